This is an optimization exercise on Yosys and OpenROAD, whose aim is small area, not a production implementation.
Where RTL was checked, it was by simulation tests only, not by an equivalence proof against the original.
Order is by start time. A run may have started before the one above it ended, and the first run may already hold edits.
Some runs may be left out. An edit can pass the tests and still lose a function that they never use.
Function not checked in runs 3 to 7: the RTL went through the layout flow alone.
Power figures rest on the tool's default switching activity, not on a simulated workload.

--- flow/run.sh ---
#!/bin/bash
# synth_recipe.tcl (not shown) runs the flow's synth.tcl, then flattens the netlist and writes it again
# the make line also repeats each setting of config.mk as NAME=value (left out here)
make -C /OpenROAD-flow-scripts/flow DESIGN_CONFIG=/design/flow/config.mk WORK_HOME=/design/flow/orfs CLKGATE_MAP_FILE= SYNTH_SCRIPT=/design/flow/synth_recipe.tcl finish
--- flow/config.mk ---
export PLATFORM = sky130hd
export DESIGN_NAME = voice_filter
export DESIGN_NICKNAME = voice_filter
export VERILOG_FILES = /design/flow/design.v
export SDC_FILE = /design/flow/constraint.sdc
export NUM_CORES = 4
export LEC_CHECK = 0
export CAP_MARGIN = 20
export CORE_MARGIN = 2
export CORE_UTILIZATION = 40
export SLEW_MARGIN = 20
--- flow/constraint.sdc ---
create_clock -name core_clock -period 22.0 [get_ports {clk}]
set_input_delay 4.4000 -clock core_clock [delete_from_list [all_inputs] [get_ports {clk}]]
set_output_delay 4.4000 -clock core_clock [all_outputs]
set_load 0.01 [all_outputs]
--- flow/design.v ---
module voice_filter (
    input  wire        clk,
    input  wire        rst,        
    input  wire        start,
    input  wire [31:0] x,
    input  wire        topo,       
    input  wire [1:0]  ftype,      
    input  wire [31:0] a0,
    input  wire [31:0] a1,
    input  wire [31:0] a2,
    input  wire [31:0] b1,
    input  wire [31:0] b2,
    input  wire [31:0] f1,
    input  wire [31:0] q,
    output reg         done,
    output wire [31:0] y
);
    reg [31:0] x1, x2, y1, y2, low, band;
    reg        zx1, zx2, zy1, zy2, zlow, zband;
    reg [31:0] acc;                
    localparam [3:0] S_IDLE  = 4'd0,  S_MLOAD = 4'd1,  S_MIT   = 4'd2,
                     S_NORM  = 4'd3,  S_ROUND = 4'd4,  S_A0    = 4'd5,
                     S_SW1   = 4'd6,  S_SW2   = 4'd7,  S_A1    = 4'd8,
                     S_ALIGN = 4'd9,  S_LH    = 4'd10;
    reg [3:0]  st;
    reg [3:0]  pc;                 
    reg [3:0]  cnt;                
    reg [2:0]  pend;               
    reg        swapped;
    reg [27:0] H;
    reg [26:0] L;
    reg signed [9:0] EH;
    reg [7:0]  EL;
    reg        SH, SL;
    reg        nanF, infF;         
    reg        zL, iL, nL;         
    localparam [1:0] K_MUL = 2'd0, K_ADD = 2'd1, K_LH = 2'd2;
    localparam [3:0] B_R = 4'd0, B_X = 4'd1, B_X1 = 4'd2, B_X2 = 4'd3,
                     B_Y1 = 4'd4, B_Y2 = 4'd5, B_LOW = 4'd6, B_BAND = 4'd7,
                     B_ACC = 4'd8, B_A0 = 4'd9, B_A1 = 4'd10, B_A2 = 4'd11,
                     B_B1 = 4'd12, B_B2 = 4'd13, B_F1 = 4'd14, B_Q = 4'd15;
    localparam [2:0] D_NONE = 3'd0, D_ACC = 3'd1, D_LOW = 3'd2,
                     D_BAND = 3'd3, D_Y1 = 3'd4;
    function [15:0] prog;
        input       tp;
        input [1:0] ft;
        input [3:0] p;
        begin
            prog = 16'd0;
            if (!tp) begin
                case (p)
                    4'd0: prog = {K_MUL, B_X,   B_A0, 2'b00, D_ACC,  1'b0};
                    4'd1: prog = {K_MUL, B_X1,  B_A1, 2'b00, D_NONE, 1'b0};
                    4'd2: prog = {K_ADD, B_ACC, B_A0, 2'b00, D_ACC,  1'b0};
                    4'd3: prog = {K_MUL, B_X2,  B_A2, 2'b00, D_NONE, 1'b0};
                    4'd4: prog = {K_ADD, B_ACC, B_A0, 2'b00, D_ACC,  1'b0};
                    4'd5: prog = {K_MUL, B_Y1,  B_B1, 2'b00, D_NONE, 1'b0};
                    4'd6: prog = {K_ADD, B_ACC, B_A0, 2'b01, D_ACC,  1'b0};
                    4'd7: prog = {K_MUL, B_Y2,  B_B2, 2'b00, D_NONE, 1'b0};
                    default: prog = {K_ADD, B_ACC, B_A0, 2'b01, D_Y1, 1'b1};
                endcase
            end else begin
                case (p)
                    4'd0: prog = {K_MUL, B_BAND, B_Q,  2'b00, D_ACC,  1'b0};
                    4'd1: prog = {K_MUL, B_BAND, B_F1, 2'b00, D_NONE, 1'b0};
                    4'd2: prog = {K_ADD, B_LOW,  B_A0, 2'b00, D_LOW,  1'b0};
                    4'd3: prog = {K_ADD, B_X,    B_A0, 2'b01, D_NONE, 1'b0};
                    4'd4: prog = {K_ADD, B_ACC,  B_A0, 2'b10, D_ACC,  1'b0};
                    4'd5: prog = {K_MUL, B_R,    B_F1, 2'b00, D_NONE, 1'b0};
                    4'd6: prog = {K_ADD, B_BAND, B_A0, 2'b00, D_BAND, ft == 2'd1};
                    default: prog = {K_LH, (ft == 2'd0) ? B_LOW : B_ACC, B_A0,
                                     2'b00, D_NONE, 1'b1};
                endcase
            end
        end
    endfunction
    wire [15:0] cur = prog(topo, ftype, pc);
    wire [15:0] nxt = prog(topo, ftype, pc + 4'd1);
    wire [1:0]  c_kind = cur[15:14];
    wire [3:0]  c_src  = cur[13:10];
    wire [3:0]  c_coef = cur[9:6];
    wire        c_negx = cur[5];
    wire        c_negy = cur[4];
    wire [2:0]  c_dest = cur[3:1];
    wire        c_last = cur[0];
    wire [3:0]  n_first = (nxt[15:14] == K_MUL) ? S_MLOAD :
                          (nxt[15:14] == K_ADD) ? S_A0 : S_LH;
    wire        e_ovf = !EH[9] && (EH[8:0] >= 9'd255);
    wire [31:0] R = nanF ? 32'h7FC00000 :
                    (infF || e_ovf) ? {SH, 8'hFF, 23'd0} :
                    {SH, H[26] ? EH[7:0] : 8'd0, H[25:3]};
    assign y = R;
    wire [3:0] bsel = (st == S_MIT) ? c_coef : (st == S_SW1) ? B_R : c_src;
    reg  [31:0] bus;
    always @(*) begin
        case (bsel)
            B_R:    bus = R;
            B_X:    bus = x;
            B_X1:   bus = zx1   ? 32'd0 : x1;
            B_X2:   bus = zx2   ? 32'd0 : x2;
            B_Y1:   bus = zy1   ? 32'd0 : y1;
            B_Y2:   bus = zy2   ? 32'd0 : y2;
            B_LOW:  bus = zlow  ? 32'd0 : low;
            B_BAND: bus = zband ? 32'd0 : band;
            B_ACC:  bus = acc;
            B_A0:   bus = a0;
            B_A1:   bus = a1;
            B_A2:   bus = a2;
            B_B1:   bus = b1;
            B_B2:   bus = b2;
            B_F1:   bus = f1;
            default: bus = q;
        endcase
    end
    wire [7:0]  be    = bus[30:23];
    wire [22:0] bf    = bus[22:0];
    wire        bden  = (be == 8'd0);
    wire [23:0] bm    = {!bden, bf};
    wire [7:0]  bex   = bden ? 8'd1 : be;
    wire        bzero = bden && (bf == 23'd0);
    wire        binf  = (be == 8'hFF) && (bf == 23'd0);
    wire        bnan  = (be == 8'hFF) && (bf != 23'd0);
    wire        eff_sub = SH ^ SL;
    wire        addmode = (st == S_A1) || (st == S_ALIGN);
    wire        stk     = H[0] | (|L);
    wire        rnd     = H[2] & (H[1] | stk | H[3]);
    wire [28:0] p1 = (st == S_MIT) ? (L[3] ? {2'b00, bm, 3'b000} : 29'd0) :
                     addmode ? (eff_sub ? {1'b1, ~{1'b0, L}} : {2'b00, L}) :
                     (st == S_ROUND) ? {25'd0, rnd, 3'b000} : 29'd0;
    wire [28:0] p2 = (st == S_MIT && L[4]) ? {1'b0, bm, 4'b0000} : 29'd0;
    wire [28:0] sum = {1'b0, H} + p1 + p2 + {28'd0, addmode & eff_sub};
    wire signed [9:0] s_dn = 10'sd1 - EH;             
    wire [7:0]  d_al = EH[7:0] - EL;                  
    wire        sx = bus[31] ^ c_negx;
    wire        sy = SH ^ c_negy;
    wire        y_zero = (H[26:3] == 24'd0);
    wire        yinf   = infF || e_ovf;      
    reg fin;
    always @(*) begin
        fin = 1'b0;
        case (st)
            S_MIT:   fin = (cnt == 4'd11) && (nanF || infF);
            S_ROUND: fin = 1'b1;
            S_A0:    fin = bnan || nanF || binf || yinf || bzero || y_zero;
            S_LH:    fin = 1'b1;
            default: fin = 1'b0;
        endcase
    end
    always @(posedge clk) begin
        if (pend == D_ACC)  acc <= R;
        if (pend == D_LOW)  low <= R;
        if (pend == D_BAND) band <= R;
        if (pend == D_Y1)   y1 <= R;
        if (rst) begin
            zx1 <= 1'b1; zx2 <= 1'b1; zy1 <= 1'b1; zy2 <= 1'b1;
            zlow <= 1'b1; zband <= 1'b1;
        end else begin
            if (pend == D_LOW)  zlow  <= 1'b0;
            if (pend == D_BAND) zband <= 1'b0;
            if (pend == D_Y1)   zy1   <= 1'b0;
            if (fin && c_last && !topo) begin
                x2 <= x1; zx2 <= zx1;
                x1 <= x;  zx1 <= 1'b0;
                y2 <= y1; zy2 <= zy1;
            end
        end
        if (rst) begin
            st   <= S_IDLE;
            pend <= D_NONE;
            done <= 1'b0;
        end else begin
            done <= 1'b0;
            pend <= D_NONE;
            if (fin) begin
                pend <= c_dest;
                if (c_last) begin
                    st   <= S_IDLE;
                    done <= 1'b1;
                end else begin
                    pc <= pc + 4'd1;
                    st <= n_first;
                end
            end
            case (st)
                S_IDLE: if (start) begin
                    pc <= 4'd0;
                    st <= S_MLOAD;
                end
                S_MLOAD: begin
                    L   <= {bm, 3'b000};
                    EL  <= bex;
                    SL  <= bus[31];
                    zL  <= bzero;
                    iL  <= binf;
                    nL  <= bnan;
                    H   <= 28'd0;
                    cnt <= 4'd0;
                    st  <= S_MIT;
                end
                S_MIT: begin
                    if (cnt == 4'd0) begin
                        EH   <= $signed({2'b00, EL}) + $signed({2'b00, bex}) - 10'sd126;
                        SH   <= SL ^ bus[31];
                        nanF <= nL || bnan || (iL && bzero) || (binf && zL);
                        infF <= iL || binf;
                    end
                    H   <= {1'b0, sum[28:2]};
                    L   <= {H[1:0], L[26:5], 3'b000};
                    cnt <= cnt + 4'd1;
                    if (cnt == 4'd11 && !(nanF || infF)) st <= S_NORM;
                end
                S_NORM: begin
                    if (H[27]) begin
                        H  <= {1'b0, H[27:1]};
                        L  <= {H[0], L[26:2], L[1] | L[0]};
                        EH <= EH + 10'sd1;
                    end else if (EH < 10'sd1) begin
                        if (s_dn >= 10'sd25) begin
                            H  <= 28'd0;
                            L  <= 27'd0;
                            EH <= 10'sd1;
                        end else if (s_dn >= 10'sd2) begin
                            H  <= {2'b00, H[27:2]};
                            L  <= {H[1:0], L[26:5], L[4], L[3], |L[2:0]};
                            EH <= EH + 10'sd2;
                        end else begin
                            H  <= {1'b0, H[27:1]};
                            L  <= {H[0], L[26:2], L[1] | L[0]};
                            EH <= EH + 10'sd1;
                        end
                    end else if (!H[26] && (H != 28'd0) && (EH > 10'sd1)) begin
                        if ((H[26:19] == 8'd0) && (EH > 10'sd8)) begin
                            H  <= {H[19:0], L[26:19]};
                            L  <= {L[18:0], 8'd0};
                            EH <= EH - 10'sd8;
                        end else begin
                            H  <= {H[26:0], L[26]};
                            L  <= {L[25:0], 1'b0};
                            EH <= EH - 10'sd1;
                        end
                    end else begin
                        st <= S_ROUND;
                    end
                end
                S_ROUND: begin
                    if (sum[27]) begin
                        H  <= 28'h4000000;
                        EH <= EH + 10'sd1;
                    end else begin
                        H <= {sum[27:3], 3'b000};
                    end
                    L <= 27'd0;
                end
                S_A0: begin
                    nanF <= bnan || nanF || (binf && yinf && (sx != sy));
                    infF <= binf || yinf;
                    SH   <= sy;
                    if (!(bnan || nanF)) begin
                        if (binf || yinf) begin
                            SH <= binf ? sx : sy;
                        end else if (y_zero && bzero) begin
                            SH <= sx & sy;
                        end else if (y_zero) begin
                            H  <= {1'b0, bm, 3'b000};
                            EH <= $signed({2'b00, bex});
                            SH <= sx;
                        end else if (bzero) begin
                            SH <= sy;
                        end else if ($signed({2'b00, bex}) > EH) begin
                            swapped <= 1'b1;
                            st <= S_SW1;
                        end else begin
                            L  <= {bm, 3'b000};
                            EL <= bex;
                            SL <= sx;
                            swapped <= 1'b0;
                            st <= S_A1;
                        end
                    end
                end
                S_SW1: begin
                    L  <= {bm, 3'b000};
                    EL <= bex;
                    SL <= bus[31];
                    st <= S_SW2;
                end
                S_SW2: begin
                    H  <= {1'b0, bm, 3'b000};
                    EH <= $signed({2'b00, bex});
                    SH <= sx;
                    st <= S_A1;
                end
                S_A1: begin
                    if (eff_sub && (EH[7:0] == EL) && !swapped && sum[28]) begin
                        swapped <= 1'b1;
                        st <= S_SW1;
                    end else begin
                        st <= S_ALIGN;
                    end
                end
                S_ALIGN: begin
                    if (d_al >= 8'd26) begin
                        L  <= {26'd0, |L};
                        EL <= EH[7:0];
                    end else if (d_al >= 8'd2) begin
                        L  <= {H[1:0], L[26:5], L[4], L[3], |L[2:0]};
                        EL <= EL + 8'd2;
                    end else if (d_al == 8'd1) begin
                        L  <= {H[0], L[26:2], L[1] | L[0]};
                        EL <= EL + 8'd1;
                    end else begin
                        H <= sum[27:0];
                        L <= 27'd0;
                        if (sum[27:0] == 28'd0) SH <= 1'b0;
                        st <= S_NORM;
                    end
                end
                S_LH: begin
                    H    <= {1'b0, bm, 3'b000};
                    EH   <= $signed({2'b00, bex});
                    SH   <= bus[31];
                    nanF <= bnan;
                    infF <= binf;
                end
                default: ;
            endcase
            if (fin) begin
                if (c_last) st <= S_IDLE;
                else        st <= n_first;
            end
        end
    end
endmodule
==> results of run 1 <==
cells in the final DEF, fill, tap and decap left out, drive strengths merged, types with 22 or more instances in the layout:
cell	instances
a211oi	28
a21o	23
a21oi	246
a221o	30
a221oi	34
a222oi	22
a22o	25
a22oi	45
a31oi	39
and2	31
and3	40
buf	99
clkbuf	58
clkdlybuf4s50	294
edfxtp	313
fa	28
ha	84
inv	122
mux2i	80
nand2	299
nand3	91
nand4	32
nor2	224
nor3	51
nor4	30
o211ai	26
o21ai	172
o22ai	52
xnor2	63
xor2	27
stage by stage:
stage	instances	setup slack [ns]	utilization	power [uW]
after floorplan	2780	9.93	-	2510
after global placement	3799	8.53	0.470	3490
after detailed placement	3801	8.44	0.470	3510
after CTS	3876	9.01	0.493	4230
after global routing	3878	8.45	0.493	4500
final	3878	8.86	0.493	4320
cell families (layout without fill, tap and decap cells):
family / after synthesis / after routing / share of synthesized area
flip-flops: 334 / 334 / 0.392
buffers and inverters: 327 / 587 / 0.0527
multiplexers: 89 / 89 / 0.0360
XOR/XNOR: 90 / 90 / 0.0315
AND/OR/NAND/NOR: 904 / 904 / 0.172
adder cells (fa/ha/maj): 112 / 112 / 0.0644
other: 0 / 1 / 0
AO/OA/AOI/OAI: 924 / 924 / 0.251
per-layer routing:
layer  up-vias  share of wire
met4         6          0.061
met2      1894           0.45
li1      11000              -
met3       401           0.11
met5         -        0.00032
met1     12400           0.38
cell type report:
class | instances | area [sq um] | area share
diodes | 1 | 2.50 | 0.0000821
clock buffers | 58 | 1200 | 0.0395
clock inverters | 17 | 196 | 0.00644
inverters | 119 | 447 | 0.0147
multi-input cells | 2119 | 14100 | 0.462
flip-flops and latches | 334 | 9820 | 0.322
well taps | 837 | 1050 | 0.0344
repair buffers | 393 | 3690 | 0.121
flip-flops by register name (all words and copies together), names as in the netlist, 3 cells and up, named ones only:
name,flops
acc,32
y2,32
L,27
y1,32
cnt,4
EH,10
x2,32
pc,4
low,32
pend,3
st,4
x1,32
EL,8
band,32
H,28
where the power goes:
| group | internal (uW) | total [uW] | switching (uW) |
|---|---|---|---|
| sequential | 846 | 1030 | 180 |
| combinational | 853 | 2570 | 1720 |
| clock | 412 | 722 | 310 |
| total | 2110 | 4320 | 2210 |
worst register-to-register path, delay by kind of cell (launching register included):
family,cells,cell delay (ns)
buffers and inverters,2,0.94
adders and majority gates,3,1.04
xor gates and xnor gates,1,0.61
AOI/OAI and AO/OA,17,4.69
and+or+nand+nor,6,1.86
DFF,1,0.74
worst max-delay path by stage:
stage,to,slack [ns],depth (start not counted)
5_1_grt,H[25],8.45,28
6_report,H[24],8.86,27
4_1_cts,H[24],9.01,28
2_1_floorplan,x1[0],9.93,14
3_5_place_dp,H[24],8.44,28
3_3_place_gp,H[23],8.53,27
==> run summary, run 1 <==
Worst EP required = 22.43 ns
detailed placer's ending HPWL = 90200 um
Placed Area = 29100 sq um
Static Leak = 0.0112 uW
setup violators final = 0
final instance area = 30500 sq um
synthesis-stage register bit count = 334
reg2reg setup slack = 11.97 ns
routability cong. = 1.00
Total Wirelength = 123000 um
via count = 25.7k
Crit path top cell by count = a21oi_1
Achievable Freq = 76.1 MHz
CTS Buf Count = 42
async set-reset flop share out of synthesis = 0
Max FO, Critical Path = 42
Worst Hold End = y2[30]
Syn Area/Cell = 9.00 sq um
worst r2r src = pc[0]
Slowest cell on crit path = clkdlybuf4s50_1
hold_ws = 0.441 ns
Setup TNS = 0 ns
min Tclk post-route = 13.14 ns
row count = 91
core area = 61800 sq um
Worst setup startpoint = topo
worst slew pin tran = 1.21 ns
Starting Density = 0.405
global-route wire length before repair = 175000 um
DRC viols = 0
Post-synth EDFFs = 313
post-route ant nets = 0
final hold vios = 0
largest net degree at the start of global routing = 69
CP Class = in2reg
CP bufs+invs = 3
Fillers = 5876
Die Height = 254 um
Worst Hold Launch = y1[30]
CP top delay family = compound AO/OA/AOI/OAI gates
full die area = 64600 sq um
die width = 254 um
R2R Path End = H[24]
maxcap violations = 0
port bufs = 294
Ports = 295
clock tree buffer depth = 3
Synth Cell Area = 25000 sq um
clock root buffer = clkbuf_16
Slew HR = 0.189
Post-Synthesis Cells = 2780
Worst-Skew Late Latency = 0.60 ns
grt peak-use layer = met2
Synth top cells by count = 313 x edfxtp_1, 299 x nand2_1, 243 x a21oi_1
DR iter-0 viols = 3617
share of layout cells above drive strength 1 = 0.0766
Synth top area share = 0.375
most numerous cell in the Yosys netlist = edfxtp_1
Clock transition at path regs = 0.07 ns
Ys Warns = 1
Max Slew Vio Count = 0
clock sinks = 334
status = no timing/DRC/antenna violations
Hold Crit Depth = 0
total power per unit cell area = 142 nW/um^2
R2R depth = 29
Setup Skew = 0.0155 ns
Peak VDD IR = 0.0000820 V
met2 usage = 0.595
RSZ-0062 raised after global routing = false
Final nets = 3383
vias per cell = 6.63
vias in the first global route = 24.7k
met3 Resource Use GR = 0.0782
TritonRoute pass-1 iters = 7
grt ovf = 0
CTS tree = done
routed length per placed instance = 31.8 um
sequential share of the synthesized area = 0.392
H-tree Lvls = 2
CP Data Arrival Time = 13.57 ns
most common flop cell mapped by yosys = edfxtp_1
post-CTS sizing = 0
crit path launch type = input pin
Synth Net Count = 3154
antenna violations before repair = 4
synth-to-layout area growth = 21.8%
HP Class = reg2reg
setup bufs post-CTS = 0
GR Util met1 = 0.473
hold_buf cts = 0
GR Util All Layers = 0.371
period utilisation layout = 0.597
CP Capture Type = flop
Yosys top cell by area = edfxtp_1
CP max stage delay = 0.83 ns
Netlist cell types = 98
Area contributors post-synth = edfxtp_1 38%, a21oi_1 4.9%, nand2_1 4.5%, ha_1 4.2%, nor2_1 3.4%
==> run 2: changes to the inputs <==
--- a/flow/design.v
+++ b/flow/design.v
@@ -15,13 +15,16 @@
     output reg         done,
     output wire [31:0] y
 );
-    reg [31:0] x1, x2, y1, y2, low, band;
-    reg        zx1, zx2, zy1, zy2, zlow, zband;
+    reg [31:0] W0, W1, W2, W3, W4, W5;
+    reg [2:0]  hs;
+    reg [5:0]  zf;
     reg [31:0] acc;                
     localparam [3:0] S_IDLE  = 4'd0,  S_MLOAD = 4'd1,  S_MIT   = 4'd2,
                      S_NORM  = 4'd3,  S_ROUND = 4'd4,  S_A0    = 4'd5,
                      S_SW1   = 4'd6,  S_SW2   = 4'd7,  S_A1    = 4'd8,
-                     S_ALIGN = 4'd9,  S_LH    = 4'd10;
+                     S_ALIGN = 4'd9,  S_LH    = 4'd10, S_WR    = 4'd11,
+                     S_UPD0  = 4'd12, S_UPD1  = 4'd13, S_UPD2  = 4'd14,
+                     S_UPD3  = 4'd15;
     reg [3:0]  st;
     reg [3:0]  pc;                 
     reg [3:0]  cnt;                
@@ -91,17 +94,27 @@
                     {SH, H[26] ? EH[7:0] : 8'd0, H[25:3]};
     assign y = R;
     wire [3:0] bsel = (st == S_MIT) ? c_coef : (st == S_SW1) ? B_R : c_src;
+    reg  [2:0] rslot;
+    always @(*) begin
+        case (c_src)
+            B_X2:   rslot = 3'd0;
+            B_X1:   rslot = 3'd1;
+            B_Y2:   rslot = 3'd2;
+            B_Y1:   rslot = 3'd3;
+            B_LOW:  rslot = 3'd4;
+            default: rslot = 3'd5;
+        endcase
+    end
+    wire       src_ring = (c_src >= B_X1) && (c_src <= B_BAND);
+    wire       rdy = !src_ring || (hs == rslot);
+    wire       head_zero = zf[hs];
     reg  [31:0] bus;
     always @(*) begin
         case (bsel)
             B_R:    bus = R;
             B_X:    bus = x;
-            B_X1:   bus = zx1   ? 32'd0 : x1;
-            B_X2:   bus = zx2   ? 32'd0 : x2;
-            B_Y1:   bus = zy1   ? 32'd0 : y1;
-            B_Y2:   bus = zy2   ? 32'd0 : y2;
-            B_LOW:  bus = zlow  ? 32'd0 : low;
-            B_BAND: bus = zband ? 32'd0 : band;
+            B_X1, B_X2, B_Y1, B_Y2, B_LOW, B_BAND:
+                    bus = head_zero ? 32'd0 : W0;
             B_ACC:  bus = acc;
             B_A0:   bus = a0;
             B_A1:   bus = a1;
@@ -135,35 +148,33 @@
     wire        sy = SH ^ c_negy;
     wire        y_zero = (H[26:3] == 24'd0);
     wire        yinf   = infF || e_ovf;      
+    wire [2:0]  dslot = (c_dest == D_LOW) ? 3'd4 : 3'd5;
+    wire        wr_r  = ((st == S_WR) && (hs == dslot)) || (st == S_UPD3);
+    wire        wr_x  = (st == S_UPD1);
+    wire        wr_cp = ((st == S_UPD0) && (hs == 3'd0)) || (st == S_UPD2);
+    wire [31:0] tail  = wr_r ? R : wr_x ? x : wr_cp ? W1 : W0;
     reg fin;
     always @(*) begin
         fin = 1'b0;
         case (st)
             S_MIT:   fin = (cnt == 4'd11) && (nanF || infF);
             S_ROUND: fin = 1'b1;
-            S_A0:    fin = bnan || nanF || binf || yinf || bzero || y_zero;
-            S_LH:    fin = 1'b1;
+            S_A0:    fin = rdy && (bnan || nanF || binf || yinf || bzero || y_zero);
+            S_LH:    fin = rdy;
             default: fin = 1'b0;
         endcase
     end
     always @(posedge clk) begin
+        W0 <= W1; W1 <= W2; W2 <= W3; W3 <= W4; W4 <= W5;
+        W5 <= tail;
+        hs <= (rst || hs >= 3'd5) ? 3'd0 : hs + 3'd1;
+        if (rst)
+            zf <= 6'b111111;
+        else if (wr_r || wr_x)
+            zf[hs] <= 1'b0;
+        else if (wr_cp)
+            zf[hs] <= zf[hs + 3'd1];
         if (pend == D_ACC)  acc <= R;
-        if (pend == D_LOW)  low <= R;
-        if (pend == D_BAND) band <= R;
-        if (pend == D_Y1)   y1 <= R;
-        if (rst) begin
-            zx1 <= 1'b1; zx2 <= 1'b1; zy1 <= 1'b1; zy2 <= 1'b1;
-            zlow <= 1'b1; zband <= 1'b1;
-        end else begin
-            if (pend == D_LOW)  zlow  <= 1'b0;
-            if (pend == D_BAND) zband <= 1'b0;
-            if (pend == D_Y1)   zy1   <= 1'b0;
-            if (fin && c_last && !topo) begin
-                x2 <= x1; zx2 <= zx1;
-                x1 <= x;  zx1 <= 1'b0;
-                y2 <= y1; zy2 <= zy1;
-            end
-        end
         if (rst) begin
             st   <= S_IDLE;
             pend <= D_NONE;
@@ -171,22 +182,16 @@
         end else begin
             done <= 1'b0;
             pend <= D_NONE;
-            if (fin) begin
-                pend <= c_dest;
-                if (c_last) begin
-                    st   <= S_IDLE;
-                    done <= 1'b1;
-                end else begin
-                    pc <= pc + 4'd1;
-                    st <= n_first;
-                end
-            end
+            if (fin && (c_dest == D_ACC))
+                pend <= D_ACC;
+            if (fin && (c_dest == D_NONE || c_dest == D_ACC) && !c_last)
+                pc <= pc + 4'd1;
             case (st)
                 S_IDLE: if (start) begin
                     pc <= 4'd0;
                     st <= S_MLOAD;
                 end
-                S_MLOAD: begin
+                S_MLOAD: if (rdy) begin
                     L   <= {bm, 3'b000};
                     EL  <= bex;
                     SL  <= bus[31];
@@ -251,7 +256,7 @@
                     end
                     L <= 27'd0;
                 end
-                S_A0: begin
+                S_A0: if (rdy) begin
                     nanF <= bnan || nanF || (binf && yinf && (sx != sy));
                     infF <= binf || yinf;
                     SH   <= sy;
@@ -284,7 +289,7 @@
                     SL <= bus[31];
                     st <= S_SW2;
                 end
-                S_SW2: begin
+                S_SW2: if (rdy) begin
                     H  <= {1'b0, bm, 3'b000};
                     EH <= $signed({2'b00, bex});
                     SH <= sx;
@@ -315,18 +320,41 @@
                         st <= S_NORM;
                     end
                 end
-                S_LH: begin
+                S_LH: if (rdy) begin
                     H    <= {1'b0, bm, 3'b000};
                     EH   <= $signed({2'b00, bex});
                     SH   <= bus[31];
                     nanF <= bnan;
                     infF <= binf;
                 end
+                S_WR: if (hs == dslot) begin
+                    if (c_last) begin
+                        st   <= S_IDLE;
+                        done <= 1'b1;
+                    end else begin
+                        pc <= pc + 4'd1;
+                        st <= n_first;
+                    end
+                end
+                S_UPD0: if (hs == 3'd0) st <= S_UPD1;
+                S_UPD1: st <= S_UPD2;
+                S_UPD2: st <= S_UPD3;
+                S_UPD3: begin
+                    st   <= S_IDLE;
+                    done <= 1'b1;
+                end
                 default: ;
             endcase
             if (fin) begin
-                if (c_last) st <= S_IDLE;
-                else        st <= n_first;
+                if (c_dest == D_LOW || c_dest == D_BAND)
+                    st <= S_WR;
+                else if (c_dest == D_Y1)
+                    st <= S_UPD0;
+                else if (c_last) begin
+                    st   <= S_IDLE;
+                    done <= 1'b1;
+                end else
+                    st <= n_first;
             end
         end
     end
==> run 2 against run 1 <==
Net effect: first-iteration DRC count decreased by 7.7%; maximum frequency is 3.3% lower; clock power up 1%; clock skew up 0.0058 ns; final area down 8.1%; combinational power increased by 7%; critical path type unchanged.
==> run summary, run 2 <==
status = no timing/DRC/antenna violations
Total Wirelength = 111000 um
switch share = 0.513
clock root buffer = clkbuf_16
reg2reg setup slack = 12.58 ns
full die area = 58900 sq um
most common flop cell mapped by yosys = dfxtp_1
hold_buf cts = 0
Crit path top cell by count = o21ai_0
Int Power = 2200 uW
Max FO, Critical Path = 66
sequential share of the synthesized area = 0.347
n_diodes = 0
maxcap violations = 0
post-route ant nets = 0
port bufs = 294
Flop pwr share = 0.232
Max Slew Vio Count = 0
Setup Skew = 0.0213 ns
crit path launch type = input pin
vias per cell = 6.40
switching power = 2320 uW
Syn Area/Cell = 8.37 sq um
setup violators final = 0
final hold vios = 0
routability cong. = 1.01
Slew HR = 0.139
Synth top area share = 0.188
row count = 87
routed length per placed instance = 29.8 um
Area contributors post-synth = dfxtp_1 19%, edfxtp_1 16%, nand2_1 6.6%, ha_1 4.8%, a21oi_1 4.6%
HP Class = reg2reg
Synth Net Count = 3102
Synth Cell Area = 22800 sq um
antenna violations before repair = 2
Yosys top cell by area = dfxtp_1
CP Capture Type = flop
Setup TNS = 0 ns
Netlist cell types = 110
clock tree buffer depth = 3
Logic pwr share = 0.607
share of layout cells above drive strength 1 = 0.0757
clock sinks = 335
global-route wire length before repair = 160000 um
total power per unit cell area = 161 nW/um^2
vias in the first global route = 22.7k
most frequent cells in the layout = 404 x nand2_1, 294 x clkdlybuf4s50_1, 213 x dfxtp_1
Post-synth EDFFs = 121
Post-Synthesis Cells = 2724
period utilisation layout = 0.618
via count = 23.9k
Clock transition at path regs = 0.06 ns
async set-reset flop share out of synthesis = 0
met2 usage = 0.542
most numerous cell in the Yosys netlist = nand2_1
H-tree Lvls = 2
Peak VDD IR = 0.0000948 V
TritonRoute pass-1 iters = 10
R2R depth = 30
DR iter-0 viols = 3338
synth-to-layout area growth = 22.8%
Ys Warns = 1
Ports = 295
Starting Density = 0.404
core area = 56400 sq um
FF+latch area = 7920 sq um
Synth top cells by count = 404 x nand2_1, 214 x dfxtp_1, 209 x a21oi_1
Fillers = 5453
Final Power = 4520 uW
R2R Path End = SH
CP Data Arrival Time = 13.88 ns
Die Height = 243 um
area occupied by multi-input gates = 13700 sq um
met3 Resource Use GR = 0.0810
CTS tree = done
CP max stage delay = 1.09 ns
worst r2r src = pc[3]
min Tclk post-route = 13.59 ns
GR Util met1 = 0.496
Slowest cell on crit path = clkdlybuf4s50_1
Worst Hold End = W2[9]
grt ovf = 0
post-CTS sizing = 0
clock network power share = 0.161
CP Class = in2reg
Hold Crit Depth = 0
most common cell after layout, fill and taps aside = nand2_1
synthesis-stage register bit count = 335
setup bufs post-CTS = 0
Final nets = 3333
CTS Buf Count = 42
Worst Hold Launch = W3[9]
largest net degree at the start of global routing = 67
Worst EP required = 22.29 ns
GR Util All Layers = 0.365
Worst-Skew Late Latency = 0.58 ns
grt peak-use layer = met2
worst slew pin tran = 1.28 ns
Achievable Freq = 73.6 MHz
detailed placer's ending HPWL = 84600 um
DRC viols = 0
RSZ-0062 raised after global routing = false
die width = 243 um
Static Leak = 0.0108 uW
run 2: changes by cell type in the layout (fill, tap and decap cells not counted), moves of 30 or more:
cell,delta
o21ai_0,+40
edfxtp_1,-192
dfxtp_1,+192
nand2_1,+105
a21oi_1,-35
buf_4,-30
nor2_1,-39
run 2: final cells by class:
| type | instances | area share |
|---|---|---|
| clock buffer | 58 | 0.0461 |
| clock inverter | 18 | 0.00545 |
| inverter | 142 | 0.0190 |
| multi-input combinational | 2073 | 0.490 |
| sequential | 335 | 0.283 |
| tap | 756 | 0.0338 |
| timing repair buffer | 361 | 0.123 |
run 2: cells by family after synthesis:
group,after synthesis,synth area share
and+or+nand+nor,922,0.188
AOI/OAI and AO/OA,838,0.250
DFF,335,0.347
buffers and inverters,316,0.0577
adders and majority gates,117,0.0733
muxes,105,0.0489
xor gates and xnor gates,91,0.0349
run 2: worst max path at each step:
stage	from	endpoint	slack (ns)	cells after the start
2_1_floorplan	topo	L[0]	8.62	27
3_3_place_gp	topo	SH	8.28	31
3_5_place_dp	topo	SH	8.02	31
4_1_cts	topo	SH	8.62	31
5_1_grt	topo	SH	7.86	31
6_report	topo	SH	8.41	31
run 2: worst max-delay path, delay by kind of cell:
family / cells / cell delay [ns]
buffers and inverters: 2 / 1.74
AOI/OAI and AO/OA: 16 / 4.16
adders and majority gates: 2 / 0.62
and+or+nand+nor: 11 / 2.89
run 2: metrics by stage:
step	hold WS [ns]	area (sq um)	setup WS, ns	instances	utilization
2_1_floorplan	0.310	22800	8.62	2724	-
3_3_place_gp	0.309	26500	8.28	3667	0.471
3_5_place_dp	0.312	26500	8.02	3667	0.471
4_1_cts	0.317	28000	8.62	3743	0.496
5_1_grt	0.329	28000	7.86	3743	0.497
6_report	0.318	28000	8.41	3743	0.497
run 2: per-layer routing:
| layer | vias up | part of all wire |
|---|---|---|
| li1 | 10500 | - |
| met4 | 2 | 0.061 |
| met3 | 300 | 0.11 |
| met1 | 11500 | 0.41 |
| met2 | 1616 | 0.42 |
| met5 | - | 0.000099 |
run 2: power groups by stage:
| stage | clock network, uW | registers (uW) | logic (uW) |
|---|---|---|---|
| 6_report | 730 | 1050 | 2740 |
| 3_5_place_dp | 0 | 1050 | 2640 |
| 4_1_cts | 736 | 1040 | 2650 |
| 2_1_floorplan | 0 | 951 | 1740 |
| 5_1_grt | 760 | 1060 | 2920 |
| 3_3_place_gp | 0 | 1050 | 2620 |
==> run 3: changes to the inputs <==
--- a/flow/design.v
+++ b/flow/design.v
@@ -17,14 +17,14 @@
 );
     reg [31:0] W0, W1, W2, W3, W4, W5;
     reg [2:0]  hs;
+    reg        xsel, ysel;
     reg [5:0]  zf;
     reg [31:0] acc;                
     localparam [3:0] S_IDLE  = 4'd0,  S_MLOAD = 4'd1,  S_MIT   = 4'd2,
                      S_NORM  = 4'd3,  S_ROUND = 4'd4,  S_A0    = 4'd5,
                      S_SW1   = 4'd6,  S_SW2   = 4'd7,  S_A1    = 4'd8,
                      S_ALIGN = 4'd9,  S_LH    = 4'd10, S_WR    = 4'd11,
-                     S_UPD0  = 4'd12, S_UPD1  = 4'd13, S_UPD2  = 4'd14,
-                     S_UPD3  = 4'd15;
+                     S_UPD0  = 4'd12;
     reg [3:0]  st;
     reg [3:0]  pc;                 
     reg [3:0]  cnt;                
@@ -97,10 +97,10 @@
     reg  [2:0] rslot;
     always @(*) begin
         case (c_src)
-            B_X2:   rslot = 3'd0;
-            B_X1:   rslot = 3'd1;
-            B_Y2:   rslot = 3'd2;
-            B_Y1:   rslot = 3'd3;
+            B_X2:   rslot = {2'b00, xsel};
+            B_X1:   rslot = {2'b00, !xsel};
+            B_Y2:   rslot = {2'b01, ysel};
+            B_Y1:   rslot = {2'b01, !ysel};
             B_LOW:  rslot = 3'd4;
             default: rslot = 3'd5;
         endcase
@@ -148,11 +148,11 @@
     wire        sy = SH ^ c_negy;
     wire        y_zero = (H[26:3] == 24'd0);
     wire        yinf   = infF || e_ovf;      
-    wire [2:0]  dslot = (c_dest == D_LOW) ? 3'd4 : 3'd5;
-    wire        wr_r  = ((st == S_WR) && (hs == dslot)) || (st == S_UPD3);
-    wire        wr_x  = (st == S_UPD1);
-    wire        wr_cp = ((st == S_UPD0) && (hs == 3'd0)) || (st == S_UPD2);
-    wire [31:0] tail  = wr_r ? R : wr_x ? x : wr_cp ? W1 : W0;
+    wire [2:0]  dslot = (st == S_UPD0) ? {2'b01, ysel} :
+                        (c_dest == D_LOW) ? 3'd4 : 3'd5;
+    wire        wr_r  = ((st == S_WR) || (st == S_UPD0)) && (hs == dslot);
+    wire        wr_x  = (st == S_MLOAD) && rdy && (c_src == B_X2);
+    wire [31:0] tail  = wr_r ? R : wr_x ? x : W0;
     reg fin;
     always @(*) begin
         fin = 1'b0;
@@ -168,12 +168,18 @@
         W0 <= W1; W1 <= W2; W2 <= W3; W3 <= W4; W4 <= W5;
         W5 <= tail;
         hs <= (rst || hs >= 3'd5) ? 3'd0 : hs + 3'd1;
-        if (rst)
-            zf <= 6'b111111;
-        else if (wr_r || wr_x)
-            zf[hs] <= 1'b0;
-        else if (wr_cp)
-            zf[hs] <= zf[hs + 3'd1];
+        if (rst) begin
+            zf   <= 6'b111111;
+            xsel <= 1'b0;
+            ysel <= 1'b0;
+        end else begin
+            if (wr_r || wr_x)
+                zf[hs] <= 1'b0;
+            if (wr_x)
+                xsel <= !xsel;
+            if (wr_r && (st == S_UPD0))
+                ysel <= !ysel;
+        end
         if (pend == D_ACC)  acc <= R;
         if (rst) begin
             st   <= S_IDLE;
@@ -336,10 +342,7 @@
                         st <= n_first;
                     end
                 end
-                S_UPD0: if (hs == 3'd0) st <= S_UPD1;
-                S_UPD1: st <= S_UPD2;
-                S_UPD2: st <= S_UPD3;
-                S_UPD3: begin
+                S_UPD0: if (hs == dslot) begin
                     st   <= S_IDLE;
                     done <= 1'b1;
                 end
==> flow/flow/run.sh (new file) <==
#!/bin/bash
# The standard layout (standard.sh, standard synthesis included),
# with one change: the buffer that placement puts on every input and output
# port is sky130_fd_sc_hd__buf_1 instead of the flow's default choice.
set -euo pipefail
cd "$(dirname "$0")/.."
echo 'export BUFFER_PORTS_ARGS = -buffer_cell sky130_fd_sc_hd__buf_1' >> config.mk
bash standard.sh finish > standard_flow.log 2>&1
==> flow/standard.sh (new file) <==
#!/bin/bash
# synth_recipe.tcl (not shown) runs the flow's synth.tcl, then flattens the netlist and writes it again
# the make line also repeats each setting of config.mk as NAME=value (left out here)
make -C /OpenROAD-flow-scripts/flow DESIGN_CONFIG=/design/flow/config.mk WORK_HOME=/design/flow/orfs CLKGATE_MAP_FILE= SYNTH_SCRIPT=/design/flow/synth_recipe.tcl "${@:-finish}"
--- a/flow/config.mk
+++ b/flow/config.mk
@@ -9,3 +9,4 @@
 export CORE_MARGIN = 2
 export CORE_UTILIZATION = 40
 export SLEW_MARGIN = 20
+export BUFFER_PORTS_ARGS = -buffer_cell sky130_fd_sc_hd__buf_1
removed: flow/run.sh
==> run 3 against run 2 <==
Net effect: first-iteration DRC count rose by 1.2%; hold slack got worse by 0.010 ns; synthesized area fell by 1.7%; wire length fell by 11%; flip-flop and latch count rose by 2; sequential share of layout area rose by 2.7 points; largest power group unchanged; critical path depth fell by 3; final area fell by 8.3%; register-to-register slack got worse by 0.82 ns; global-route usage fell by 3.1 points.
==> run summary, run 3 <==
status = no timing/DRC/antenna violations
most numerous cell in the Yosys netlist = nand2_1
vias in the first global route = 21.9k
clock root buffer = clkbuf_16
min Tclk post-route = 13.15 ns
routability cong. = 1.02
clock tree buffer depth = 3
most frequent cells in the layout = 294 x buf_1, 250 x nand2_1, 215 x dfxtp_1
DR iter-0 viols = 3377
worst slew pin tran = 1.27 ns
Area contributors post-synth = dfxtp_1 19%, edfxtp_1 16%, ha_1 4.9%, a21oi_1 4.5%, mux2i_1 4.3%
Netlist cell types = 109
row count = 86
Max Slew Vio Count = 0
met2 usage = 0.528
via count = 23.1k
Logic pwr share = 0.581
switch share = 0.510
Int Power = 1950 uW
met3 Resource Use GR = 0.0618
Final nets = 3185
period utilisation layout = 0.598
Worst-Skew Late Latency = 0.59 ns
CTS tree = done
Synth top area share = 0.193
hold_buf cts = 0
full die area = 58000 sq um
Synth Net Count = 2955
Post-Synthesis Cells = 2578
most common cell after layout, fill and taps aside = buf_1
post-route ant nets = 0
CP Class = in2reg
synthesis-stage register bit count = 337
Post-synth EDFFs = 121
Setup WS post-layout = 8.85 ns
Synth Cell Area = 22400 sq um
pre-CTS WS = 8.66 ns
GR Util met1 = 0.438
setup bufs post-CTS = 0
grt ovf = 0
HP Class = reg2reg
share of layout cells above drive strength 1 = 0.0810
Worst EP required = 22.47 ns
routed length per placed instance = 27.7 um
CP Data Arrival Time = 13.62 ns
Starting Density = 0.406
final hold vios = 0
antenna violations before repair = 1
CP Capture Type = flop
most common flop cell mapped by yosys = dfxtp_1
Syn Area/Cell = 8.70 sq um
TritonRoute pass-1 iters = 11
sequential share of the synthesized area = 0.355
die width = 241 um
Setup TNS = 0 ns
Total Wirelength = 99400 um
vias per cell = 6.45
Clock transition at path regs = 0.07 ns
largest net degree at the start of global routing = 67
port bufs = 294
Ports = 295
maxcap violations = 0
post-CTS sizing = 0
synth-to-layout area growth = 14.5%
core area = 55300 sq um
total power per unit cell area = 155 nW/um^2
Fillers = 5535
Flop pwr share = 0.250
Die Height = 241 um
final core occ = 0.464
DRC viols = 0
Setup Skew = 0.0320 ns
global-route wire length before repair = 144000 um
async set-reset flop share out of synthesis = 0
setup violators final = 0
clock network power share = 0.168
switching power = 2030 uW
grt peak-use layer = met2
H-tree Lvls = 2
GR Util All Layers = 0.333
Slew HR = 0.149
Ys Warns = 1
Achievable Freq = 76.0 MHz
crit path launch type = input pin
Static Leak = 0.00945 uW
Max FO, Critical Path = 49
Peak VDD IR = 0.000106 V
clock sinks = 337
CTS Buf Count = 38
Synth top cells by count = 250 x nand2_1, 216 x dfxtp_1, 210 x nor2_1
detailed placer's ending HPWL = 74500 um
RSZ-0062 raised after global routing = false
Yosys top cell by area = dfxtp_1
n_diodes = 0
[run 3: cell types whose count changed in the layout (fill, tap and decap cells not counted), moves of 13 or more]
| cell | previous run | this run |
|---|---|---|
| nand3_1 | 74 | 52 |
| clkdlybuf4s50_1 | 294 | 0 |
| mux2_2 | 10 | 33 |
| o21ai_0 | 201 | 154 |
| nand2_1 | 404 | 250 |
| nor2_1 | 184 | 208 |
| a31oi_1 | 21 | 40 |
| and3_1 | 19 | 32 |
| a22oi_1 | 40 | 55 |
| inv_1 | 137 | 115 |
| buf_1 | 0 | 294 |
[run 3: final cells by class]
class | count | area, sq um | area share
multi-input combinational | 1948 | 13400 | 0.523
tap | 748 | 936 | 0.0364
clock inverter | 15 | 116 | 0.00453
inverter | 119 | 447 | 0.0174
timing repair buffer | 364 | 1630 | 0.0634
clock buffer | 55 | 1170 | 0.0456
sequential | 337 | 7960 | 0.310
[run 3: kinds of logic after synthesis]
family | after synthesis | share of synthesized area
AOI/OAI and AO/OA | 833 | 0.255
and+or+nand+nor | 776 | 0.166
DFF | 337 | 0.355
buffers and inverters | 293 | 0.0525
muxes | 134 | 0.0624
adders and majority gates | 115 | 0.0735
xor gates and xnor gates | 90 | 0.0351
[run 3: worst max-delay path, cell delays in order]
cell and delay (ns):
buf_1 0.09, buf_4 0.29, nor2b_1 0.36, and3_1 0.37
a2bb2oi_4 0.45, buf_4 0.65, o32ai_1 0.17, a2111oi_1 0.93
nand2_1 0.25, o21ai_0 0.46, o221ai_1 0.25, o21ai_0 0.12
o21ai_0 0.12, ha_1 0.29, ha_1 0.32, a21oi_1 0.11
o21ai_0 0.28, a41o_1 0.25, a2111oi_0 0.09, o21ba_2 0.24
o41ai_1 0.72, a31oi_1 0.37, o311ai_0 0.68, a31oi_1 0.21
xnor2_1 0.26, nor3_1 0.40, nor4_1 0.12, a2111oi_0 0.35
[run 3: final timing paths]
path                            slack, ns  startpoint     to  depth (start not counted)
worst max-delay path                 8.85        topo  st[2]                         28
worst min-delay path                 0.31       W2[3]  W1[3]                          0
worst max register to register      11.76       EH[3]  st[2]                         32
worst min register to register       0.31       W2[3]  W1[3]                          0
[run 3: through the flow]
step	cells	power, uW	cell area (sq um)	hold slack, ns
2_1_floorplan	2578	2400	22400	0.310
3_3_place_gp	3516	3190	24400	0.310
3_5_place_dp	3516	3220	24400	0.312
4_1_cts	3586	3900	25700	0.319
5_1_grt	3586	4160	25700	0.323
6_report	3586	3980	25700	0.308
[run 3: power groups by stage]
stage	Sequential [uW]	Clock, uW	Combinational (uW)
finish	996	670	2310
global route	1000	695	2460
CTS	986	673	2240
detailed placement	998	0	2220
global placement	998	0	2190
floorplan	879	0	1520
[run 3: layer usage]
metal,part of all wire,vias to the layer above,routed length [um]
met5,0.00013,-,13
met4,0.055,2,5500
met3,0.10,284,10100
met2,0.44,1577,44000
met1,0.40,11200,39900
li1,-,10100,-
==> run 4: changes to the inputs <==
--- a/flow/design.v
+++ b/flow/design.v
@@ -153,6 +153,24 @@
     wire        wr_r  = ((st == S_WR) || (st == S_UPD0)) && (hs == dslot);
     wire        wr_x  = (st == S_MLOAD) && rdy && (c_src == B_X2);
     wire [31:0] tail  = wr_r ? R : wr_x ? x : W0;
+    reg        e_useh, e_useb;
+    reg signed [9:0] e_k;
+    always @(*) begin
+        e_useh = 1'b1; e_useb = 1'b0; e_k = 10'sd0;
+        case (st)
+            S_MLOAD: begin e_useh = 1'b0; e_useb = 1'b1; e_k = -10'sd126; end
+            S_MIT:   begin e_useb = 1'b1; end
+            S_NORM:  begin
+                if (H[27] || (EH < 10'sd1 && s_dn < 10'sd2)) e_k = 10'sd1;
+                else if (EH < 10'sd1) e_k = 10'sd2;
+                else if ((H[26:19] == 8'd0) && (EH > 10'sd8)) e_k = -10'sd8;
+                else e_k = -10'sd1;
+            end
+            S_ROUND: e_k = 10'sd1;
+            default: begin e_useh = 1'b0; e_useb = 1'b1; end
+        endcase
+    end
+    wire signed [9:0] eadd = (e_useh ? EH : 10'sd0) + (e_useb ? $signed({2'b00, bex}) : 10'sd0) + e_k;
     reg fin;
     always @(*) begin
         fin = 1'b0;
@@ -205,12 +223,13 @@
                     iL  <= binf;
                     nL  <= bnan;
                     H   <= 28'd0;
+                    EH  <= eadd;
                     cnt <= 4'd0;
                     st  <= S_MIT;
                 end
                 S_MIT: begin
                     if (cnt == 4'd0) begin
-                        EH   <= $signed({2'b00, EL}) + $signed({2'b00, bex}) - 10'sd126;
+                        EH   <= eadd;
                         SH   <= SL ^ bus[31];
                         nanF <= nL || bnan || (iL && bzero) || (binf && zL);
                         infF <= iL || binf;
@@ -224,7 +243,7 @@
                     if (H[27]) begin
                         H  <= {1'b0, H[27:1]};
                         L  <= {H[0], L[26:2], L[1] | L[0]};
-                        EH <= EH + 10'sd1;
+                        EH <= eadd;
                     end else if (EH < 10'sd1) begin
                         if (s_dn >= 10'sd25) begin
                             H  <= 28'd0;
@@ -233,21 +252,21 @@
                         end else if (s_dn >= 10'sd2) begin
                             H  <= {2'b00, H[27:2]};
                             L  <= {H[1:0], L[26:5], L[4], L[3], |L[2:0]};
-                            EH <= EH + 10'sd2;
+                            EH <= eadd;
                         end else begin
                             H  <= {1'b0, H[27:1]};
                             L  <= {H[0], L[26:2], L[1] | L[0]};
-                            EH <= EH + 10'sd1;
+                            EH <= eadd;
                         end
                     end else if (!H[26] && (H != 28'd0) && (EH > 10'sd1)) begin
                         if ((H[26:19] == 8'd0) && (EH > 10'sd8)) begin
                             H  <= {H[19:0], L[26:19]};
                             L  <= {L[18:0], 8'd0};
-                            EH <= EH - 10'sd8;
+                            EH <= eadd;
                         end else begin
                             H  <= {H[26:0], L[26]};
                             L  <= {L[25:0], 1'b0};
-                            EH <= EH - 10'sd1;
+                            EH <= eadd;
                         end
                     end else begin
                         st <= S_ROUND;
@@ -256,7 +275,7 @@
                 S_ROUND: begin
                     if (sum[27]) begin
                         H  <= 28'h4000000;
-                        EH <= EH + 10'sd1;
+                        EH <= eadd;
                     end else begin
                         H <= {sum[27:3], 3'b000};
                     end
@@ -273,7 +292,7 @@
                             SH <= sx & sy;
                         end else if (y_zero) begin
                             H  <= {1'b0, bm, 3'b000};
-                            EH <= $signed({2'b00, bex});
+                            EH <= eadd;
                             SH <= sx;
                         end else if (bzero) begin
                             SH <= sy;
@@ -297,7 +316,7 @@
                 end
                 S_SW2: if (rdy) begin
                     H  <= {1'b0, bm, 3'b000};
-                    EH <= $signed({2'b00, bex});
+                    EH <= eadd;
                     SH <= sx;
                     st <= S_A1;
                 end
@@ -328,7 +347,7 @@
                 end
                 S_LH: if (rdy) begin
                     H    <= {1'b0, bm, 3'b000};
-                    EH   <= $signed({2'b00, bex});
+                    EH   <= eadd;
                     SH   <= bus[31];
                     nanF <= bnan;
                     infF <= binf;
==> flow/flow/run.sh (replaced) <==
#!/bin/bash
# The standard layout (standard.sh, standard synthesis included),
# with two changes: the buffer that placement puts on every input and output
# port is sky130_fd_sc_hd__buf_1, and clock tree synthesis adds no dummy
# loads.
set -euo pipefail
cd "$(dirname "$0")/.."
cat >> config.mk <<'MK'
export BUFFER_PORTS_ARGS = -buffer_cell sky130_fd_sc_hd__buf_1
export CTS_ARGS = -sink_clustering_enable -repair_clock_nets -dont_use_dummy_load -sink_clustering_size 30 -buf_list {sky130_fd_sc_hd__clkbuf_4 sky130_fd_sc_hd__clkbuf_8}
MK
bash standard.sh finish > standard_flow.log 2>&1
--- a/flow/config.mk
+++ b/flow/config.mk
@@ -10,3 +10,4 @@
 export CORE_UTILIZATION = 40
 export SLEW_MARGIN = 20
 export BUFFER_PORTS_ARGS = -buffer_cell sky130_fd_sc_hd__buf_1
+export CTS_ARGS = -sink_clustering_enable -repair_clock_nets -dont_use_dummy_load -sink_clustering_size 30 -buf_list {sky130_fd_sc_hd__clkbuf_4 sky130_fd_sc_hd__clkbuf_8}
==> run 4 against run 3 <==
Net effect: synthesized cell count grew 0.78%; largest power group unchanged; critical endpoint is now H[9]; highest routed layer unchanged; hold slack lost 0.018 ns; register-to-register slack lost 0.03 ns; synthesized area shrank 0.28%; core utilization shrank 0.58 points; maximum frequency grew 0.94%; worst setup slack gained 0.12 ns; non-clock buffer count grew 19; global-route usage grew 3.2 points; sequential power shrank 2%; largest cell class unchanged.
==> run summary, run 4 <==
status = no timing/DRC/antenna violations
Worst-Skew Late Latency = 0.71 ns
clock tree buffer depth = 3
CP Capture Type = flop
CP Data Arrival Time = 13.43 ns
Synth Cell Area = 22400 sq um
vias in the first global route = 21.9k
Fillers = 5449
Slew HR = 0.190
Setup TNS = 0 ns
Worst EP required = 22.40 ns
Post-Synthesis Cells = 2598
Post-synth EDFFs = 121
most numerous cell in the Yosys netlist = nand2_1
full die area = 57800 sq um
DR iter-0 viols = 2946
most common flop cell mapped by yosys = dfxtp_1
vias per cell = 6.47
dpl cells = 3554
Slowest cell on crit path = a32oi_1
core area = 55200 sq um
Worst Hold End = W2[16]
Static Leak = 0.00977 uW
CP bufs+invs = 3
setup violators final = 0
synth-to-layout area growth = 13.1%
synthesis-stage register bit count = 337
via count = 23.4k
sequential share of the synthesized area = 0.356
H-tree Lvls = 2
period utilisation layout = 0.592
R2R Path End = H[9]
Netlist cell types = 100
row count = 86
total power per unit cell area = 147 nW/um^2
reg2reg setup slack = 11.73 ns
grt ovf = 0
largest net degree at the start of global routing = 67
post-route ant nets = 0
hold_buf cts = 0
Synth Net Count = 2968
port bufs = 294
Area contributors post-synth = dfxtp_1 19%, edfxtp_1 16%, mux2i_1 5.1%, a21oi_1 4.9%, nand2_1 4.2%
Synth top cells by count = 249 x nand2_1, 221 x a21oi_1, 218 x nor2_1
most frequent cells in the layout = 294 x buf_1, 249 x nand2_1, 217 x a21oi_1
Syn Area/Cell = 8.61 sq um
setup bufs post-CTS = 0
most common cell after layout, fill and taps aside = buf_1
final core occ = 0.458
Hold Crit Depth = 0
Crit path top cell by count = nand2_1
post-CTS sizing = 0
CP top delay family = compound AO/OA/AOI/OAI gates
DRC viols = 0
async set-reset flop share out of synthesis = 0
routed length per placed instance = 29.8 um
worst r2r src = pc[0]
R2R depth = 30
detailed placer's ending HPWL = 81200 um
min Tclk post-route = 13.03 ns
CTS Buf Count = 60
Worst Hold Launch = W3[16]
CTS tree = done
GR Util All Layers = 0.365
hold_ws = 0.290 ns
final hold vios = 0
routability cong. = 1.01
HP Class = reg2reg
Yosys top cell by area = dfxtp_1
Max FO, Critical Path = 30
worst slew pin tran = 1.22 ns
Ys Warns = 1
crit path launch type = input pin
antenna violations before repair = 5
Max Slew Vio Count = 0
global-route wire length before repair = 154000 um
Ports = 295
Die Height = 240 um
clock sinks = 337
die width = 240 um
RSZ-0062 raised after global routing = false
clock root buffer = clkbuf_8
Cell Count, Final, Fillers Out = 3617
Synth top area share = 0.193
Achievable Freq = 76.8 MHz
CP Class = in2reg
Setup Skew = 0.0848 ns
maxcap violations = 0
Final nets = 3238
Starting Density = 0.405
Clock transition at path regs = 0.06 ns
Total Wirelength = 108000 um
share of layout cells above drive strength 1 = 0.0816
TritonRoute pass-1 iters = 6
Peak VDD IR = 0.0000654 V
CP max stage delay = 0.88 ns
## run 4: through the flow
step	power, uW	setup WS [ns]	instance area, sq um
after floorplan	2320	11.13	22400
after global placement	3140	8.62	24500
after detailed placement	3160	8.47	24500
after CTS	3660	9.10	25300
after global routing	3900	8.55	25300
final	3720	8.97	25300
## run 4: layer usage
metal	share of wire	track usage	up-vias	wire length (um)
met3	0.098	0.0730	300	10600
met4	0.054	0.175	2	5860
met1	0.41	0.488	11400	43700
li1	-	-	10100	-
met2	0.44	0.563	1518	47500
met5	0.000074	0	-	8
## run 4: power by group
| group | internal (uW) | leakage (uW) | switching (uW) |
|---|---|---|---|
| Sequential | 815 | 0.00288 | 164 |
| Combinational | 746 | 0.00646 | 1510 |
| Clock | 237 | 0.000431 | 248 |
| Total | 1800 | 0.00977 | 1920 |
## run 4: logic make-up (layout without fill, tap and decap cells)
| group | count (synthesis) | in the layout | share of synthesized area |
|---|---|---|---|
| simple gates | 791 | 791 | 0.166 |
| compound gates | 840 | 840 | 0.259 |
| fa+ha+maj | 108 | 108 | 0.0725 |
| mux | 123 | 123 | 0.0561 |
| other cells | 0 | 3 | 0 |
| xor+xnor | 89 | 89 | 0.0349 |
| flops | 337 | 337 | 0.356 |
| buf+inv | 310 | 578 | 0.0557 |
## run 4: area by class of cell
type | instances | area [sq um] | area share
Multi-Input combinational cell | 1951 | 13300 | 0.526
Sequential cell | 337 | 7960 | 0.314
Inverter | 135 | 507 | 0.0200
Clock buffer | 60 | 826 | 0.0326
Timing Repair Buffer | 383 | 1770 | 0.0700
Antenna cell | 3 | 7.51 | 0.000297
Tap cell | 748 | 936 | 0.0370
## run 4: worst max path at each step
stage / startpoint / slack [ns] / endpoint / cells after the start
3_5_place_dp: topo / 8.47 / H[13] / 29
4_1_cts: topo / 9.10 / H[13] / 29
3_3_place_gp: topo / 8.62 / H[13] / 29
2_1_floorplan: topo / 11.13 / EH[0] / 27
5_1_grt: topo / 8.55 / H[15] / 30
6_report: topo / 8.97 / H[9] / 30
==> run 5: changes to the inputs <==
--- a/flow/flow/run.sh
+++ b/flow/flow/run.sh
@@ -7,6 +7,6 @@
 cd "$(dirname "$0")/.."
 cat >> config.mk <<'MK'
 export BUFFER_PORTS_ARGS = -buffer_cell sky130_fd_sc_hd__buf_1
-export CTS_ARGS = -sink_clustering_enable -repair_clock_nets -dont_use_dummy_load -sink_clustering_size 30 -buf_list {sky130_fd_sc_hd__clkbuf_4 sky130_fd_sc_hd__clkbuf_8}
+export CTS_ARGS = -sink_clustering_enable -repair_clock_nets -dont_use_dummy_load
 MK
 bash standard.sh finish > standard_flow.log 2>&1
--- a/flow/config.mk
+++ b/flow/config.mk
@@ -10,4 +10,4 @@
 export CORE_UTILIZATION = 40
 export SLEW_MARGIN = 20
 export BUFFER_PORTS_ARGS = -buffer_cell sky130_fd_sc_hd__buf_1
-export CTS_ARGS = -sink_clustering_enable -repair_clock_nets -dont_use_dummy_load -sink_clustering_size 30 -buf_list {sky130_fd_sc_hd__clkbuf_4 sky130_fd_sc_hd__clkbuf_8}
+export CTS_ARGS = -sink_clustering_enable -repair_clock_nets -dont_use_dummy_load
==> run 5 against run 4 <==
Net effect: still clean on timing, DRC and antenna; synthesized area is the same; critical path depth is the same; combinational power is essentially flat; synthesized cell count is the same; sequential power is essentially flat; wire length shrank 0.24%; core utilization grew 0.26 points; highest routed layer unchanged.
==> run summary, run 5 <==
Worst Hold Launch = W3[16]
Area contributors post-synth = dfxtp_1 19%, edfxtp_1 16%, mux2i_1 5.1%, a21oi_1 4.9%, nand2_1 4.2%
Worst setup startpoint = topo
CTS tree = done
xor-xnor portion of the synthesized cell area = 0.0349
clock root buffer = clkbuf_16
Final nets = 3217
Synth Cell Area = 22400 sq um
CP Class = in2reg
via count = 23.2k
Synth Net Count = 2968
setup bufs post-CTS = 0
sequential share of the synthesized area = 0.356
crit path launch type = input pin
CP Capture Type = flop
R2R depth = 30
reg2reg setup slack = 11.75 ns
dpl cells = 3554
status = no timing/DRC/antenna violations
H-tree Lvls = 2
full die area = 57800 sq um
Synth top area share = 0.193
Crit path top cell by count = nand2_1
detailed placer's ending HPWL = 81200 um
synth-to-layout area growth = 13.8%
post-CTS sizing = 0
worst r2r src = pc[0]
min Tclk post-route = 13.09 ns
Post-synth EDFFs = 121
simple-gate share of the synthesized area = 0.166
Worst Hold End = W2[16]
Setup WS post-layout = 8.91 ns
HP Class = reg2reg
Peak VDD IR = 0.0000698 V
n_diodes = 0
maxcap violations = 0
routed length per placed instance = 29.9 um
Static Leak = 0.00982 uW
Achievable Freq = 76.4 MHz
CP Data Arrival Time = 13.40 ns
total power per unit cell area = 149 nW/um^2
die width = 240 um
share of layout cells above drive strength 1 = 0.0749
post-route ant nets = 0
CP top delay family = compound AO/OA/AOI/OAI gates
largest family of logic cells by synthesized area = compound AO/OA/AOI/OAI gates
Hold Crit Depth = 0
largest net degree at the start of global routing = 67
final hold vios = 0
async set-reset flop share out of synthesis = 0
global-route wire length before repair = 153000 um
Die Height = 240 um
CTS Buf Count = 39
setup violators final = 0
Worst EP required = 22.31 ns
CP bufs+invs = 3
clock tree buffer depth = 3
CP max stage delay = 0.87 ns
Max Slew Vio Count = 0
RSZ-0062 raised after global routing = false
clock sinks = 337
Ports = 295
Ys Warns = 1
Netlist cell types = 100
hold_ws = 0.306 ns
Cell Count, Final, Fillers Out = 3593
worst slew pin tran = 1.18 ns
pre-CTS WS = 8.47 ns
R2R Path End = H[9]
Post-Synthesis Cells = 2598
Yosys top cell by area = dfxtp_1
DRC viols = 0
port bufs = 294
vias per cell = 6.45
antenna violations before repair = 3
Max FO, Critical Path = 30
grt ovf = 0
most numerous cell in the Yosys netlist = nand2_1
Worst-Skew Late Latency = 0.58 ns
vias in the first global route = 21.7k
synthesis-stage register bit count = 337
GR Util All Layers = 0.364
routability cong. = 1.01
period utilisation layout = 0.595
Total Wirelength = 107000 um
row count = 86
most frequent cells in the layout = 294 x buf_1, 249 x nand2_1, 217 x a21oi_1
most common flop cell mapped by yosys = dfxtp_1
Clock transition at path regs = 0.06 ns
Setup Skew = 0.0379 ns
Slew HR = 0.210
hold_buf cts = 0
post-synthesis adder-cell area fraction = 0.0725
core area = 55200 sq um
Starting Density = 0.405
TritonRoute pass-1 iters = 7
post-synthesis mux area share = 0.0561
most common cell after layout, fill and taps aside = buf_1
Synth top cells by count = 249 x nand2_1, 221 x a21oi_1, 218 x nor2_1
compound-cell area share of the yosys netlist = 0.259
Setup TNS = 0 ns
Slowest cell on crit path = a32oi_1
DR iter-0 viols = 2964
Syn Area/Cell = 8.61 sq um
## run 5: cell type report
class / instances / area (sq um)
Fill cell: 5407 / 29800
Sequential cell: 337 / 7960
Multi-Input combinational cell: 1951 / 13300
Tap cell: 748 / 936
Timing Repair Buffer: 383 / 1770
Inverter: 135 / 507
Clock buffer: 39 / 976
## run 5: logic make-up (layout without fill, tap and decap cells)
group / count (synthesis) / after routing
AOI/OAI and AO/OA: 840 / 840
adders and majority gates: 108 / 108
muxes: 123 / 123
buffers and inverters: 310 / 557
and+or+nand+nor: 791 / 791
DFF: 337 / 337
xor gates and xnor gates: 89 / 89
## run 5: worst reg2reg max path: cells and delay by family (launching register included)
family / cells / cell delay, ns
buffers and inverters: 2 / 0.68
and+or+nand+nor: 6 / 1.65
AOI/OAI and AO/OA: 18 / 6.07
DFF: 1 / 0.46
xor gates and xnor gates: 1 / 0.21
adders and majority gates: 3 / 0.92
## run 5: how the worst max path moves through the flow
| stage | depth (start not counted) | slack (ns) | end |
|---|---|---|---|
| after floorplan | 27 | 11.13 | EH[0] |
| after global placement | 29 | 8.62 | H[13] |
| after detailed placement | 29 | 8.47 | H[13] |
| after CTS | 29 | 8.99 | H[13] |
| after global routing | 30 | 8.46 | H[15] |
| final | 30 | 8.91 | H[9] |
## run 5: through the flow
step | power [uW] | utilization | instance area (sq um)
detailed placement | 3160 | 0.443 | 24500
CTS | 3730 | 0.461 | 25400
global placement | 3140 | 0.443 | 24500
finish | 3790 | 0.461 | 25400
global route | 3970 | 0.461 | 25400
floorplan | 2320 | - | 22400
## run 5: layer usage
| layer | up-vias | track usage | wire, um |
|---|---|---|---|
| li1 | 10100 | - | - |
| met1 | 11300 | 0.493 | 44100 |
| met2 | 1434 | 0.564 | 47700 |
| met3 | 288 | 0.0598 | 9910 |
| met4 | 4 | 0.175 | 5670 |
| met5 | - | 0 | 25 |
## run 5: report_power, final
group | internal, uW | switching (uW)
Clock | 310 | 252
Sequential | 815 | 165
Combinational | 746 | 1500
Total | 1870 | 1920
==> run 6: changes to the inputs <==
--- a/flow/flow/run.sh
+++ b/flow/flow/run.sh
@@ -7,6 +7,6 @@
 cd "$(dirname "$0")/.."
 cat >> config.mk <<'MK'
 export BUFFER_PORTS_ARGS = -buffer_cell sky130_fd_sc_hd__buf_1
-export CTS_ARGS = -sink_clustering_enable -repair_clock_nets -dont_use_dummy_load
+export CTS_ARGS = -sink_clustering_enable -repair_clock_nets -dont_use_dummy_load -sink_clustering_size 22 -sink_clustering_max_diameter 150 -buf_list {sky130_fd_sc_hd__clkbuf_16}
 MK
 bash standard.sh finish > standard_flow.log 2>&1
--- a/flow/config.mk
+++ b/flow/config.mk
@@ -10,4 +10,4 @@
 export CORE_UTILIZATION = 40
 export SLEW_MARGIN = 20
 export BUFFER_PORTS_ARGS = -buffer_cell sky130_fd_sc_hd__buf_1
-export CTS_ARGS = -sink_clustering_enable -repair_clock_nets -dont_use_dummy_load
+export CTS_ARGS = -sink_clustering_enable -repair_clock_nets -dont_use_dummy_load -sink_clustering_size 22 -sink_clustering_max_diameter 150 -buf_list {sky130_fd_sc_hd__clkbuf_16}
==> run 6 against run 5 <==
Net effect: worst setup slack got worse by 0.027 ns; clock power fell by 35%; wire length is 0.67% lower; non-clock buffer count unchanged; critical path depth unchanged; clock-buffer cell count down 20; core utilization is 0.91 points lower; global-route usage is 0.37 points lower; sequential share of layout area rose by 0.63 points; cell count fell by 0.56%; synthesized area unchanged; critical path type unchanged; critical endpoint unchanged; largest cell class unchanged; largest power group unchanged; highest routed layer unchanged.
==> run summary, run 6 <==
full die area = 57800 sq um
share of layout cells above drive strength 1 = 0.0683
TritonRoute pass-1 iters = 9
Syn Area/Cell = 8.61 sq um
core area = 55200 sq um
period utilisation layout = 0.596
Post-synth EDFFs = 121
Post-Synthesis Cells = 2598
most frequent cells in the layout = 294 x buf_1, 249 x nand2_1, 217 x a21oi_1
post-route ant nets = 0
final hold vios = 0
DR iter-0 viols = 3081
Worst-Skew Late Latency = 0.58 ns
n_diodes = 0
Netlist cell types = 100
CTS Buf Count = 19
via count = 23.0k
hold_buf cts = 0
Static Leak = 0.00958 uW
clock tree buffer depth = 3
Final nets = 3197
Worst Hold End = W1[8]
most common flop cell mapped by yosys = dfxtp_1
Slowest cell on crit path = a32oi_1
R2R depth = 30
CP Capture Type = flop
detailed placer's ending HPWL = 81200 um
maxcap violations = 0
post-synthesis adder-cell area fraction = 0.0725
CP Data Arrival Time = 13.39 ns
post-synthesis mux area share = 0.0561
sequential share of the synthesized area = 0.356
clock sinks = 337
xor-xnor portion of the synthesized cell area = 0.0349
synthesis-stage register bit count = 337
vias in the first global route = 21.6k
Synth top cells by count = 249 x nand2_1, 221 x a21oi_1, 218 x nor2_1
antenna violations before repair = 2
routed length per placed instance = 29.9 um
CTS tree = done
synth-to-layout area growth = 11.5%
vias per cell = 6.45
met3 routed wirelength = 9040 um
largest family of logic cells by synthesized area = compound AO/OA/AOI/OAI gates
Worst Hold Launch = W2[8]
Setup TNS = 0 ns
Hold Crit Depth = 0
wire length on met1 = 44600 um
CP Class = in2reg
Slew HR = 0.186
GR Util All Layers = 0.361
DRC viols = 0
grt ovf = 0
port bufs = 294
reg2reg setup slack = 11.70 ns
top sig layer = met5
Ys Warns = 1
Area contributors post-synth = dfxtp_1 19%, edfxtp_1 16%, mux2i_1 5.1%, a21oi_1 4.9%, nand2_1 4.2%
largest net degree at the start of global routing = 67
die width = 240 um
most common cell after layout, fill and taps aside = buf_1
R2R Path End = H[9]
worst slew pin tran = 1.21 ns
most numerous cell in the Yosys netlist = nand2_1
routability cong. = 1.01
Yosys top cell by area = dfxtp_1
Clock transition at path regs = 0.10 ns
setup bufs post-CTS = 0
worst r2r src = pc[0]
H-tree Lvls = 1
Ports = 295
hold_ws = 0.289 ns
Synth Net Count = 2968
Max FO, Critical Path = 30
compound-cell area share of the yosys netlist = 0.259
Synth Cell Area = 22400 sq um
routed wl met2 = 47500 um
Fillers = 5454
Setup Skew = 0.0940 ns
Max Slew Vio Count = 0
crit path launch type = input pin
setup violators final = 0
Die Height = 240 um
Achievable Freq = 76.3 MHz
simple-gate share of the synthesized area = 0.166
Total Wirelength = 107000 um
HP Class = reg2reg
async set-reset flop share out of synthesis = 0
clock root buffer = clkbuf_16
Peak VDD IR = 0.0000648 V
RSZ-0062 raised after global routing = false
Synth top area share = 0.193
row count = 86
Starting Density = 0.405
global-route wire length before repair = 152000 um
post-CTS sizing = 0
Worst EP required = 22.27 ns
Crit path top cell by count = nand2_1
status = no timing/DRC/antenna violations
CP max stage delay = 0.86 ns
min Tclk post-route = 13.11 ns
total power per unit cell area = 144 nW/um^2
[run 6: cell count changes in the layout (fill, tap and decap cells not counted), sizes merged]
cell | previous run | this run
clkbuf | 39 | 19
[run 6: how the worst max path moves through the flow]
stage | start | end | depth (start not counted)
after floorplan | topo | EH[0] | 27
after global placement | topo | H[13] | 29
after detailed placement | topo | H[13] | 29
after CTS | topo | H[13] | 29
after global routing | topo | H[15] | 30
final | topo | H[9] | 30
[run 6: cell type report]
| type | count | area [sq um] | area share |
|---|---|---|---|
| multi-input combinational | 1951 | 13300 | 0.533 |
| sequential | 337 | 7960 | 0.319 |
| timing repair buffer | 383 | 1770 | 0.0710 |
| tap | 748 | 936 | 0.0375 |
| inverter | 135 | 507 | 0.0203 |
| clock buffer | 19 | 475 | 0.0191 |
[run 6: routing by layer]
metal / vias to the layer above / track usage
met4: 2 / 0.157
met1: 11300 / 0.494
li1: 10100 / -
met3: 249 / 0.0527
met2: 1401 / 0.563
met5: - / 0
[run 6: stage by stage]
step | cell area (sq um) | setup WS, ns | util | instances | total power (uW)
CTS | 24900 | 8.96 | 0.452 | 3573 | 3530
global route | 24900 | 8.42 | 0.452 | 3573 | 3770
global placement | 24500 | 8.62 | 0.443 | 3554 | 3140
finish | 24900 | 8.89 | 0.452 | 3573 | 3600
floorplan | 22400 | 11.13 | - | 2598 | 2320
detailed placement | 24500 | 8.47 | 0.443 | 3554 | 3160
[run 6: report_power, final]
part / leakage, uW / switching, uW / total (uW) / internal (uW)
Sequential: 0.00288 / 164 / 977 / 813
Combinational: 0.00646 / 1510 / 2250 / 746
Clock: 0.000234 / 212 / 367 / 155
[run 6: worst max-delay path, delay by kind of cell]
| family | cells | cell delay (ns) |
|---|---|---|
| xor gates and xnor gates | 1 | 0.21 |
| AOI/OAI and AO/OA | 18 | 6.04 |
| adders and majority gates | 2 | 0.54 |
| buffers and inverters | 3 | 0.81 |
| and+or+nand+nor | 6 | 1.31 |
[run 6: kinds of logic (layout without fill, tap and decap cells)]
kind of cell | after synthesis | after routing
compound gates | 840 | 840
xor+xnor | 89 | 89
fa+ha+maj | 108 | 108
buf+inv | 310 | 537
flops | 337 | 337
mux | 123 | 123
simple gates | 791 | 791
==> run 7: changes to the inputs <==
--- a/flow/flow/run.sh
+++ b/flow/flow/run.sh
@@ -7,6 +7,6 @@
 cd "$(dirname "$0")/.."
 cat >> config.mk <<'MK'
 export BUFFER_PORTS_ARGS = -buffer_cell sky130_fd_sc_hd__buf_1
-export CTS_ARGS = -sink_clustering_enable -repair_clock_nets -dont_use_dummy_load -sink_clustering_size 22 -sink_clustering_max_diameter 150 -buf_list {sky130_fd_sc_hd__clkbuf_16}
+export CTS_ARGS = -sink_clustering_enable -repair_clock_nets -dont_use_dummy_load -sink_clustering_size 13 -sink_clustering_max_diameter 120 -buf_list {sky130_fd_sc_hd__clkbuf_8}
 MK
 bash standard.sh finish > standard_flow.log 2>&1
--- a/flow/config.mk
+++ b/flow/config.mk
@@ -10,4 +10,4 @@
 export CORE_UTILIZATION = 40
 export SLEW_MARGIN = 20
 export BUFFER_PORTS_ARGS = -buffer_cell sky130_fd_sc_hd__buf_1
-export CTS_ARGS = -sink_clustering_enable -repair_clock_nets -dont_use_dummy_load -sink_clustering_size 22 -sink_clustering_max_diameter 150 -buf_list {sky130_fd_sc_hd__clkbuf_16}
+export CTS_ARGS = -sink_clustering_enable -repair_clock_nets -dont_use_dummy_load -sink_clustering_size 13 -sink_clustering_max_diameter 120 -buf_list {sky130_fd_sc_hd__clkbuf_8}
==> run 7 against run 6 <==
Net effect: still clean on timing, DRC and antenna; first-iteration DRC count is 0.88% higher; core utilization is 0.10 points lower; synthesized cell count unchanged; clock skew is 0.030 ns lower; via count grew 1.1%; cell count rose by 0.36%; synthesized area unchanged; largest power group unchanged.
==> run summary, run 7 <==
Worst EP required = 22.39 ns
vias in the first global route = 21.7k
post-route ant nets = 0
die width = 240 um
routed length per placed instance = 29.9 um
maxcap violations = 0
Static Leak = 0.00956 uW
worst slew pin tran = 1.21 ns
synthesis-stage register bit count = 337
core area = 55200 sq um
Synth Net Count = 2968
Synth top area share = 0.193
Slew HR = 0.190
antenna violations before repair = 4
synth-to-layout area growth = 11.3%
clock tree buffer depth = 3
H-tree Lvls = 1
hold_buf cts = 0
Ys Warns = 1
CP max stage delay = 0.86 ns
detailed placer's ending HPWL = 81200 um
Netlist cell types = 100
Achievable Freq = 76.9 MHz
DRC viols = 0
final core occ = 0.451
post-CTS sizing = 0
Peak VDD IR = 0.0000614 V
CP Data Arrival Time = 13.39 ns
min Tclk post-route = 13.00 ns
CTS tree = done
row count = 86
HP Class = reg2reg
DR iter-0 viols = 3108
Fillers = 5484
clock root buffer = clkbuf_8
Final nets = 3208
Die Height = 240 um
status = no timing/DRC/antenna violations
Clock transition at path regs = 0.11 ns
Post-synth EDFFs = 121
most common cell after layout, fill and taps aside = buf_1
share of layout cells above drive strength 1 = 0.0719
CTS Buf Count = 30
most common flop cell mapped by yosys = dfxtp_1
CP Class = in2reg
Max FO, Critical Path = 30
sequential share of the synthesized area = 0.356
setup violators final = 0
vias per cell = 6.49
Setup Skew = 0.0641 ns
FF+latch area = 7960 sq um
global-route wire length before repair = 153000 um
Ports = 295
Hold Crit Depth = 0
Crit path top cell by count = nand2_1
crit path launch type = input pin
Synth top cells by count = 249 x nand2_1, 221 x a21oi_1, 218 x nor2_1
async set-reset flop share out of synthesis = 0
RSZ-0062 raised after global routing = false
Slowest cell on crit path = a32oi_1
Worst-Skew Late Latency = 0.68 ns
Max Slew Vio Count = 0
Starting Density = 0.405
most frequent cells in the layout = 294 x buf_1, 249 x nand2_1, 217 x a21oi_1
port bufs = 294
Syn Area/Cell = 8.61 sq um
area occupied by multi-input gates = 13300 sq um
Post-Synthesis Cells = 2598
Setup TNS = 0 ns
Area contributors post-synth = dfxtp_1 19%, edfxtp_1 16%, mux2i_1 5.1%, a21oi_1 4.9%, nand2_1 4.2%
largest net degree at the start of global routing = 67
most numerous cell in the Yosys netlist = nand2_1
routability cong. = 1.01
Yosys top cell by area = dfxtp_1
via count = 23.3k
final hold vios = 0
setup bufs post-CTS = 0
clock sinks = 337
full die area = 57800 sq um
Synth Cell Area = 22400 sq um
GR Util All Layers = 0.363
period utilisation layout = 0.591
total power per unit cell area = 143 nW/um^2
TritonRoute pass-1 iters = 10
R2R depth = 30
grt ovf = 0
Total Wirelength = 107000 um
CP Capture Type = flop
[run 7: cell types whose count changed in the layout (fill, tap and decap cells not counted), sizes merged]
cell,delta
clkbuf,+11
diode,+2
[run 7: routing by layer]
| metal | track usage | routed length, um | vias up |
|---|---|---|---|
| li1 | - | - | 10100 |
| met1 | 0.498 | 44900 | 11500 |
| met2 | 0.566 | 47700 | 1447 |
| met3 | 0.0513 | 8940 | 271 |
| met4 | 0.160 | 5730 | 0 |
| met5 | 0 | 0 | - |
[run 7: final timing paths]
kind | from | to | slack [ns]
worst min-delay path | W3[16] | W2[16] | 0.28
worst max-delay path | topo | H[6] | 9.00
worst max register to register | pc[0] | H[6] | 11.71
worst min register to register | W3[16] | W2[16] | 0.28
[run 7: kinds of logic after synthesis]
| group | after synthesis | synth area share |
|---|---|---|
| adder cells (fa/ha/maj) | 108 | 0.0725 |
| AO/OA/AOI/OAI | 840 | 0.259 |
| multiplexers | 123 | 0.0561 |
| flip-flops | 337 | 0.356 |
| XOR/XNOR | 89 | 0.0349 |
| AND/OR/NAND/NOR | 791 | 0.166 |
| buffers and inverters | 310 | 0.0557 |
[run 7: layout make-up]
type / count / share of cell area
antenna: 2 / 0.000201
clock buffer: 30 / 0.0166
inverter: 135 / 0.0204
multi-input combinational: 1951 / 0.534
sequential: 337 / 0.320
tap: 748 / 0.0376
timing repair buffer: 383 / 0.0712
[run 7: worst max-delay path, delay by kind of cell]
family                   cells  cell delay (ns)
AO/OA/AOI/OAI               18             6.03
XOR/XNOR                     1             0.21
adder cells (fa/ha/maj)      2             0.54
buffers and inverters        3             0.81
AND/OR/NAND/NOR              6             1.33
[run 7: power breakdown]
group / leakage, uW / internal (uW) / total (uW) / switching, uW
Clock: 0.000216 / 121 / 340 / 219
Combinational: 0.00646 / 746 / 2250 / 1500
Sequential: 0.00288 / 813 / 978 / 165
Total: 0.00956 / 1680 / 3570 / 1890
[run 7: through the flow]
stage	cell area, sq um	setup WS (ns)	cells	hold WS (ns)	total power [uW]
floorplan	22400	11.13	2598	0.310	2320
detailed placement	24500	8.47	3554	0.312	3160
CTS	24900	9.10	3584	0.291	3510
global route	24900	8.57	3585	0.297	3750
global placement	24500	8.62	3554	0.310	3140
finish	24900	9.00	3586	0.285	3570
==> run 8: changes to the inputs <==
--- a/flow/design.v
+++ b/flow/design.v
@@ -24,7 +24,7 @@
                      S_NORM  = 4'd3,  S_ROUND = 4'd4,  S_A0    = 4'd5,
                      S_SW1   = 4'd6,  S_SW2   = 4'd7,  S_A1    = 4'd8,
                      S_ALIGN = 4'd9,  S_LH    = 4'd10, S_WR    = 4'd11,
-                     S_UPD0  = 4'd12;
+                     S_UPD0  = 4'd12, S_UPDX  = 4'd13;
     reg [3:0]  st;
     reg [3:0]  pc;                 
     reg [3:0]  cnt;                
@@ -93,7 +93,9 @@
                     (infF || e_ovf) ? {SH, 8'hFF, 23'd0} :
                     {SH, H[26] ? EH[7:0] : 8'd0, H[25:3]};
     assign y = R;
-    wire [3:0] bsel = (st == S_MIT) ? c_coef : (st == S_SW1) ? B_R : c_src;
+    wire [3:0] bsel = (st == S_MIT) ? c_coef :
+                      (st == S_UPDX) ? B_X :
+                      (st == S_SW1 || st == S_WR || st == S_UPD0) ? B_R : c_src;
     reg  [2:0] rslot;
     always @(*) begin
         case (c_src)
@@ -148,11 +150,11 @@
     wire        sy = SH ^ c_negy;
     wire        y_zero = (H[26:3] == 24'd0);
     wire        yinf   = infF || e_ovf;      
-    wire [2:0]  dslot = (st == S_UPD0) ? {2'b01, ysel} :
+    wire [2:0]  dslot = (st == S_UPDX) ? {2'b00, xsel} :
+                        (st == S_UPD0) ? {2'b01, ysel} :
                         (c_dest == D_LOW) ? 3'd4 : 3'd5;
-    wire        wr_r  = ((st == S_WR) || (st == S_UPD0)) && (hs == dslot);
-    wire        wr_x  = (st == S_MLOAD) && rdy && (c_src == B_X2);
-    wire [31:0] tail  = wr_r ? R : wr_x ? x : W0;
+    wire        wr    = ((st == S_WR) || (st == S_UPD0) || (st == S_UPDX)) && (hs == dslot);
+    wire [31:0] tail  = wr ? bus : W0;
     reg        e_useh, e_useb;
     reg signed [9:0] e_k;
     always @(*) begin
@@ -191,11 +193,11 @@
             xsel <= 1'b0;
             ysel <= 1'b0;
         end else begin
-            if (wr_r || wr_x)
+            if (wr)
                 zf[hs] <= 1'b0;
-            if (wr_x)
+            if (wr && (st == S_UPDX))
                 xsel <= !xsel;
-            if (wr_r && (st == S_UPD0))
+            if (wr && (st == S_UPD0))
                 ysel <= !ysel;
         end
         if (pend == D_ACC)  acc <= R;
@@ -250,7 +252,7 @@
                             L  <= 27'd0;
                             EH <= 10'sd1;
                         end else if (s_dn >= 10'sd2) begin
-                            H  <= {2'b00, H[27:2]};
+                            H  <= {1'b0, sum[28:2]};
                             L  <= {H[1:0], L[26:5], L[4], L[3], |L[2:0]};
                             EH <= eadd;
                         end else begin
@@ -361,6 +363,7 @@
                         st <= n_first;
                     end
                 end
+                S_UPDX: if (hs == dslot) st <= S_UPD0;
                 S_UPD0: if (hs == dslot) begin
                     st   <= S_IDLE;
                     done <= 1'b1;
@@ -371,7 +374,7 @@
                 if (c_dest == D_LOW || c_dest == D_BAND)
                     st <= S_WR;
                 else if (c_dest == D_Y1)
-                    st <= S_UPD0;
+                    st <= S_UPDX;
                 else if (c_last) begin
                     st   <= S_IDLE;
                     done <= 1'b1;
==> flow/flow/run.sh (replaced) <==
#!/bin/bash
# The standard layout (standard.sh, standard synthesis included),
# with two changes: the buffer that placement puts on every input and output
# port is sky130_fd_sc_hd__buf_1, and clock tree synthesis adds no dummy
# loads, and its sink clusters and buffers are set below.
set -euo pipefail
cd "$(dirname "$0")/.."
cat >> config.mk <<'MK'
export BUFFER_PORTS_ARGS = -buffer_cell sky130_fd_sc_hd__buf_1
export CTS_ARGS = -sink_clustering_enable -repair_clock_nets -dont_use_dummy_load -sink_clustering_size 18 -sink_clustering_max_diameter 130 -buf_list {sky130_fd_sc_hd__clkbuf_16}
MK
bash standard.sh finish > standard_flow.log 2>&1
--- a/flow/config.mk
+++ b/flow/config.mk
@@ -10,4 +10,4 @@
 export CORE_UTILIZATION = 40
 export SLEW_MARGIN = 20
 export BUFFER_PORTS_ARGS = -buffer_cell sky130_fd_sc_hd__buf_1
-export CTS_ARGS = -sink_clustering_enable -repair_clock_nets -dont_use_dummy_load -sink_clustering_size 13 -sink_clustering_max_diameter 120 -buf_list {sky130_fd_sc_hd__clkbuf_8}
+export CTS_ARGS = -sink_clustering_enable -repair_clock_nets -dont_use_dummy_load -sink_clustering_size 18 -sink_clustering_max_diameter 130 -buf_list {sky130_fd_sc_hd__clkbuf_16}
==> run 8 against run 7 <==
Net effect: still clean on timing, DRC and antenna; highest routed layer is now met5; sequential power rose by 2%; final area fell by 1.1%; die area fell by 0.63%; critical endpoint is now H[7]; flip-flop and latch count did not move; core utilization fell by 0.30 points; critical path type unchanged; clock power rose by 19%; largest power group unchanged; worst setup slack improved by 0.64 ns.
==> run summary, run 8 <==
Synth Net Count = 2974
async set-reset flop share out of synthesis = 0
Slew HR = 0.237
via count = 22.8k
Slowest cell on crit path = buf_1
HP Class = reg2reg
RSZ-0062 raised after global routing = false
Clock transition at path regs = 0.11 ns
Worst-Skew Late Latency = 0.58 ns
post-route ant nets = 0
Final nets = 3166
Synth top cells by count = 309 x nand2_1, 216 x dfxtp_1, 185 x nor2_1
Ys Warns = 1
worst slew pin tran = 1.13 ns
grt ovf = 0
antenna violations before repair = 8
core area = 55000 sq um
detailed placer's ending HPWL = 72100 um
crit path launch type = input pin
Static Leak = 0.00951 uW
vias per cell = 6.43
most common flop cell mapped by yosys = dfxtp_1
port bufs = 294
full die area = 57500 sq um
DR iter-0 viols = 3179
Die Height = 240 um
status = no timing/DRC/antenna violations
post-CTS sizing = 0
Synth Cell Area = 22200 sq um
DRC viols = 0
Ports = 295
clock tree buffer depth = 3
Syn Area/Cell = 8.53 sq um
Peak VDD IR = 0.0000584 V
Total Wirelength = 97300 um
Synth top area share = 0.195
most numerous cell in the Yosys netlist = nand2_1
Worst EP required = 22.30 ns
final hold vios = 0
R2R Path End = H[7]
Post-Synthesis Cells = 2604
clock root buffer = clkbuf_16
Yosys top cell by area = dfxtp_1
Achievable Freq = 80.9 MHz
CP Capture Type = flop
CTS tree = done
most common cell after layout, fill and taps aside = nand2_1
min Tclk post-route = 12.36 ns
TritonRoute pass-1 iters = 6
most frequent cells in the layout = 309 x nand2_1, 294 x buf_1, 215 x dfxtp_1
CP max stage delay = 0.66 ns
H-tree Lvls = 1
vias in the first global route = 21.2k
worst r2r src = pc[0]
largest net degree at the start of global routing = 59
row count = 86
CP Class = in2reg
Area contributors post-synth = dfxtp_1 19%, edfxtp_1 16%, nand2_1 5.2%, o21ai_0 4.1%, a21oi_1 4.1%
Max Slew Vio Count = 0
final instance area = 24600 sq um
Worst Hold Launch = W3[3]
routability cong. = 0.964
synth-to-layout area growth = 10.8%
Setup TNS = 0 ns
CTS Buf Count = 22
Max FO, Critical Path = 48
Netlist cell types = 105
Post-synth EDFFs = 121
clock sinks = 337
Hold Crit Depth = 0
sequential share of the synthesized area = 0.358
Setup Skew = 0.0388 ns
die width = 240 um
setup violators final = 0
hold_buf cts = 0
CP top delay family = compound AO/OA/AOI/OAI gates
setup bufs post-CTS = 0
Worst Hold End = W2[3]
share of layout cells above drive strength 1 = 0.0608
reg2reg setup slack = 12.61 ns
routed length per placed instance = 27.4 um
maxcap violations = 0
period utilisation layout = 0.562
total power per unit cell area = 157 nW/um^2
synthesis-stage register bit count = 337
CP bufs+invs = 2
R2R depth = 28
CP Data Arrival Time = 12.67 ns
global-route wire length before repair = 141000 um
Placed Area = 24100 sq um
Starting Density = 0.404
GR Util All Layers = 0.327
run 8: cell count changes after synthesis, sizes merged, moves of 10 or more:
cell	previous run	this run
nand2	249	310
mux2i	113	58
a21oi	221	181
nor2	218	187
o21ai	163	192
clkbuf	119	142
a221oi	13	31
a211oi	30	14
o21a	29	42
a221o	21	10
and3	33	43
inv	130	120
o22ai	30	20
run 8: final cells by class:
| class | count | area, sq um |
|---|---|---|
| timing repair buffer | 359 | 1590 |
| fill | 5445 | 30400 |
| tap | 748 | 936 |
| sequential | 337 | 7960 |
| clock buffer | 22 | 551 |
| antenna | 4 | 10.0 |
| multi-input combinational | 1954 | 13100 |
| inverter | 122 | 458 |
run 8: worst register-to-register path, delay by kind of cell (launching register included):
family          cells  cell delay [ns]
buf+inv             2             0.82
flops               1             0.55
simple gates        7             2.26
fa+ha+maj           3             1.16
compound gates     16             4.33
run 8: logic make-up after synthesis:
group / count (synthesis) / synth area share
xor+xnor: 84 / 0.0331
flops: 337 / 0.358
compound gates: 853 / 0.266
simple gates: 837 / 0.181
buf+inv: 313 / 0.0552
mux: 72 / 0.0342
fa+ha+maj: 108 / 0.0730
run 8: worst max path at each step:
stage                     startpoint  endpoint  slack [ns]  cells after the start
after floorplan             ftype[1]      H[7]       11.21                     32
after global routing            topo      H[7]        9.14                     27
final                           topo      H[7]        9.64                     27
after global placement          topo     st[1]        9.48                     29
after CTS                       topo      H[7]        9.82                     27
after detailed placement        topo     H[15]        9.28                     27
run 8: layer usage:
metal	vias to the layer above	GRT usage	routed length, um
li1	10000	-	-
met1	11000	0.444	39200
met2	1542	0.517	43300
met3	209	0.0552	10500
met4	6	0.132	4190
met5	-	0	50
run 8: power breakdown:
group	switching [uW]	internal [uW]	total, uW
clock network	225	178	403
registers	196	799	995
logic	1660	814	2470
run 8: stage by stage:
stage | hold slack [ns] | std cells | setup WS (ns) | power [uW] | util
after floorplan | 0.310 | 2604 | 11.21 | 2500 | -
after global placement | 0.310 | 3519 | 9.48 | 3350 | 0.438
after detailed placement | 0.312 | 3520 | 9.28 | 3380 | 0.438
after CTS | 0.300 | 3542 | 9.82 | 3780 | 0.448
after global routing | 0.313 | 3543 | 9.14 | 4070 | 0.448
final | 0.294 | 3546 | 9.64 | 3870 | 0.448
==> run 9: changes to the inputs <==
--- a/flow/flow/run.sh
+++ b/flow/flow/run.sh
@@ -7,6 +7,6 @@
 cd "$(dirname "$0")/.."
 cat >> config.mk <<'MK'
 export BUFFER_PORTS_ARGS = -buffer_cell sky130_fd_sc_hd__buf_1
-export CTS_ARGS = -sink_clustering_enable -repair_clock_nets -dont_use_dummy_load -sink_clustering_size 18 -sink_clustering_max_diameter 130 -buf_list {sky130_fd_sc_hd__clkbuf_16}
+export CTS_ARGS = -sink_clustering_enable -repair_clock_nets -dont_use_dummy_load -sink_clustering_size 30 -buf_list {sky130_fd_sc_hd__clkbuf_4 sky130_fd_sc_hd__clkbuf_8}
 MK
 bash standard.sh finish > standard_flow.log 2>&1
--- a/flow/config.mk
+++ b/flow/config.mk
@@ -10,4 +10,4 @@
 export CORE_UTILIZATION = 40
 export SLEW_MARGIN = 20
 export BUFFER_PORTS_ARGS = -buffer_cell sky130_fd_sc_hd__buf_1
-export CTS_ARGS = -sink_clustering_enable -repair_clock_nets -dont_use_dummy_load -sink_clustering_size 18 -sink_clustering_max_diameter 130 -buf_list {sky130_fd_sc_hd__clkbuf_16}
+export CTS_ARGS = -sink_clustering_enable -repair_clock_nets -dont_use_dummy_load -sink_clustering_size 30 -buf_list {sky130_fd_sc_hd__clkbuf_4 sky130_fd_sc_hd__clkbuf_8}
==> run 9 against run 8 <==
Net effect: still clean; largest cell class unchanged; flip-flop and latch count is the same; via count grew 0.72%; sequential share of layout area shrank 0.33 points; clock skew grew 0.038 ns; critical path depth is the same.
==> run summary, run 9 <==
simple-gate share of the synthesized area = 0.181
vias in the first global route = 21.6k
compound-cell area share of the yosys netlist = 0.266
period utilisation layout = 0.559
most frequent cells in the layout = 309 x nand2_1, 294 x buf_1, 215 x dfxtp_1
Synth top cells by count = 309 x nand2_1, 216 x dfxtp_1, 185 x nor2_1
most common cell after layout, fill and taps aside = nand2_1
FF+latch area = 7960 sq um
H-tree Lvls = 2
post-synthesis adder-cell area fraction = 0.0730
row count = 86
Final nets = 3203
synth-to-layout area growth = 12.0%
core area = 55000 sq um
DR iter-0 viols = 2998
TritonRoute pass-1 iters = 9
die width = 240 um
via count = 23.0k
maxcap violations = 0
Area contributors post-synth = dfxtp_1 19%, edfxtp_1 16%, nand2_1 5.2%, o21ai_0 4.1%, a21oi_1 4.1%
grt peak-use layer = met2
GR Util All Layers = 0.331
Max FO, Critical Path = 48
Synth Cell Area = 22200 sq um
largest family of logic cells by synthesized area = compound AO/OA/AOI/OAI gates
routability cong. = 0.964
Static Leak = 0.00966 uW
post-route ant nets = 0
met3 Resource Use GR = 0.0657
RSZ-0062 raised after global routing = false
Setup Skew = 0.0764 ns
share of layout cells above drive strength 1 = 0.0728
Clock transition at path regs = 0.06 ns
final hold vios = 0
Fillers = 5453
vias per cell = 6.41
met2 usage = 0.516
clock root buffer = clkbuf_8
grt ovf = 0
Post-synth EDFFs = 121
hold_buf cts = 0
min Tclk post-route = 12.29 ns
Total Wirelength = 98100 um
clock tree buffer depth = 3
worst slew pin tran = 1.12 ns
CP Capture Type = flop
Post-Synthesis Cells = 2604
most common flop cell mapped by yosys = dfxtp_1
post-synthesis mux area share = 0.0342
CTS Buf Count = 59
async set-reset flop share out of synthesis = 0
Synth top area share = 0.195
final core occ = 0.453
sequential share of the synthesized area = 0.358
Syn Area/Cell = 8.53 sq um
xor-xnor portion of the synthesized cell area = 0.0331
Achievable Freq = 81.4 MHz
post-CTS sizing = 0
Peak VDD IR = 0.0000593 V
Die Height = 240 um
Worst-Skew Late Latency = 0.68 ns
status = no timing/DRC/antenna violations
Ys Warns = 1
DRC viols = 0
setup violators final = 0
Worst EP required = 22.41 ns
global-route wire length before repair = 143000 um
Ports = 295
total power per unit cell area = 159 nW/um^2
Yosys top cell by area = dfxtp_1
clock sinks = 337
Setup TNS = 0 ns
synthesis-stage register bit count = 337
Max Slew Vio Count = 0
most numerous cell in the Yosys netlist = nand2_1
Slew HR = 0.250
crit path launch type = input pin
routed length per placed instance = 27.4 um
port bufs = 294
CTS tree = done
largest net degree at the start of global routing = 59
CP Data Arrival Time = 12.69 ns
Starting Density = 0.404
antenna violations before repair = 7
HP Class = reg2reg
CP Class = in2reg
detailed placer's ending HPWL = 72100 um
Netlist cell types = 105
Synth Net Count = 2974
full die area = 57500 sq um
Final Power = 3960 uW
setup bufs post-CTS = 0
GR Util met1 = 0.443
area occupied by multi-input gates = 13100 sq um
[run 9: final timing paths]
| check | end | startpoint | slack (ns) | depth (start not counted) |
|---|---|---|---|---|
| worst max-delay path | H[23] | topo | 9.71 | 27 |
| worst min register to register | W2[8] | W3[8] | 0.27 | 0 |
| worst min-delay path | W2[8] | W3[8] | 0.27 | 0 |
| worst max register to register | H[23] | pc[0] | 12.64 | 28 |
[run 9: critical path, cell delays in order]
cell and delay (ns):
buf_1 0.65, nor2_1 0.30, nand2_1 0.22, o31a_1 0.31, a41o_2 0.62, buf_4 0.57
nand2_1 0.31, a21oi_1 0.23, a211oi_1 0.07, a21oi_1 0.62, nand2_1 0.11, o21ai_0 0.12
fa_1 0.46, ha_1 0.32, o21ai_0 0.13, a21boi_0 0.13, o21ai_0 0.25, a21oi_1 0.13
o21a_1 0.22, nor2_1 0.14, a21oi_1 0.12, a41o_1 0.33, o211a_1 0.26, or4_1 0.56
nand4_1 0.20, nand2_1 0.40, a221o_1 0.47
[run 9: area by class of cell]
type	instances	area share
inverters	122	0.0184
flip-flops and latches	337	0.320
well taps	748	0.0376
multi-input cells	1954	0.527
diodes	2	0.000201
repair buffers	359	0.0640
clock buffers	59	0.0326
[run 9: metal layers]
layer | share of wire | routed length, um | up-vias
met5 | 0.00058 | 57 | -
met4 | 0.047 | 4570 | 8
li1 | - | - | 10100
met1 | 0.41 | 40300 | 11200
met3 | 0.10 | 9860 | 227
met2 | 0.44 | 43400 | 1484
[run 9: power by group]
part | switching [uW] | total, uW | internal [uW]
clock | 252 | 486 | 234
combinational | 1660 | 2470 | 814
sequential | 197 | 998 | 801
total | 2110 | 3960 | 1850
[run 9: cells by family (layout without fill, tap and decap cells)]
| kind of cell | after synthesis | count (layout) |
|---|---|---|
| AND/OR/NAND/NOR | 837 | 837 |
| multiplexers | 72 | 72 |
| XOR/XNOR | 84 | 84 |
| flip-flops | 337 | 337 |
| other | 0 | 2 |
| buffers and inverters | 313 | 540 |
| AO/OA/AOI/OAI | 853 | 853 |
| adder cells (fa/ha/maj) | 108 | 108 |
[run 9: stage by stage]
stage	cells	hold slack, ns	setup WS (ns)	cell area (sq um)
final	3581	0.274	9.71	24900
after global routing	3580	0.292	9.25	24900
after CTS	3579	0.275	9.92	24900
after detailed placement	3520	0.312	9.28	24100
after global placement	3519	0.310	9.48	24100
after floorplan	2604	0.310	11.21	22200
==> run 10: changes to the inputs <==
--- a/flow/design.v
+++ b/flow/design.v
@@ -27,13 +27,12 @@
                      S_UPD0  = 4'd12, S_UPDX  = 4'd13;
     reg [3:0]  st;
     reg [3:0]  pc;                 
-    reg [3:0]  cnt;                
+    reg [4:0]  cnt;                
     reg [2:0]  pend;               
     reg        swapped;
     reg [27:0] H;
     reg [26:0] L;
     reg signed [9:0] EH;
-    reg [7:0]  EL;
     reg        SH, SL;
     reg        nanF, infF;         
     reg        zL, iL, nL;         
@@ -145,7 +144,8 @@
     wire [28:0] p2 = (st == S_MIT && L[4]) ? {1'b0, bm, 4'b0000} : 29'd0;
     wire [28:0] sum = {1'b0, H} + p1 + p2 + {28'd0, addmode & eff_sub};
     wire signed [9:0] s_dn = 10'sd1 - EH;             
-    wire [7:0]  d_al = EH[7:0] - EL;                  
+    wire [7:0]  d_xh = bex - EH[7:0];
+    wire [7:0]  d_hx = EH[7:0] - bex;
     wire        sx = bus[31] ^ c_negx;
     wire        sy = SH ^ c_negy;
     wire        y_zero = (H[26:3] == 24'd0);
@@ -177,7 +177,7 @@
     always @(*) begin
         fin = 1'b0;
         case (st)
-            S_MIT:   fin = (cnt == 4'd11) && (nanF || infF);
+            S_MIT:   fin = (cnt == 5'd11) && (nanF || infF);
             S_ROUND: fin = 1'b1;
             S_A0:    fin = rdy && (bnan || nanF || binf || yinf || bzero || y_zero);
             S_LH:    fin = rdy;
@@ -219,18 +219,17 @@
                 end
                 S_MLOAD: if (rdy) begin
                     L   <= {bm, 3'b000};
-                    EL  <= bex;
                     SL  <= bus[31];
                     zL  <= bzero;
                     iL  <= binf;
                     nL  <= bnan;
                     H   <= 28'd0;
                     EH  <= eadd;
-                    cnt <= 4'd0;
+                    cnt <= 5'd0;
                     st  <= S_MIT;
                 end
                 S_MIT: begin
-                    if (cnt == 4'd0) begin
+                    if (cnt == 5'd0) begin
                         EH   <= eadd;
                         SH   <= SL ^ bus[31];
                         nanF <= nL || bnan || (iL && bzero) || (binf && zL);
@@ -238,8 +237,8 @@
                     end
                     H   <= {1'b0, sum[28:2]};
                     L   <= {H[1:0], L[26:5], 3'b000};
-                    cnt <= cnt + 4'd1;
-                    if (cnt == 4'd11 && !(nanF || infF)) st <= S_NORM;
+                    cnt <= cnt + 5'd1;
+                    if (cnt == 5'd11 && !(nanF || infF)) st <= S_NORM;
                 end
                 S_NORM: begin
                     if (H[27]) begin
@@ -303,7 +302,7 @@
                             st <= S_SW1;
                         end else begin
                             L  <= {bm, 3'b000};
-                            EL <= bex;
+                            cnt <= (d_hx >= 8'd26) ? 5'd26 : d_hx[4:0];
                             SL <= sx;
                             swapped <= 1'b0;
                             st <= S_A1;
@@ -312,7 +311,6 @@
                 end
                 S_SW1: begin
                     L  <= {bm, 3'b000};
-                    EL <= bex;
                     SL <= bus[31];
                     st <= S_SW2;
                 end
@@ -320,10 +318,11 @@
                     H  <= {1'b0, bm, 3'b000};
                     EH <= eadd;
                     SH <= sx;
+                    cnt <= (d_xh >= 8'd26) ? 5'd26 : d_xh[4:0];
                     st <= S_A1;
                 end
                 S_A1: begin
-                    if (eff_sub && (EH[7:0] == EL) && !swapped && sum[28]) begin
+                    if (eff_sub && (cnt == 5'd0) && !swapped && sum[28]) begin
                         swapped <= 1'b1;
                         st <= S_SW1;
                     end else begin
@@ -331,15 +330,15 @@
                     end
                 end
                 S_ALIGN: begin
-                    if (d_al >= 8'd26) begin
-                        L  <= {26'd0, |L};
-                        EL <= EH[7:0];
-                    end else if (d_al >= 8'd2) begin
-                        L  <= {H[1:0], L[26:5], L[4], L[3], |L[2:0]};
-                        EL <= EL + 8'd2;
-                    end else if (d_al == 8'd1) begin
-                        L  <= {H[0], L[26:2], L[1] | L[0]};
-                        EL <= EL + 8'd1;
+                    if (cnt >= 5'd26) begin
+                        L   <= {26'd0, |L};
+                        cnt <= 5'd0;
+                    end else if (cnt >= 5'd2) begin
+                        L   <= {H[1:0], L[26:5], L[4], L[3], |L[2:0]};
+                        cnt <= cnt - 5'd2;
+                    end else if (cnt == 5'd1) begin
+                        L   <= {H[0], L[26:2], L[1] | L[0]};
+                        cnt <= 5'd0;
                     end else begin
                         H <= sum[27:0];
                         L <= 27'd0;
--- a/flow/flow/run.sh
+++ b/flow/flow/run.sh
@@ -7,6 +7,6 @@
 cd "$(dirname "$0")/.."
 cat >> config.mk <<'MK'
 export BUFFER_PORTS_ARGS = -buffer_cell sky130_fd_sc_hd__buf_1
-export CTS_ARGS = -sink_clustering_enable -repair_clock_nets -dont_use_dummy_load -sink_clustering_size 30 -buf_list {sky130_fd_sc_hd__clkbuf_4 sky130_fd_sc_hd__clkbuf_8}
+export CTS_ARGS = -sink_clustering_enable -repair_clock_nets -dont_use_dummy_load -sink_clustering_size 18 -sink_clustering_max_diameter 130 -buf_list {sky130_fd_sc_hd__clkbuf_16}
 MK
 bash standard.sh finish > standard_flow.log 2>&1
--- a/flow/config.mk
+++ b/flow/config.mk
@@ -10,4 +10,4 @@
 export CORE_UTILIZATION = 40
 export SLEW_MARGIN = 20
 export BUFFER_PORTS_ARGS = -buffer_cell sky130_fd_sc_hd__buf_1
-export CTS_ARGS = -sink_clustering_enable -repair_clock_nets -dont_use_dummy_load -sink_clustering_size 30 -buf_list {sky130_fd_sc_hd__clkbuf_4 sky130_fd_sc_hd__clkbuf_8}
+export CTS_ARGS = -sink_clustering_enable -repair_clock_nets -dont_use_dummy_load -sink_clustering_size 18 -sink_clustering_max_diameter 130 -buf_list {sky130_fd_sc_hd__clkbuf_16}
==> run 10 against run 9 <==
Net effect: cell count down 5.6%; critical path type unchanged; non-clock buffer count up 3; maximum frequency down 2.3%; core utilization down 0.38 points; sequential power down 4.8%; still clean; hold slack better by 0.047 ns; die area down 2.4%; register-to-register slack worse by 0.06 ns.
==> run summary, run 10 <==
status = no timing/DRC/antenna violations
Synth Net Count = 2852
most common cell after layout, fill and taps aside = buf_1
HP Class = reg2reg
sequential share of the synthesized area = 0.357
final hold vios = 0
Max Slew Vio Count = 0
setup bufs post-CTS = 0
period utilisation layout = 0.572
port bufs = 294
vias in the first global route = 20.9k
FF+latch area = 7750 sq um
Starting Density = 0.404
worst slew pin tran = 1.12 ns
setup violators final = 0
Peak VDD IR = 0.0000760 V
clock tree buffer depth = 3
routability cong. = 0.982
Final nets = 3062
Area contributors post-synth = dfxtp_1 20%, edfxtp_1 16%, nand2_1 5.1%, a21oi_1 4.5%, ha_1 4.4%
Worst Hold End = W4[15]
DRC viols = 0
most frequent cells in the layout = 294 x buf_1, 292 x nand2_1, 215 x dfxtp_1
xor-xnor portion of the synthesized cell area = 0.0380
min Tclk post-route = 12.57 ns
largest net degree at the start of global routing = 68
Setup Skew = 0.0417 ns
Int Power = 1870 uW
TritonRoute pass-1 iters = 6
switching power = 2280 uW
Logic pwr share = 0.676
Clock transition at path regs = 0.08 ns
R2R Path End = EH[1]
Slew HR = 0.242
post-synthesis adder-cell area fraction = 0.0780
most common flop cell mapped by yosys = dfxtp_1
antenna violations before repair = 1
Ports = 295
simple-gate share of the synthesized area = 0.181
CTS tree = done
Static Leak = 0.00926 uW
CTS Buf Count = 22
compound-cell area share of the yosys netlist = 0.252
synthesis-stage register bit count = 330
post-synthesis mux area share = 0.0369
area occupied by multi-input gates = 12800 sq um
post-CTS sizing = 0
CP Capture Type = flop
dpl cells = 3359
Hold Crit Depth = 0
hold_buf cts = 0
clock root buffer = clkbuf_16
crit path launch type = input pin
grt ovf = 0
maxcap violations = 0
post-route ant nets = 0
Syn Area/Cell = 8.76 sq um
H-tree Lvls = 1
Synth top cells by count = 293 x nand2_1, 216 x dfxtp_1, 194 x a21oi_1
RSZ-0062 raised after global routing = false
core area = 53700 sq um
Post-synth EDFFs = 114
Netlist cell types = 121
switch share = 0.550
Yosys top cell by area = dfxtp_1
reg2reg setup slack = 12.58 ns
Ys Warns = 1
hold_ws = 0.321 ns
worst r2r src = pc[0]
R2R depth = 28
GR Util All Layers = 0.333
Final Power = 4150 uW
largest family of logic cells by synthesized area = compound AO/OA/AOI/OAI gates
die width = 237 um
CP Class = in2reg
most numerous cell in the Yosys netlist = nand2_1
Synth Cell Area = 21700 sq um
Synth top area share = 0.199
Cell Count, Final, Fillers Out = 3382
clock network power share = 0.095
global-route wire length before repair = 140000 um
via count = 21.8k
Post-Synthesis Cells = 2477
Max FO, Critical Path = 67
total power per unit cell area = 172 nW/um^2
Setup TNS = 0 ns
synth-to-layout area growth = 11.1%
routed length per placed instance = 28.4 um
share of layout cells above drive strength 1 = 0.0790
DR iter-0 viols = 3421
Worst Hold Launch = W5[15]
row count = 85
full die area = 56100 sq um
CP Data Arrival Time = 12.83 ns
detailed placer's ending HPWL = 73500 um
Flop pwr share = 0.229
Die Height = 237 um
Worst EP required = 22.25 ns
clock sinks = 330
Worst-Skew Late Latency = 0.57 ns
Achievable Freq = 79.5 MHz
async set-reset flop share out of synthesis = 0
Total Wirelength = 96100 um
vias per cell = 6.45
Fillers = 5309
## run 10: cell types whose count changed after synthesis, sizes merged, moves of 18 or more
cell    change
o21ai      -44
nor2       -19
o211ai     -18
o21a       -34
clkbuf     -21
## run 10: final cells by class
type	count	share of cell area
Timing Repair Buffer	362	0.0670
Clock buffer	22	0.0228
Sequential cell	330	0.321
Antenna cell	1	0.000104
Tap cell	696	0.0361
Inverter	130	0.0202
Multi-Input combinational cell	1841	0.532
## run 10: how the worst max path moves through the flow
stage | slack (ns) | from | to
final | 9.43 | topo | EH[1]
after global routing | 9.01 | topo | EH[1]
after CTS | 9.67 | topo | EH[1]
after detailed placement | 9.14 | topo | EH[2]
after global placement | 9.29 | topo | EH[3]
after floorplan | 8.23 | ftype[1] | L[0]
## run 10: power by group through the flow
stage	Sequential [uW]	Clock (uW)	Combinational (uW)
detailed placement	956	0	2700
CTS	942	397	2710
floorplan	839	0	1820
finish	950	394	2810
global placement	955	0	2690
global route	958	417	2990
## run 10: cell families after synthesis
family,count (synthesis)
xor+xnor,94
compound gates,758
buf+inv,306
mux,75
simple gates,801
fa+ha+maj,113
flops,330
## run 10: worst max-delay path: stages
cell and delay (ns):
buf_1 0.51, nor2b_1 0.35, a32oi_2 0.25, o311ai_4 0.29
buf_4 0.64, and3_1 1.01, a22o_1 0.31, o41a_1 0.35
a21oi_1 0.12, a21oi_1 0.16, a31o_2 0.11, ha_1 0.22
ha_1 0.31, nor2b_1 0.14, o21ai_0 0.21, a21oi_1 0.13
o21ai_0 0.17, nand2b_1 0.11, a21oi_1 0.36, o311ai_0 0.27
a31oi_1 0.32, a211o_1 0.28, o31ai_1 0.12, o311ai_1 0.86
nor2_1 0.16, nor4bb_2 0.33, buf_4 0.25
## run 10: per-layer routing
| metal | GRT usage | vias up | share of wire |
|---|---|---|---|
| met5 | 0 | - | 0.00011 |
| li1 | - | 9567 | - |
| met2 | 0.498 | 1512 | 0.42 |
| met1 | 0.459 | 10500 | 0.41 |
| met4 | 0.159 | 2 | 0.056 |
| met3 | 0.0666 | 248 | 0.11 |
## run 10: per-stage QoR
stage,cell area [sq um],setup slack (ns),utilization
2_1_floorplan,21700,8.23,-
3_5_place_dp,23500,9.14,0.438
5_1_grt,24100,9.01,0.449
6_report,24100,9.43,0.449
4_1_cts,24100,9.67,0.449
3_3_place_gp,23500,9.29,0.438
==> run 11: changes to the inputs <==
--- a/flow/flow/run.sh
+++ b/flow/flow/run.sh
@@ -7,6 +7,6 @@
 cd "$(dirname "$0")/.."
 cat >> config.mk <<'MK'
 export BUFFER_PORTS_ARGS = -buffer_cell sky130_fd_sc_hd__buf_1
-export CTS_ARGS = -sink_clustering_enable -repair_clock_nets -dont_use_dummy_load -sink_clustering_size 18 -sink_clustering_max_diameter 130 -buf_list {sky130_fd_sc_hd__clkbuf_16}
+export CTS_ARGS = -sink_clustering_enable -repair_clock_nets -dont_use_dummy_load -sink_clustering_size 14 -sink_clustering_max_diameter 110 -buf_list {sky130_fd_sc_hd__clkbuf_16}
 MK
 bash standard.sh finish > standard_flow.log 2>&1
--- a/flow/config.mk
+++ b/flow/config.mk
@@ -10,4 +10,4 @@
 export CORE_UTILIZATION = 40
 export SLEW_MARGIN = 20
 export BUFFER_PORTS_ARGS = -buffer_cell sky130_fd_sc_hd__buf_1
-export CTS_ARGS = -sink_clustering_enable -repair_clock_nets -dont_use_dummy_load -sink_clustering_size 18 -sink_clustering_max_diameter 130 -buf_list {sky130_fd_sc_hd__clkbuf_16}
+export CTS_ARGS = -sink_clustering_enable -repair_clock_nets -dont_use_dummy_load -sink_clustering_size 14 -sink_clustering_max_diameter 110 -buf_list {sky130_fd_sc_hd__clkbuf_16}
==> run 11 against run 10 <==
Net effect: combinational power about the same; clock-buffer cell count increased by 6; final area increased by 0.62%; non-clock buffer count unchanged; synthesized area unchanged; still clean; maximum frequency increased by 0.14%; worst setup slack improved by 0.018 ns; core utilization increased by 0.28 points; clock skew increased by 0.038 ns.
==> run summary, run 11 <==
status = no timing/DRC/antenna violations
row count = 85
final instance area = 24300 sq um
setup bufs post-CTS = 0
setup violators final = 0
grt ovf = 0
Ports = 295
HP Class = reg2reg
Synth Cell Area = 21700 sq um
RSZ-0062 raised after global routing = false
pre-CTS WS = 9.14 ns
detailed placer's ending HPWL = 73500 um
switch share = 0.545
die width = 237 um
Setup WS post-layout = 9.44 ns
async set-reset flop share out of synthesis = 0
CP Capture Type = flop
Synth top cells by count = 293 x nand2_1, 216 x dfxtp_1, 194 x a21oi_1
Worst-Skew Late Latency = 0.60 ns
total power per unit cell area = 173 nW/um^2
Int Power = 1910 uW
antenna violations before repair = 2
Clock transition at path regs = 0.07 ns
Placed Area = 23500 sq um
core area = 53700 sq um
vias in the first global route = 20.9k
clock root buffer = clkbuf_16
period utilisation layout = 0.571
most frequent cells in the layout = 294 x buf_1, 292 x nand2_1, 215 x dfxtp_1
Final Power = 4200 uW
DRC viols = 0
Ys Warns = 1
most common flop cell mapped by yosys = dfxtp_1
clock sinks = 330
crit path launch type = input pin
Setup Skew = 0.0798 ns
largest net degree at the start of global routing = 68
routability cong. = 0.982
Peak VDD IR = 0.0000776 V
clock tree buffer depth = 3
CTS tree = done
global-route wire length before repair = 141000 um
port bufs = 294
most numerous cell in the Yosys netlist = nand2_1
Max Slew Vio Count = 0
Fillers = 5300
Flop pwr share = 0.226
switching power = 2290 uW
hold_buf cts = 0
Final nets = 3068
synthesis-stage register bit count = 330
Synth Net Count = 2852
Setup TNS = 0 ns
Starting Density = 0.404
Area contributors post-synth = dfxtp_1 20%, edfxtp_1 16%, nand2_1 5.1%, a21oi_1 4.5%, ha_1 4.4%
FF+latch area = 7750 sq um
synth-to-layout area growth = 11.8%
Netlist cell types = 121
Achievable Freq = 79.6 MHz
TritonRoute pass-1 iters = 10
Logic pwr share = 0.667
Static Leak = 0.00933 uW
DR iter-0 viols = 3047
Die Height = 237 um
share of layout cells above drive strength 1 = 0.0810
Slew HR = 0.225
sequential share of the synthesized area = 0.357
post-CTS sizing = 0
GR Util All Layers = 0.333
worst slew pin tran = 1.13 ns
area occupied by multi-input gates = 12800 sq um
most common cell after layout, fill and taps aside = buf_1
Post-Synthesis Cells = 2477
vias per cell = 6.43
routed length per placed instance = 28.4 um
Syn Area/Cell = 8.76 sq um
min Tclk post-route = 12.56 ns
final hold vios = 0
CP Data Arrival Time = 12.82 ns
Total Wirelength = 96100 um
Yosys top cell by area = dfxtp_1
clock network power share = 0.107
post-route ant nets = 0
CTS Buf Count = 28
maxcap violations = 0
final core occ = 0.452
via count = 21.8k
H-tree Lvls = 1
full die area = 56100 sq um
Post-synth EDFFs = 114
CP Class = in2reg
Worst EP required = 22.26 ns
Synth top area share = 0.199
Max FO, Critical Path = 67
[run 11: path summary, 6_finish.rpt]
kind | from | end | slack, ns | cells past startpoint
max reg2reg | pc[0] | EH[2] | 12.60 | 28
min reg2reg | W3[12] | W2[12] | 0.31 | 0
max | topo | EH[2] | 9.44 | 27
min | W3[12] | W2[12] | 0.31 | 0
[run 11: power groups by stage]
| stage | sequential, uW | clock, uW | combinational [uW] |
|---|---|---|---|
| 6_report | 952 | 450 | 2800 |
| 5_1_grt | 958 | 475 | 2990 |
| 4_1_cts | 942 | 455 | 2710 |
| 3_5_place_dp | 956 | 0 | 2700 |
| 3_3_place_gp | 955 | 0 | 2690 |
| 2_1_floorplan | 839 | 0 | 1820 |
[run 11: cells by family (layout without fill, tap and decap cells)]
| logic type | Yosys count | after routing | share of synthesized area |
|---|---|---|---|
| AO/OA/AOI/OAI | 758 | 758 | 0.252 |
| XOR/XNOR | 94 | 94 | 0.0380 |
| adder cells (fa/ha/maj) | 113 | 113 | 0.0780 |
| buffers and inverters | 306 | 520 | 0.0579 |
| flip-flops | 330 | 330 | 0.357 |
| multiplexers | 75 | 75 | 0.0369 |
| other | 0 | 1 | 0 |
| AND/OR/NAND/NOR | 801 | 801 | 0.181 |
[run 11: metrics by stage]
stage	instances	hold WS [ns]
floorplan	2477	0.310
global placement	3359	0.309
detailed placement	3359	0.312
CTS	3387	0.306
global route	3388	0.321
finish	3388	0.307
[run 11: layer usage]
metal | GRT usage | share of wire
met5 | 0 | 0
met4 | 0.161 | 0.054
met3 | 0.0657 | 0.11
met2 | 0.496 | 0.42
met1 | 0.462 | 0.41
[run 11: cell type report]
type | count | share of cell area
Multi-Input combinational cell | 1841 | 0.529
Timing Repair Buffer | 362 | 0.0666
Inverter | 130 | 0.0201
Clock buffer | 28 | 0.0289
Antenna cell | 1 | 0.000103
Sequential cell | 330 | 0.320
Tap cell | 696 | 0.0359
[run 11: critical path, stage by stage]
cell      delay [ns]
buf_1           0.52
nor2b_1         0.34
a32oi_2         0.25
o311ai_4        0.29
buf_4           0.65
and3_1          1.01
a22o_1          0.31
o41a_1          0.35
a21oi_1         0.12
a21oi_1         0.16
a31o_2          0.11
ha_1            0.22
ha_1            0.31
nor2b_1         0.14
o21ai_0         0.20
a21oi_1         0.12
o21ai_0         0.17
nand2b_1        0.11
a21oi_1         0.36
o311ai_0        0.27
a31oi_1         0.32
a211o_1         0.29
o31ai_1         0.12
o311ai_1        0.86
nor2_1          0.16
nor4bb_2        0.32
buf_4           0.25
==> run 12: changes to the inputs <==
--- a/flow/design.v
+++ b/flow/design.v
@@ -35,7 +35,6 @@
     reg signed [9:0] EH;
     reg        SH, SL;
     reg        nanF, infF;         
-    reg        zL, iL, nL;         
     localparam [1:0] K_MUL = 2'd0, K_ADD = 2'd1, K_LH = 2'd2;
     localparam [3:0] B_R = 4'd0, B_X = 4'd1, B_X1 = 4'd2, B_X2 = 4'd3,
                      B_Y1 = 4'd4, B_Y2 = 4'd5, B_LOW = 4'd6, B_BAND = 4'd7,
@@ -220,9 +219,8 @@
                 S_MLOAD: if (rdy) begin
                     L   <= {bm, 3'b000};
                     SL  <= bus[31];
-                    zL  <= bzero;
-                    iL  <= binf;
-                    nL  <= bnan;
+                    nanF <= bnan;    
+                    infF <= binf;    
                     H   <= 28'd0;
                     EH  <= eadd;
                     cnt <= 5'd0;
@@ -232,8 +230,8 @@
                     if (cnt == 5'd0) begin
                         EH   <= eadd;
                         SH   <= SL ^ bus[31];
-                        nanF <= nL || bnan || (iL && bzero) || (binf && zL);
-                        infF <= iL || binf;
+                        nanF <= nanF || bnan || (infF && bzero) || (binf && !(|L));
+                        infF <= infF || binf;
                     end
                     H   <= {1'b0, sum[28:2]};
                     L   <= {H[1:0], L[26:5], 3'b000};
--- a/flow/flow/run.sh
+++ b/flow/flow/run.sh
@@ -7,6 +7,6 @@
 cd "$(dirname "$0")/.."
 cat >> config.mk <<'MK'
 export BUFFER_PORTS_ARGS = -buffer_cell sky130_fd_sc_hd__buf_1
-export CTS_ARGS = -sink_clustering_enable -repair_clock_nets -dont_use_dummy_load -sink_clustering_size 14 -sink_clustering_max_diameter 110 -buf_list {sky130_fd_sc_hd__clkbuf_16}
+export CTS_ARGS = -sink_clustering_enable -repair_clock_nets -dont_use_dummy_load -sink_clustering_size 16 -sink_clustering_max_diameter 120 -buf_list {sky130_fd_sc_hd__clkbuf_16}
 MK
 bash standard.sh finish > standard_flow.log 2>&1
--- a/flow/config.mk
+++ b/flow/config.mk
@@ -10,4 +10,4 @@
 export CORE_UTILIZATION = 40
 export SLEW_MARGIN = 20
 export BUFFER_PORTS_ARGS = -buffer_cell sky130_fd_sc_hd__buf_1
-export CTS_ARGS = -sink_clustering_enable -repair_clock_nets -dont_use_dummy_load -sink_clustering_size 14 -sink_clustering_max_diameter 110 -buf_list {sky130_fd_sc_hd__clkbuf_16}
+export CTS_ARGS = -sink_clustering_enable -repair_clock_nets -dont_use_dummy_load -sink_clustering_size 16 -sink_clustering_max_diameter 120 -buf_list {sky130_fd_sc_hd__clkbuf_16}
==> run 12 against run 11 <==
Net effect: cell count is 3.1% higher; clock power is 9.3% lower; maximum frequency is 1.5% higher; non-clock buffer count is 4 lower; worst setup slack better by 0.18 ns; global-route usage is 0.71 points higher.
==> run summary, run 12 <==
Worst EP required = 22.47 ns
Yosys top cell by area = dfxtp_1
reg2reg setup slack = 12.87 ns
vias per cell = 6.35
top sig layer = met5
Max FO, Critical Path = 24
core area = 53600 sq um
H-tree Lvls = 1
routability cong. = 0.984
Max Slew Vio Count = 0
Area contributors post-synth = dfxtp_1 20%, edfxtp_1 15%, nand2_1 5.9%, a21oi_1 4.7%, ha_1 4.4%
global-route wire length before repair = 143000 um
Slew HR = 0.216
Static Leak = 0.00937 uW
wire length on met1 = 40900 um
Ys Warns = 1
Starting Density = 0.404
CP Class = in2reg
detailed placer's ending HPWL = 74400 um
synthesis-stage register bit count = 327
grt ovf = 0
Peak VDD IR = 0.0000727 V
crit path launch type = input pin
switching power = 1990 uW
Synth top area share = 0.200
Post-synth EDFFs = 111
CP Data Arrival Time = 12.85 ns
Ports = 295
DRC viols = 0
TritonRoute pass-1 iters = 12
die width = 237 um
RSZ-0062 raised after global routing = false
worst slew pin tran = 1.17 ns
Die Height = 237 um
clock tree buffer depth = 3
Synth Cell Area = 21600 sq um
port bufs = 294
met3 routed wirelength = 9650 um
CP Capture Type = flop
Synth top cells by count = 339 x nand2_1, 224 x nor2_1, 216 x dfxtp_1
clock root buffer = clkbuf_16
Int Power = 1730 uW
routed length per placed instance = 28.3 um
synth-to-layout area growth = 11.4%
pre-CTS WS = 9.20 ns
sequential share of the synthesized area = 0.354
dpl cells = 3466
DR iter-0 viols = 3108
full die area = 56000 sq um
antenna violations before repair = 3
Placed Area = 23500 sq um
final instance area = 24100 sq um
clock network power share = 0.110
largest net degree at the start of global routing = 55
maxcap violations = 0
Final nets = 3171
Logic pwr share = 0.646
via count = 22.2k
async set-reset flop share out of synthesis = 0
post-route ant nets = 0
vias in the first global route = 21.2k
most numerous cell in the Yosys netlist = nand2_1
GR Util All Layers = 0.340
min Tclk post-route = 12.37 ns
Setup Skew = 0.0243 ns
hold_ws = 0.314 ns
most common cell after layout, fill and taps aside = nand2_1
Setup TNS = 0 ns
hold_buf cts = 0
Fillers = 5383
HP Class = reg2reg
Post-Synthesis Cells = 2591
post-CTS sizing = 0
Synth Net Count = 2966
status = no timing/DRC/antenna violations
clock sinks = 327
Setup WS post-layout = 9.63 ns
Netlist cell types = 104
Flop pwr share = 0.244
row count = 85
switch share = 0.536
setup violators final = 0
Clock transition at path regs = 0.08 ns
period utilisation layout = 0.562
Cell Count, Final, Fillers Out = 3492
Worst-Skew Late Latency = 0.56 ns
Syn Area/Cell = 8.35 sq um
most common flop cell mapped by yosys = dfxtp_1
most frequent cells in the layout = 339 x nand2_1, 294 x buf_1, 219 x nor2_1
CTS tree = done
share of layout cells above drive strength 1 = 0.0583
routed wl met2 = 43900 um
total power per unit cell area = 154 nW/um^2
CTS Buf Count = 24
setup bufs post-CTS = 0
Achievable Freq = 80.8 MHz
Total Wirelength = 98700 um
final hold vios = 0
## run 12: metrics by stage
| stage | util | total power [uW] |
|---|---|---|
| after floorplan | - | 2340 |
| after global placement | 0.438 | 3220 |
| after detailed placement | 0.438 | 3220 |
| after CTS | 0.449 | 3640 |
| after global routing | 0.449 | 3910 |
| final | 0.449 | 3720 |
## run 12: kinds of logic after synthesis
kind of cell | synth area share
buffers and inverters | 0.0571
muxes | 0.0343
and+or+nand+nor | 0.196
xor gates and xnor gates | 0.0397
AOI/OAI and AO/OA | 0.241
DFF | 0.354
adders and majority gates | 0.0782
## run 12: final cells by class
cell class / instances / area (sq um) / share of cell area
timing repair buffer: 358 / 1580 / 0.0657
inverter: 134 / 503 / 0.0209
clock buffer: 24 / 601 / 0.0249
multi-input combinational: 1951 / 12900 / 0.534
sequential: 327 / 7660 / 0.318
tap: 696 / 871 / 0.0361
antenna: 2 / 5.00 / 0.000208
## run 12: power by group through the flow
stage                     combinational, uW  clock [uW]  sequential [uW]
after floorplan                        1540           0              804
after global placement                 2310           0              913
after detailed placement               2310           0              914
after CTS                              2330         416              900
after global routing                   2560         436              914
final                                  2400         408              908
## run 12: layer usage
metal,GRT usage,vias to the layer above
li1,-,9765
met1,0.463,10800
met2,0.539,1416
met3,0.0583,232
met4,0.131,2
met5,0,-
## run 12: path summary, 6_finish.rpt
check | start | endpoint | depth (start not counted)
setup / recovery | topo | st[2] | 27
hold / removal | W5[28] | W4[28] | 0
setup reg to reg | EH[1] | st[2] | 28
hold reg to reg | W5[28] | W4[28] | 0
## run 12: worst max-delay path: stages
cell and delay, ns:
buf_1 0.59, o21ai_1 0.36, o31ai_2 0.72, a21oi_4 0.10, buf_4 0.28, nand2_1 0.64
o221ai_1 0.24, a211oi_1 0.62, nor2_1 0.27, a22oi_1 0.28, fa_1 0.45, inv_1 0.07
ha_1 0.25, o21ai_0 0.09, a21boi_0 0.13, a41o_1 0.30, o21a_1 0.21, a211o_1 0.29
o311a_1 0.34, o41ai_1 0.68, o2111ai_1 0.22, a21oi_1 0.21, xnor2_1 0.19, o311ai_0 0.38
mux2i_1 0.12, mux2_2 0.31, nor2_1 0.08
==> run 13: changes to the inputs <==
--- a/flow/design.v
+++ b/flow/design.v
@@ -108,23 +108,19 @@
     wire       src_ring = (c_src >= B_X1) && (c_src <= B_BAND);
     wire       rdy = !src_ring || (hs == rslot);
     wire       head_zero = zf[hs];
-    reg  [31:0] bus;
-    always @(*) begin
-        case (bsel)
-            B_R:    bus = R;
-            B_X:    bus = x;
-            B_X1, B_X2, B_Y1, B_Y2, B_LOW, B_BAND:
-                    bus = head_zero ? 32'd0 : W0;
-            B_ACC:  bus = acc;
-            B_A0:   bus = a0;
-            B_A1:   bus = a1;
-            B_A2:   bus = a2;
-            B_B1:   bus = b1;
-            B_B2:   bus = b2;
-            B_F1:   bus = f1;
-            default: bus = q;
-        endcase
-    end
+    wire [31:0] bus =
+        ({32{bsel == B_R}}   & R)  |
+        ({32{bsel == B_X}}   & x)  |
+        ({32{src_ring && (st != S_MIT) && (st != S_SW1) && (st != S_WR) &&
+             (st != S_UPD0) && (st != S_UPDX) && !head_zero}} & W0) |
+        ({32{bsel == B_ACC}} & acc) |
+        ({32{bsel == B_A0}}  & a0) |
+        ({32{bsel == B_A1}}  & a1) |
+        ({32{bsel == B_A2}}  & a2) |
+        ({32{bsel == B_B1}}  & b1) |
+        ({32{bsel == B_B2}}  & b2) |
+        ({32{bsel == B_F1}}  & f1) |
+        ({32{bsel == B_Q}}   & q);
     wire [7:0]  be    = bus[30:23];
     wire [22:0] bf    = bus[22:0];
     wire        bden  = (be == 8'd0);
@@ -183,6 +179,58 @@
             default: fin = 1'b0;
         endcase
     end
+    wire norm   = (st == S_NORM);
+    wire n_r1a  = norm && H[27];
+    wire n_und  = norm && !H[27] && (EH < 10'sd1);
+    wire n_col  = n_und && (s_dn >= 10'sd25);
+    wire n_r2   = n_und && !(s_dn >= 10'sd25) && (s_dn >= 10'sd2);
+    wire n_r1b  = n_und && (s_dn < 10'sd2);
+    wire n_left = norm && !H[27] && !(EH < 10'sd1) && !H[26] && (H != 28'd0) && (EH > 10'sd1);
+    wire n_l8   = n_left && (H[26:19] == 8'd0) && (EH > 10'sd8);
+    wire n_l1   = n_left && !((H[26:19] == 8'd0) && (EH > 10'sd8));
+    wire a0go   = (st == S_A0) && rdy && !(bnan || nanF) && !(binf || yinf);
+    wire a0_ld  = a0go && y_zero && !bzero;
+    wire a0_nrm = a0go && !y_zero && !bzero && !($signed({2'b00, bex}) > EH);
+    wire al     = (st == S_ALIGN);
+    wire al_col = al && (cnt >= 5'd26);
+    wire al_r2  = al && (cnt < 5'd26) && (cnt >= 5'd2);
+    wire al_r1  = al && (cnt == 5'd1);
+    wire al_add = al && (cnt == 5'd0);
+    wire rnd_c  = (st == S_ROUND) && sum[27];
+    wire h_clr = ((st == S_MLOAD) && rdy) || n_col;
+    wire h_s2  = (st == S_MIT) || n_r2;
+    wire h_r1  = n_r1a || n_r1b;
+    wire h_ld  = a0_ld || ((st == S_SW2) && rdy) || ((st == S_LH) && rdy);
+    wire h_sum = al_add;
+    wire h_rnd = (st == S_ROUND) && !sum[27];
+    wire h_en  = h_clr || h_s2 || h_r1 || n_l8 || n_l1 || h_ld || h_sum || h_rnd || rnd_c;
+    wire [27:0] H_n =
+        ({28{h_s2}}  & {1'b0, sum[28:2]}) |
+        ({28{h_r1}}  & {1'b0, H[27:1]}) |
+        ({28{n_l8}}  & {H[19:0], L[26:19]}) |
+        ({28{n_l1}}  & {H[26:0], L[26]}) |
+        ({28{h_ld}}  & {1'b0, bm, 3'b000}) |
+        ({28{h_sum}} & sum[27:0]) |
+        ({28{h_rnd}} & {sum[27:3], 3'b000}) |
+        ({28{rnd_c}} & 28'h4000000);
+    wire l_ld  = ((st == S_MLOAD) && rdy) || a0_nrm || (st == S_SW1);
+    wire l_m   = (st == S_MIT);
+    wire l_r2  = n_r2 || al_r2;
+    wire l_r1  = n_r1a || n_r1b || al_r1;
+    wire l_clr = n_col || (st == S_ROUND) || al_add;
+    wire l_en  = l_ld || l_m || l_r2 || l_r1 || n_l8 || n_l1 || l_clr || al_col;
+    wire [26:0] L_n =
+        ({27{l_ld}}   & {bm, 3'b000}) |
+        ({27{l_m}}    & {H[1:0], L[26:5], 3'b000}) |
+        ({27{l_r2}}   & {H[1:0], L[26:5], L[4], L[3], |L[2:0]}) |
+        ({27{l_r1}}   & {H[0], L[26:2], L[1] | L[0]}) |
+        ({27{n_l8}}   & {L[18:0], 8'd0}) |
+        ({27{n_l1}}   & {L[25:0], 1'b0}) |
+        ({27{al_col}} & {26'd0, |L});
+    always @(posedge clk) begin
+        if (h_en) H <= H_n;
+        if (l_en) L <= L_n;
+    end
     always @(posedge clk) begin
         W0 <= W1; W1 <= W2; W2 <= W3; W3 <= W4; W4 <= W5;
         W5 <= tail;
@@ -217,11 +265,9 @@
                     st <= S_MLOAD;
                 end
                 S_MLOAD: if (rdy) begin
-                    L   <= {bm, 3'b000};
                     SL  <= bus[31];
                     nanF <= bnan;    
                     infF <= binf;    
-                    H   <= 28'd0;
                     EH  <= eadd;
                     cnt <= 5'd0;
                     st  <= S_MIT;
@@ -233,38 +279,24 @@
                         nanF <= nanF || bnan || (infF && bzero) || (binf && !(|L));
                         infF <= infF || binf;
                     end
-                    H   <= {1'b0, sum[28:2]};
-                    L   <= {H[1:0], L[26:5], 3'b000};
                     cnt <= cnt + 5'd1;
                     if (cnt == 5'd11 && !(nanF || infF)) st <= S_NORM;
                 end
                 S_NORM: begin
                     if (H[27]) begin
-                        H  <= {1'b0, H[27:1]};
-                        L  <= {H[0], L[26:2], L[1] | L[0]};
                         EH <= eadd;
                     end else if (EH < 10'sd1) begin
                         if (s_dn >= 10'sd25) begin
-                            H  <= 28'd0;
-                            L  <= 27'd0;
                             EH <= 10'sd1;
                         end else if (s_dn >= 10'sd2) begin
-                            H  <= {1'b0, sum[28:2]};
-                            L  <= {H[1:0], L[26:5], L[4], L[3], |L[2:0]};
                             EH <= eadd;
                         end else begin
-                            H  <= {1'b0, H[27:1]};
-                            L  <= {H[0], L[26:2], L[1] | L[0]};
                             EH <= eadd;
                         end
                     end else if (!H[26] && (H != 28'd0) && (EH > 10'sd1)) begin
                         if ((H[26:19] == 8'd0) && (EH > 10'sd8)) begin
-                            H  <= {H[19:0], L[26:19]};
-                            L  <= {L[18:0], 8'd0};
                             EH <= eadd;
                         end else begin
-                            H  <= {H[26:0], L[26]};
-                            L  <= {L[25:0], 1'b0};
                             EH <= eadd;
                         end
                     end else begin
@@ -273,12 +305,9 @@
                 end
                 S_ROUND: begin
                     if (sum[27]) begin
-                        H  <= 28'h4000000;
                         EH <= eadd;
                     end else begin
-                        H <= {sum[27:3], 3'b000};
                     end
-                    L <= 27'd0;
                 end
                 S_A0: if (rdy) begin
                     nanF <= bnan || nanF || (binf && yinf && (sx != sy));
@@ -290,7 +319,6 @@
                         end else if (y_zero && bzero) begin
                             SH <= sx & sy;
                         end else if (y_zero) begin
-                            H  <= {1'b0, bm, 3'b000};
                             EH <= eadd;
                             SH <= sx;
                         end else if (bzero) begin
@@ -299,7 +327,6 @@
                             swapped <= 1'b1;
                             st <= S_SW1;
                         end else begin
-                            L  <= {bm, 3'b000};
                             cnt <= (d_hx >= 8'd26) ? 5'd26 : d_hx[4:0];
                             SL <= sx;
                             swapped <= 1'b0;
@@ -308,12 +335,10 @@
                     end
                 end
                 S_SW1: begin
-                    L  <= {bm, 3'b000};
                     SL <= bus[31];
                     st <= S_SW2;
                 end
                 S_SW2: if (rdy) begin
-                    H  <= {1'b0, bm, 3'b000};
                     EH <= eadd;
                     SH <= sx;
                     cnt <= (d_xh >= 8'd26) ? 5'd26 : d_xh[4:0];
@@ -329,23 +354,17 @@
                 end
                 S_ALIGN: begin
                     if (cnt >= 5'd26) begin
-                        L   <= {26'd0, |L};
                         cnt <= 5'd0;
                     end else if (cnt >= 5'd2) begin
-                        L   <= {H[1:0], L[26:5], L[4], L[3], |L[2:0]};
                         cnt <= cnt - 5'd2;
                     end else if (cnt == 5'd1) begin
-                        L   <= {H[0], L[26:2], L[1] | L[0]};
                         cnt <= 5'd0;
                     end else begin
-                        H <= sum[27:0];
-                        L <= 27'd0;
                         if (sum[27:0] == 28'd0) SH <= 1'b0;
                         st <= S_NORM;
                     end
                 end
                 S_LH: if (rdy) begin
-                    H    <= {1'b0, bm, 3'b000};
                     EH   <= eadd;
                     SH   <= bus[31];
                     nanF <= bnan;
==> run 13 against run 12 <==
Net effect: global-route usage fell by 3.5 points; clock skew rose by 0.036 ns; critical endpoint is now H[17]; via count fell by 10%; clock-buffer cell count did not move; still clean; power fell by 3.2%; synthesized cell count fell by 13%; critical path depth rose by 1; non-clock buffer count fell by 8; maximum frequency fell by 2.7%; first-iteration DRC count fell by 6.2%; sequential power rose by 8.9%; die area fell by 6.6%.
==> run summary, run 13 <==
detailed placer's ending HPWL = 63200 um
sequential share of the synthesized area = 0.380
period utilisation layout = 0.578
R2R Path End = H[17]
GR Util All Layers = 0.306
Yosys top cell by area = dfxtp_1
GR Util met1 = 0.417
most common flop cell mapped by yosys = dfxtp_1
Static Leak = 0.00877 uW
worst r2r src = pc[0]
most numerous cell in the Yosys netlist = nand2_1
setup bufs post-CTS = 0
antenna violations before repair = 0
pre-CTS WS = 8.88 ns
Peak VDD IR = 0.0000853 V
Total Wirelength = 83200 um
total power per unit cell area = 159 nW/um^2
vias per cell = 6.31
async set-reset flop share out of synthesis = 0
Setup WS post-layout = 9.29 ns
Starting Density = 0.404
reg2reg setup slack = 12.41 ns
Placed Area = 22000 sq um
Worst EP required = 22.33 ns
full die area = 52200 sq um
Max Slew Vio Count = 0
die width = 229 um
Worst Hold Launch = W3[0]
share of layout cells above drive strength 1 = 0.0607
post-CTS sizing = 0
RSZ-0062 raised after global routing = false
final core occ = 0.453
Synth top cells by count = 278 x nand2_1, 216 x dfxtp_1, 153 x inv_1
global-route wire length before repair = 122000 um
Post-Synthesis Cells = 2246
post-route ant nets = 0
Synth Net Count = 2621
row count = 82
final instance area = 22600 sq um
Ports = 295
status = no timing/DRC/antenna violations
routability cong. = 0.981
Achievable Freq = 78.7 MHz
Synth top area share = 0.214
Die Height = 229 um
Synth Cell Area = 20200 sq um
vias in the first global route = 18.9k
H-tree Lvls = 1
HP Class = reg2reg
R2R depth = 30
Ys Warns = 1
CP Capture Type = flop
Area contributors post-synth = dfxtp_1 21%, edfxtp_1 17%, nand2_1 5.2%, ha_1 4.7%, fa_1 3.7%
hold_buf cts = 0
largest net degree at the start of global routing = 54
Setup Skew = 0.0603 ns
CTS tree = done
clock tree buffer depth = 3
Clock transition at path regs = 0.08 ns
grt peak-use layer = met2
min Tclk post-route = 12.71 ns
TritonRoute pass-1 iters = 10
core area = 50000 sq um
DR iter-0 viols = 2916
maxcap violations = 0
clock sinks = 327
Hold Crit Depth = 0
most common cell after layout, fill and taps aside = buf_1
routed length per placed instance = 26.4 um
setup violators final = 0
grt ovf = 0
synthesis-stage register bit count = 327
Post-synth EDFFs = 111
CP Class = in2reg
CP Data Arrival Time = 13.04 ns
synth-to-layout area growth = 12.2%
Syn Area/Cell = 8.98 sq um
DRC viols = 0
via count = 19.9k
worst slew pin tran = 1.07 ns
Fillers = 4898
most frequent cells in the layout = 294 x buf_1, 276 x nand2_1, 215 x dfxtp_1
hold_ws = 0.295 ns
clock root buffer = clkbuf_16
final hold vios = 0
Netlist cell types = 103
Worst-Skew Late Latency = 0.58 ns
met3 Resource Use GR = 0.0610
n_diodes = 0
CTS Buf Count = 24
crit path launch type = input pin
Final nets = 2863
Slew HR = 0.290
Setup TNS = 0 ns
Max FO, Critical Path = 33
met2 usage = 0.471
Worst Hold End = W2[0]
port bufs = 294
run 13: critical path: stages:
cell       delay [ns]
buf_1            0.51
nand2_1          0.21
nor3_1           0.73
o21a_4           0.60
nand2_1          0.55
nor2_1           0.59
a221oi_1         0.19
o211ai_1         0.13
buf_4            0.21
nand2_1          0.09
fa_1             0.52
inv_1            0.05
ha_1             0.33
and3_1           0.20
a21oi_1          0.17
a31oi_1          0.20
a41o_1           0.32
o41ai_1          0.52
o2111ai_1        0.28
a41o_1           0.33
nand4_1          0.12
nand2_1          0.08
o311a_1          0.30
nor2_1           0.12
xnor2_1          0.21
nand2b_1         0.19
nand2_1          0.38
a221o_1          0.47
run 13: layer usage:
metal | part of all wire | up-vias
met3 | 0.11 | 201
li1 | - | 8786
met1 | 0.41 | 9634
met4 | 0.046 | 0
met5 | 0 | -
met2 | 0.43 | 1320
run 13: power by group:
part           internal (uW)  switching [uW]
Combinational            742            1460
Clock                    193             217
Sequential               770             218
run 13: through the flow:
stage	power [uW]	std cells
after floorplan	2320	2246
after global placement	3110	3133
after CTS	3530	3158
after global routing	3770	3158
final	3600	3158
after detailed placement	3120	3134
run 13: logic make-up after synthesis:
group                    share of synthesized area
AO/OA/AOI/OAI                                0.240
XOR/XNOR                                    0.0382
adder cells (fa/ha/maj)                     0.0839
buffers and inverters                       0.0591
flip-flops                                   0.380
multiplexers                                0.0328
AND/OR/NAND/NOR                              0.167
run 13: how the worst max path moves through the flow:
stage / cells past startpoint / slack [ns] / from / endpoint
after floorplan: 30 / 11.07 / ftype[0] / H[12]
after global placement: 28 / 9.10 / topo / H[4]
after detailed placement: 28 / 8.88 / topo / H[17]
after CTS: 28 / 9.47 / topo / H[17]
after global routing: 29 / 8.75 / topo / H[12]
final: 28 / 9.29 / topo / H[17]
run 13: layout make-up:
class / count / area (sq um) / area share
timing repair buffer: 350 / 1540 / 0.0679
multi-input combinational: 1631 / 11400 / 0.504
tap: 672 / 841 / 0.0372
clock buffer: 24 / 601 / 0.0265
inverter: 154 / 578 / 0.0255
sequential: 327 / 7660 / 0.338
==> run 14: changes to the inputs <==
--- a/flow/design.v
+++ b/flow/design.v
@@ -91,9 +91,6 @@
                     (infF || e_ovf) ? {SH, 8'hFF, 23'd0} :
                     {SH, H[26] ? EH[7:0] : 8'd0, H[25:3]};
     assign y = R;
-    wire [3:0] bsel = (st == S_MIT) ? c_coef :
-                      (st == S_UPDX) ? B_X :
-                      (st == S_SW1 || st == S_WR || st == S_UPD0) ? B_R : c_src;
     reg  [2:0] rslot;
     always @(*) begin
         case (c_src)
@@ -108,19 +105,21 @@
     wire       src_ring = (c_src >= B_X1) && (c_src <= B_BAND);
     wire       rdy = !src_ring || (hs == rslot);
     wire       head_zero = zf[hs];
+    reg  [10:0] sel;
+    localparam  SL_R = 0, SL_X = 1, SL_RING = 2, SL_ACC = 3, SL_A0 = 4, SL_A1 = 5,
+                SL_A2 = 6, SL_B1 = 7, SL_B2 = 8, SL_F1 = 9, SL_Q = 10;
     wire [31:0] bus =
-        ({32{bsel == B_R}}   & R)  |
-        ({32{bsel == B_X}}   & x)  |
-        ({32{src_ring && (st != S_MIT) && (st != S_SW1) && (st != S_WR) &&
-             (st != S_UPD0) && (st != S_UPDX) && !head_zero}} & W0) |
-        ({32{bsel == B_ACC}} & acc) |
-        ({32{bsel == B_A0}}  & a0) |
-        ({32{bsel == B_A1}}  & a1) |
-        ({32{bsel == B_A2}}  & a2) |
-        ({32{bsel == B_B1}}  & b1) |
-        ({32{bsel == B_B2}}  & b2) |
-        ({32{bsel == B_F1}}  & f1) |
-        ({32{bsel == B_Q}}   & q);
+        ({32{sel[SL_R]}}    & R)  |
+        ({32{sel[SL_X]}}    & x)  |
+        ({32{sel[SL_RING] && !head_zero}} & W0) |
+        ({32{sel[SL_ACC]}}  & acc) |
+        ({32{sel[SL_A0]}}   & a0) |
+        ({32{sel[SL_A1]}}   & a1) |
+        ({32{sel[SL_A2]}}   & a2) |
+        ({32{sel[SL_B1]}}   & b1) |
+        ({32{sel[SL_B2]}}   & b2) |
+        ({32{sel[SL_F1]}}   & f1) |
+        ({32{sel[SL_Q]}}    & q);
     wire [7:0]  be    = bus[30:23];
     wire [22:0] bf    = bus[22:0];
     wire        bden  = (be == 8'd0);
@@ -179,6 +178,58 @@
             default: fin = 1'b0;
         endcase
     end
+    reg [3:0] st_n, pc_n;
+    always @(*) begin
+        st_n = st;
+        pc_n = pc;
+        if (fin && (c_dest == D_NONE || c_dest == D_ACC) && !c_last)
+            pc_n = pc + 4'd1;
+        case (st)
+            S_IDLE:  if (start) begin pc_n = 4'd0; st_n = S_MLOAD; end
+            S_MLOAD: if (rdy) st_n = S_MIT;
+            S_MIT:   if (cnt == 5'd11 && !(nanF || infF)) st_n = S_NORM;
+            S_NORM:  if (!(n_r1a || n_und || n_left)) st_n = S_ROUND;
+            S_A0:    if (a0go && !y_zero && !bzero)
+                         st_n = ($signed({2'b00, bex}) > EH) ? S_SW1 : S_A1;
+            S_SW1:   st_n = S_SW2;
+            S_SW2:   if (rdy) st_n = S_A1;
+            S_A1:    st_n = (eff_sub && (cnt == 5'd0) && !swapped && sum[28]) ? S_SW1 : S_ALIGN;
+            S_ALIGN: if (al_add) st_n = S_NORM;
+            S_WR:    if (hs == dslot) begin
+                         if (c_last) st_n = S_IDLE;
+                         else begin pc_n = pc + 4'd1; st_n = n_first; end
+                     end
+            S_UPDX:  if (hs == dslot) st_n = S_UPD0;
+            S_UPD0:  if (hs == dslot) st_n = S_IDLE;
+            default: ;
+        endcase
+        if (fin) begin
+            if (c_dest == D_LOW || c_dest == D_BAND) st_n = S_WR;
+            else if (c_dest == D_Y1)                 st_n = S_UPDX;
+            else if (c_last)                         st_n = S_IDLE;
+            else                                     st_n = n_first;
+        end
+        if (rst) st_n = S_IDLE;
+    end
+    wire [15:0] cur_n = prog(topo, ftype, pc_n);
+    wire [3:0]  bsel_n = (st_n == S_MIT) ? cur_n[9:6] :
+                         (st_n == S_UPDX) ? B_X :
+                         (st_n == S_SW1 || st_n == S_WR || st_n == S_UPD0) ? B_R : cur_n[13:10];
+    always @(posedge clk) begin
+        st  <= st_n;
+        pc  <= pc_n;
+        sel[SL_R]    <= (bsel_n == B_R);
+        sel[SL_X]    <= (bsel_n == B_X);
+        sel[SL_RING] <= (bsel_n >= B_X1) && (bsel_n <= B_BAND);
+        sel[SL_ACC]  <= (bsel_n == B_ACC);
+        sel[SL_A0]   <= (bsel_n == B_A0);
+        sel[SL_A1]   <= (bsel_n == B_A1);
+        sel[SL_A2]   <= (bsel_n == B_A2);
+        sel[SL_B1]   <= (bsel_n == B_B1);
+        sel[SL_B2]   <= (bsel_n == B_B2);
+        sel[SL_F1]   <= (bsel_n == B_F1);
+        sel[SL_Q]    <= (bsel_n == B_Q);
+    end
     wire norm   = (st == S_NORM);
     wire n_r1a  = norm && H[27];
     wire n_und  = norm && !H[27] && (EH < 10'sd1);
@@ -249,7 +300,6 @@
         end
         if (pend == D_ACC)  acc <= R;
         if (rst) begin
-            st   <= S_IDLE;
             pend <= D_NONE;
             done <= 1'b0;
         end else begin
@@ -257,12 +307,8 @@
             pend <= D_NONE;
             if (fin && (c_dest == D_ACC))
                 pend <= D_ACC;
-            if (fin && (c_dest == D_NONE || c_dest == D_ACC) && !c_last)
-                pc <= pc + 4'd1;
             case (st)
                 S_IDLE: if (start) begin
-                    pc <= 4'd0;
-                    st <= S_MLOAD;
                 end
                 S_MLOAD: if (rdy) begin
                     SL  <= bus[31];
@@ -270,7 +316,6 @@
                     infF <= binf;    
                     EH  <= eadd;
                     cnt <= 5'd0;
-                    st  <= S_MIT;
                 end
                 S_MIT: begin
                     if (cnt == 5'd0) begin
@@ -280,7 +325,6 @@
                         infF <= infF || binf;
                     end
                     cnt <= cnt + 5'd1;
-                    if (cnt == 5'd11 && !(nanF || infF)) st <= S_NORM;
                 end
                 S_NORM: begin
                     if (H[27]) begin
@@ -300,7 +344,6 @@
                             EH <= eadd;
                         end
                     end else begin
-                        st <= S_ROUND;
                     end
                 end
                 S_ROUND: begin
@@ -325,31 +368,25 @@
                             SH <= sy;
                         end else if ($signed({2'b00, bex}) > EH) begin
                             swapped <= 1'b1;
-                            st <= S_SW1;
                         end else begin
                             cnt <= (d_hx >= 8'd26) ? 5'd26 : d_hx[4:0];
                             SL <= sx;
                             swapped <= 1'b0;
-                            st <= S_A1;
                         end
                     end
                 end
                 S_SW1: begin
                     SL <= bus[31];
-                    st <= S_SW2;
                 end
                 S_SW2: if (rdy) begin
                     EH <= eadd;
                     SH <= sx;
                     cnt <= (d_xh >= 8'd26) ? 5'd26 : d_xh[4:0];
-                    st <= S_A1;
                 end
                 S_A1: begin
                     if (eff_sub && (cnt == 5'd0) && !swapped && sum[28]) begin
                         swapped <= 1'b1;
-                        st <= S_SW1;
                     end else begin
-                        st <= S_ALIGN;
                     end
                 end
                 S_ALIGN: begin
@@ -361,7 +398,6 @@
                         cnt <= 5'd0;
                     end else begin
                         if (sum[27:0] == 28'd0) SH <= 1'b0;
-                        st <= S_NORM;
                     end
                 end
                 S_LH: if (rdy) begin
@@ -370,33 +406,14 @@
                     nanF <= bnan;
                     infF <= binf;
                 end
-                S_WR: if (hs == dslot) begin
-                    if (c_last) begin
-                        st   <= S_IDLE;
-                        done <= 1'b1;
-                    end else begin
-                        pc <= pc + 4'd1;
-                        st <= n_first;
-                    end
-                end
-                S_UPDX: if (hs == dslot) st <= S_UPD0;
+                S_WR: if (hs == dslot && c_last) done <= 1'b1;
                 S_UPD0: if (hs == dslot) begin
-                    st   <= S_IDLE;
                     done <= 1'b1;
                 end
                 default: ;
             endcase
-            if (fin) begin
-                if (c_dest == D_LOW || c_dest == D_BAND)
-                    st <= S_WR;
-                else if (c_dest == D_Y1)
-                    st <= S_UPDX;
-                else if (c_last) begin
-                    st   <= S_IDLE;
-                    done <= 1'b1;
-                end else
-                    st <= n_first;
-            end
+            if (fin && c_last && (c_dest != D_LOW) && (c_dest != D_BAND) && (c_dest != D_Y1))
+                done <= 1'b1;
         end
     end
 endmodule
==> run 14 against run 13 <==
Net effect: hold slack worse by 0.0056 ns; largest power group unchanged; clock power up 3%; critical endpoint is now sel[0]; still clean on timing, DRC and antenna; critical path type unchanged; via count down 7.3%.
==> run summary, run 14 <==
status = no timing/DRC/antenna violations
Static Leak = 0.00862 uW
post-route ant nets = 0
Worst Hold End = W4[21]
synthesis-stage register bit count = 337
Crit path top cell by count = o2111ai_1
Fillers = 4771
vias per cell = 6.26
final hold vios = 0
post-CTS sizing = 0
Setup WS post-layout = 11.77 ns
setup bufs post-CTS = 0
TritonRoute pass-1 iters = 9
vias in the first global route = 17.7k
routability cong. = 1.00
async set-reset flop share out of synthesis = 0
Max FO, Critical Path = 11
Worst-Skew Late Latency = 0.58 ns
R2R Path End = sel[0]
die width = 225 um
Slowest cell on crit path = a222oi_1
Logic pwr share = 0.556
Peak VDD IR = 0.0000624 V
grt ovf = 0
CTS Buf Count = 25
reg2reg setup slack = 14.20 ns
Total Wirelength = 79700 um
Post-synth EDFFs = 107
Setup Skew = 0.0452 ns
switching power = 1580 uW
HP Class = reg2reg
min Tclk post-route = 10.23 ns
hold_buf cts = 0
Netlist cell types = 99
Die Height = 225 um
Starting Density = 0.403
row count = 81
antenna violations before repair = 1
most frequent cells in the layout = 294 x buf_1, 229 x dfxtp_1, 217 x nand2_1
Ports = 295
global-route wire length before repair = 115000 um
Worst Hold Launch = W5[21]
Clock transition at path regs = 0.09 ns
worst r2r src = hs[0]
CP Class = in2reg
RSZ-0062 raised after global routing = false
Synth Net Count = 2463
H-tree Lvls = 1
Setup TNS = 0 ns
clock tree buffer depth = 3
routed length per placed instance = 27.0 um
Synth top area share = 0.235
largest net degree at the start of global routing = 54
clock network power share = 0.133
R2R depth = 24
Post-Synthesis Cells = 2086
Int Power = 1570 uW
CP Cell Sequence = buf_1 -> a222oi_1 -> nand3_1 -> a221o_1 -> a22oi_1 -> fa_1 -> inv_1 -> ha_1 -> o2111ai_1 -> a32oi_1 -> a31o_2 -> o2111ai_1 -> a41oi_1 -> o21a_1 -> or3b_2 -> a311o_1 -> or3_1 -> o2111a_1 -> o21ai_2 -> and4_1
full die area = 50800 sq um
CTS tree = done
most numerous cell in the Yosys netlist = dfxtp_1
Synth top cells by count = 230 x dfxtp_1, 219 x nand2_1, 156 x inv_1
synth-to-layout area growth = 12.2%
Worst EP required = 22.50 ns
detailed placer's ending HPWL = 60500 um
share of layout cells above drive strength 1 = 0.0649
pre-CTS WS = 11.39 ns
GR Util All Layers = 0.303
maxcap violations = 0
Ys Warns = 1
Flop pwr share = 0.311
Syn Area/Cell = 9.40 sq um
crit path launch type = input pin
Achievable Freq = 97.8 MHz
switch share = 0.501
CP bufs+invs = 2
Yosys top cell by area = dfxtp_1
port bufs = 294
period utilisation layout = 0.465
Slew HR = 0.267
CP max stage delay = 0.79 ns
worst slew pin tran = 1.10 ns
Final nets = 2706
Max Slew Vio Count = 0
Synth Cell Area = 19600 sq um
CP top delay family = compound AO/OA/AOI/OAI gates
most common flop cell mapped by yosys = dfxtp_1
clock sinks = 337
clock root buffer = clkbuf_16
sequential share of the synthesized area = 0.398
most common cell after layout, fill and taps aside = buf_1
DRC viols = 0
setup violators final = 0
via count = 18.5k
total power per unit cell area = 143 nW/um^2
CP Data Arrival Time = 10.72 ns
Hold Crit Depth = 0
core area = 48600 sq um
CP Capture Type = flop
DR iter-0 viols = 2532
Area contributors post-synth = dfxtp_1 23%, edfxtp_1 16%, ha_1 5.0%, nand2_1 4.2%, a222oi_1 3.9%
## run 14: cell count changes after synthesis, moves of 18 or more
cell / change
a222oi_1: +21
a22o_1: +32
o21ai_0: -18
mux2i_1: -29
a22oi_1: +19
nand2_1: -59
buf_2: -28
o211ai_1: -19
a21oi_1: -64
## run 14: logic make-up (layout without fill, tap and decap cells)
family	Yosys count	in the layout	synth area share
XOR/XNOR	91	91	0.0420
adder cells (fa/ha/maj)	115	115	0.0875
multiplexers	33	33	0.0199
flip-flops	337	337	0.398
AO/OA/AOI/OAI	608	608	0.240
AND/OR/NAND/NOR	629	629	0.157
other	0	3	0
buffers and inverters	273	514	0.0557
## run 14: worst reg2reg max path: cells and delay by family, from the launching register on
kind | cells | cell delay, ns
compound gates | 11 | 3.15
mux | 1 | 0.62
simple gates | 7 | 1.96
flops | 1 | 0.63
buf+inv | 3 | 0.70
fa+ha+maj | 2 | 0.65
## run 14: per-stage QoR
stage | util | hold slack (ns) | power (uW) | instance area, sq um | cells
final | 0.453 | 0.289 | 3150 | 22000 | 2952
after global routing | 0.452 | 0.296 | 3330 | 22000 | 2950
after CTS | 0.452 | 0.288 | 3110 | 22000 | 2948
after detailed placement | 0.439 | 0.312 | 2690 | 21400 | 2923
after global placement | 0.439 | 0.310 | 2670 | 21300 | 2922
after floorplan | - | 0.310 | 2060 | 19600 | 2086
## run 14: how the worst max path moves through the flow
stage                 from  endpoint  slack [ns]  cells after the start
finish              a0[15]    sel[0]       11.77                     20
global placement      x[6]    sel[1]       11.44                     21
detailed placement    x[6]    sel[0]       11.39                     21
global route          x[0]     H[23]       11.52                     26
floorplan             x[0]     EH[0]       12.25                     23
CTS                   x[6]    sel[0]       11.93                     21
## run 14: layout make-up
type	instances	area (sq um)	area share
Multi-Input combinational cell	1476	10800	0.490
Sequential cell	337	7820	0.355
Timing Repair Buffer	329	1390	0.0631
Tap cell	622	778	0.0353
Clock buffer	25	626	0.0284
Inverter	160	603	0.0274
Antenna cell	3	7.51	0.000341
## run 14: power groups by stage
stage	Sequential, uW	Combinational [uW]	Clock (uW)
2_1_floorplan	879	1180	0
3_3_place_gp	985	1690	0
3_5_place_dp	986	1700	0
4_1_cts	971	1710	426
5_1_grt	985	1900	446
6_report	979	1750	421
## run 14: routing by layer
layer	part of all wire	track usage	vias to the layer above
met5	0	0	-
met4	0.047	0.133	0
met3	0.089	0.0486	159
met2	0.46	0.501	1042
met1	0.41	0.392	9000
li1	-	-	8289
==> run 15: changes to the inputs <==
--- a/flow/config.mk
+++ b/flow/config.mk
@@ -7,7 +7,7 @@
 export LEC_CHECK = 0
 export CAP_MARGIN = 20
 export CORE_MARGIN = 2
-export CORE_UTILIZATION = 40
+export CORE_UTILIZATION = 52
 export SLEW_MARGIN = 20
 export BUFFER_PORTS_ARGS = -buffer_cell sky130_fd_sc_hd__buf_1
 export CTS_ARGS = -sink_clustering_enable -repair_clock_nets -dont_use_dummy_load -sink_clustering_size 16 -sink_clustering_max_diameter 120 -buf_list {sky130_fd_sc_hd__clkbuf_16}
==> run 15 against run 14 <==
Net effect: maximum frequency fell by 0.89%; wire length fell by 4.6%; register-to-register slack got worse by 0.08 ns; power fell by 0.24%; final area fell by 0.66%; core utilization rose by 13 points; combinational power barely moved; non-clock buffer count rose by 2; synthesized cell count did not move; critical endpoint is now H[23]; highest routed layer is now met5.
==> run summary, run 15 <==
most frequent cells in the layout = 293 x buf_1, 229 x dfxtp_1, 217 x nand2_1
min Tclk post-route = 10.32 ns
synth-to-layout area growth = 11.5%
met2 usage = 0.555
Slew HR = 0.225
worst slew pin tran = 1.16 ns
Synth Net Count = 2463
clock sinks = 337
Peak VDD IR = 0.0000838 V
Worst EP required = 22.32 ns
TritonRoute pass-1 iters = 11
die width = 198 um
Setup TNS = 0 ns
setup bufs post-CTS = 0
setup violators final = 0
port bufs = 294
pre-CTS WS = 10.87 ns
final hold vios = 0
period utilisation layout = 0.469
Yosys top cell by area = dfxtp_1
total power per unit cell area = 144 nW/um^2
Post-Synthesis Cells = 2086
grt ovf = 0
met3 Resource Use GR = 0.0991
Die Height = 198 um
Setup Skew = 0.100 ns
GR Util met1 = 0.519
Max FO, Critical Path = 13
CP Class = in2reg
CP top delay family = compound AO/OA/AOI/OAI gates
Max Slew Vio Count = 0
global-route wire length before repair = 110000 um
post-route ant nets = 0
Synth top area share = 0.235
largest net degree at the start of global routing = 54
crit path launch type = input pin
Final nets = 2708
Total Wirelength = 76100 um
GR Util All Layers = 0.376
vias in the first global route = 17.3k
Clock transition at path regs = 0.07 ns
Worst-Skew Late Latency = 0.60 ns
Setup WS post-layout = 11.68 ns
vias per cell = 6.60
routed length per placed instance = 26.7 um
Netlist cell types = 99
Static Leak = 0.00862 uW
routability cong. = 1.01
DRC viols = 0
final instance area = 21900 sq um
CP bufs+invs = 2
synthesis-stage register bit count = 337
Achievable Freq = 96.9 MHz
CTS tree = done
Post-synth EDFFs = 107
CP max stage delay = 0.61 ns
Starting Density = 0.525
DR iter-0 viols = 2464
status = no timing/DRC/antenna violations
Fillers = 3382
Crit path top cell by count = o21ai_0
Synth Cell Area = 19600 sq um
FF+latch area = 7820 sq um
clock root buffer = clkbuf_16
area occupied by multi-input gates = 10800 sq um
most common cell after layout, fill and taps aside = buf_1
most common flop cell mapped by yosys = dfxtp_1
Ys Warns = 1
HP Class = reg2reg
detailed placer's ending HPWL = 56200 um
hold_buf cts = 0
Cell Count, Final, Fillers Out = 2848
H-tree Lvls = 1
maxcap violations = 0
antenna violations before repair = 9
Ports = 295
most numerous cell in the Yosys netlist = dfxtp_1
Synth top cells by count = 230 x dfxtp_1, 219 x nand2_1, 156 x inv_1
hold_ws = 0.287 ns
Slowest cell on crit path = a21oi_2
post-CTS sizing = 0
Placed Area = 21200 sq um
async set-reset flop share out of synthesis = 0
clock tree buffer depth = 3
Syn Area/Cell = 9.40 sq um
CP Capture Type = flop
CP Data Arrival Time = 10.64 ns
core area = 37400 sq um
share of layout cells above drive strength 1 = 0.0661
Area contributors post-synth = dfxtp_1 23%, edfxtp_1 16%, ha_1 5.0%, nand2_1 4.2%, a222oi_1 3.9%
via count = 18.8k
sequential share of the synthesized area = 0.398
full die area = 39300 sq um
row count = 71
RSZ-0062 raised after global routing = false
CTS Buf Count = 25
dpl cells = 2815
grt peak-use layer = met2
-- run 15: kinds of logic after synthesis --
group | after synthesis | synth area share
AO/OA/AOI/OAI | 608 | 0.240
XOR/XNOR | 91 | 0.0420
adder cells (fa/ha/maj) | 115 | 0.0875
buffers and inverters | 273 | 0.0557
flip-flops | 337 | 0.398
multiplexers | 33 | 0.0199
AND/OR/NAND/NOR | 629 | 0.157
-- run 15: metrics by stage --
stage / utilization / total power, uW
global route: 0.585 / 3310
detailed placement: 0.567 / 2670
finish: 0.585 / 3140
CTS: 0.584 / 3080
floorplan: - / 2060
global placement: 0.567 / 2650
-- run 15: cell type report --
cell class	count	area share
Antenna cell	8	0.000915
Clock buffer	25	0.0286
Inverter	160	0.0276
Multi-Input combinational cell	1476	0.493
Sequential cell	337	0.357
Tap cell	511	0.0292
Timing Repair Buffer	331	0.0632
-- run 15: path summary, 6_finish.rpt --
path,cells past startpoint,start,to,slack [ns]
max,26,x[0],H[23],11.68
min,0,W1[31],W0[31],0.29
max reg2reg,21,hs[0],sel[0],14.12
min reg2reg,0,W1[31],W0[31],0.29
-- run 15: routing by layer --
layer  share of wire  up-vias
met4           0.044        6
met2            0.43     1282
met1            0.41     9004
li1                -     8303
met3            0.12      196
met5         0.00046        -
-- run 15: worst reg2reg max path, delay by kind of cell, from the launching register on --
family | cells | cell delay [ns]
AND/OR/NAND/NOR | 5 | 1.71
adder cells (fa/ha/maj) | 2 | 0.79
buffers and inverters | 2 | 0.50
multiplexers | 1 | 0.62
AO/OA/AOI/OAI | 11 | 3.58
flip-flops | 1 | 0.65
-- run 15: report_power, final --
part / switching (uW) / internal, uW / leakage (uW)
Sequential: 189 / 781 / 0.00286
Clock: 211 / 199 / 0.000308
Combinational: 1170 / 594 / 0.00545
Total: 1570 / 1570 / 0.00862
==> run 16: changes to the inputs <==
--- a/flow/flow/run.sh
+++ b/flow/flow/run.sh
@@ -7,6 +7,6 @@
 cd "$(dirname "$0")/.."
 cat >> config.mk <<'MK'
 export BUFFER_PORTS_ARGS = -buffer_cell sky130_fd_sc_hd__buf_1
-export CTS_ARGS = -sink_clustering_enable -repair_clock_nets -dont_use_dummy_load -sink_clustering_size 16 -sink_clustering_max_diameter 120 -buf_list {sky130_fd_sc_hd__clkbuf_16}
+export CTS_ARGS = -sink_clustering_enable -repair_clock_nets -dont_use_dummy_load -sink_clustering_size 10 -sink_clustering_max_diameter 100 -buf_list {sky130_fd_sc_hd__clkbuf_8}
 MK
 bash standard.sh finish > standard_flow.log 2>&1
==> flow/config.mk (replaced) <==
export PLATFORM = sky130hd
export DESIGN_NAME = voice_filter
export DESIGN_NICKNAME = voice_filter
export VERILOG_FILES = /design/flow/design.v
export SDC_FILE = /design/flow/constraint.sdc
export NUM_CORES = 4
export LEC_CHECK = 0
export CAP_MARGIN = 20
export CORE_MARGIN = 2
export CORE_UTILIZATION = 40
export SLEW_MARGIN = 20
export BUFFER_PORTS_ARGS = -buffer_cell sky130_fd_sc_hd__buf_1
export CTS_ARGS = -sink_clustering_enable -repair_clock_nets -dont_use_dummy_load -sink_clustering_size 10 -sink_clustering_max_diameter 100 -buf_list {sky130_fd_sc_hd__clkbuf_8}
==> run 16 against run 15 <==
Net effect: still clean; via count is 0.75% lower; core utilization is 13 points lower; wire length increased by 5.4%; clock skew is 0.044 ns lower; hold slack improved by 0.015 ns; sequential power is 0.9% higher; critical path depth decreased by 6; register-to-register slack improved by 0.10 ns; first-iteration DRC count is 1.4% lower.
==> run summary, run 16 <==
hold_ws = 0.302 ns
H-tree Lvls = 2
synth-to-layout area growth = 11.8%
CP Data Arrival Time = 10.92 ns
Worst-Skew Late Latency = 0.63 ns
Synth Cell Area = 19600 sq um
vias per cell = 6.29
DRC viols = 0
Setup Skew = 0.0558 ns
hold_buf cts = 0
setup bufs post-CTS = 0
clock tree buffer depth = 3
period utilisation layout = 0.472
antenna violations before repair = 3
Static Leak = 0.00859 uW
full die area = 50800 sq um
most numerous cell in the Yosys netlist = dfxtp_1
Ys Warns = 1
worst slew pin tran = 1.09 ns
min Tclk post-route = 10.38 ns
most common flop cell mapped by yosys = dfxtp_1
Fillers = 4805
Yosys top cell by area = dfxtp_1
final core occ = 0.451
Max Slew Vio Count = 0
most common cell after layout, fill and taps aside = buf_1
Final nets = 2720
CP Class = in2reg
CP Capture Type = flop
routability cong. = 1.00
Post-Synthesis Cells = 2086
maxcap violations = 0
Synth top area share = 0.235
largest net degree at the start of global routing = 54
Netlist cell types = 99
RSZ-0062 raised after global routing = false
share of layout cells above drive strength 1 = 0.0705
clock root buffer = clkbuf_8
dpl cells = 2923
status = no timing/DRC/antenna violations
row count = 81
total power per unit cell area = 142 nW/um^2
setup violators final = 0
Synth top cells by count = 230 x dfxtp_1, 219 x nand2_1, 156 x inv_1
Die Height = 225 um
CTS Buf Count = 39
Slew HR = 0.274
async set-reset flop share out of synthesis = 0
Total Wirelength = 80200 um
CTS tree = done
synthesis-stage register bit count = 337
GR Util All Layers = 0.307
post-route ant nets = 0
Cell Count, Final, Fillers Out = 2966
via count = 18.7k
final hold vios = 0
Post-synth EDFFs = 107
Worst EP required = 22.54 ns
Max FO, Critical Path = 11
Setup TNS = 0 ns
Peak VDD IR = 0.0000557 V
Slowest cell on crit path = a222oi_1
global-route wire length before repair = 116000 um
clock sinks = 337
crit path launch type = input pin
sequential share of the synthesized area = 0.398
Synth Net Count = 2463
Starting Density = 0.403
Achievable Freq = 96.3 MHz
Ports = 295
DR iter-0 viols = 2429
Area contributors post-synth = dfxtp_1 23%, edfxtp_1 16%, ha_1 5.0%, nand2_1 4.2%, a222oi_1 3.9%
die width = 225 um
CP top delay family = compound AO/OA/AOI/OAI gates
CP bufs+invs = 2
Syn Area/Cell = 9.40 sq um
core area = 48600 sq um
most frequent cells in the layout = 294 x buf_1, 229 x dfxtp_1, 217 x nand2_1
Crit path top cell by count = o2111ai_1
HP Class = reg2reg
CP Cell Sequence = buf_1 -> a222oi_1 -> nand3_1 -> a221o_1 -> a22oi_1 -> fa_1 -> inv_1 -> ha_1 -> o2111ai_1 -> a32oi_1 -> a31o_2 -> o2111ai_1 -> a41oi_1 -> o21a_1 -> or3b_2 -> a311o_1 -> or3_1 -> o2111a_1 -> o21ai_2 -> and4_1
Clock transition at path regs = 0.09 ns
CP max stage delay = 0.91 ns
vias in the first global route = 17.8k
post-CTS sizing = 0
TritonRoute pass-1 iters = 8
reg2reg setup slack = 14.22 ns
detailed placer's ending HPWL = 60500 um
routed length per placed instance = 27.0 um
port bufs = 294
grt ovf = 0
[run 16: report_power, final]
part / total [uW] / internal (uW) / switching, uW
clock network: 379 / 158 / 221
logic: 1750 / 593 / 1160
registers: 979 / 781 / 198
total: 3110 / 1530 / 1580
[run 16: cell type report]
class	instances	area, sq um	area share
Antenna cell	3	7.51	0.000342
Clock buffer	39	537	0.0245
Inverter	160	603	0.0275
Multi-Input combinational cell	1476	10800	0.492
Sequential cell	337	7820	0.357
Tap cell	622	778	0.0355
Timing Repair Buffer	329	1390	0.0634
[run 16: worst reg2reg max path, cell delays in order, from the launching register on]
cell	delay, ns
dfxtp_1	0.63
mux4_2	0.62
a221oi_4	0.32
buf_4	0.44
a211oi_1	0.33
nand2_1	0.30
nor4_1	0.11
nand2_2	0.22
nor2b_1	0.28
ha_1	0.19
inv_1	0.07
fa_1	0.46
a21o_1	0.19
a21oi_1	0.21
o21ai_0	0.16
o211a_1	0.17
o41ai_1	0.78
inv_1	0.18
nor4_1	0.42
o211a_1	0.21
a31oi_2	0.19
or3_1	0.42
o2111a_1	0.25
o21ai_2	0.35
and4_1	0.24
[run 16: metal layers]
layer	vias to the layer above	track usage	share of wire	wire length [um]
li1	8312	-	-	-
met1	9078	0.395	0.41	32600
met2	1086	0.496	0.45	35900
met3	175	0.0570	0.093	7480
met4	0	0.148	0.053	4270
met5	-	0	0	0
[run 16: cells by family (layout without fill, tap and decap cells)]
| kind of cell | after synthesis | count (layout) | share of synthesized area |
|---|---|---|---|
| flip-flops | 337 | 337 | 0.398 |
| other | 0 | 3 | 0 |
| buffers and inverters | 273 | 528 | 0.0557 |
| multiplexers | 33 | 33 | 0.0199 |
| adder cells (fa/ha/maj) | 115 | 115 | 0.0875 |
| AND/OR/NAND/NOR | 629 | 629 | 0.157 |
| AO/OA/AOI/OAI | 608 | 608 | 0.240 |
| XOR/XNOR | 91 | 91 | 0.0420 |
[run 16: stage by stage]
step | worst slack, ns | power [uW] | cell area (sq um)
floorplan | 12.25 | 2060 | 19600
global placement | 11.44 | 2670 | 21300
detailed placement | 11.39 | 2690 | 21400
CTS | 11.99 | 3070 | 21900
global route | 11.42 | 3290 | 21900
finish | 11.62 | 3110 | 21900
[run 16: worst paths after layout]
check / from / end / cells after the start
setup reg to reg: hs[0] / sel[0] / 24
hold / removal: W1[21] / W0[21] / 0
setup / recovery: a0[15] / sel[0] / 20
hold reg to reg: W1[21] / W0[21] / 0
==> run 17: changes to the inputs <==
--- a/flow/flow/run.sh
+++ b/flow/flow/run.sh
@@ -7,6 +7,6 @@
 cd "$(dirname "$0")/.."
 cat >> config.mk <<'MK'
 export BUFFER_PORTS_ARGS = -buffer_cell sky130_fd_sc_hd__buf_1
-export CTS_ARGS = -sink_clustering_enable -repair_clock_nets -dont_use_dummy_load -sink_clustering_size 10 -sink_clustering_max_diameter 100 -buf_list {sky130_fd_sc_hd__clkbuf_8}
+export CTS_ARGS = -sink_clustering_enable -repair_clock_nets -dont_use_dummy_load -sink_clustering_size 8 -sink_clustering_max_diameter 90 -buf_list {sky130_fd_sc_hd__clkbuf_4 sky130_fd_sc_hd__clkbuf_8}
 MK
 bash standard.sh finish > standard_flow.log 2>&1
--- a/flow/config.mk
+++ b/flow/config.mk
@@ -10,4 +10,4 @@
 export CORE_UTILIZATION = 40
 export SLEW_MARGIN = 20
 export BUFFER_PORTS_ARGS = -buffer_cell sky130_fd_sc_hd__buf_1
-export CTS_ARGS = -sink_clustering_enable -repair_clock_nets -dont_use_dummy_load -sink_clustering_size 10 -sink_clustering_max_diameter 100 -buf_list {sky130_fd_sc_hd__clkbuf_8}
+export CTS_ARGS = -sink_clustering_enable -repair_clock_nets -dont_use_dummy_load -sink_clustering_size 8 -sink_clustering_max_diameter 90 -buf_list {sky130_fd_sc_hd__clkbuf_4 sky130_fd_sc_hd__clkbuf_8}
==> run 17 against run 16 <==
Net effect: first-iteration DRC count is 0.25% lower; critical path depth stayed put; sequential share of layout area is 0.20 points lower; global-route usage is 0.060 points higher; non-clock buffer count stayed put; core utilization is 0.26 points higher; via count is 0.55% higher; flip-flop and latch count stayed put; critical path type unchanged; critical endpoint unchanged; largest cell class unchanged; largest power group unchanged.
==> run summary, run 17 <==
clock root buffer = clkbuf_8
Ys Warns = 1
Worst-Skew Late Latency = 0.62 ns
Cell Count, Final, Fillers Out = 2976
crit path launch type = input pin
Static Leak = 0.00865 uW
routed wl met2 = 36200 um
Clock transition at path regs = 0.06 ns
synthesis-stage register bit count = 337
most common cell after layout, fill and taps aside = buf_1
CTS Buf Count = 48
status = no timing/DRC/antenna violations
Starting Density = 0.403
most frequent cells in the layout = 294 x buf_1, 229 x dfxtp_1, 217 x nand2_1
Die Height = 225 um
detailed placer's ending HPWL = 60500 um
Final nets = 2729
global-route wire length before repair = 116000 um
Total Wirelength = 80300 um
Ports = 295
Area contributors post-synth = dfxtp_1 23%, edfxtp_1 16%, ha_1 5.0%, nand2_1 4.2%, a222oi_1 3.9%
RSZ-0062 raised after global routing = false
most numerous cell in the Yosys netlist = dfxtp_1
CP Capture Type = flop
DR iter-0 viols = 2423
Flop pwr share = 0.311
dpl cells = 2923
DRC viols = 0
vias per cell = 6.30
core area = 48600 sq um
Worst EP required = 22.52 ns
Netlist cell types = 99
setup violators final = 0
setup bufs post-CTS = 0
TritonRoute pass-1 iters = 10
Setup TNS = 0 ns
via count = 18.8k
Max Slew Vio Count = 0
port bufs = 294
Synth top area share = 0.235
die width = 225 um
full die area = 50800 sq um
synth-to-layout area growth = 12.4%
Peak VDD IR = 0.0000548 V
clock tree buffer depth = 3
row count = 81
period utilisation layout = 0.466
routed length per placed instance = 27.0 um
clock network power share = 0.134
share of layout cells above drive strength 1 = 0.0740
clock sinks = 337
hold_buf cts = 0
post-CTS sizing = 0
CP Data Arrival Time = 10.77 ns
min Tclk post-route = 10.25 ns
final core occ = 0.453
CTS tree = done
sequential share of the synthesized area = 0.398
Post-synth EDFFs = 107
post-route ant nets = 0
CP Class = in2reg
Yosys top cell by area = dfxtp_1
antenna violations before repair = 5
Logic pwr share = 0.555
wire length on met1 = 32400 um
Max FO, Critical Path = 11
Achievable Freq = 97.6 MHz
Syn Area/Cell = 9.40 sq um
grt ovf = 0
Post-Synthesis Cells = 2086
met3 routed wirelength = 7580 um
hold_ws = 0.299 ns
switch share = 0.503
total power per unit cell area = 143 nW/um^2
Int Power = 1570 uW
Slew HR = 0.280
Synth top cells by count = 230 x dfxtp_1, 219 x nand2_1, 156 x inv_1
async set-reset flop share out of synthesis = 0
Synth Cell Area = 19600 sq um
HP Class = reg2reg
switching power = 1590 uW
worst slew pin tran = 1.08 ns
maxcap violations = 0
Synth Net Count = 2463
H-tree Lvls = 2
most common flop cell mapped by yosys = dfxtp_1
Setup Skew = 0.0488 ns
largest net degree at the start of global routing = 54
top sig layer = met5
vias in the first global route = 17.9k
routability cong. = 1.00
GR Util All Layers = 0.307
final hold vios = 0
-- run 17: worst max-delay path, stage by stage --
cell and delay (ns):
buf_1 0.07, a222oi_1 0.79, nand3_1 0.35, a221o_1 0.52, a22oi_1 0.41, fa_1 0.50
inv_1 0.07, ha_1 0.29, o2111ai_1 0.14, a32oi_1 0.13, a31o_2 0.27, o2111ai_1 0.20
a41oi_1 0.27, o21a_1 0.26, or3b_2 0.49, a311o_1 0.41, or3_1 0.33, o2111a_1 0.25
o21ai_2 0.35, and4_1 0.24
-- run 17: kinds of logic (layout without fill, tap and decap cells) --
| group | after synthesis | after routing | synth area share |
|---|---|---|---|
| adder cells (fa/ha/maj) | 115 | 115 | 0.0875 |
| other | 0 | 4 | 0 |
| multiplexers | 33 | 33 | 0.0199 |
| flip-flops | 337 | 337 | 0.398 |
| AO/OA/AOI/OAI | 608 | 608 | 0.240 |
| AND/OR/NAND/NOR | 629 | 629 | 0.157 |
| XOR/XNOR | 91 | 91 | 0.0420 |
| buffers and inverters | 273 | 537 | 0.0557 |
-- run 17: through the flow --
stage               setup WS (ns)  power (uW)  cell area (sq um)
detailed placement          11.39        2690              21400
finish                      11.75        3150              22100
floorplan                   12.25        2060              19600
global route                11.56        3340              22100
global placement            11.44        2670              21300
CTS                         11.96        3120              22000
-- run 17: area by class of cell --
cell class,instances,area [sq um]
multi-input cells,1476,10800
diodes,4,10.0
inverters,160,603
fillers,4794,26600
repair buffers,329,1390
flip-flops and latches,337,7820
clock buffers,48,661
well taps,622,778
-- run 17: final timing paths --
check                           startpoint      to  slack (ns)  cells past startpoint
worst max-delay path                a0[15]  sel[0]       11.75                     20
worst max register to register       hs[0]  sel[0]       14.21                     24
worst min register to register       W2[4]   W1[4]        0.30                      0
worst min-delay path                 W2[4]   W1[4]        0.30                      0
-- run 17: per-layer routing --
metal	up-vias	GRT usage
met3	185	0.0611
met5	-	0
met2	1107	0.497
met4	2	0.150
li1	8341	-
met1	9119	0.393
-- run 17: power groups by stage --
stage / clock network, uW / logic, uW / registers, uW
after CTS: 432 / 1710 / 972
final: 423 / 1750 / 980
after global routing: 456 / 1900 / 986
after global placement: 0 / 1690 / 985
after floorplan: 0 / 1180 / 879
after detailed placement: 0 / 1700 / 986
==> run 18: changes to the inputs <==
--- a/flow/design.v
+++ b/flow/design.v
@@ -179,13 +179,16 @@
         endcase
     end
     reg [3:0] st_n, pc_n;
+    reg       pc_inc, pc_zero;
     always @(*) begin
         st_n = st;
         pc_n = pc;
+        pc_inc = 1'b0;
+        pc_zero = 1'b0;
         if (fin && (c_dest == D_NONE || c_dest == D_ACC) && !c_last)
-            pc_n = pc + 4'd1;
+            begin pc_n = pc + 4'd1; pc_inc = 1'b1; end
         case (st)
-            S_IDLE:  if (start) begin pc_n = 4'd0; st_n = S_MLOAD; end
+            S_IDLE:  if (start) begin pc_n = 4'd0; pc_zero = 1'b1; st_n = S_MLOAD; end
             S_MLOAD: if (rdy) st_n = S_MIT;
             S_MIT:   if (cnt == 5'd11 && !(nanF || infF)) st_n = S_NORM;
             S_NORM:  if (!(n_r1a || n_und || n_left)) st_n = S_ROUND;
@@ -197,7 +200,7 @@
             S_ALIGN: if (al_add) st_n = S_NORM;
             S_WR:    if (hs == dslot) begin
                          if (c_last) st_n = S_IDLE;
-                         else begin pc_n = pc + 4'd1; st_n = n_first; end
+                         else begin pc_n = pc + 4'd1; pc_inc = 1'b1; st_n = n_first; end
                      end
             S_UPDX:  if (hs == dslot) st_n = S_UPD0;
             S_UPD0:  if (hs == dslot) st_n = S_IDLE;
@@ -211,7 +214,7 @@
         end
         if (rst) st_n = S_IDLE;
     end
-    wire [15:0] cur_n = prog(topo, ftype, pc_n);
+    wire [15:0] cur_n = pc_zero ? prog(topo, ftype, 4'd0) : pc_inc ? nxt : cur;
     wire [3:0]  bsel_n = (st_n == S_MIT) ? cur_n[9:6] :
                          (st_n == S_UPDX) ? B_X :
                          (st_n == S_SW1 || st_n == S_WR || st_n == S_UPD0) ? B_R : cur_n[13:10];
--- a/flow/flow/run.sh
+++ b/flow/flow/run.sh
@@ -7,6 +7,6 @@
 cd "$(dirname "$0")/.."
 cat >> config.mk <<'MK'
 export BUFFER_PORTS_ARGS = -buffer_cell sky130_fd_sc_hd__buf_1
-export CTS_ARGS = -sink_clustering_enable -repair_clock_nets -dont_use_dummy_load -sink_clustering_size 8 -sink_clustering_max_diameter 90 -buf_list {sky130_fd_sc_hd__clkbuf_4 sky130_fd_sc_hd__clkbuf_8}
+export CTS_ARGS = -sink_clustering_enable -repair_clock_nets -dont_use_dummy_load -sink_clustering_size 10 -sink_clustering_max_diameter 100 -buf_list {sky130_fd_sc_hd__clkbuf_8}
 MK
 bash standard.sh finish > standard_flow.log 2>&1
--- a/flow/config.mk
+++ b/flow/config.mk
@@ -10,4 +10,4 @@
 export CORE_UTILIZATION = 40
 export SLEW_MARGIN = 20
 export BUFFER_PORTS_ARGS = -buffer_cell sky130_fd_sc_hd__buf_1
-export CTS_ARGS = -sink_clustering_enable -repair_clock_nets -dont_use_dummy_load -sink_clustering_size 8 -sink_clustering_max_diameter 90 -buf_list {sky130_fd_sc_hd__clkbuf_4 sky130_fd_sc_hd__clkbuf_8}
+export CTS_ARGS = -sink_clustering_enable -repair_clock_nets -dont_use_dummy_load -sink_clustering_size 10 -sink_clustering_max_diameter 100 -buf_list {sky130_fd_sc_hd__clkbuf_8}
==> run 18 against run 17 <==
Net effect: critical path type unchanged; clock skew down 0.0077 ns; sequential power fell by 1%; largest cell class unchanged; clock-buffer cell count fell by 8; flip-flop and latch count increased by 1; sequential share of layout area up 0.61 points; cell count shrank 0.57%.
==> run summary, run 18 <==
core area = 47900 sq um
setup bufs post-CTS = 0
async set-reset flop share out of synthesis = 0
Setup Skew = 0.0411 ns
sequential share of the synthesized area = 0.402
CP max stage delay = 0.72 ns
Hold Crit Depth = 0
Slowest cell on crit path = a221oi_1
hold_buf cts = 0
CP Cell Sequence = buf_1 -> a221oi_1 -> nand3_1 -> a221oi_1 -> o221ai_1 -> o21ai_0 -> nand2_1 -> ha_1 -> ha_1 -> o21ai_0 -> o21a_1 -> o21ai_0 -> a311oi_1 -> o21a_1 -> o31ai_1 -> xor2_1 -> a32oi_1 -> nor4b_1 -> a211o_1 -> a21oi_2 -> or3_1 -> o21ai_1 -> a221o_1 -> nor3b_1
Setup TNS = 0 ns
full die area = 50500 sq um
synth-to-layout area growth = 11.5%
CTS Buf Count = 40
CP top delay family = compound AO/OA/AOI/OAI gates
share of layout cells above drive strength 1 = 0.0602
Die Height = 225 um
routed length per placed instance = 25.5 um
die width = 225 um
RSZ-0062 raised after global routing = false
Ports = 295
Peak VDD IR = 0.0000474 V
TritonRoute pass-1 iters = 9
reg2reg setup slack = 14.13 ns
min Tclk post-route = 10.60 ns
setup violators final = 0
met3 Resource Use GR = 0.0482
Clock transition at path regs = 0.08 ns
R2R depth = 26
Synth top area share = 0.237
Crit path depth = 24
GR Util met1 = 0.397
Max Slew Vio Count = 0
FF+latch area = 7840 sq um
Achievable Freq = 94.4 MHz
vias in the first global route = 17.8k
CTS tree = done
DRC viols = 0
Crit path top cell by count = o21ai_0
CP Data Arrival Time = 11.12 ns
CP Capture Type = flop
period utilisation layout = 0.482
CP bufs+invs = 1
most common flop cell mapped by yosys = dfxtp_1
clock root buffer = clkbuf_8
Area contributors post-synth = dfxtp_1 24%, edfxtp_1 16%, ha_1 4.8%, a222oi_1 4.3%, nand2_1 3.9%
Netlist cell types = 94
final instance area = 21700 sq um
via count = 18.7k
Synth Net Count = 2471
crit path launch type = input pin
Max FO, Critical Path = 10
worst slew pin tran = 1.04 ns
global-route wire length before repair = 112000 um
most numerous cell in the Yosys netlist = dfxtp_1
Post-Synthesis Cells = 2097
vias per cell = 6.32
HP Class = reg2reg
Syn Area/Cell = 9.29 sq um
Fillers = 4737
clock tree buffer depth = 3
antenna violations before repair = 4
Synth Cell Area = 19500 sq um
total power per unit cell area = 131 nW/um^2
final hold vios = 0
Slew HR = 0.308
synthesis-stage register bit count = 338
post-route ant nets = 0
grt peak-use layer = met2
GR Util All Layers = 0.292
Placed Area = 21200 sq um
Starting Density = 0.407
port bufs = 294
row count = 80
Synth top cells by count = 231 x dfxtp_1, 200 x nand2_1, 141 x inv_1
Yosys top cell by area = dfxtp_1
post-CTS sizing = 0
DR iter-0 viols = 2184
largest net degree at the start of global routing = 54
area occupied by multi-input gates = 10700 sq um
Ys Warns = 1
grt ovf = 0
maxcap violations = 0
Static Leak = 0.00840 uW
detailed placer's ending HPWL = 56000 um
most common cell after layout, fill and taps aside = buf_1
Worst-Skew Late Latency = 0.61 ns
clock sinks = 338
most frequent cells in the layout = 294 x buf_1, 230 x dfxtp_1, 200 x nand2_1
Post-synth EDFFs = 107
status = no timing/DRC/antenna violations
Final nets = 2718
met2 usage = 0.445
Worst EP required = 22.52 ns
H-tree Lvls = 2
Total Wirelength = 75500 um
routability cong. = 0.943
CP Class = in2reg
[run 18: changes by cell type after synthesis, sizes merged, moves of 10 or more]
cell / delta
nand3: +10
nand2b: +14
nor4: -11
and2: -22
o21ai: +27
and3: +25
nand2: -19
a221o: +10
inv: -15
a21oi: +14
[run 18: path summary, 6_finish.rpt]
path	startpoint	to
worst max register to register	EH[1]	sel[8]
worst max-delay path	q[0]	sel[8]
worst min register to register	W4[26]	W3[26]
worst min-delay path	W4[26]	W3[26]
[run 18: power by group]
part	internal [uW]	total (uW)	switching, uW
Combinational	506	1500	997
Sequential	779	967	188
Clock	162	380	218
Total	1450	2850	1400
[run 18: cell type report]
| class | count | area share |
|---|---|---|
| clock buffer | 40 | 0.0253 |
| timing repair buffer | 327 | 0.0622 |
| sequential | 338 | 0.361 |
| inverter | 145 | 0.0250 |
| tap | 615 | 0.0354 |
| multi-input combinational | 1492 | 0.491 |
| antenna | 2 | 0.000230 |
[run 18: worst reg2reg max path, delay by kind of cell, from the launching register on]
family / cells / cell delay (ns)
and+or+nand+nor: 5 / 1.52
adders and majority gates: 3 / 0.85
buffers and inverters: 1 / 0.24
AOI/OAI and AO/OA: 16 / 4.31
xor gates and xnor gates: 1 / 0.20
DFF: 1 / 0.63
[run 18: kinds of logic after synthesis]
family,after synthesis,synth area share
multiplexers,31,0.0182
flip-flops,338,0.402
adder cells (fa/ha/maj),112,0.0861
AND/OR/NAND/NOR,634,0.161
buffers and inverters,267,0.0535
XOR/XNOR,84,0.0377
AO/OA/AOI/OAI,631,0.241
[run 18: metal layers]
metal | vias to the layer above | wire [um]
met5 | - | 13
met1 | 9115 | 32400
met4 | 2 | 4140
met2 | 1038 | 32500
li1 | 8366 | -
met3 | 173 | 6430
[run 18: per-stage QoR]
step | hold slack [ns] | util | std cells | worst slack [ns] | power, uW
5_1_grt | 0.319 | 0.453 | 2959 | 10.98 | 3030
2_1_floorplan | 0.310 | - | 2097 | 12.51 | 1890
6_report | 0.311 | 0.453 | 2959 | 11.40 | 2850
3_5_place_dp | 0.312 | 0.442 | 2917 | 10.75 | 2430
4_1_cts | 0.306 | 0.453 | 2957 | 11.35 | 2820
3_3_place_gp | 0.310 | 0.442 | 2917 | 11.10 | 2410
==> run 19: changes to the inputs <==
--- a/flow/flow/run.sh
+++ b/flow/flow/run.sh
@@ -7,6 +7,6 @@
 cd "$(dirname "$0")/.."
 cat >> config.mk <<'MK'
 export BUFFER_PORTS_ARGS = -buffer_cell sky130_fd_sc_hd__buf_1
-export CTS_ARGS = -sink_clustering_enable -repair_clock_nets -dont_use_dummy_load -sink_clustering_size 10 -sink_clustering_max_diameter 100 -buf_list {sky130_fd_sc_hd__clkbuf_8}
+export CTS_ARGS = -sink_clustering_enable -repair_clock_nets -dont_use_dummy_load -sink_clustering_size 16 -sink_clustering_max_diameter 120 -buf_list {sky130_fd_sc_hd__clkbuf_16}
 MK
 bash standard.sh finish > standard_flow.log 2>&1
--- a/flow/config.mk
+++ b/flow/config.mk
@@ -10,4 +10,4 @@
 export CORE_UTILIZATION = 40
 export SLEW_MARGIN = 20
 export BUFFER_PORTS_ARGS = -buffer_cell sky130_fd_sc_hd__buf_1
-export CTS_ARGS = -sink_clustering_enable -repair_clock_nets -dont_use_dummy_load -sink_clustering_size 10 -sink_clustering_max_diameter 100 -buf_list {sky130_fd_sc_hd__clkbuf_8}
+export CTS_ARGS = -sink_clustering_enable -repair_clock_nets -dont_use_dummy_load -sink_clustering_size 16 -sink_clustering_max_diameter 120 -buf_list {sky130_fd_sc_hd__clkbuf_16}
==> run 19 against run 18 <==
Net effect: maximum frequency up 0.17%; sequential power about the same; worst setup slack better by 0.018 ns; critical path type unchanged; critical endpoint unchanged; non-clock buffer count unchanged; first-iteration DRC count up 4.0%; highest routed layer unchanged.
==> run summary, run 19 <==
clock root buffer = clkbuf_16
CP Capture Type = flop
Ys Warns = 1
Placed Area = 21200 sq um
Int Power = 1480 uW
H-tree Lvls = 1
Crit path top cell by count = o21ai_0
detailed placer's ending HPWL = 56000 um
Synth Cell Area = 19500 sq um
die width = 225 um
row count = 80
Clock transition at path regs = 0.08 ns
Starting Density = 0.407
most common cell after layout, fill and taps aside = buf_1
crit path launch type = input pin
hold_buf cts = 0
most common flop cell mapped by yosys = dfxtp_1
CP Data Arrival Time = 11.05 ns
R2R depth = 26
Syn Area/Cell = 9.29 sq um
Synth top area share = 0.237
final instance area = 21800 sq um
reg2reg setup slack = 14.20 ns
final hold vios = 0
full die area = 50500 sq um
Synth top cells by count = 231 x dfxtp_1, 200 x nand2_1, 141 x inv_1
Netlist cell types = 94
dpl cells = 2917
maxcap violations = 0
HP Class = reg2reg
Final nets = 2703
core area = 47900 sq um
vias per cell = 6.30
CP bufs+invs = 1
Achievable Freq = 94.5 MHz
Setup TNS = 0 ns
Worst EP required = 22.47 ns
via count = 18.5k
port bufs = 294
worst slew pin tran = 1.05 ns
most frequent cells in the layout = 294 x buf_1, 230 x dfxtp_1, 200 x nand2_1
async set-reset flop share out of synthesis = 0
CTS tree = done
period utilisation layout = 0.481
DR iter-0 viols = 2272
sequential share of the synthesized area = 0.402
Ports = 295
vias in the first global route = 17.8k
RSZ-0062 raised after global routing = false
min Tclk post-route = 10.58 ns
Post-Synthesis Cells = 2097
DRC viols = 0
Post-synth EDFFs = 107
Crit path depth = 24
synth-to-layout area growth = 11.9%
CP max stage delay = 0.70 ns
Die Height = 225 um
Yosys top cell by area = dfxtp_1
Static Leak = 0.00842 uW
Flop pwr share = 0.335
status = no timing/DRC/antenna violations
post-route ant nets = 0
CP Class = in2reg
routability cong. = 0.943
Setup Skew = 0.0614 ns
Slowest cell on crit path = a221oi_1
clock tree buffer depth = 3
Hold Crit Depth = 0
synthesis-stage register bit count = 338
post-CTS sizing = 0
setup bufs post-CTS = 0
clock sinks = 338
setup violators final = 0
routed length per placed instance = 25.5 um
CP Cell Sequence = buf_1 -> a221oi_1 -> nand3_1 -> a221oi_1 -> o221ai_1 -> o21ai_0 -> nand2_1 -> ha_1 -> ha_1 -> o21ai_0 -> o21a_1 -> o21ai_0 -> a311oi_1 -> o21a_1 -> o31ai_1 -> xor2_1 -> a32oi_1 -> nor4b_1 -> a211o_1 -> a21oi_2 -> or3_1 -> o21ai_1 -> a221o_1 -> nor3b_1
antenna violations before repair = 3
grt ovf = 0
total power per unit cell area = 132 nW/um^2
Max FO, Critical Path = 10
Logic pwr share = 0.521
Synth Net Count = 2471
Slew HR = 0.303
switching power = 1400 uW
most numerous cell in the Yosys netlist = dfxtp_1
switch share = 0.485
Peak VDD IR = 0.0000656 V
Worst-Skew Late Latency = 0.58 ns
global-route wire length before repair = 111000 um
CTS Buf Count = 25
Cell Count, Final, Fillers Out = 2943
share of layout cells above drive strength 1 = 0.0541
TritonRoute pass-1 iters = 9
Total Wirelength = 75000 um
largest net degree at the start of global routing = 54
clock network power share = 0.144
Max Slew Vio Count = 0
CP top delay family = compound AO/OA/AOI/OAI gates
GR Util All Layers = 0.289
Area contributors post-synth = dfxtp_1 24%, edfxtp_1 16%, ha_1 4.8%, a222oi_1 4.3%, nand2_1 3.9%
## run 19: cell counts after synthesis
No cell type changed its count.
## run 19: final cells by class
class | instances | area, sq um
timing repair buffer | 327 | 1350
sequential | 338 | 7840
inverter | 145 | 544
clock buffer | 25 | 626
tap | 615 | 769
multi-input combinational | 1492 | 10700
antenna | 1 | 2.50
fill | 4707 | 26100
## run 19: final timing paths
| kind | to | start |
|---|---|---|
| max | sel[8] | q[0] |
| min reg2reg | W1[31] | W2[31] |
| max reg2reg | sel[8] | EH[1] |
| min | W1[31] | W2[31] |
## run 19: logic make-up after synthesis
kind of cell | count (synthesis) | synth area share
multiplexers | 31 | 0.0182
XOR/XNOR | 84 | 0.0377
AND/OR/NAND/NOR | 634 | 0.161
AO/OA/AOI/OAI | 631 | 0.241
buffers and inverters | 267 | 0.0535
flip-flops | 338 | 0.402
adder cells (fa/ha/maj) | 112 | 0.0861
## run 19: power by group through the flow
stage	Clock, uW	Sequential [uW]	Combinational [uW]
after global placement	0	974	1440
after CTS	425	960	1470
after floorplan	0	874	1010
after detailed placement	0	974	1460
final	414	966	1500
after global routing	446	976	1640
## run 19: metal layers
layer  wire [um]  GRT usage  up-vias
met3        6660     0.0492      175
li1            -          -     8331
met2       32100      0.440     1019
met4        4130      0.148        2
met1       32200      0.395     9000
met5          13          0        -
## run 19: per-stage QoR
| stage | hold WS, ns | worst slack [ns] | total power [uW] | utilization |
|---|---|---|---|---|
| 2_1_floorplan | 0.310 | 12.51 | 1890 | - |
| 3_3_place_gp | 0.310 | 11.10 | 2410 | 0.442 |
| 3_5_place_dp | 0.312 | 10.75 | 2430 | 0.442 |
| 4_1_cts | 0.325 | 11.29 | 2850 | 0.455 |
| 5_1_grt | 0.331 | 10.93 | 3060 | 0.455 |
| 6_report | 0.319 | 11.42 | 2880 | 0.455 |
==> run 20: changes to the inputs <==
--- a/flow/flow/run.sh
+++ b/flow/flow/run.sh
@@ -7,6 +7,6 @@
 cd "$(dirname "$0")/.."
 cat >> config.mk <<'MK'
 export BUFFER_PORTS_ARGS = -buffer_cell sky130_fd_sc_hd__buf_1
-export CTS_ARGS = -sink_clustering_enable -repair_clock_nets -dont_use_dummy_load -sink_clustering_size 16 -sink_clustering_max_diameter 120 -buf_list {sky130_fd_sc_hd__clkbuf_16}
+export CTS_ARGS = -sink_clustering_enable -repair_clock_nets -dont_use_dummy_load -sink_clustering_size 12 -sink_clustering_max_diameter 100 -buf_list {sky130_fd_sc_hd__clkbuf_8}
 MK
 bash standard.sh finish > standard_flow.log 2>&1
--- a/flow/config.mk
+++ b/flow/config.mk
@@ -10,4 +10,4 @@
 export CORE_UTILIZATION = 40
 export SLEW_MARGIN = 20
 export BUFFER_PORTS_ARGS = -buffer_cell sky130_fd_sc_hd__buf_1
-export CTS_ARGS = -sink_clustering_enable -repair_clock_nets -dont_use_dummy_load -sink_clustering_size 16 -sink_clustering_max_diameter 120 -buf_list {sky130_fd_sc_hd__clkbuf_16}
+export CTS_ARGS = -sink_clustering_enable -repair_clock_nets -dont_use_dummy_load -sink_clustering_size 12 -sink_clustering_max_diameter 100 -buf_list {sky130_fd_sc_hd__clkbuf_8}
==> run 20 against run 19 <==
Net effect: cell count up 0.41%; via count is 0.46% higher; sequential power about the same; clock-buffer cell count up 10; register-to-register slack is essentially flat; synthesized area unchanged; clock skew is 0.0043 ns lower; global-route usage rose by 0.16 points; sequential share of layout area grew 0.23 points; clock power fell by 14%.
==> run summary, run 20 <==
met2 usage = 0.442
DR iter-0 viols = 2353
detailed placer's ending HPWL = 56000 um
Synth Net Count = 2471
clock tree buffer depth = 3
CP Data Arrival Time = 11.05 ns
CTS Buf Count = 35
die width = 225 um
Die Height = 225 um
Achievable Freq = 94.9 MHz
Ys Warns = 1
row count = 80
CP max stage delay = 0.71 ns
Total Wirelength = 75300 um
HP Class = reg2reg
async set-reset flop share out of synthesis = 0
Hold Crit Depth = 0
port bufs = 294
sequential share of the synthesized area = 0.402
largest net degree at the start of global routing = 54
Starting Density = 0.407
DRC viols = 0
CP Class = in2reg
routability cong. = 0.943
GR Util met1 = 0.397
status = no timing/DRC/antenna violations
total power per unit cell area = 130 nW/um^2
global-route wire length before repair = 111000 um
clock sinks = 338
core area = 47900 sq um
final hold vios = 0
Worst Hold End = W4[16]
synth-to-layout area growth = 11.2%
Final nets = 2713
via count = 18.6k
R2R Path End = sel[8]
maxcap violations = 0
Synth top cells by count = 231 x dfxtp_1, 200 x nand2_1, 141 x inv_1
hold_ws = 0.305 ns
vias per cell = 6.30
CP top delay family = compound AO/OA/AOI/OAI gates
TritonRoute pass-1 iters = 10
most common cell after layout, fill and taps aside = buf_1
RSZ-0062 raised after global routing = false
Netlist cell types = 94
post-CTS sizing = 0
reg2reg setup slack = 14.21 ns
most frequent cells in the layout = 294 x buf_1, 230 x dfxtp_1, 200 x nand2_1
share of layout cells above drive strength 1 = 0.0582
Syn Area/Cell = 9.29 sq um
Static Leak = 0.00836 uW
Setup WS post-layout = 11.46 ns
vias in the first global route = 17.8k
clock root buffer = clkbuf_8
setup bufs post-CTS = 0
Worst EP required = 22.51 ns
post-route ant nets = 0
CP bufs+invs = 1
antenna violations before repair = 4
Max Slew Vio Count = 0
Ports = 295
Cell Count, Final, Fillers Out = 2955
grt peak-use layer = met2
final instance area = 21700 sq um
Yosys top cell by area = dfxtp_1
Slowest cell on crit path = a221oi_1
Placed Area = 21200 sq um
CTS tree = done
hold_buf cts = 0
Max FO, Critical Path = 10
Synth top area share = 0.237
most common flop cell mapped by yosys = dfxtp_1
Clock transition at path regs = 0.08 ns
met3 Resource Use GR = 0.0462
crit path launch type = input pin
grt ovf = 0
Synth Cell Area = 19500 sq um
H-tree Lvls = 2
Crit path top cell by count = o21ai_0
full die area = 50500 sq um
period utilisation layout = 0.479
dpl cells = 2917
Worst-Skew Late Latency = 0.62 ns
Post-synth EDFFs = 107
Peak VDD IR = 0.0000471 V
R2R depth = 26
routed length per placed instance = 25.5 um
Area contributors post-synth = dfxtp_1 24%, edfxtp_1 16%, ha_1 4.8%, a222oi_1 4.3%, nand2_1 3.9%
setup violators final = 0
Post-Synthesis Cells = 2097
worst slew pin tran = 1.00 ns
Setup Skew = 0.0571 ns
pre-CTS WS = 10.75 ns
Worst Hold Launch = W5[16]
GR Util All Layers = 0.291
CP Capture Type = flop
most numerous cell in the Yosys netlist = dfxtp_1
min Tclk post-route = 10.54 ns
worst r2r src = EH[1]
Setup TNS = 0 ns
Slew HR = 0.333
synthesis-stage register bit count = 338
run 20: stage by stage:
| stage | utilization | power [uW] |
|---|---|---|
| 3_3_place_gp | 0.442 | 2410 |
| 3_5_place_dp | 0.442 | 2430 |
| 6_report | 0.452 | 2820 |
| 4_1_cts | 0.452 | 2800 |
| 2_1_floorplan | - | 1890 |
| 5_1_grt | 0.452 | 3000 |
run 20: cell families (layout without fill, tap and decap cells):
logic type,Yosys count,in the layout,synth area share
buffers and inverters,267,507,0.0535
AND/OR/NAND/NOR,634,634,0.161
adder cells (fa/ha/maj),112,112,0.0861
other,0,3,0
AO/OA/AOI/OAI,631,631,0.241
multiplexers,31,31,0.0182
XOR/XNOR,84,84,0.0377
flip-flops,338,338,0.402
run 20: worst max path at each step:
stage | start | endpoint | slack, ns | cells after the start
3_3_place_gp | a1[0] | sel[0] | 11.10 | 24
4_1_cts | a1[0] | sel[0] | 11.33 | 24
3_5_place_dp | a1[0] | sel[0] | 10.75 | 24
5_1_grt | a1[0] | sel[6] | 10.96 | 25
6_report | a1[0] | sel[8] | 11.46 | 25
2_1_floorplan | a0[5] | sel[10] | 12.51 | 23
run 20: cell type report:
cell class	instances	area, sq um
fill	4737	26300
multi-input combinational	1492	10700
sequential	338	7840
timing repair buffer	327	1350
tap	615	769
inverter	145	544
clock buffer	35	482
antenna	3	7.51
run 20: worst register-to-register path: stages, from the launching register on:
cell and delay [ns]:
edfxtp_1 0.63, ha_1 0.22, a21oi_1 0.05, nor3_1 0.43
a21oi_2 0.10, buf_4 0.24, a221oi_1 0.78, o221ai_1 0.24
o21ai_0 0.13, nand2_1 0.08, ha_1 0.28, ha_1 0.35
o21ai_0 0.13, o21a_1 0.21, o21ai_0 0.35, a311oi_1 0.27
o21a_1 0.29, o31ai_1 0.64, xor2_1 0.20, a32oi_1 0.32
nor4b_1 0.37, a211o_1 0.22, a21oi_2 0.09, or3_1 0.38
o21ai_1 0.08, a221o_1 0.37, nor3b_1 0.24
run 20: power by group:
part           internal (uW)  switching, uW  total, uW
Clock                    143            213        355
Combinational            506            997       1500
Sequential               778            187        965
Total                   1430           1400       2820
run 20: layer usage:
| metal | share of wire | routed length, um |
|---|---|---|
| met1 | 0.43 | 32200 |
| met2 | 0.43 | 32200 |
| met3 | 0.090 | 6780 |
| met4 | 0.053 | 3990 |
| met5 | 0.00017 | 13 |
==> run 21: changes to the inputs <==
--- a/flow/flow/run.sh
+++ b/flow/flow/run.sh
@@ -7,6 +7,6 @@
 cd "$(dirname "$0")/.."
 cat >> config.mk <<'MK'
 export BUFFER_PORTS_ARGS = -buffer_cell sky130_fd_sc_hd__buf_1
-export CTS_ARGS = -sink_clustering_enable -repair_clock_nets -dont_use_dummy_load -sink_clustering_size 12 -sink_clustering_max_diameter 100 -buf_list {sky130_fd_sc_hd__clkbuf_8}
+export CTS_ARGS = -sink_clustering_enable -repair_clock_nets -dont_use_dummy_load -sink_clustering_size 10 -sink_clustering_max_diameter 130 -buf_list {sky130_fd_sc_hd__clkbuf_8}
 MK
 bash standard.sh finish > standard_flow.log 2>&1
--- a/flow/config.mk
+++ b/flow/config.mk
@@ -10,4 +10,4 @@
 export CORE_UTILIZATION = 40
 export SLEW_MARGIN = 20
 export BUFFER_PORTS_ARGS = -buffer_cell sky130_fd_sc_hd__buf_1
-export CTS_ARGS = -sink_clustering_enable -repair_clock_nets -dont_use_dummy_load -sink_clustering_size 12 -sink_clustering_max_diameter 100 -buf_list {sky130_fd_sc_hd__clkbuf_8}
+export CTS_ARGS = -sink_clustering_enable -repair_clock_nets -dont_use_dummy_load -sink_clustering_size 10 -sink_clustering_max_diameter 130 -buf_list {sky130_fd_sc_hd__clkbuf_8}
==> run 21 against run 20 <==
Net effect: synthesized area did not move; power grew 0.73%; worst setup slack better by 0.014 ns; still clean on timing, DRC and antenna; clock-buffer cell count rose by 4; flip-flop and latch count unchanged; clock skew down 0.0064 ns; register-to-register slack about the same; final area grew 0.24%; critical endpoint unchanged; non-clock buffer count unchanged; first-iteration DRC count decreased by 4.9%; combinational power about the same; sequential power about the same.
==> run summary, run 21 <==
FF+latch area = 7840 sq um
Final nets = 2717
Synth top area share = 0.237
Total Wirelength = 75400 um
Ys Warns = 1
Synth Cell Area = 19500 sq um
min Tclk post-route = 10.53 ns
most common cell after layout, fill and taps aside = buf_1
maxcap violations = 0
clock tree buffer depth = 3
Crit path top cell by count = o21ai_0
Clock transition at path regs = 0.08 ns
crit path launch type = input pin
R2R Path End = sel[8]
status = no timing/DRC/antenna violations
Starting Density = 0.407
vias per cell = 6.33
Setup TNS = 0 ns
routability cong. = 0.943
period utilisation layout = 0.479
TritonRoute pass-1 iters = 10
CP Class = in2reg
sequential share of the synthesized area = 0.402
Ports = 295
xor-xnor portion of the synthesized cell area = 0.0377
Slew HR = 0.315
clock root buffer = clkbuf_8
most common flop cell mapped by yosys = dfxtp_1
die width = 225 um
post-route ant nets = 0
most numerous cell in the Yosys netlist = dfxtp_1
Max Slew Vio Count = 0
Max FO, Critical Path = 10
largest net degree at the start of global routing = 54
area occupied by multi-input gates = 10700 sq um
CTS Buf Count = 39
routed length per placed instance = 25.5 um
Final Power = 2840 uW
CP max stage delay = 0.69 ns
total power per unit cell area = 131 nW/um^2
GR Util All Layers = 0.292
most frequent cells in the layout = 294 x buf_1, 230 x dfxtp_1, 200 x nand2_1
post-synthesis mux area share = 0.0182
via count = 18.7k
clock sinks = 338
CP Cell Sequence = buf_1 -> a221oi_1 -> nand3_1 -> a221oi_1 -> o221ai_1 -> o21ai_0 -> nand2_1 -> ha_1 -> ha_1 -> o21ai_0 -> o21a_1 -> o21ai_0 -> a311oi_1 -> o21a_1 -> o31ai_1 -> xor2_1 -> a32oi_1 -> nor4b_1 -> a211o_1 -> a21oi_2 -> or3_1 -> o21ai_1 -> a221o_1 -> nor3b_1
Synth top cells by count = 231 x dfxtp_1, 200 x nand2_1, 141 x inv_1
Worst-Skew Late Latency = 0.63 ns
compound-cell area share of the yosys netlist = 0.241
CP Capture Type = flop
worst r2r src = EH[1]
Synth Net Count = 2471
Post-synth EDFFs = 107
Static Leak = 0.00839 uW
global-route wire length before repair = 112000 um
Worst Hold Launch = W4[7]
Area contributors post-synth = dfxtp_1 24%, edfxtp_1 16%, ha_1 4.8%, a222oi_1 4.3%, nand2_1 3.9%
Worst EP required = 22.50 ns
CTS tree = done
detailed placer's ending HPWL = 56000 um
CP Data Arrival Time = 11.03 ns
worst slew pin tran = 1.03 ns
simple-gate share of the synthesized area = 0.161
Achievable Freq = 95.0 MHz
reg2reg setup slack = 14.22 ns
async set-reset flop share out of synthesis = 0
Peak VDD IR = 0.0000471 V
post-CTS sizing = 0
setup bufs post-CTS = 0
vias in the first global route = 17.9k
Syn Area/Cell = 9.29 sq um
H-tree Lvls = 2
Fillers = 4730
Die Height = 225 um
Worst Hold End = W3[7]
Yosys top cell by area = dfxtp_1
core area = 47900 sq um
post-synthesis adder-cell area fraction = 0.0861
R2R depth = 26
row count = 80
DR iter-0 viols = 2238
Setup Skew = 0.0507 ns
port bufs = 294
share of layout cells above drive strength 1 = 0.0598
RSZ-0062 raised after global routing = false
Netlist cell types = 94
DRC viols = 0
Post-Synthesis Cells = 2097
Slowest cell on crit path = a221oi_1
HP Class = reg2reg
Hold Crit Depth = 0
setup violators final = 0
full die area = 50500 sq um
largest family of logic cells by synthesized area = compound AO/OA/AOI/OAI gates
grt ovf = 0
antenna violations before repair = 4
synthesis-stage register bit count = 338
synth-to-layout area growth = 11.5%
hold_buf cts = 0
final hold vios = 0
-- run 21: cell counts after synthesis --
Identical to the previous run, type by type.
-- run 21: power by group --
part           total (uW)  switching [uW]  internal, uW
Combinational        1500             996           506
Sequential            966             187           778
Clock                 376             218           158
-- run 21: per-layer routing --
layer  up-vias  share of wire  track usage
met1      9119           0.42        0.398
met5         -        0.00017            0
met3       176          0.090       0.0462
met2      1059           0.43        0.444
li1       8363              -            -
met4         2          0.056        0.159
-- run 21: how the worst max path moves through the flow --
stage	startpoint	to	slack (ns)	cells after the start
3_5_place_dp	a1[0]	sel[0]	10.75	24
4_1_cts	a1[0]	sel[0]	11.32	24
6_report	q[0]	sel[8]	11.47	24
5_1_grt	a1[0]	sel[6]	10.95	25
3_3_place_gp	a1[0]	sel[0]	11.10	24
2_1_floorplan	a0[5]	sel[10]	12.51	23
-- run 21: kinds of logic (layout without fill, tap and decap cells) --
logic type                 count (synthesis)  in the layout
AOI/OAI and AO/OA                        631            631
xor gates and xnor gates                  84             84
adders and majority gates                112            112
buffers and inverters                    267            511
DFF                                      338            338
muxes                                     31             31
other                                      0              2
and+or+nand+nor                          634            634
-- run 21: worst max-delay path: cells and delay by family --
family,cells,cell delay [ns]
AO/OA/AOI/OAI,15,4.33
XOR/XNOR,1,0.20
AND/OR/NAND/NOR,5,1.27
adder cells (fa/ha/maj),2,0.63
buffers and inverters,1,0.21
-- run 21: cell type report --
cell class                      instances  share of cell area
Tap cell                              615              0.0354
Antenna cell                            2            0.000230
Clock buffer                           39              0.0247
Multi-Input combinational cell       1492               0.492
Inverter                              145              0.0251
Sequential cell                       338               0.361
Timing Repair Buffer                  327              0.0622
-- run 21: per-stage QoR --
step	instance area (sq um)	util	std cells	setup WS (ns)	hold WS (ns)
finish	21700	0.453	2958	11.47	0.314
global route	21700	0.453	2958	10.95	0.314
CTS	21700	0.453	2956	11.32	0.305
detailed placement	21200	0.442	2917	10.75	0.312
global placement	21200	0.442	2917	11.10	0.310
floorplan	19500	-	2097	12.51	0.310

[separate check: timing with driven ports]
Ports are ideal in the flow. The routed layouts listed here were re-timed in OpenROAD.
Step 1 assumes that a clkbuf_16 drives the clock port and a buf_2 every other input.
Step 2, shift: input delay + t, output delay - t, t = (earliest + latest rising clock arrival at the registers) / 2. This alone moves slack from input paths to output paths.
Three values: ideal, step 1, step 2; two values: the first two.
run | t, ns | setup slack, ns | worst register clock-pin slew, ns | cell pins on the clock port's net
run 1 | 0.657 | 8.864 / 8.900 / 8.243 | 0.07 / 0.07 | 1
run 2 | 0.637 | 8.413 / 8.449 / 7.812 | 0.07 / 0.07 | 1
run 3 | 0.628 | 8.850 / 8.887 / 8.259 | 0.08 / 0.08 | 1
run 4 | 0.734 | 8.972 / 9.014 / 8.279 | 0.06 / 0.06 | 1
run 5 | 0.625 | 8.913 / 8.955 / 8.330 | 0.06 / 0.06 | 1
run 6 | 0.589 | 8.885 / 8.924 / 8.335 | 0.12 / 0.12 | 1
run 7 | 0.714 | 8.995 / 9.041 / 8.327 | 0.12 / 0.12 | 1
run 8 | 0.621 | 9.639 / 9.632 / 9.012 | 0.11 / 0.11 | 1
run 9 | 0.703 | 9.713 / 9.702 / 8.999 | 0.07 / 0.07 | 1
run 10 | 0.603 | 9.425 / 9.459 / 8.856 | 0.10 / 0.10 | 1
run 11 | 0.619 | 9.443 / 9.476 / 8.857 | 0.08 / 0.08 | 1
run 12 | 0.608 | 9.627 / 9.653 / 9.045 | 0.09 / 0.09 | 1
run 13 | 0.611 | 9.288 / 9.321 / 8.710 | 0.08 / 0.08 | 1
run 14 | 0.619 | 11.772 / 11.802 / 11.184 | 0.09 / 0.09 | 1
run 15 | 0.609 | 11.680 / 11.715 / 11.106 | 0.09 / 0.09 | 1
run 16 | 0.653 | 11.619 / 11.645 / 10.992 | 0.10 / 0.10 | 1
run 17 | 0.645 | 11.752 / 11.773 / 11.127 | 0.09 / 0.09 | 1
run 18 | 0.647 | 11.403 / 11.431 / 10.784 | 0.09 / 0.09 | 1
run 19 | 0.605 | 11.422 / 11.454 / 10.849 | 0.09 / 0.09 | 1
run 20 | 0.641 | 11.458 / 11.489 / 10.849 | 0.12 / 0.12 | 1
run 21 | 0.653 | 11.472 / 11.498 / 10.845 | 0.10 / 0.10 | 1
After both steps setup and hold are still met in every run listed. For run 9, which loses most, drivers alone change the setup slack by -0.011 ns; drivers and shift together by -0.714 ns.
